Context: an optimization exercise on an open-source flow, tuned for small area, a short achievable clock period and few clock cycles. The choices shown serve that exercise and are no tape-out recipe.
Where RTL was checked, it was by simulation tests only, not by an equivalence proof against the original.
Order is by start time. A run may have started before the one above it ended, and the first run may already hold edits.
Not every run is shown, and edits may drop behaviour that the tests do not exercise.
Function not checked in runs 5 to 7, 11, 12, 15, 16 and 24: the RTL went through the layout flow alone.
Power is estimated from default activity; no workload was simulated.

`flow/run.sh`:
```
#!/bin/bash
# synth_recipe.tcl (not shown) runs the flow's synth.tcl, then flattens the netlist and writes it again
# the make line also repeats each setting of config.mk as NAME=value (left out here)
make -C /OpenROAD-flow-scripts/flow DESIGN_CONFIG=/design/flow/config.mk WORK_HOME=/design/flow/orfs CLKGATE_MAP_FILE= SYNTH_SCRIPT=/design/flow/synth_recipe.tcl finish
```
`flow/config.mk`:
```
export PLATFORM = sky130hd
export DESIGN_NAME = cfc
export DESIGN_NICKNAME = cfc
export VERILOG_FILES = /design/flow/design.v
export SDC_FILE = /design/flow/constraint.sdc
export NUM_CORES = 4
export LEC_CHECK = 0
export CAP_MARGIN = 20
export CORE_MARGIN = 2
export CORE_UTILIZATION = 40
export SLEW_MARGIN = 20
```
`flow/constraint.sdc`:
```
create_clock -name core_clock -period 8.0 [get_ports {clk}]
set_input_delay 1.6000 -clock core_clock [delete_from_list [all_inputs] [get_ports {clk}]]
set_output_delay 1.6000 -clock core_clock [all_outputs]
set_load 0.01 [all_outputs]
```
`flow/design.v`:
```
module cfc_encoder (
    input  wire         fmt,       
    input  wire [31:0]  id,
    input  wire         rtr,
    input  wire [3:0]   dlc,
    input  wire [3:0]   len,       
    input  wire [63:0]  data,      
    output wire         wf,        
    output reg  [103:0] image,     
    output reg  [12:0]  written,   
    output wire [3:0]   nbytes     
);
    wire wf_id  = fmt ? (id[31:29] == 3'd0) : (id[31:11] == 21'd0);
    wire wf_dlc = (dlc <= 4'd8);
    wire wf_dat = rtr ? (len == 4'd0) : (len == dlc);
    assign wf = wf_id & wf_dlc & wf_dat;
    wire [3:0] dbase = fmt ? 4'd5 : 4'd3;
    wire [3:0] ndata = rtr ? 4'd0 : dlc;
    assign nbytes = dbase + ndata;
    integer k;
    always @(*) begin
        image   = 104'd0;
        written = 13'd0;
        image[7:0] = {fmt, rtr, 2'b00, dlc};
        if (fmt) begin
            image[15:8]  = id[28:21];
            image[23:16] = id[20:13];
            image[31:24] = id[12:5];
            image[39:32] = {id[4:0], 3'b000};
        end else begin
            image[15:8]  = id[10:3];
            image[23:16] = {id[2:0], 5'b00000};
        end
        for (k = 0; k < 8; k = k + 1)
            if (k < ndata)
                image[8*({28'd0, dbase}+k) +: 8] = data[8*k +: 8];
        for (k = 0; k < 13; k = k + 1)
            written[k] = (k < nbytes);
    end
endmodule
module cfc_decoder (
    input  wire [103:0] image,
    output wire         fmt,
    output wire [28:0]  id,
    output wire         rtr,
    output wire [3:0]   dlc,
    output reg  [63:0]  data
);
    wire [7:0] fi = image[7:0];
    wire [7:0] b1 = image[15:8];
    wire [7:0] b2 = image[23:16];
    wire [7:0] b3 = image[31:24];
    wire [7:0] b4 = image[39:32];
    assign fmt = fi[7];
    assign rtr = fi[6];
    assign dlc = (fi[3:0] > 4'd8) ? 4'd8 : fi[3:0];
    assign id  = fmt ? {b1, b2, b3, b4[7:3]} : {18'd0, b1, b2[7:5]};
    integer i;
    always @(*) begin
        for (i = 0; i < 8; i = i + 1)
            data[8*i +: 8] = fmt ? image[8*(5+i) +: 8] : image[8*(3+i) +: 8];
    end
endmodule
module cfc_image_len (
    input  wire [7:0] fi,
    output wire [3:0] nbytes
);
    wire [3:0] dlc = (fi[3:0] > 4'd8) ? 4'd8 : fi[3:0];
    wire [3:0] ndata = fi[6] ? 4'd0 : dlc;
    assign nbytes = (fi[7] ? 4'd5 : 4'd3) + ndata;
endmodule
module cfc_ecc_decode (
    input  wire [7:0] b,
    output wire [1:0] errc,    
    output wire       dir,     
    output wire [4:0] seg,     
    output reg  [4:0] name     
);
    assign errc = b[7:6];
    assign dir  = b[5];
    assign seg  = b[4:0];
    always @(*) begin
        case (b[4:0])
            5'h02: name = 5'd1;    
            5'h03: name = 5'd2;    
            5'h04: name = 5'd3;    
            5'h05: name = 5'd4;    
            5'h06: name = 5'd5;    
            5'h07: name = 5'd6;    
            5'h08: name = 5'd7;    
            5'h09: name = 5'd8;    
            5'h0A: name = 5'd9;    
            5'h0B: name = 5'd10;   
            5'h0C: name = 5'd11;   
            5'h0D: name = 5'd12;   
            5'h0E: name = 5'd13;   
            5'h0F: name = 5'd14;   
            5'h11: name = 5'd15;   
            5'h12: name = 5'd16;   
            5'h13: name = 5'd17;   
            5'h16: name = 5'd18;   
            5'h17: name = 5'd19;   
            5'h18: name = 5'd20;   
            5'h19: name = 5'd21;   
            5'h1A: name = 5'd22;   
            5'h1B: name = 5'd23;   
            5'h1C: name = 5'd24;   
            default: name = 5'd0;  
        endcase
    end
endmodule
module cfc_alc_decode (
    input  wire [7:0] b,
    output wire [4:0] bitno,
    output reg  [1:0] field,   
    output reg  [4:0] idbit    
);
    assign bitno = b[4:0];
    always @(*) begin
        field = 2'd0;
        idbit = 5'd0;
        if (bitno <= 5'd10) begin
            idbit = 5'd28 - bitno;
        end else if (bitno == 5'd11) begin
            field = 2'd1;
        end else if (bitno == 5'd12) begin
            field = 2'd2;
        end else if (bitno == 5'd31) begin
            field = 2'd3;
        end else begin
            idbit = 5'd30 - bitno;
        end
    end
endmodule
module cfc_classify (
    input  wire [7:0] sr,
    input  wire [7:0] ewlr,
    input  wire [7:0] rxerr,
    input  wire [7:0] txerr,
    output reg  [1:0] cls      
);
    localparam [7:0] PASSIVE_LIMIT = 8'd128;
    localparam [7:0] BUSOFF_TXERR  = 8'd255;
    always @(*) begin
        if (sr[7] || txerr >= BUSOFF_TXERR)
            cls = 2'd3;
        else if (rxerr >= PASSIVE_LIMIT || txerr >= PASSIVE_LIMIT)
            cls = 2'd2;
        else if (rxerr >= ewlr || txerr >= ewlr)
            cls = 2'd1;
        else
            cls = 2'd0;
    end
endmodule
module cfc (
    input  wire         clk,
    input  wire         rst,            
    input  wire         cmd_valid,
    output wire         cmd_ready,
    input  wire [7:0]   cmd_word,
    input  wire         cmd_fmt,        
    input  wire [31:0]  cmd_id,         
    input  wire         cmd_rtr,
    input  wire [3:0]   cmd_dlc,
    input  wire [3:0]   cmd_len,
    input  wire [63:0]  cmd_data,
    input  wire [7:0]   cmd_mode,       
    input  wire [103:0] cmd_image,      
    input  wire [7:0]   cmd_byte,       
    input  wire [31:0]  cmd_cls,        
    input  wire [7:0]   cmd_index,      
    output reg          rsp_valid,
    output reg  [3:0]   rsp_result,
    output reg          rsp_frame_some,
    output reg          rsp_fmt,
    output reg  [28:0]  rsp_id,
    output reg          rsp_rtr,
    output reg  [3:0]   rsp_dlc,
    output reg  [63:0]  rsp_data,
    output reg  [103:0] rsp_image,
    output reg  [12:0]  rsp_image_wr,
    output reg  [11:0]  rsp_status,
    output reg  [7:0]   rsp_mode,
    output reg          rsp_ecc_cap_some,
    output reg  [7:0]   rsp_ecc_cap,
    output reg          rsp_alc_cap_some,
    output reg  [7:0]   rsp_alc_cap,
    output reg  [1:0]   rsp_ecc_errc,
    output reg          rsp_ecc_dir,
    output reg  [4:0]   rsp_ecc_seg,
    output reg  [4:0]   rsp_ecc_name,
    output reg  [4:0]   rsp_alc_bitno,
    output reg  [1:0]   rsp_alc_field,
    output reg  [4:0]   rsp_alc_idbit,
    output reg  [1:0]   rsp_cls,
    output reg  [7:0]   rsp_byte,
    output reg          ev_valid,
    output reg  [1:0]   ev_kind,        
    output wire [11:0]  ev_status,
    output wire         ev_completed,
    output reg          cs,
    output reg          bus_req,
    output reg          bus_we,
    output reg  [6:0]   bus_addr,
    output reg  [7:0]   bus_wdata,
    input  wire         bus_ready,
    input  wire [7:0]   bus_rdata,
    input  wire         bus_noresp,
    output reg          reset_pulse
);
    localparam [3:0] OP_TRANSMIT    = 4'h1,
                     OP_TRANSMIT_SS = 4'h2,
                     OP_ABORT       = 4'h3,
                     OP_TRY_RECEIVE = 4'h4,
                     OP_HANDLE_INT  = 4'h5,
                     OP_SET_MODE    = 4'h6,
                     OP_ACK_EVENTS  = 4'h7,
                     OP_READ_STATUS = 4'h8,
                     OP_RESET       = 4'h9,
                     OP_ENCODE      = 4'hA,
                     OP_DECODE      = 4'hB,
                     OP_DECODE_ECC  = 4'hC,
                     OP_DECODE_ALC  = 4'hD,
                     OP_CLASSIFY    = 4'hE,
                     OP_TX_READBACK = 4'hF;
    localparam [3:0] R_OK              = 4'd0,
                     R_TRANSMIT_BUSY   = 4'd1,
                     R_DEV_NOT_RESP    = 4'd2,
                     R_BUS_OFF         = 4'd3,
                     R_NOT_OPERATING   = 4'd4,
                     R_INVALID_FRAME   = 4'd5,
                     R_ILLEGAL_COMMAND = 4'd6,
                     R_INVALID_OPERAND = 4'd7;
    localparam [1:0] CLS_ACTIVE = 2'd0, CLS_WARNING = 2'd1,
                     CLS_PASSIVE = 2'd2, CLS_BUS_OFF = 2'd3;
    localparam [1:0] EV_STATUS = 2'd0, EV_FRAME = 2'd1,
                     EV_TXDONE = 2'd2, EV_WAKE  = 2'd3;
    localparam [6:0] A_CMR = 7'd1, A_SR = 7'd2, A_IR = 7'd3, A_ALC = 7'd11,
                     A_ECC = 7'd12, A_EWLR = 7'd13, A_RXERR = 7'd14,
                     A_TXERR = 7'd15, A_BUF = 7'd16, A_RMC = 7'd29,
                     A_SHADOW = 7'd96;
    localparam [2:0] S_IDLE = 3'd0, S_EXEC = 3'd1, S_ACCESS = 3'd2,
                     S_EVENT = 3'd3, S_RESP = 3'd4;
    localparam [4:0] P_TX_BUF   = 5'd0,
                     P_TX_CMD   = 5'd1,
                     P_ABORT    = 5'd2,
                     P_READBACK = 5'd3,
                     P_RX_SR    = 5'd4,
                     P_RX_BUF   = 5'd5,
                     P_RX_RMC   = 5'd6,
                     P_RX_RRB   = 5'd7,
                     P_RX_CDO   = 5'd8,
                     P_HI_IR    = 5'd9,
                     P_HI_ECC   = 5'd10,
                     P_HI_ALC   = 5'd11,
                     P_HI_SR    = 5'd12,
                     P_HI_EWLR  = 5'd13,
                     P_HI_RXERR = 5'd14,
                     P_HI_TXERR = 5'd15,
                     P_HI_TI    = 5'd16;
    reg        initialized, msg_waiting, bus_on, tx_busy, err_warning;
    reg        data_overrun, err_passive, arb_lost, bus_error;
    reg [1:0]  bus_class;
    reg        mode_rm, mode_lom, mode_stm, mode_sm;
    reg        ecc_valid, alc_valid;
    reg [7:0]  ecc_cap, alc_cap;
    reg        dev_fault;
    wire [11:0] status_word = {dev_fault, bus_class, bus_error, arb_lost,
                               err_passive, data_overrun, err_warning,
                               tx_busy, bus_on, msg_waiting, initialized};
    wire [7:0]  mode_byte = {3'b000, mode_sm, 1'b0, mode_stm, mode_lom, mode_rm};
    reg [2:0]   state;
    reg [4:0]   phase;
    reg [3:0]   k;              
    reg [3:0]   rx_nbytes;
    reg [7:0]   op_word;
    reg         op_fmt, op_rtr;
    reg [31:0]  op_id;
    reg [3:0]   op_dlc, op_len;
    reg [63:0]  op_data;
    reg [7:0]   op_mode, op_byte, op_index;
    reg [31:0]  op_cls;
    reg [103:0] op_image;       
    reg [10:0]  snap;           
    reg [7:0]   ir_q, sr_q, ewlr_q, rxerr_q, rmc_q;
    reg         done_bit;
    reg         ev_frame_pend, ev_done_pend, ev_wake_pend, status_sent;
    reg         frame_ok;
    wire [3:0] op = op_word[3:0];
    wire       op_legal = (op_word[7:4] == 4'h0) && (op_word[3:0] != 4'h0);
    assign cmd_ready = (state == S_IDLE);
    wire         enc_wf;
    wire [103:0] enc_image;
    wire [12:0]  enc_written;
    wire [3:0]   enc_nbytes;
    cfc_encoder u_enc (
        .fmt(op_fmt), .id(op_id), .rtr(op_rtr), .dlc(op_dlc), .len(op_len),
        .data(op_data), .wf(enc_wf), .image(enc_image),
        .written(enc_written), .nbytes(enc_nbytes)
    );
    wire        dec_fmt, dec_rtr;
    wire [28:0] dec_id;
    wire [3:0]  dec_dlc;
    wire [63:0] dec_data;
    cfc_decoder u_dec (
        .image(op_image), .fmt(dec_fmt), .id(dec_id), .rtr(dec_rtr),
        .dlc(dec_dlc), .data(dec_data)
    );
    wire [3:0] rd_nbytes;
    cfc_image_len u_len (.fi(bus_rdata), .nbytes(rd_nbytes));
    wire [1:0] ecc_errc;
    wire       ecc_dir;
    wire [4:0] ecc_seg, ecc_name;
    cfc_ecc_decode u_ecc (
        .b(op_byte), .errc(ecc_errc), .dir(ecc_dir), .seg(ecc_seg), .name(ecc_name)
    );
    wire [4:0] alc_bitno, alc_idbit;
    wire [1:0] alc_field;
    cfc_alc_decode u_alc (
        .b(op_byte), .bitno(alc_bitno), .field(alc_field), .idbit(alc_idbit)
    );
    wire [1:0] cmd_class;
    cfc_classify u_cls_cmd (
        .sr(op_cls[7:0]), .ewlr(op_cls[15:8]), .rxerr(op_cls[23:16]),
        .txerr(op_cls[31:24]), .cls(cmd_class)
    );
    wire [1:0] int_class;
    cfc_classify u_cls_int (
        .sr(sr_q), .ewlr(ewlr_q), .rxerr(rxerr_q), .txerr(bus_rdata),
        .cls(int_class)
    );
    always @(*) begin
        bus_req   = (state == S_ACCESS);
        bus_we    = 1'b0;
        bus_addr  = 7'd0;
        bus_wdata = 8'd0;
        case (phase)
            P_TX_BUF: begin
                bus_we    = 1'b1;
                bus_addr  = A_BUF + {3'd0, k};
                bus_wdata = enc_image[8*k +: 8];
            end
            P_TX_CMD: begin
                bus_we   = 1'b1;
                bus_addr = A_CMR;
                if (op == OP_TRANSMIT_SS)
                    bus_wdata = mode_stm ? 8'h12 : 8'h03;
                else
                    bus_wdata = mode_stm ? 8'h10 : 8'h01;
            end
            P_ABORT:    begin bus_we = 1'b1; bus_addr = A_CMR; bus_wdata = 8'h02; end
            P_READBACK: bus_addr = A_SHADOW + op_index[6:0];
            P_RX_SR:    bus_addr = A_SR;
            P_RX_BUF:   bus_addr = A_BUF + {3'd0, k};
            P_RX_RMC:   bus_addr = A_RMC;
            P_RX_RRB:   begin bus_we = 1'b1; bus_addr = A_CMR; bus_wdata = 8'h04; end
            P_RX_CDO:   begin bus_we = 1'b1; bus_addr = A_CMR; bus_wdata = 8'h08; end
            P_HI_IR:    bus_addr = A_IR;
            P_HI_ECC:   bus_addr = A_ECC;
            P_HI_ALC:   bus_addr = A_ALC;
            P_HI_SR:    bus_addr = A_SR;
            P_HI_EWLR:  bus_addr = A_EWLR;
            P_HI_RXERR: bus_addr = A_RXERR;
            P_HI_TXERR: bus_addr = A_TXERR;
            P_HI_TI:    bus_addr = A_SR;
            default:    bus_addr = 7'd0;
        endcase
    end
    wire access_done = (state == S_ACCESS) && bus_ready;
    always @(*) begin
        ev_valid = 1'b0;
        ev_kind  = EV_STATUS;
        if (state == S_EVENT) begin
            if (ev_done_pend) begin
                ev_valid = 1'b1; ev_kind = EV_TXDONE;
            end else if (ev_wake_pend) begin
                ev_valid = 1'b1; ev_kind = EV_WAKE;
            end else if (ev_frame_pend) begin
                ev_valid = 1'b1; ev_kind = EV_FRAME;
            end else if (status_changed && !status_sent) begin
                ev_valid = 1'b1; ev_kind = EV_STATUS;
            end
        end
    end
    assign ev_status    = status_word;
    assign ev_completed = done_bit;
    wire status_changed = (status_word[10:0] != snap);
    task automatic clear_state;
        begin
            initialized  <= 1'b0;
            msg_waiting  <= 1'b0;
            bus_on       <= 1'b0;
            tx_busy      <= 1'b0;
            err_warning  <= 1'b0;
            data_overrun <= 1'b0;
            err_passive  <= 1'b0;
            arb_lost     <= 1'b0;
            bus_error    <= 1'b0;
            bus_class    <= CLS_ACTIVE;
            mode_rm      <= 1'b1;
            mode_lom     <= 1'b0;
            mode_stm     <= 1'b0;
            mode_sm      <= 1'b0;
            ecc_valid    <= 1'b0;
            alc_valid    <= 1'b0;
            dev_fault    <= 1'b0;
        end
    endtask
    task automatic end_access;
        begin
            cs    <= 1'b0;
            state <= S_EVENT;
        end
    endtask
    wire hi_cls_needed = ir_q[5] | ir_q[2];
    always @(posedge clk) begin
        rsp_valid   <= 1'b0;
        reset_pulse <= 1'b0;
        if (rst) begin
            clear_state;
            state          <= S_IDLE;
            phase          <= P_TX_BUF;
            cs             <= 1'b0;
            k              <= 4'd0;
            ev_frame_pend  <= 1'b0;
            ev_done_pend   <= 1'b0;
            ev_wake_pend   <= 1'b0;
            status_sent    <= 1'b0;
            done_bit       <= 1'b0;
        end else begin
            case (state)
            S_IDLE: begin
                if (cmd_valid) begin
                    op_word  <= cmd_word;
                    op_fmt   <= cmd_fmt;
                    op_id    <= cmd_id;
                    op_rtr   <= cmd_rtr;
                    op_dlc   <= cmd_dlc;
                    op_len   <= cmd_len;
                    op_data  <= cmd_data;
                    op_mode  <= cmd_mode;
                    op_image <= cmd_image;
                    op_byte  <= cmd_byte;
                    op_cls   <= cmd_cls;
                    op_index <= cmd_index;
                    snap     <= status_word[10:0];
                    state    <= S_EXEC;
                end
            end
            S_EXEC: begin
                rsp_result     <= R_OK;
                rsp_frame_some <= 1'b0;
                ev_frame_pend  <= 1'b0;
                ev_done_pend   <= 1'b0;
                ev_wake_pend   <= 1'b0;
                status_sent    <= 1'b0;
                frame_ok       <= 1'b0;
                k              <= 4'd0;
                state          <= S_RESP;
                if (!op_legal) begin
                    rsp_result <= R_ILLEGAL_COMMAND;
                end else begin
                    case (op)
                    OP_TRANSMIT, OP_TRANSMIT_SS: begin
                        if (dev_fault)
                            rsp_result <= R_DEV_NOT_RESP;
                        else if (!enc_wf)
                            rsp_result <= R_INVALID_FRAME;
                        else if (bus_class == CLS_BUS_OFF)
                            rsp_result <= R_BUS_OFF;
                        else if (mode_rm || mode_lom || mode_sm)
                            rsp_result <= R_NOT_OPERATING;
                        else if (tx_busy)
                            rsp_result <= R_TRANSMIT_BUSY;
                        else begin
                            cs    <= 1'b1;
                            phase <= P_TX_BUF;
                            state <= S_ACCESS;
                        end
                    end
                    OP_ABORT: begin
                        if (dev_fault)
                            rsp_result <= R_DEV_NOT_RESP;
                        else if (tx_busy) begin
                            cs    <= 1'b1;
                            phase <= P_ABORT;
                            state <= S_ACCESS;
                        end
                    end
                    OP_TRY_RECEIVE: begin
                        if (dev_fault)
                            rsp_result <= R_DEV_NOT_RESP;
                        else if (mode_rm)
                            rsp_result <= R_NOT_OPERATING;
                        else begin
                            cs    <= 1'b1;
                            phase <= P_RX_SR;
                            state <= S_ACCESS;
                        end
                    end
                    OP_HANDLE_INT: begin
                        if (dev_fault)
                            rsp_result <= R_DEV_NOT_RESP;
                        else begin
                            cs    <= 1'b1;
                            phase <= P_HI_IR;
                            state <= S_ACCESS;
                        end
                    end
                    OP_SET_MODE: begin
                        if (dev_fault)
                            rsp_result <= R_DEV_NOT_RESP;
                        else if (op_mode[7:5] != 3'b000)
                            rsp_result <= R_INVALID_OPERAND;
                        else begin
                            mode_rm  <= op_mode[0];
                            mode_lom <= op_mode[1];
                            mode_stm <= op_mode[2];
                            mode_sm  <= op_mode[4];
                            tx_busy  <= 1'b0;
                            if (!op_mode[0]) begin
                                initialized <= 1'b1;
                                bus_on      <= 1'b1;
                                if (bus_class == CLS_BUS_OFF)
                                    bus_class <= CLS_ACTIVE;
                            end else begin
                                bus_on <= 1'b0;
                            end
                            state <= S_EVENT;
                        end
                    end
                    OP_ACK_EVENTS: begin
                        arb_lost  <= 1'b0;
                        bus_error <= 1'b0;
                        state     <= S_EVENT;
                    end
                    OP_READ_STATUS: begin
                        rsp_status       <= status_word;
                        rsp_mode         <= mode_byte;
                        rsp_ecc_cap_some <= ecc_valid;
                        rsp_ecc_cap      <= ecc_cap;
                        rsp_alc_cap_some <= alc_valid;
                        rsp_alc_cap      <= alc_cap;
                    end
                    OP_RESET: begin
                        reset_pulse <= 1'b1;
                        clear_state;
                    end
                    OP_ENCODE: begin
                        if (!enc_wf)
                            rsp_result <= R_INVALID_FRAME;
                        else begin
                            rsp_image    <= enc_image;
                            rsp_image_wr <= enc_written;
                        end
                    end
                    OP_DECODE: begin
                        rsp_frame_some <= 1'b1;
                        rsp_fmt        <= dec_fmt;
                        rsp_id         <= dec_id;
                        rsp_rtr        <= dec_rtr;
                        rsp_dlc        <= dec_dlc;
                        rsp_data       <= dec_data;
                    end
                    OP_DECODE_ECC: begin
                        rsp_ecc_errc <= ecc_errc;
                        rsp_ecc_dir  <= ecc_dir;
                        rsp_ecc_seg  <= ecc_seg;
                        rsp_ecc_name <= ecc_name;
                    end
                    OP_DECODE_ALC: begin
                        rsp_alc_bitno <= alc_bitno;
                        rsp_alc_field <= alc_field;
                        rsp_alc_idbit <= alc_idbit;
                    end
                    OP_CLASSIFY: begin
                        rsp_cls <= cmd_class;
                    end
                    OP_TX_READBACK: begin
                        if (dev_fault)
                            rsp_result <= R_DEV_NOT_RESP;
                        else if (op_index > 8'd12)
                            rsp_result <= R_INVALID_OPERAND;
                        else begin
                            cs    <= 1'b1;
                            phase <= P_READBACK;
                            state <= S_ACCESS;
                        end
                    end
                    default: rsp_result <= R_ILLEGAL_COMMAND;
                    endcase
                end
            end
            S_ACCESS: begin
                if (access_done && bus_noresp) begin
                    dev_fault     <= 1'b1;
                    rsp_result    <= R_DEV_NOT_RESP;
                    ev_frame_pend <= 1'b0;
                    ev_done_pend  <= 1'b0;
                    ev_wake_pend  <= 1'b0;
                    frame_ok      <= 1'b0;
                    end_access;
                end else if (access_done) begin
                    case (phase)
                    P_TX_BUF: begin
                        if (k == enc_nbytes - 4'd1) begin
                            tx_busy <= 1'b1;
                            phase   <= P_TX_CMD;
                        end else begin
                            k <= k + 4'd1;
                        end
                    end
                    P_TX_CMD: end_access;
                    P_ABORT:  end_access;
                    P_READBACK: begin
                        rsp_byte <= bus_rdata;
                        end_access;
                    end
                    P_RX_SR: begin
                        if (!bus_rdata[0]) begin
                            msg_waiting <= 1'b0;
                            end_access;
                        end else begin
                            k     <= 4'd0;
                            phase <= P_RX_BUF;
                        end
                    end
                    P_RX_BUF: begin
                        op_image[8*k +: 8] <= bus_rdata;
                        if (k == 4'd0)
                            rx_nbytes <= rd_nbytes;
                        if (k != 4'd0 && k == rx_nbytes - 4'd1)
                            phase <= P_RX_RMC;
                        else
                            k <= k + 4'd1;
                    end
                    P_RX_RMC: begin
                        rmc_q <= bus_rdata;
                        phase <= P_RX_RRB;
                    end
                    P_RX_RRB: begin
                        msg_waiting   <= (rmc_q[4:0] > 5'd1);
                        frame_ok      <= 1'b1;
                        ev_frame_pend <= 1'b1;
                        if (data_overrun)
                            phase <= P_RX_CDO;
                        else
                            end_access;
                    end
                    P_RX_CDO: begin
                        data_overrun <= 1'b0;
                        end_access;
                    end
                    P_HI_IR: begin
                        ir_q <= bus_rdata;
                        ev_wake_pend <= bus_rdata[4];
                        if (bus_rdata[3])
                            data_overrun <= 1'b1;
                        if (bus_rdata[7]) begin
                            bus_error <= 1'b1;
                            phase     <= P_HI_ECC;
                        end else if (bus_rdata[6]) begin
                            arb_lost <= 1'b1;
                            phase    <= P_HI_ALC;
                        end else if (bus_rdata[5] | bus_rdata[2]) begin
                            phase <= P_HI_SR;
                        end else begin
                            if (bus_rdata[0])
                                msg_waiting <= 1'b1;
                            if (bus_rdata[1])
                                phase <= P_HI_TI;
                            else
                                end_access;
                        end
                    end
                    P_HI_ECC: begin
                        ecc_cap   <= bus_rdata;
                        ecc_valid <= 1'b1;
                        if (ir_q[6]) begin
                            arb_lost <= 1'b1;
                            phase    <= P_HI_ALC;
                        end else if (hi_cls_needed) begin
                            phase <= P_HI_SR;
                        end else begin
                            if (ir_q[0])
                                msg_waiting <= 1'b1;
                            if (ir_q[1])
                                phase <= P_HI_TI;
                            else
                                end_access;
                        end
                    end
                    P_HI_ALC: begin
                        alc_cap   <= bus_rdata;
                        alc_valid <= 1'b1;
                        if (hi_cls_needed) begin
                            phase <= P_HI_SR;
                        end else begin
                            if (ir_q[0])
                                msg_waiting <= 1'b1;
                            if (ir_q[1])
                                phase <= P_HI_TI;
                            else
                                end_access;
                        end
                    end
                    P_HI_SR:    begin sr_q    <= bus_rdata; phase <= P_HI_EWLR;  end
                    P_HI_EWLR:  begin ewlr_q  <= bus_rdata; phase <= P_HI_RXERR; end
                    P_HI_RXERR: begin rxerr_q <= bus_rdata; phase <= P_HI_TXERR; end
                    P_HI_TXERR: begin
                        if (int_class == CLS_BUS_OFF) begin
                            bus_class   <= CLS_BUS_OFF;
                            bus_on      <= 1'b0;
                            err_warning <= 1'b0;
                            err_passive <= 1'b0;
                            mode_rm     <= 1'b1;
                        end else if (bus_class != CLS_BUS_OFF) begin
                            bus_class   <= int_class;
                            err_warning <= (int_class == CLS_WARNING);
                            err_passive <= (int_class == CLS_PASSIVE);
                        end
                        if (ir_q[0])
                            msg_waiting <= 1'b1;
                        if (ir_q[1])
                            phase <= P_HI_TI;
                        else
                            end_access;
                    end
                    P_HI_TI: begin
                        tx_busy      <= 1'b0;
                        done_bit     <= bus_rdata[3];
                        ev_done_pend <= 1'b1;
                        end_access;
                    end
                    default: end_access;
                    endcase
                end
            end
            S_EVENT: begin
                if (ev_done_pend)
                    ev_done_pend <= 1'b0;
                else if (ev_wake_pend)
                    ev_wake_pend <= 1'b0;
                else if (ev_frame_pend)
                    ev_frame_pend <= 1'b0;
                else if (status_changed && !status_sent)
                    status_sent <= 1'b1;
                else
                    state <= S_RESP;
            end
            S_RESP: begin
                if (frame_ok) begin
                    rsp_frame_some <= 1'b1;
                    rsp_fmt        <= dec_fmt;
                    rsp_id         <= dec_id;
                    rsp_rtr        <= dec_rtr;
                    rsp_dlc        <= dec_dlc;
                    rsp_data       <= dec_data;
                end
                rsp_valid <= 1'b1;
                state     <= S_IDLE;
            end
            default: state <= S_IDLE;
            endcase
        end
    end
endmodule
```
==> impl_metrics.csv, run 1 <==
group,metric,value,unit
status,outcome,"finished clean",
placed_design,port-buffer-count,600,
yosys,synth_edf_count,609,
setup_path,critPathMaxFanout,24,
timing,fin_crit_sh,0.731,
clock_network,cts_buffers,73,
yosys,synth_cells,2239,
floorplanning,die_h,275,µm
timing,slew_viol_final,0,
floorplanning,rows,99,
yosys,ys_seq_area_frac,0.651,
clock_network,cts_setup_buffers,0,
clock_network,cts_resized,0,
timing,skew,21.4,ps
yosys,ys_warn_count,6,
placed_design,gp_congestion,0.919,
yosys,synth-main-ff-cell,"edfxtp_1",
detailed_routing,wl_per_cell,26.5,µm
timing,tightest_slew,1210,ps
timing,rsz0062_at_grt,"false",
clock_network,cts_buffer_depth,3,
placed_design,dp.final_hpwl,73.8,mm
final_layout,syn_to_final_growth,31.5,%
yosys,avgSynthCellArea,13.1,µm²
power_and_ir_drop,p_per_area,264,nW/µm²
placed_design,dp.cells,3695,
detailed_routing,drt_iter0_drc,2272,
timing,finalHoldViolCount,0,
timing,slew_headroom,0.183,
clock_network,htreeDepth,3,
setup_path,crit_required,6400,ps
timing,fmax,171,MHz
setup_path,cp_cell_sequence,"inv_1 > a21oi_1 > a22o_1 > mux4_2 > a221oi_1 > o22ai_1 > clkdlybuf4s50_1",
global_routing,grt.overflow.total,0,
clock_network,cts.sinks,647,
power_and_ir_drop,p_leak,0.0133,µW
final_layout,fin_cells,3835,
setup_path,arrival,4240,ps
power_and_ir_drop,ir_drop,0.000172,V
floorplanning,coreArea,72700,µm²
detailed_routing,routed_wl,102,mm
setup_path,slowest_delay,1010,ps
yosys,synth_top_area_share,0.625,
yosys,synthArstFlopShare,0,
timing,period_minus_slack,5840,ps
floorplanning,io_pins,618,
setup_path,cp-end-kind,"output pin",
global_routing,antenna_found_initial,18,
detailed_routing,vias_per_cell,5.71,
floorplanning,fp.dieW,275,µm
yosys,yosysMostFrequentCell,"edfxtp_1",
clock_network,insertion_delay,610,ps
final_layout,final_util,0.529,
detailed_routing,vias,21900,
yosys,synth_area,29300,µm²
worst_hold_path,hp-class,"flop to flop",
detailed_routing,drcViolationCount,0,
final_layout,layout-drive-gt1-share,0.0988,
clock_network,postCtsHoldBufs,0,
yosys,yosysTopAreaCell,"edfxtp_1",
setup_path,startpoint_type,"flop",
timing,tns,0,ps
flow_run,maxCapViolCount,0,
yosys,ys_types,99,
floorplanning,initial_core_util,0.403,
clock_network,cts_root_buf,"clkbuf_16",
final_layout,final_nets,3155,
setup_path,crit_path_top_delay_cell,"edfxtp_1",
yosys,yosys-top-cells-area,"edfxtp_1, mux2_2, nor2_1",
global_routing,first_global_vias,21400,
setup_path,path_class,"flop to output pin",
clock_network,tritoncts,"built",
floorplanning,design.die.area,75400,µm²
detailed_routing,ant_nets,0,
setup_path,cpLargestDelayFamily,"compound AO/OA/AOI/OAI gates",
yosys,synth_common_cells,"edfxtp_1, nor2_1, nand2_1",
global_routing,track_usage,0.261,
setup_path,worst-path-buf-inv,2,
global_routing,grt_pass1_wl,145,mm
yosys,ys_ff_latch,647,
global_routing,grt_max_degree,93,
clock_network,path_clk_slew,60,ps
detailed_routing,dr.pass1.iters,6,
power_and_ir_drop,finalPower,10200,µW
timing,finalSetupViolCount,0,
## worst paths after layout
kind                            cells after the start  slack (ps)              to  startpoint
worst min register to register                      0         420  rsp_alc_cap[3]  alc_cap[3]
worst max-delay path                                7        2160    bus_wdata[0]   op_dlc[3]
worst min-delay path                                0         420  rsp_alc_cap[3]  alc_cap[3]
worst max register to register                      6        3780   op_image[103]        k[3]
## area by class of cell
class | count | area [µm²]
sequential | 647 | 19100
tap | 959 | 1200
fill | 6165 | 34200
clock buffer | 89 | 1890
clock inverter | 39 | 374
antenna | 11 | 27.5
inverter | 56 | 210
multi-input combinational | 1396 | 9430
timing repair buffer | 638 | 6310
## routing by layer
metal | track usage | part of all wire | wire, µm | vias up
li1 | - | - | - | 9731
met4 | 0.109 | 0.039 | 3920 | 12
met1 | 0.332 | 0.39 | 40000 | 10900
met5 | 0 | 0.00074 | 75 | -
met2 | 0.432 | 0.48 | 49300 | 1084
met3 | 0.0597 | 0.083 | 8470 | 195
## worst register-to-register path, cell delays in order, from the launching register on
cell	delay, ps
dfxtp_1	920
clkinv_1	720
ha_1	580
nor2b_1	740
nand2_1	570
mux2i_1	330
o21ai_1	80
## layout by cell type, fill, tap and decap left out, drive strengths merged, types with 10 or more instances in the layout
cell type / instances
a211oi: 16
a21o: 12
a21oi: 82
a221oi: 57
a22o: 47
a31oi: 14
a32oi: 27
and2: 44
and3: 21
buf: 38
clkbuf: 89
clkdlybuf4s50: 600
clkinv: 27
dfxtp: 38
diode: 11
edfxtp: 609
ha: 54
inv: 57
mux2: 89
mux2i: 40
nand2: 158
nand2b: 24
nand3: 28
nand4: 10
nor2: 240
nor2b: 33
nor3: 46
nor4: 17
o211ai: 12
o21ai: 117
o31ai: 11
or3: 14
xnor2: 23
## cells by family (layout without fill, tap and decap cells)
kind of cell,count (synthesis),after routing,share of synthesized area
and+or+nand+nor,677,677,0.113
xor gates and xnor gates,28,28,0.00838
DFF,647,647,0.651
other,1,18,0.000128
adders and majority gates,57,57,0.0248
muxes,138,138,0.0550
AOI/OAI and AO/OA,489,489,0.119
buffers and inverters,202,822,0.0299
## through the flow
step / setup WS [ps] / cell area (µm²) / hold slack, ps
finish: 2160 / 38500 / 415
floorplan: 325 / 29300 / 400
global route: 1950 / 38500 / 424
detailed placement: 2910 / 36200 / 405
CTS: 2220 / 38400 / 417
global placement: 2880 / 36200 / 401
## power breakdown
part / total (µW) / internal (µW) / switching, µW
Clock: 3250 / 1880 / 1380
Combinational: 2310 / 945 / 1360
Sequential: 4610 / 4300 / 307
Total: 10200 / 7120 / 3050
## registers in the layout, summed over array words and instances, names as in the netlist, 11 cells and up
register,count
op_image,102
rsp_image,102
op_data,64
rsp_data,64
op_id,32
rsp_id,29
op_cls,25
rsp_image_wr,13
rsp_status,12
snap,11
Testbench counts, summed over its fixed seeds: cycles 160,065.
==> inputs of run 2 (changes only) <==
==> flow/design.v (replaced) <==
module cfc_ecc_name (
    input  wire [4:0] seg,
    output reg  [4:0] name     
);
    always @(*) begin
        case (seg)
            5'h02: name = 5'd1;    
            5'h03: name = 5'd2;    
            5'h04: name = 5'd3;    
            5'h05: name = 5'd4;    
            5'h06: name = 5'd5;    
            5'h07: name = 5'd6;    
            5'h08: name = 5'd7;    
            5'h09: name = 5'd8;    
            5'h0A: name = 5'd9;    
            5'h0B: name = 5'd10;   
            5'h0C: name = 5'd11;   
            5'h0D: name = 5'd12;   
            5'h0E: name = 5'd13;   
            5'h0F: name = 5'd14;   
            5'h11: name = 5'd15;   
            5'h12: name = 5'd16;   
            5'h13: name = 5'd17;   
            5'h16: name = 5'd18;   
            5'h17: name = 5'd19;   
            5'h18: name = 5'd20;   
            5'h19: name = 5'd21;   
            5'h1A: name = 5'd22;   
            5'h1B: name = 5'd23;   
            5'h1C: name = 5'd24;   
            default: name = 5'd0;  
        endcase
    end
endmodule
module cfc_alc_decode (
    input  wire [4:0] bitno,
    output reg  [1:0] field,   
    output reg  [4:0] idbit    
);
    always @(*) begin
        field = 2'd0;
        idbit = 5'd0;
        if (bitno <= 5'd10) begin
            idbit = 5'd28 - bitno;
        end else if (bitno == 5'd11) begin
            field = 2'd1;
        end else if (bitno == 5'd12) begin
            field = 2'd2;
        end else if (bitno == 5'd31) begin
            field = 2'd3;
        end else begin
            idbit = 5'd30 - bitno;
        end
    end
endmodule
module cfc_classify (
    input  wire [7:0] sr,
    input  wire [7:0] ewlr,
    input  wire [7:0] rxerr,
    input  wire [7:0] txerr,
    output reg  [1:0] cls      
);
    always @(*) begin
        if (sr[7] || txerr == 8'd255)
            cls = 2'd3;
        else if (rxerr[7] || txerr[7])
            cls = 2'd2;
        else if (rxerr >= ewlr || txerr >= ewlr)
            cls = 2'd1;
        else
            cls = 2'd0;
    end
endmodule
module cfc (
    input  wire         clk,
    input  wire         rst,            
    input  wire         cmd_valid,
    output wire         cmd_ready,
    input  wire [7:0]   cmd_word,
    input  wire         cmd_fmt,        
    input  wire [31:0]  cmd_id,         
    input  wire         cmd_rtr,
    input  wire [3:0]   cmd_dlc,
    input  wire [3:0]   cmd_len,
    input  wire [63:0]  cmd_data,
    input  wire [7:0]   cmd_mode,       
    input  wire [103:0] cmd_image,      
    input  wire [7:0]   cmd_byte,       
    input  wire [31:0]  cmd_cls,        
    input  wire [7:0]   cmd_index,      
    output wire         rsp_valid,
    output wire [3:0]   rsp_result,
    output wire         rsp_frame_some,
    output wire         rsp_fmt,
    output wire [28:0]  rsp_id,
    output wire         rsp_rtr,
    output wire [3:0]   rsp_dlc,
    output reg  [63:0]  rsp_data,
    output wire [103:0] rsp_image,
    output reg  [12:0]  rsp_image_wr,
    output wire [11:0]  rsp_status,
    output wire [7:0]   rsp_mode,
    output wire         rsp_ecc_cap_some,
    output wire [7:0]   rsp_ecc_cap,
    output wire         rsp_alc_cap_some,
    output wire [7:0]   rsp_alc_cap,
    output wire [1:0]   rsp_ecc_errc,
    output wire         rsp_ecc_dir,
    output wire [4:0]   rsp_ecc_seg,
    output wire [4:0]   rsp_ecc_name,
    output wire [4:0]   rsp_alc_bitno,
    output wire [1:0]   rsp_alc_field,
    output wire [4:0]   rsp_alc_idbit,
    output wire [1:0]   rsp_cls,
    output wire [7:0]   rsp_byte,
    output wire         ev_valid,
    output reg  [1:0]   ev_kind,        
    output wire [11:0]  ev_status,
    output wire         ev_completed,
    output wire         cs,
    output wire         bus_req,
    output reg          bus_we,
    output reg  [6:0]   bus_addr,
    output reg  [7:0]   bus_wdata,
    input  wire         bus_ready,
    input  wire [7:0]   bus_rdata,
    input  wire         bus_noresp,
    output wire         reset_pulse
);
    localparam [3:0] OP_TRANSMIT    = 4'h1,
                     OP_TRANSMIT_SS = 4'h2,
                     OP_ABORT       = 4'h3,
                     OP_TRY_RECEIVE = 4'h4,
                     OP_HANDLE_INT  = 4'h5,
                     OP_SET_MODE    = 4'h6,
                     OP_ACK_EVENTS  = 4'h7,
                     OP_READ_STATUS = 4'h8,
                     OP_RESET       = 4'h9,
                     OP_ENCODE      = 4'hA,
                     OP_DECODE      = 4'hB,
                     OP_DECODE_ECC  = 4'hC,
                     OP_DECODE_ALC  = 4'hD,
                     OP_CLASSIFY    = 4'hE,
                     OP_TX_READBACK = 4'hF;
    localparam [2:0] R_OK              = 3'd0,
                     R_TRANSMIT_BUSY   = 3'd1,
                     R_DEV_NOT_RESP    = 3'd2,
                     R_BUS_OFF         = 3'd3,
                     R_NOT_OPERATING   = 3'd4,
                     R_INVALID_FRAME   = 3'd5,
                     R_ILLEGAL_COMMAND = 3'd6,
                     R_INVALID_OPERAND = 3'd7;
    localparam [1:0] CLS_ACTIVE = 2'd0, CLS_WARNING = 2'd1,
                     CLS_PASSIVE = 2'd2, CLS_BUS_OFF = 2'd3;
    localparam [1:0] EV_STATUS = 2'd0, EV_FRAME = 2'd1,
                     EV_TXDONE = 2'd2, EV_WAKE  = 2'd3;
    localparam [4:0] P_TX_BUF   = 5'd0,
                     P_TX_CMD   = 5'd1,
                     P_ABORT    = 5'd2,
                     P_READBACK = 5'd3,
                     P_RX_SR    = 5'd4,
                     P_RX_BUF   = 5'd5,
                     P_RX_RMC   = 5'd6,
                     P_RX_RRB   = 5'd7,
                     P_RX_CDO   = 5'd8,
                     P_HI_IR    = 5'd9,
                     P_HI_ECC   = 5'd10,
                     P_HI_ALC   = 5'd11,
                     P_HI_SR    = 5'd12,
                     P_HI_EWLR  = 5'd13,
                     P_HI_RXERR = 5'd14,
                     P_HI_TXERR = 5'd15,
                     P_HI_TI    = 5'd16;
    reg        initialized, msg_waiting, bus_on, tx_busy, err_warning;
    reg        data_overrun, err_passive, arb_lost, bus_error;
    reg [1:0]  bus_class;
    reg        mode_rm, mode_lom, mode_stm, mode_sm;
    reg        ecc_valid, alc_valid;
    reg [7:0]  ecc_cap, alc_cap;
    reg        dev_fault;
    wire [11:0] status_word = {dev_fault, bus_class, bus_error, arb_lost,
                               err_passive, data_overrun, err_warning,
                               tx_busy, bus_on, msg_waiting, initialized};
    wire [7:0]  mode_byte = {3'b000, mode_sm, 1'b0, mode_stm, mode_lom, mode_rm};
    reg        acc;             
    reg        evph;            
    reg [4:0]  phase;
    reg [3:0]  k;               
    reg        op_ss;           
    reg [2:0]  res;             
    reg        fsome;           
    reg        img_fmt, img_rtr;
    reg [3:0]  img_dlc;
    reg [95:0] img_b;           
    reg [7:0]  byte_q;          
    reg [1:0]  cls_q;
    reg        ir_alc, ir_cls, ir_ri, ir_ti;    
    reg        sr7_q, rxp_q, rxw_q;             
    reg        rmc_q;                           
    reg        done_bit;
    reg        chg;             
    reg        pd_done, pd_wake, pd_frame;      
    reg        rp, rpw;         
    wire multi = (pd_done & (pd_wake | pd_frame | chg)) |
                 (pd_wake & (pd_frame | chg)) | (pd_frame & chg);
    wire last  = ~multi & ~rpw;
    assign cmd_ready   = ~acc & ~(evph & ~last);
    assign rsp_valid   = evph & last;
    assign rsp_result  = {1'b0, res};
    assign ev_valid    = evph & (pd_done | pd_wake | pd_frame | chg);
    always @(*) begin
        if (pd_done)       ev_kind = EV_TXDONE;
        else if (pd_wake)  ev_kind = EV_WAKE;
        else if (pd_frame) ev_kind = EV_FRAME;
        else               ev_kind = EV_STATUS;
    end
    assign ev_status    = status_word;
    assign ev_completed = done_bit;
    assign reset_pulse  = rp;
    assign cs           = acc;
    assign bus_req      = acc;
    wire [7:0] b1 = img_b[7:0];
    wire [7:0] b2 = img_b[15:8];
    wire [7:0] b3 = img_b[23:16];
    wire [7:0] b4 = img_b[31:24];
    assign rsp_frame_some = fsome;
    assign rsp_fmt  = img_fmt;
    assign rsp_rtr  = img_rtr;
    assign rsp_dlc  = img_dlc;
    assign rsp_id   = img_fmt ? {b1, b2, b3, b4[7:3]} : {18'd0, b1, b2[7:5]};
    integer i;
    always @(*) begin
        for (i = 0; i < 8; i = i + 1)
            rsp_data[8*i +: 8] = img_fmt ? img_b[8*(4+i) +: 8] : img_b[8*(2+i) +: 8];
    end
    assign rsp_image = {img_b, img_fmt, img_rtr, 2'b00, img_dlc};
    wire [3:0] nbytes = (img_fmt ? 4'd5 : 4'd3) + (img_rtr ? 4'd0 : img_dlc);
    always @(*) begin
        for (i = 0; i < 13; i = i + 1)
            rsp_image_wr[i] = (i < nbytes);
    end
    assign rsp_status       = status_word;
    assign rsp_mode         = mode_byte;
    assign rsp_ecc_cap_some = ecc_valid;
    assign rsp_ecc_cap      = ecc_cap;
    assign rsp_alc_cap_some = alc_valid;
    assign rsp_alc_cap      = alc_cap;
    assign rsp_ecc_errc  = byte_q[7:6];
    assign rsp_ecc_dir   = byte_q[5];
    assign rsp_ecc_seg   = byte_q[4:0];
    cfc_ecc_name u_ecc (.seg(byte_q[4:0]), .name(rsp_ecc_name));
    assign rsp_alc_bitno = byte_q[4:0];
    cfc_alc_decode u_alc (.bitno(byte_q[4:0]), .field(rsp_alc_field), .idbit(rsp_alc_idbit));
    assign rsp_cls  = cls_q;
    assign rsp_byte = byte_q;
    wire [7:0] img_k = (k == 4'd0) ? {img_fmt, img_rtr, 2'b00, img_dlc}
                                   : img_b[8*(k-4'd1) +: 8];
    always @(*) begin
        bus_we    = 1'b0;
        bus_addr  = 7'd0;
        bus_wdata = 8'd0;
        case (phase)
            P_TX_BUF:   begin bus_we = 1'b1; bus_addr = {3'b001, k}; bus_wdata = img_k; end
            P_TX_CMD:   begin bus_we = 1'b1; bus_addr = 7'd1;
                              bus_wdata = {3'b000, mode_stm, 2'b00, op_ss, ~mode_stm}; end
            P_ABORT:    begin bus_we = 1'b1; bus_addr = 7'd1; bus_wdata = 8'h02; end
            P_READBACK: bus_addr = {3'b110, k};
            P_RX_SR:    bus_addr = 7'd2;
            P_RX_BUF:   bus_addr = {3'b001, k};
            P_RX_RMC:   bus_addr = 7'd29;
            P_RX_RRB:   begin bus_we = 1'b1; bus_addr = 7'd1; bus_wdata = 8'h04; end
            P_RX_CDO:   begin bus_we = 1'b1; bus_addr = 7'd1; bus_wdata = 8'h08; end
            P_HI_IR:    bus_addr = 7'd3;
            P_HI_ECC:   bus_addr = 7'd12;
            P_HI_ALC:   bus_addr = 7'd11;
            P_HI_SR:    bus_addr = 7'd2;
            P_HI_EWLR:  bus_addr = 7'd13;
            P_HI_RXERR: bus_addr = 7'd14;
            P_HI_TXERR: bus_addr = 7'd15;
            P_HI_TI:    bus_addr = 7'd2;
            default:    bus_addr = 7'd0;
        endcase
    end
    wire       acpt  = cmd_valid & cmd_ready;
    wire [3:0] cw    = cmd_word[3:0];
    wire       legal = (cmd_word[7:4] == 4'h0) && (cw != 4'h0);
    wire wf = (cmd_fmt ? (cmd_id[31:29] == 3'd0) : (cmd_id[31:11] == 21'd0)) &
              (cmd_dlc <= 4'd8) &
              (cmd_rtr ? (cmd_len == 4'd0) : (cmd_len == cmd_dlc));
    reg [95:0] enc_b;
    always @(*) begin
        if (cmd_fmt) begin
            enc_b[7:0]   = cmd_id[28:21];
            enc_b[15:8]  = cmd_id[20:13];
            enc_b[23:16] = cmd_id[12:5];
            enc_b[31:24] = {cmd_id[4:0], 3'b000};
            enc_b[95:32] = cmd_data;
        end else begin
            enc_b[7:0]   = cmd_id[10:3];
            enc_b[15:8]  = {cmd_id[2:0], 5'b00000};
            enc_b[79:16] = cmd_data;
            enc_b[95:80] = cmd_data[63:48];
        end
    end
    function [3:0] clamp8(input [3:0] d);
        clamp8 = (d > 4'd8) ? 4'd8 : d;
    endfunction
    wire [1:0] cmd_class;
    cfc_classify u_cls_cmd (
        .sr(cmd_cls[7:0]), .ewlr(cmd_cls[15:8]), .rxerr(cmd_cls[23:16]),
        .txerr(cmd_cls[31:24]), .cls(cmd_class)
    );
    wire       tx_bo = sr7_q | (bus_rdata == 8'd255);
    wire       tx_ps = rxp_q | bus_rdata[7];
    wire       tx_wn = rxw_q | (bus_rdata >= byte_q);
    wire [1:0] int_class = tx_bo ? CLS_BUS_OFF : tx_ps ? CLS_PASSIVE :
                           tx_wn ? CLS_WARNING : CLS_ACTIVE;
    reg        initialized_n, msg_waiting_n, bus_on_n, tx_busy_n, err_warning_n;
    reg        data_overrun_n, err_passive_n, arb_lost_n, bus_error_n;
    reg [1:0]  bus_class_n;
    reg        mode_rm_n, mode_lom_n, mode_stm_n, mode_sm_n;
    reg        ecc_valid_n, alc_valid_n, dev_fault_n;
    reg [7:0]  ecc_cap_n, alc_cap_n;
    reg        acc_n, evph_n, op_ss_n, fsome_n;
    reg [4:0]  phase_n;
    reg [3:0]  k_n;
    reg [2:0]  res_n;
    reg        img_fmt_n, img_rtr_n;
    reg [3:0]  img_dlc_n;
    reg [95:0] img_b_n;
    reg [7:0]  byte_q_n;
    reg [1:0]  cls_q_n;
    reg        ir_alc_n, ir_cls_n, ir_ri_n, ir_ti_n;
    reg        sr7_q_n, rxp_q_n, rxw_q_n, rmc_q_n, done_bit_n;
    reg        chg_n, pd_done_n, pd_wake_n, pd_frame_n, rp_n, rpw_n;
    reg        no_chg;         
    wire [10:0] status_n = {bus_class_n, bus_error_n, arb_lost_n,
                            err_passive_n, data_overrun_n, err_warning_n,
                            tx_busy_n, bus_on_n, msg_waiting_n, initialized_n};
    wire last_byte = (k != 4'd0) && (k == nbytes - 4'd1);
    task automatic hi_after_cls(input ri, input ti);
        begin
            if (ri)
                msg_waiting_n = 1'b1;
            if (ti)
                phase_n = P_HI_TI;
            else
                end_access;
        end
    endtask
    task automatic hi_after_ecc(input alc, input cls, input ri, input ti);
        begin
            if (alc) begin
                arb_lost_n = 1'b1;
                phase_n    = P_HI_ALC;
            end else if (cls)
                phase_n = P_HI_SR;
            else
                hi_after_cls(ri, ti);
        end
    endtask
    task automatic end_access;
        begin
            acc_n  = 1'b0;
            evph_n = 1'b1;
        end
    endtask
    task automatic clear_state;
        begin
            initialized_n  = 1'b0;
            msg_waiting_n  = 1'b0;
            bus_on_n       = 1'b0;
            tx_busy_n      = 1'b0;
            err_warning_n  = 1'b0;
            data_overrun_n = 1'b0;
            err_passive_n  = 1'b0;
            arb_lost_n     = 1'b0;
            bus_error_n    = 1'b0;
            bus_class_n    = CLS_ACTIVE;
            mode_rm_n      = 1'b1;
            mode_lom_n     = 1'b0;
            mode_stm_n     = 1'b0;
            mode_sm_n      = 1'b0;
            ecc_valid_n    = 1'b0;
            alc_valid_n    = 1'b0;
            dev_fault_n    = 1'b0;
        end
    endtask
    always @(*) begin
        initialized_n  = initialized;
        msg_waiting_n  = msg_waiting;
        bus_on_n       = bus_on;
        tx_busy_n      = tx_busy;
        err_warning_n  = err_warning;
        data_overrun_n = data_overrun;
        err_passive_n  = err_passive;
        arb_lost_n     = arb_lost;
        bus_error_n    = bus_error;
        bus_class_n    = bus_class;
        mode_rm_n      = mode_rm;
        mode_lom_n     = mode_lom;
        mode_stm_n     = mode_stm;
        mode_sm_n      = mode_sm;
        ecc_valid_n    = ecc_valid;
        alc_valid_n    = alc_valid;
        dev_fault_n    = dev_fault;
        ecc_cap_n      = ecc_cap;
        alc_cap_n      = alc_cap;
        acc_n          = acc;
        evph_n         = evph;
        op_ss_n        = op_ss;
        fsome_n        = fsome;
        phase_n        = phase;
        k_n            = k;
        res_n          = res;
        img_fmt_n      = img_fmt;
        img_rtr_n      = img_rtr;
        img_dlc_n      = img_dlc;
        img_b_n        = img_b;
        byte_q_n       = byte_q;
        cls_q_n        = cls_q;
        ir_alc_n       = ir_alc;
        ir_cls_n       = ir_cls;
        ir_ri_n        = ir_ri;
        ir_ti_n        = ir_ti;
        sr7_q_n        = sr7_q;
        rxp_q_n        = rxp_q;
        rxw_q_n        = rxw_q;
        rmc_q_n        = rmc_q;
        done_bit_n     = done_bit;
        chg_n          = chg;
        pd_done_n      = pd_done;
        pd_wake_n      = pd_wake;
        pd_frame_n     = pd_frame;
        rp_n           = 1'b0;
        rpw_n          = rpw;
        no_chg         = 1'b0;
        if (evph) begin
            if (rpw) begin
                rpw_n = 1'b0;
                rp_n  = 1'b1;
            end else if (pd_done)
                pd_done_n = 1'b0;
            else if (pd_wake)
                pd_wake_n = 1'b0;
            else if (pd_frame)
                pd_frame_n = 1'b0;
            else
                chg_n = 1'b0;
            if (last)
                evph_n = 1'b0;
        end
        if (acpt) begin
            if (cw == OP_DECODE) begin
                img_fmt_n = cmd_image[7];
                img_rtr_n = cmd_image[6];
                img_dlc_n = clamp8(cmd_image[3:0]);
                img_b_n   = cmd_image[103:8];
            end else begin
                img_fmt_n = cmd_fmt;
                img_rtr_n = cmd_rtr;
                img_dlc_n = cmd_dlc;
                img_b_n   = enc_b;
            end
            byte_q_n = cmd_byte;
            cls_q_n  = cmd_class;
            op_ss_n  = (cw == OP_TRANSMIT_SS);
            k_n      = (cw == OP_TX_READBACK) ? cmd_index[3:0] : 4'd0;
            fsome_n  = (cw == OP_DECODE);
            phase_n  = P_TX_BUF;
            chg_n      = 1'b0;
            pd_done_n  = 1'b0;
            pd_wake_n  = 1'b0;
            pd_frame_n = 1'b0;
            rpw_n      = 1'b0;
            res_n      = R_OK;
            acc_n      = 1'b0;
            evph_n     = 1'b1;
            if (!legal) begin
                res_n = R_ILLEGAL_COMMAND;
            end else begin
                case (cw)
                OP_TRANSMIT, OP_TRANSMIT_SS: begin
                    if (dev_fault)
                        res_n = R_DEV_NOT_RESP;
                    else if (!wf)
                        res_n = R_INVALID_FRAME;
                    else if (bus_class == CLS_BUS_OFF)
                        res_n = R_BUS_OFF;
                    else if (mode_rm || mode_lom || mode_sm)
                        res_n = R_NOT_OPERATING;
                    else if (tx_busy)
                        res_n = R_TRANSMIT_BUSY;
                    else begin
                        acc_n   = 1'b1;
                        evph_n  = 1'b0;
                        phase_n = P_TX_BUF;
                    end
                end
                OP_ABORT: begin
                    if (dev_fault)
                        res_n = R_DEV_NOT_RESP;
                    else if (tx_busy) begin
                        acc_n   = 1'b1;
                        evph_n  = 1'b0;
                        phase_n = P_ABORT;
                    end
                end
                OP_TRY_RECEIVE: begin
                    if (dev_fault)
                        res_n = R_DEV_NOT_RESP;
                    else if (mode_rm)
                        res_n = R_NOT_OPERATING;
                    else begin
                        acc_n   = 1'b1;
                        evph_n  = 1'b0;
                        phase_n = P_RX_SR;
                    end
                end
                OP_HANDLE_INT: begin
                    if (dev_fault)
                        res_n = R_DEV_NOT_RESP;
                    else begin
                        acc_n   = 1'b1;
                        evph_n  = 1'b0;
                        phase_n = P_HI_IR;
                    end
                end
                OP_SET_MODE: begin
                    if (dev_fault)
                        res_n = R_DEV_NOT_RESP;
                    else if (cmd_mode[7:5] != 3'b000)
                        res_n = R_INVALID_OPERAND;
                    else begin
                        mode_rm_n  = cmd_mode[0];
                        mode_lom_n = cmd_mode[1];
                        mode_stm_n = cmd_mode[2];
                        mode_sm_n  = cmd_mode[4];
                        tx_busy_n  = 1'b0;
                        if (!cmd_mode[0]) begin
                            initialized_n = 1'b1;
                            bus_on_n      = 1'b1;
                            if (bus_class == CLS_BUS_OFF)
                                bus_class_n = CLS_ACTIVE;
                        end else begin
                            bus_on_n = 1'b0;
                        end
                    end
                end
                OP_ACK_EVENTS: begin
                    arb_lost_n  = 1'b0;
                    bus_error_n = 1'b0;
                end
                OP_RESET: begin
                    clear_state;
                    no_chg = 1'b1;
                    if (rp)
                        rpw_n = 1'b1;
                    else
                        rp_n  = 1'b1;
                end
                OP_ENCODE: begin
                    if (!wf)
                        res_n = R_INVALID_FRAME;
                end
                OP_TX_READBACK: begin
                    if (dev_fault)
                        res_n = R_DEV_NOT_RESP;
                    else if (cmd_index > 8'd12)
                        res_n = R_INVALID_OPERAND;
                    else begin
                        acc_n   = 1'b1;
                        evph_n  = 1'b0;
                        phase_n = P_READBACK;
                    end
                end
                default: ;
                endcase
            end
        end else if (acc && bus_ready) begin
            if (bus_noresp) begin
                dev_fault_n = 1'b1;
                res_n       = R_DEV_NOT_RESP;
                pd_done_n   = 1'b0;
                pd_wake_n   = 1'b0;
                pd_frame_n  = 1'b0;
                end_access;
            end else begin
                case (phase)
                P_TX_BUF: begin
                    if (last_byte) begin
                        tx_busy_n = 1'b1;
                        phase_n   = P_TX_CMD;
                    end else
                        k_n = k + 4'd1;
                end
                P_TX_CMD, P_ABORT: end_access;
                P_READBACK: begin
                    byte_q_n = bus_rdata;
                    end_access;
                end
                P_RX_SR: begin
                    if (!bus_rdata[0]) begin
                        msg_waiting_n = 1'b0;
                        end_access;
                    end else begin
                        fsome_n = 1'b1;
                        phase_n = P_RX_BUF;
                    end
                end
                P_RX_BUF: begin
                    if (k == 4'd0) begin
                        img_fmt_n = bus_rdata[7];
                        img_rtr_n = bus_rdata[6];
                        img_dlc_n = clamp8(bus_rdata[3:0]);
                    end else
                        img_b_n[8*(k-4'd1) +: 8] = bus_rdata;
                    if (last_byte)
                        phase_n = P_RX_RMC;
                    else
                        k_n = k + 4'd1;
                end
                P_RX_RMC: begin
                    rmc_q_n = (bus_rdata[4:0] > 5'd1);
                    phase_n = P_RX_RRB;
                end
                P_RX_RRB: begin
                    msg_waiting_n = rmc_q;
                    pd_frame_n    = 1'b1;
                    if (data_overrun)
                        phase_n = P_RX_CDO;
                    else
                        end_access;
                end
                P_RX_CDO: begin
                    data_overrun_n = 1'b0;
                    end_access;
                end
                P_HI_IR: begin
                    ir_alc_n  = bus_rdata[6];
                    ir_cls_n  = bus_rdata[5] | bus_rdata[2];
                    ir_ri_n   = bus_rdata[0];
                    ir_ti_n   = bus_rdata[1];
                    pd_wake_n = bus_rdata[4];
                    if (bus_rdata[3])
                        data_overrun_n = 1'b1;
                    if (bus_rdata[7]) begin
                        bus_error_n = 1'b1;
                        phase_n     = P_HI_ECC;
                    end else
                        hi_after_ecc(bus_rdata[6], bus_rdata[5] | bus_rdata[2],
                                     bus_rdata[0], bus_rdata[1]);
                end
                P_HI_ECC: begin
                    ecc_cap_n   = bus_rdata;
                    ecc_valid_n = 1'b1;
                    hi_after_ecc(ir_alc, ir_cls, ir_ri, ir_ti);
                end
                P_HI_ALC: begin
                    alc_cap_n   = bus_rdata;
                    alc_valid_n = 1'b1;
                    if (ir_cls)
                        phase_n = P_HI_SR;
                    else
                        hi_after_cls(ir_ri, ir_ti);
                end
                P_HI_SR: begin
                    sr7_q_n = bus_rdata[7];
                    phase_n = P_HI_EWLR;
                end
                P_HI_EWLR: begin
                    byte_q_n = bus_rdata;
                    phase_n  = P_HI_RXERR;
                end
                P_HI_RXERR: begin
                    rxp_q_n = bus_rdata[7];
                    rxw_q_n = (bus_rdata >= byte_q);
                    phase_n = P_HI_TXERR;
                end
                P_HI_TXERR: begin
                    if (int_class == CLS_BUS_OFF) begin
                        bus_class_n   = CLS_BUS_OFF;
                        bus_on_n      = 1'b0;
                        err_warning_n = 1'b0;
                        err_passive_n = 1'b0;
                        mode_rm_n     = 1'b1;
                    end else if (bus_class != CLS_BUS_OFF) begin
                        bus_class_n   = int_class;
                        err_warning_n = (int_class == CLS_WARNING);
                        err_passive_n = (int_class == CLS_PASSIVE);
                    end
                    hi_after_cls(ir_ri, ir_ti);
                end
                P_HI_TI: begin
                    tx_busy_n  = 1'b0;
                    done_bit_n = bus_rdata[3];
                    pd_done_n  = 1'b1;
                    end_access;
                end
                default: end_access;
                endcase
            end
        end
        if (!no_chg && (status_n != status_word[10:0]))
            chg_n = 1'b1;
    end
    always @(posedge clk) begin
        if (rst) begin
            initialized  <= 1'b0;
            msg_waiting  <= 1'b0;
            bus_on       <= 1'b0;
            tx_busy      <= 1'b0;
            err_warning  <= 1'b0;
            data_overrun <= 1'b0;
            err_passive  <= 1'b0;
            arb_lost     <= 1'b0;
            bus_error    <= 1'b0;
            bus_class    <= CLS_ACTIVE;
            mode_rm      <= 1'b1;
            mode_lom     <= 1'b0;
            mode_stm     <= 1'b0;
            mode_sm      <= 1'b0;
            ecc_valid    <= 1'b0;
            alc_valid    <= 1'b0;
            dev_fault    <= 1'b0;
            acc          <= 1'b0;
            evph         <= 1'b0;
            chg          <= 1'b0;
            pd_done      <= 1'b0;
            pd_wake      <= 1'b0;
            pd_frame     <= 1'b0;
            rp           <= 1'b0;
            rpw          <= 1'b0;
        end else begin
            initialized  <= initialized_n;
            msg_waiting  <= msg_waiting_n;
            bus_on       <= bus_on_n;
            tx_busy      <= tx_busy_n;
            err_warning  <= err_warning_n;
            data_overrun <= data_overrun_n;
            err_passive  <= err_passive_n;
            arb_lost     <= arb_lost_n;
            bus_error    <= bus_error_n;
            bus_class    <= bus_class_n;
            mode_rm      <= mode_rm_n;
            mode_lom     <= mode_lom_n;
            mode_stm     <= mode_stm_n;
            mode_sm      <= mode_sm_n;
            ecc_valid    <= ecc_valid_n;
            alc_valid    <= alc_valid_n;
            dev_fault    <= dev_fault_n;
            acc          <= acc_n;
            evph         <= evph_n;
            chg          <= chg_n;
            pd_done      <= pd_done_n;
            pd_wake      <= pd_wake_n;
            pd_frame     <= pd_frame_n;
            rp           <= rp_n;
            rpw          <= rpw_n;
        end
        ecc_cap  <= ecc_cap_n;
        alc_cap  <= alc_cap_n;
        op_ss    <= op_ss_n;
        fsome    <= fsome_n;
        phase    <= phase_n;
        k        <= k_n;
        res      <= res_n;
        img_fmt  <= img_fmt_n;
        img_rtr  <= img_rtr_n;
        img_dlc  <= img_dlc_n;
        img_b    <= img_b_n;
        byte_q   <= byte_q_n;
        cls_q    <= cls_q_n;
        ir_alc   <= ir_alc_n;
        ir_cls   <= ir_cls_n;
        ir_ri    <= ir_ri_n;
        ir_ti    <= ir_ti_n;
        sr7_q    <= sr7_q_n;
        rxp_q    <= rxp_q_n;
        rxw_q    <= rxw_q_n;
        rmc_q    <= rmc_q_n;
        done_bit <= done_bit_n;
    end
endmodule
==> run 2 against run 1 <==
Compared with the run above: still clean on timing, DRC and antenna; sequential power down 73%; largest cell class is now multi-input gates; final cell count down 28%; largest power group unchanged; highest routed layer unchanged; routed wire length down 25%.
==> impl_metrics.csv, run 2 <==
group,metric,value,unit
clock_network,cts.sinks,182,
worst_hold_path,hp-class,"flop to flop",
final_layout,syn_to_final_growth,42.4,%
detailed_routing,vias_per_cell,6.13,
clock_network,tritoncts,"built",
floorplanning,die_h,202,µm
global_routing,grt_pass1_wl,109,mm
clock_network,cts_setup_buffers,0,
final_layout,layout-drive-gt1-share,0.0882,
placed_design,dp_slack,2580,ps
detailed_routing,vias,16900,
detailed_routing,drcViolationCount,0,
timing,fin_crit_sh,0.756,
yosys,avgSynthCellArea,8.87,µm²
floorplanning,io_pins,618,
setup_path,cp-end-kind,"output pin",
setup_path,startpoint_type,"flop",
yosys,synth_top_area_share,0.290,
final_layout,top_register,"img_b",
floorplanning,initial_core_util,0.405,
timing,slew_headroom,0.240,
global_routing,first_global_vias,16000,
setup_path,arrival,4450,ps
detailed_routing,drt_iter0_drc,1846,
global_routing,antenna_found_initial,4,
global_routing,grt.overflow.total,0,
global_routing,track_usage,0.361,
yosys,ys_ff_latch,182,
clock_network,postCtsHoldBufs,0,
timing,fin_ws,1950,ps
clock_network,cts_resized,0,
timing,tightest_slew,1130,ps
final_layout,final_common_cell,"clkdlybuf4s50_1",
floorplanning,fp.dieW,202,µm
setup_path,path_class,"flop to output pin",
yosys,yosys-top-cells-area,"edfxtp_1, mux2i_1, mux2_2",
clock_network,cts_buffers,17,
clock_network,path_clk_slew,80,ps
yosys,synthArstFlopShare,0,
final_layout,largest_reg_flops,96,
floorplanning,rows,72,
yosys,synth_common_cells,"nand2_1, edfxtp_1, nor2_1",
status,outcome,"finished clean",
yosys,synth_area,15700,µm²
global_routing,grt_max_degree,76,
flow_run,maxCapViolCount,0,
timing,tns,0,ps
timing,period_minus_slack,6050,ps
clock_network,cts_root_buf,"clkbuf_16",
placed_design,dp.final_hpwl,59.2,mm
timing,skew,18.3,ps
yosys,yosysMostFrequentCell,"nand2_1",
timing,slew_viol_final,0,
power_and_ir_drop,ir_drop,0.000150,V
yosys,yosysTopAreaCell,"edfxtp_1",
yosys,synth_edf_count,151,
power_and_ir_drop,finalPower,3340,µW
detailed_routing,dr.pass1.iters,8,
power_and_ir_drop,p_per_area,150,nW/µm²
clock_network,insertion_delay,460,ps
yosys,synth_cells,1764,
timing,rsz0062_at_grt,"false",
setup_path,crit_required,6400,ps
floorplanning,design.die.area,40700,µm²
final_layout,final_cell_mix,"clkdlybuf4s50_1, nand2_1, edfxtp_1, nor2_1, a21oi_1",
placed_design,port-buffer-count,600,
detailed_routing,wl_per_cell,27.8,µm
power_and_ir_drop,p_leak,0.00808,µW
timing,fmax,165,MHz
clock_network,htreeDepth,4,
detailed_routing,ant_nets,0,
timing,finalHoldViolCount,0,
floorplanning,coreArea,38600,µm²
final_layout,final_nets,2571,
yosys,ys_types,85,
setup_path,critPathMaxFanout,14,
detailed_routing,routed_wl,76.8,mm
timing,finalSetupViolCount,0,
yosys,ys_warn_count,4,
timing,hold_slack,489,ps
clock_network,cts_buffer_depth,2,
yosys,ys_seq_area_frac,0.329,
yosys,synth-main-ff-cell,"edfxtp_1",
placed_design,gp_congestion,0.988,
-- run 2: cell families after synthesis --
logic type,count (synthesis),share of synthesized area
simple gates,573,0.178
compound gates,487,0.206
buf+inv,234,0.0708
mux,211,0.159
flops,182,0.329
fa+ha+maj,54,0.0433
xor+xnor,22,0.0133
other cells,1,0.000240
-- run 2: layout make-up --
type	count	area, µm²
Antenna cell	2	5.00
Clock buffer	17	425
Clock inverter	15	205
Fill cell	3447	16400
Inverter	48	183
Multi-Input combinational cell	1354	9440
Sequential cell	182	5150
Tap cell	518	648
Timing Repair Buffer	629	6220
-- run 2: per-layer routing --
layer	routed length (µm)	share of wire	vias to the layer above	global-route usage
li1	-	-	7566	-
met1	29900	0.39	8158	0.460
met2	36600	0.48	1054	0.605
met3	6930	0.090	156	0.0714
met4	3300	0.043	2	0.140
met5	8	0.00010	-	0
-- run 2: worst max-delay path, stage by stage (launching register included) --
cell	delay, ps
edfxtp_1	920
inv_1	340
ha_1	360
xor2_1	790
nand2_1	130
a21oi_1	270
a31oi_1	80
o21ai_0	440
clkdlybuf4s50_1	670
-- run 2: power breakdown --
part | internal [µW] | switching [µW]
registers | 1100 | 134
logic | 590 | 585
clock network | 457 | 469
-- run 2: per-stage QoR --
stage,cells,util,area (µm²)
6_report,2765,0.577,22300
5_1_grt,2764,0.576,22300
4_1_cts,2763,0.576,22300
3_5_place_dp,2731,0.560,21600
3_3_place_gp,2731,0.560,21600
2_1_floorplan,1770,-,15700
-- run 2: final timing paths --
check          start            to  slack, ps  depth (start not counted)
max             k[0]  bus_wdata[1]       1950                          8
min          mode_sm       mode_sm        490                          2
max reg2reg     k[0]     img_b[35]       2500                         12
min reg2reg  mode_sm       mode_sm        490                          2
Testbench counts for the RTL of run 2, summed over its fixed seeds: cycles 93,800.
==> inputs of run 3 (changes only) <==
--- a/flow/config.mk
+++ b/flow/config.mk
@@ -8,4 +8,5 @@
 export CAP_MARGIN = 20
 export CORE_MARGIN = 2
 export CORE_UTILIZATION = 40
+export SETUP_SLACK_MARGIN = 4
 export SLEW_MARGIN = 20
==> run 3 against run 2 <==
Compared with the run above: sequential cell count stayed put; maximum frequency is 39% higher; register-to-register slack better by 1500 ps; design area is 7.7% higher; sequential share of layout area is 1.7 points lower; critical path depth stayed put; sequential power hardly changed; routed wire length is 8.2% higher; utilization is 4.4 points higher; still clean; clock skew is 4.0 ps higher; combinational power is 21% higher; worst hold slack better by 18 ps.
==> impl_metrics.csv, run 3 <==
group,metric,value,unit
detailed_routing,dr.pass1.iters,6,
yosys,synth_area,15700,µm²
clock_network,insertion_delay,470,ps
timing,finalSetupViolCount,0,
setup_path,path_class,"flop to output pin",
final_layout,final_cell_mix,"clkdlybuf4s50_1, nand2_1, edfxtp_1, nor2_1, a21oi_1",
timing,fin_crit_sh,0.546,
placed_design,port-buffer-count,600,
final_layout,top_register,"img_b",
flow_run,maxCapViolCount,0,
timing,skew,22.3,ps
clock_network,cts_buffer_depth,2,
timing,fmax,229,MHz
global_routing,first_global_vias,16800,
final_layout,layout-drive-gt1-share,0.179,
floorplanning,initial_core_util,0.405,
timing,slew_headroom,0.219,
final_layout,largest_reg_flops,96,
floorplanning,die_h,202,µm
timing,slew_viol_final,0,
global_routing,antenna_found_initial,3,
final_layout,final_util,0.621,
yosys,ys_types,85,
clock_network,postCtsHoldBufs,0,
clock_network,cts.sinks,182,
yosys,synth_common_cells,"nand2_1, edfxtp_1, nor2_1",
timing,tns,0,ps
yosys,avgSynthCellArea,8.87,µm²
power_and_ir_drop,ir_drop,0.000101,V
yosys,ys_warn_count,4,
yosys,synth_edf_count,151,
yosys,synthArstFlopShare,0,
floorplanning,fp.dieW,202,µm
setup_path,rrSetupSlack,4010,ps
final_layout,final_common_cell,"clkdlybuf4s50_1",
timing,finalHoldViolCount,0,
floorplanning,io_pins,618,
yosys,synth_cells,1764,
placed_design,dp.cells,2729,
yosys,yosysTopAreaCell,"edfxtp_1",
setup_path,arrival,2760,ps
placed_design,gp_congestion,0.932,
clock_network,htreeDepth,4,
power_and_ir_drop,p_leak,0.00894,µW
detailed_routing,vias,17800,
power_and_ir_drop,switchingPower,1270,µW
timing,hold_slack,507,ps
detailed_routing,drcViolationCount,0,
clock_network,tritoncts,"built",
final_layout,final_nets,2673,
power_and_ir_drop,combPwrFrac,0.405,
power_and_ir_drop,seqPwrFrac,0.350,
setup_path,critPathMaxFanout,36,
yosys,yosysMostFrequentCell,"nand2_1",
global_routing,track_usage,0.385,
clock_network,cts_root_buf,"clkbuf_16",
worst_hold_path,hp-class,"flop to flop",
floorplanning,coreArea,38600,µm²
yosys,ys_seq_area_frac,0.329,
timing,period_minus_slack,4360,ps
yosys,synth_top_area_share,0.290,
status,outcome,"finished clean",
clock_network,path_clk_slew,70,ps
yosys,ys_ff_latch,182,
timing,rsz0062_at_grt,"true",
yosys,yosys-top-cells-area,"edfxtp_1, mux2i_1, mux2_2",
clock_network,cts_buffers,17,
detailed_routing,wl_per_cell,29.0,µm
placed_design,dp.final_hpwl,59.7,mm
power_and_ir_drop,p_per_area,146,nW/µm²
detailed_routing,vias_per_cell,6.23,
floorplanning,rows,72,
final_layout,syn_to_final_growth,53.3,%
global_routing,grt_pass1_wl,116,mm
final_layout,fillCellCount,3320,
setup_path,crit_required,6400,ps
timing,tightest_slew,1160,ps
global_routing,grt_max_degree,108,
global_routing,grt.overflow.total,0,
power_and_ir_drop,pwr-share-clk,0.245,
detailed_routing,ant_nets,0,
detailed_routing,drt_iter0_drc,2029,
detailed_routing,routed_wl,83.0,mm
yosys,synth-main-ff-cell,"edfxtp_1",
final_layout,fin_cells,2865,
power_and_ir_drop,finalPower,3510,µW
floorplanning,design.die.area,40700,µm²
setup_path,cp-end-kind,"output pin",
power_and_ir_drop,switching_share,0.364,
setup_path,startpoint_type,"flop",
power_and_ir_drop,internal_power,2230,µW
run 3: cell count changes in the layout (fill, tap and decap cells not counted), moves of 9 or more:
cell / previous run / this run
a21oi_1: 126 / 112
buf_2: 0 / 13
buf_4: 30 / 86
buf_6: 0 / 25
clkdlybuf4s50_1: 599 / 556
nor2_1: 140 / 131
o21ai_0: 95 / 84
run 3: final cells by class:
cell class | instances | area (µm²) | area share
Multi-Input combinational cell | 1358 | 10200 | 0.423
Timing Repair Buffer | 726 | 7250 | 0.302
Sequential cell | 182 | 5150 | 0.215
Tap cell | 518 | 648 | 0.0270
Clock buffer | 17 | 425 | 0.0177
Inverter | 48 | 223 | 0.00928
Clock inverter | 14 | 134 | 0.00558
Timing Repair inverter | 1 | 8.76 | 0.000365
Antenna cell | 1 | 2.50 | 0.000104
run 3: layer usage:
metal  vias to the layer above  global-route usage  part of all wire
met5                         -                   0           0.00016
met4                         2               0.177             0.054
met3                       242              0.0819              0.10
met2                      1302               0.638              0.47
met1                      8537               0.482              0.37
li1                       7764                   -                 -
run 3: logic make-up (layout without fill, tap and decap cells):
family,after synthesis,in the layout,share of synthesized area
other,1,8,0.000240
buffers and inverters,234,806,0.0708
flip-flops,182,182,0.329
multiplexers,211,211,0.159
AND/OR/NAND/NOR,573,576,0.178
adder cells (fa/ha/maj),54,54,0.0433
XOR/XNOR,22,23,0.0133
AO/OA/AOI/OAI,487,487,0.206
run 3: power by group through the flow:
stage                     registers [µW]  logic [µW]  clock network, µW
after floorplan                     1190         564                  0
after global placement              1250        1150                  0
after detailed placement            1250        1160                  0
after CTS                           1220        1320                855
after global routing                1220        1480                892
final                               1230        1420                858
run 3: worst max-delay path, stage by stage, from the launching register on:
cell and delay (ps):
edfxtp_1 370, buf_4 270, nor2_2 270, nand2_1 220, nor2_1 320, nand3_4 180
a221oi_1 290, a32o_2 260, buf_6 130
run 3: final timing paths:
check | cells after the start | to | from
setup / recovery | 8 | bus_wdata[4] | phase[3]
hold reg to reg | 2 | ecc_valid | ecc_valid
setup reg to reg | 14 | img_b[79] | k[0]
hold / removal | 2 | ecc_valid | ecc_valid
run 3: repair_timing:
item,4_1_cts,5_1_grt
gates resized for setup,229,107
hold endpoints to repair,0,0
gates cloned,7,4
setup endpoints to repair,286,203
setup buffers,70,23
pin swaps,25,26
run 3: metrics by stage:
stage | worst slack [ps] | cell area [µm²]
after CTS | 3700 | 23400
after detailed placement | 2300 | 21600
after global routing | 3580 | 24000
after global placement | 2460 | 21600
after floorplan | 4000 | 15700
final | 3640 | 24000
==> inputs of run 4 (changes only) <==
--- a/flow/config.mk
+++ b/flow/config.mk
@@ -8,5 +8,5 @@
 export CAP_MARGIN = 20
 export CORE_MARGIN = 2
 export CORE_UTILIZATION = 40
-export SETUP_SLACK_MARGIN = 4
+export SETUP_SLACK_MARGIN = 5
 export SLEW_MARGIN = 20
==> run 4 against run 3 <==
Compared with the run above: non-clock buffer count grew 315; still clean on timing, DRC and antenna; combinational power is 33% higher; critical endpoint is now bus_wdata[5]; die area unchanged.
==> impl_metrics.csv, run 4 <==
group,metric,value,unit
setup_path,worst-path-buf-inv,3,
power_and_ir_drop,p_leak,0.0118,µW
global_routing,first_global_vias,19300,
yosys,synth-main-ff-cell,"edfxtp_1",
detailed_routing,vias_per_cell,6.39,
clock_network,cts_buffers,17,
detailed_routing,wl_per_cell,30.1,µm
global_routing,grt_max_degree,58,
global_routing,track_usage,0.446,
clock_network,cts.sinks,182,
setup_path,critPathMaxFanout,6,
timing,fin_crit_sh,0.544,
yosys,synth_common_cells,"nand2_1, edfxtp_1, nor2_1",
timing,slew_headroom,0.275,
clock_network,htreeDepth,4,
yosys,synth_edf_count,151,
final_layout,final_cell_mix,"buf_4, clkdlybuf4s50_1, buf_6, edfxtp_1, nand2_1",
yosys,synth_top_area_share,0.290,
setup_path,rr_worst_depth,15,
setup_path,path_class,"flop to output pin",
placed_design,dp_slack,2850,ps
timing,tightest_slew,1090,ps
global_routing,grt_pass1_wl,133,mm
setup_path,cp.depth,9,
timing,tns,0,ps
setup_path,crit_required,6400,ps
clock_network,cts_root_buf,"clkbuf_16",
detailed_routing,vias,20400,
timing,finalHoldViolCount,0,
yosys,synth_area,15700,µm²
placed_design,gp_congestion,0.977,
global_routing,antenna_found_initial,5,
flow_run,maxCapViolCount,0,
power_and_ir_drop,ir_drop,0.000104,V
floorplanning,initial_core_util,0.405,
yosys,synth_cells,1764,
yosys,yosysTopAreaCell,"edfxtp_1",
placed_design,dp.cells,2727,
setup_path,startpoint_type,"flop",
placed_design,port-buffer-count,600,
global_routing,grt.overflow.total,0,
setup_path,slowest_delay,460,ps
clock_network,tritoncts,"built",
yosys,yosys-top-cells-area,"edfxtp_1, mux2i_1, mux2_2",
clock_network,postCtsHoldBufs,0,
final_layout,final_common_cell,"buf_4",
status,outcome,"finished clean",
detailed_routing,drt_iter0_drc,3012,
placed_design,dp.final_hpwl,59.9,mm
floorplanning,design.die.area,40700,µm²
detailed_routing,dr.pass1.iters,7,
power_and_ir_drop,p_per_area,138,nW/µm²
setup_path,cp_cell_sequence,"clkinvlp_4 > ha_4 > buf_6 > mux4_2 > a22oi_2 > nor2_1 > a31oi_1 > nor2_1 > buf_4",
timing,period_minus_slack,4350,ps
detailed_routing,routed_wl,96.3,mm
final_layout,syn_to_final_growth,82.9,%
timing,skew,15.0,ps
clock_network,cts_buffer_depth,2,
timing,rsz0062_at_grt,"true",
detailed_routing,drcViolationCount,0,
yosys,yosysMostFrequentCell,"nand2_1",
timing,finalSetupViolCount,0,
detailed_routing,ant_nets,0,
yosys,synthArstFlopShare,0,
setup_path,cp-end-kind,"output pin",
worst_hold_path,hp-class,"flop to flop",
yosys,ys_seq_area_frac,0.329,
setup_path,crit_top_cell,"nor2_1",
clock_network,path_clk_slew,80,ps
final_layout,largest_reg_flops,96,
yosys,ys_types,85,
yosys,avgSynthCellArea,8.87,µm²
worst_hold_path,hold_path_depth,2,
final_layout,top_register,"img_b",
yosys,ys_warn_count,4,
clock_network,insertion_delay,460,ps
timing,hold_slack,496,ps
setup_path,cpLargestDelayFamily,"buffers and inverters",
timing,fin_ws,3650,ps
setup_path,arrival,2750,ps
floorplanning,io_pins,618,
floorplanning,rows,72,
final_layout,final_nets,2996,
floorplanning,die_h,202,µm
yosys,ys_ff_latch,182,
floorplanning,coreArea,38600,µm²
final_layout,layout-drive-gt1-share,0.420,
final_layout,fin_cells,3195,
timing,fmax,230,MHz
floorplanning,fp.dieW,202,µm
timing,slew_viol_final,0,
setup_path,crit_path_top_delay_cell,"edfxtp_1",
run 4: cell counts after synthesis:
No cell type changed its count.
run 4: cell type report:
type                    instances  area [µm²]
diodes                          7        17.5
inverters                      48         243
flip-flops and latches        182        5200
repair inverters                3        26.3
fillers                      2711       10000
clock buffers                  17         425
multi-input cells            1364       11500
repair buffers               1041       10400
well taps                     518         648
clock inverters                15         181
run 4: where the power goes:
| part | internal, µW | switching, µW | leakage [µW] | total [µW] |
|---|---|---|---|---|
| combinational | 949 | 941 | 0.00974 | 1890 |
| clock | 452 | 461 | 0.000301 | 913 |
| sequential | 1100 | 61.9 | 0.00173 | 1160 |
run 4: logic make-up after synthesis:
logic type / share of synthesized area
xor gates and xnor gates: 0.0133
and+or+nand+nor: 0.178
buffers and inverters: 0.0708
muxes: 0.159
other: 0.000240
AOI/OAI and AO/OA: 0.206
DFF: 0.329
adders and majority gates: 0.0433
run 4: through the flow:
stage	area, µm²	utilization	power [µW]
global placement	22100	0.573	2460
floorplan	16500	-	1830
detailed placement	22100	0.573	2470
finish	28600	0.741	3960
CTS	27200	0.704	3720
global route	28600	0.740	4040
run 4: path summary, 6_finish.rpt:
kind / start / end / slack (ps)
worst max-delay path: k[0] / bus_wdata[5] / 3650
worst max register to register: k[0] / img_b[2] / 4010
worst min-delay path: initialized / initialized / 500
worst min register to register: initialized / initialized / 500
run 4: tightest hold or removal path: stages, from the launching register on:
cell	delay, ps
dfxtp_2	350
nand2_1	60
a21oi_1	50
run 4: metal layers:
metal,up-vias,part of all wire,track usage
met2,1798,0.46,0.719
met1,9729,0.34,0.529
met3,433,0.12,0.119
met4,0,0.081,0.278
li1,8459,-,-
met5,-,0,0
run 4: what timing repair did:
action / CTS / global route
setup buffers: 323 / 71
cloned: 32 / 3
gates resized for setup: 1446 / 230
setup endpoints to repair: 595 / 419
pin swaps: 103 / 90
==> inputs of run 5 (changes only) <==
--- a/flow/design.v
+++ b/flow/design.v
@@ -185,13 +185,13 @@
     reg        acc;             
     reg        evph;            
     reg [4:0]  phase;
-    reg [3:0]  k;               
     reg        op_ss;           
     reg [2:0]  res;             
     reg        fsome;           
     reg        img_fmt, img_rtr;
     reg [3:0]  img_dlc;
     reg [95:0] img_b;           
+    wire [103:0] img = {img_b, img_fmt, img_rtr, 2'b00, img_dlc};
     reg [7:0]  byte_q;          
     reg [1:0]  cls_q;
     reg        ir_alc, ir_cls, ir_ri, ir_ti;    
@@ -201,6 +201,7 @@
     reg        chg;             
     reg        pd_done, pd_wake, pd_frame;      
     reg        rp, rpw;         
+    wire [3:0] k = bus_addr[3:0];
     wire multi = (pd_done & (pd_wake | pd_frame | chg)) |
                  (pd_wake & (pd_frame | chg)) | (pd_frame & chg);
     wire last  = ~multi & ~rpw;
@@ -233,12 +234,28 @@
         for (i = 0; i < 8; i = i + 1)
             rsp_data[8*i +: 8] = img_fmt ? img_b[8*(4+i) +: 8] : img_b[8*(2+i) +: 8];
     end
-    assign rsp_image = {img_b, img_fmt, img_rtr, 2'b00, img_dlc};
-    wire [3:0] nbytes = (img_fmt ? 4'd5 : 4'd3) + (img_rtr ? 4'd0 : img_dlc);
+    assign rsp_image = img;
+    wire [3:0] ndata = img_rtr ? 4'd0 : img_dlc;
+    reg  [7:0] dth;             
     always @(*) begin
-        for (i = 0; i < 13; i = i + 1)
-            rsp_image_wr[i] = (i < nbytes);
+        dth[0] = |ndata;
+        dth[1] = ndata[3] | ndata[2] | ndata[1];
+        dth[2] = ndata[3] | ndata[2] | (ndata[1] & ndata[0]);
+        dth[3] = ndata[3] | ndata[2];
+        dth[4] = ndata[3] | (ndata[2] & (ndata[1] | ndata[0]));
+        dth[5] = ndata[3] | (ndata[2] & ndata[1]);
+        dth[6] = ndata[3] | (ndata[2] & ndata[1] & ndata[0]);
+        dth[7] = ndata[3];
+        rsp_image_wr[2:0] = 3'b111;
+        rsp_image_wr[3]   = img_fmt | dth[0];
+        rsp_image_wr[4]   = img_fmt | dth[1];
+        for (i = 5; i < 11; i = i + 1)
+            rsp_image_wr[i] = img_fmt ? dth[i-5] : dth[i-3];
+        rsp_image_wr[11]  = img_fmt & dth[6];
+        rsp_image_wr[12]  = img_fmt & dth[7];
     end
+    wire [3:0] nbm1 = (img_fmt ? 4'd4 : 4'd2) + ndata;
+    wire last_byte = (k != 4'd0) && (k == nbm1);
     assign rsp_status       = status_word;
     assign rsp_mode         = mode_byte;
     assign rsp_ecc_cap_some = ecc_valid;
@@ -253,39 +270,12 @@
     cfc_alc_decode u_alc (.bitno(byte_q[4:0]), .field(rsp_alc_field), .idbit(rsp_alc_idbit));
     assign rsp_cls  = cls_q;
     assign rsp_byte = byte_q;
-    wire [7:0] img_k = (k == 4'd0) ? {img_fmt, img_rtr, 2'b00, img_dlc}
-                                   : img_b[8*(k-4'd1) +: 8];
-    always @(*) begin
-        bus_we    = 1'b0;
-        bus_addr  = 7'd0;
-        bus_wdata = 8'd0;
-        case (phase)
-            P_TX_BUF:   begin bus_we = 1'b1; bus_addr = {3'b001, k}; bus_wdata = img_k; end
-            P_TX_CMD:   begin bus_we = 1'b1; bus_addr = 7'd1;
-                              bus_wdata = {3'b000, mode_stm, 2'b00, op_ss, ~mode_stm}; end
-            P_ABORT:    begin bus_we = 1'b1; bus_addr = 7'd1; bus_wdata = 8'h02; end
-            P_READBACK: bus_addr = {3'b110, k};
-            P_RX_SR:    bus_addr = 7'd2;
-            P_RX_BUF:   bus_addr = {3'b001, k};
-            P_RX_RMC:   bus_addr = 7'd29;
-            P_RX_RRB:   begin bus_we = 1'b1; bus_addr = 7'd1; bus_wdata = 8'h04; end
-            P_RX_CDO:   begin bus_we = 1'b1; bus_addr = 7'd1; bus_wdata = 8'h08; end
-            P_HI_IR:    bus_addr = 7'd3;
-            P_HI_ECC:   bus_addr = 7'd12;
-            P_HI_ALC:   bus_addr = 7'd11;
-            P_HI_SR:    bus_addr = 7'd2;
-            P_HI_EWLR:  bus_addr = 7'd13;
-            P_HI_RXERR: bus_addr = 7'd14;
-            P_HI_TXERR: bus_addr = 7'd15;
-            P_HI_TI:    bus_addr = 7'd2;
-            default:    bus_addr = 7'd0;
-        endcase
-    end
     wire       acpt  = cmd_valid & cmd_ready;
     wire [3:0] cw    = cmd_word[3:0];
     wire       legal = (cmd_word[7:4] == 4'h0) && (cw != 4'h0);
+    wire idx_big = (|cmd_index[7:4]) | (cmd_index[3] & cmd_index[2] & (cmd_index[1] | cmd_index[0]));
     wire wf = (cmd_fmt ? (cmd_id[31:29] == 3'd0) : (cmd_id[31:11] == 21'd0)) &
-              (cmd_dlc <= 4'd8) &
+              (~cmd_dlc[3] | (cmd_dlc[2:0] == 3'd0)) &
               (cmd_rtr ? (cmd_len == 4'd0) : (cmd_len == cmd_dlc));
     reg [95:0] enc_b;
     always @(*) begin
@@ -303,16 +293,17 @@
         end
     end
     function [3:0] clamp8(input [3:0] d);
-        clamp8 = (d > 4'd8) ? 4'd8 : d;
+        clamp8 = (d[3] & (|d[2:0])) ? 4'd8 : d;
     endfunction
     wire [1:0] cmd_class;
     cfc_classify u_cls_cmd (
         .sr(cmd_cls[7:0]), .ewlr(cmd_cls[15:8]), .rxerr(cmd_cls[23:16]),
         .txerr(cmd_cls[31:24]), .cls(cmd_class)
     );
+    wire       ge_ewlr = (bus_rdata >= byte_q);
     wire       tx_bo = sr7_q | (bus_rdata == 8'd255);
     wire       tx_ps = rxp_q | bus_rdata[7];
-    wire       tx_wn = rxw_q | (bus_rdata >= byte_q);
+    wire       tx_wn = rxw_q | ge_ewlr;
     wire [1:0] int_class = tx_bo ? CLS_BUS_OFF : tx_ps ? CLS_PASSIVE :
                            tx_wn ? CLS_WARNING : CLS_ACTIVE;
     reg        initialized_n, msg_waiting_n, bus_on_n, tx_busy_n, err_warning_n;
@@ -323,7 +314,6 @@
     reg [7:0]  ecc_cap_n, alc_cap_n;
     reg        acc_n, evph_n, op_ss_n, fsome_n;
     reg [4:0]  phase_n;
-    reg [3:0]  k_n;
     reg [2:0]  res_n;
     reg        img_fmt_n, img_rtr_n;
     reg [3:0]  img_dlc_n;
@@ -333,17 +323,40 @@
     reg        ir_alc_n, ir_cls_n, ir_ri_n, ir_ti_n;
     reg        sr7_q_n, rxp_q_n, rxw_q_n, rmc_q_n, done_bit_n;
     reg        chg_n, pd_done_n, pd_wake_n, pd_frame_n, rp_n, rpw_n;
+    reg        bus_we_n;
+    reg [6:0]  bus_addr_n;
+    reg [7:0]  bus_wdata_n;
     reg        no_chg;         
     wire [10:0] status_n = {bus_class_n, bus_error_n, arb_lost_n,
                             err_passive_n, data_overrun_n, err_warning_n,
                             tx_busy_n, bus_on_n, msg_waiting_n, initialized_n};
-    wire last_byte = (k != 4'd0) && (k == nbytes - 4'd1);
+    reg  [7:0]   img_next;
+    always @(*) begin
+        img_next = 8'd0;
+        for (i = 0; i < 12; i = i + 1)
+            if (k == i)
+                img_next = img[8*(i+1) +: 8];
+    end
+    task automatic go_phase(input [4:0] p, input we, input [6:0] a, input [7:0] d);
+        begin
+            phase_n     = p;
+            bus_we_n    = we;
+            bus_addr_n  = a;
+            bus_wdata_n = d;
+        end
+    endtask
+    task automatic end_access;
+        begin
+            acc_n  = 1'b0;
+            evph_n = 1'b1;
+        end
+    endtask
     task automatic hi_after_cls(input ri, input ti);
         begin
             if (ri)
                 msg_waiting_n = 1'b1;
             if (ti)
-                phase_n = P_HI_TI;
+                go_phase(P_HI_TI, 1'b0, 7'd2, 8'd0);
             else
                 end_access;
         end
@@ -352,19 +365,13 @@
         begin
             if (alc) begin
                 arb_lost_n = 1'b1;
-                phase_n    = P_HI_ALC;
+                go_phase(P_HI_ALC, 1'b0, 7'd11, 8'd0);
             end else if (cls)
-                phase_n = P_HI_SR;
+                go_phase(P_HI_SR, 1'b0, 7'd2, 8'd0);
             else
                 hi_after_cls(ri, ti);
         end
     endtask
-    task automatic end_access;
-        begin
-            acc_n  = 1'b0;
-            evph_n = 1'b1;
-        end
-    endtask
     task automatic clear_state;
         begin
             initialized_n  = 1'b0;
@@ -411,7 +418,6 @@
         op_ss_n        = op_ss;
         fsome_n        = fsome;
         phase_n        = phase;
-        k_n            = k;
         res_n          = res;
         img_fmt_n      = img_fmt;
         img_rtr_n      = img_rtr;
@@ -434,6 +440,9 @@
         pd_frame_n     = pd_frame;
         rp_n           = 1'b0;
         rpw_n          = rpw;
+        bus_we_n       = bus_we;
+        bus_addr_n     = bus_addr;
+        bus_wdata_n    = bus_wdata;
         no_chg         = 1'b0;
         if (evph) begin
             if (rpw) begin
@@ -450,7 +459,7 @@
             if (last)
                 evph_n = 1'b0;
         end
-        if (acpt) begin
+        if (cmd_ready) begin
             if (cw == OP_DECODE) begin
                 img_fmt_n = cmd_image[7];
                 img_rtr_n = cmd_image[6];
@@ -465,17 +474,16 @@
             byte_q_n = cmd_byte;
             cls_q_n  = cmd_class;
             op_ss_n  = (cw == OP_TRANSMIT_SS);
-            k_n      = (cw == OP_TX_READBACK) ? cmd_index[3:0] : 4'd0;
             fsome_n  = (cw == OP_DECODE);
-            phase_n  = P_TX_BUF;
-            chg_n      = 1'b0;
-            pd_done_n  = 1'b0;
-            pd_wake_n  = 1'b0;
-            pd_frame_n = 1'b0;
-            rpw_n      = 1'b0;
-            res_n      = R_OK;
-            acc_n      = 1'b0;
-            evph_n     = 1'b1;
+            case (cw)
+                OP_ABORT:       go_phase(P_ABORT,    1'b1, 7'd1, 8'h02);
+                OP_TRY_RECEIVE: go_phase(P_RX_SR,    1'b0, 7'd2, 8'h00);
+                OP_HANDLE_INT:  go_phase(P_HI_IR,    1'b0, 7'd3, 8'h00);
+                OP_TX_READBACK: go_phase(P_READBACK, 1'b0, {3'b110, cmd_index[3:0]}, 8'h00);
+                default:        go_phase(P_TX_BUF,   1'b1, 7'd16,
+                                         {cmd_fmt, cmd_rtr, 2'b00, cmd_dlc});
+            endcase
+            res_n = R_OK;
             if (!legal) begin
                 res_n = R_ILLEGAL_COMMAND;
             end else begin
@@ -491,47 +499,74 @@
                         res_n = R_NOT_OPERATING;
                     else if (tx_busy)
                         res_n = R_TRANSMIT_BUSY;
-                    else begin
-                        acc_n   = 1'b1;
-                        evph_n  = 1'b0;
-                        phase_n = P_TX_BUF;
-                    end
                 end
-                OP_ABORT: begin
+                OP_ABORT, OP_HANDLE_INT: begin
                     if (dev_fault)
                         res_n = R_DEV_NOT_RESP;
-                    else if (tx_busy) begin
-                        acc_n   = 1'b1;
-                        evph_n  = 1'b0;
-                        phase_n = P_ABORT;
-                    end
                 end
                 OP_TRY_RECEIVE: begin
                     if (dev_fault)
                         res_n = R_DEV_NOT_RESP;
                     else if (mode_rm)
                         res_n = R_NOT_OPERATING;
-                    else begin
-                        acc_n   = 1'b1;
-                        evph_n  = 1'b0;
-                        phase_n = P_RX_SR;
-                    end
                 end
-                OP_HANDLE_INT: begin
+                OP_SET_MODE: begin
                     if (dev_fault)
                         res_n = R_DEV_NOT_RESP;
-                    else begin
-                        acc_n   = 1'b1;
-                        evph_n  = 1'b0;
-                        phase_n = P_HI_IR;
-                    end
+                    else if (cmd_mode[7:5] != 3'b000)
+                        res_n = R_INVALID_OPERAND;
                 end
-                OP_SET_MODE: begin
+                OP_ENCODE: begin
+                    if (!wf)
+                        res_n = R_INVALID_FRAME;
+                end
+                OP_TX_READBACK: begin
                     if (dev_fault)
                         res_n = R_DEV_NOT_RESP;
-                    else if (cmd_mode[7:5] != 3'b000)
+                    else if (idx_big)
                         res_n = R_INVALID_OPERAND;
-                    else begin
+                end
+                default: ;
+                endcase
+            end
+        end
+        if (acpt) begin
+            chg_n      = 1'b0;
+            pd_done_n  = 1'b0;
+            pd_wake_n  = 1'b0;
+            pd_frame_n = 1'b0;
+            rpw_n      = 1'b0;
+            acc_n      = 1'b0;
+            evph_n     = 1'b1;
+            if (legal) begin
+                case (cw)
+                OP_TRANSMIT, OP_TRANSMIT_SS: begin
+                    if (!dev_fault && wf && bus_class != CLS_BUS_OFF &&
+                        !mode_rm && !mode_lom && !mode_sm && !tx_busy) begin
+                        acc_n  = 1'b1;
+                        evph_n = 1'b0;
+                    end
+                end
+                OP_ABORT: begin
+                    if (!dev_fault && tx_busy) begin
+                        acc_n  = 1'b1;
+                        evph_n = 1'b0;
+                    end
+                end
+                OP_TRY_RECEIVE: begin
+                    if (!dev_fault && !mode_rm) begin
+                        acc_n  = 1'b1;
+                        evph_n = 1'b0;
+                    end
+                end
+                OP_HANDLE_INT: begin
+                    if (!dev_fault) begin
+                        acc_n  = 1'b1;
+                        evph_n = 1'b0;
+                    end
+                end
+                OP_SET_MODE: begin
+                    if (!dev_fault && cmd_mode[7:5] == 3'b000) begin
                         mode_rm_n  = cmd_mode[0];
                         mode_lom_n = cmd_mode[1];
                         mode_stm_n = cmd_mode[2];
@@ -559,19 +594,10 @@
                     else
                         rp_n  = 1'b1;
                 end
-                OP_ENCODE: begin
-                    if (!wf)
-                        res_n = R_INVALID_FRAME;
-                end
                 OP_TX_READBACK: begin
-                    if (dev_fault)
-                        res_n = R_DEV_NOT_RESP;
-                    else if (cmd_index > 8'd12)
-                        res_n = R_INVALID_OPERAND;
-                    else begin
-                        acc_n   = 1'b1;
-                        evph_n  = 1'b0;
-                        phase_n = P_READBACK;
+                    if (!dev_fault && !idx_big) begin
+                        acc_n  = 1'b1;
+                        evph_n = 1'b0;
                     end
                 end
                 default: ;
@@ -590,9 +616,12 @@
                 P_TX_BUF: begin
                     if (last_byte) begin
                         tx_busy_n = 1'b1;
-                        phase_n   = P_TX_CMD;
-                    end else
-                        k_n = k + 4'd1;
+                        go_phase(P_TX_CMD, 1'b1, 7'd1,
+                                 {3'b000, mode_stm, 2'b00, op_ss, ~mode_stm});
+                    end else begin
+                        bus_addr_n  = {3'b001, k + 4'd1};
+                        bus_wdata_n = img_next;
+                    end
                 end
                 P_TX_CMD, P_ABORT: end_access;
                 P_READBACK: begin
@@ -605,7 +634,7 @@
                         end_access;
                     end else begin
                         fsome_n = 1'b1;
-                        phase_n = P_RX_BUF;
+                        go_phase(P_RX_BUF, 1'b0, 7'd16, 8'h00);
                     end
                 end
                 P_RX_BUF: begin
@@ -613,22 +642,24 @@
                         img_fmt_n = bus_rdata[7];
                         img_rtr_n = bus_rdata[6];
                         img_dlc_n = clamp8(bus_rdata[3:0]);
-                    end else
-                        img_b_n[8*(k-4'd1) +: 8] = bus_rdata;
+                    end
+                    for (i = 1; i < 13; i = i + 1)
+                        if (k == i)
+                            img_b_n[8*(i-1) +: 8] = bus_rdata;
                     if (last_byte)
-                        phase_n = P_RX_RMC;
+                        go_phase(P_RX_RMC, 1'b0, 7'd29, 8'h00);
                     else
-                        k_n = k + 4'd1;
+                        bus_addr_n = {3'b001, k + 4'd1};
                 end
                 P_RX_RMC: begin
-                    rmc_q_n = (bus_rdata[4:0] > 5'd1);
-                    phase_n = P_RX_RRB;
+                    rmc_q_n = |bus_rdata[4:1];
+                    go_phase(P_RX_RRB, 1'b1, 7'd1, 8'h04);
                 end
                 P_RX_RRB: begin
                     msg_waiting_n = rmc_q;
                     pd_frame_n    = 1'b1;
                     if (data_overrun)
-                        phase_n = P_RX_CDO;
+                        go_phase(P_RX_CDO, 1'b1, 7'd1, 8'h08);
                     else
                         end_access;
                 end
@@ -646,7 +677,7 @@
                         data_overrun_n = 1'b1;
                     if (bus_rdata[7]) begin
                         bus_error_n = 1'b1;
-                        phase_n     = P_HI_ECC;
+                        go_phase(P_HI_ECC, 1'b0, 7'd12, 8'h00);
                     end else
                         hi_after_ecc(bus_rdata[6], bus_rdata[5] | bus_rdata[2],
                                      bus_rdata[0], bus_rdata[1]);
@@ -660,22 +691,22 @@
                     alc_cap_n   = bus_rdata;
                     alc_valid_n = 1'b1;
                     if (ir_cls)
-                        phase_n = P_HI_SR;
+                        go_phase(P_HI_SR, 1'b0, 7'd2, 8'h00);
                     else
                         hi_after_cls(ir_ri, ir_ti);
                 end
                 P_HI_SR: begin
                     sr7_q_n = bus_rdata[7];
-                    phase_n = P_HI_EWLR;
+                    go_phase(P_HI_EWLR, 1'b0, 7'd13, 8'h00);
                 end
                 P_HI_EWLR: begin
                     byte_q_n = bus_rdata;
-                    phase_n  = P_HI_RXERR;
+                    go_phase(P_HI_RXERR, 1'b0, 7'd14, 8'h00);
                 end
                 P_HI_RXERR: begin
                     rxp_q_n = bus_rdata[7];
-                    rxw_q_n = (bus_rdata >= byte_q);
-                    phase_n = P_HI_TXERR;
+                    rxw_q_n = ge_ewlr;
+                    go_phase(P_HI_TXERR, 1'b0, 7'd15, 8'h00);
                 end
                 P_HI_TXERR: begin
                     if (int_class == CLS_BUS_OFF) begin
@@ -758,27 +789,29 @@
             rp           <= rp_n;
             rpw          <= rpw_n;
         end
-        ecc_cap  <= ecc_cap_n;
-        alc_cap  <= alc_cap_n;
-        op_ss    <= op_ss_n;
-        fsome    <= fsome_n;
-        phase    <= phase_n;
-        k        <= k_n;
-        res      <= res_n;
-        img_fmt  <= img_fmt_n;
-        img_rtr  <= img_rtr_n;
-        img_dlc  <= img_dlc_n;
-        img_b    <= img_b_n;
-        byte_q   <= byte_q_n;
-        cls_q    <= cls_q_n;
-        ir_alc   <= ir_alc_n;
-        ir_cls   <= ir_cls_n;
-        ir_ri    <= ir_ri_n;
-        ir_ti    <= ir_ti_n;
-        sr7_q    <= sr7_q_n;
-        rxp_q    <= rxp_q_n;
-        rxw_q    <= rxw_q_n;
-        rmc_q    <= rmc_q_n;
-        done_bit <= done_bit_n;
+        ecc_cap   <= ecc_cap_n;
+        alc_cap   <= alc_cap_n;
+        op_ss     <= op_ss_n;
+        fsome     <= fsome_n;
+        phase     <= phase_n;
+        res       <= res_n;
+        img_fmt   <= img_fmt_n;
+        img_rtr   <= img_rtr_n;
+        img_dlc   <= img_dlc_n;
+        img_b     <= img_b_n;
+        byte_q    <= byte_q_n;
+        cls_q     <= cls_q_n;
+        ir_alc    <= ir_alc_n;
+        ir_cls    <= ir_cls_n;
+        ir_ri     <= ir_ri_n;
+        ir_ti     <= ir_ti_n;
+        sr7_q     <= sr7_q_n;
+        rxp_q     <= rxp_q_n;
+        rxw_q     <= rxw_q_n;
+        rmc_q     <= rmc_q_n;
+        done_bit  <= done_bit_n;
+        bus_we    <= bus_we_n;
+        bus_addr  <= bus_addr_n;
+        bus_wdata <= bus_wdata_n;
     end
 endmodule
==> flow/flow/run.sh (new file) <==
#!/bin/bash
# Layout flow: the standard flow (standard.sh, unchanged synthesis),
# with the port buffers made of sky130_fd_sc_hd__buf_2 cells.
set -o pipefail
export BUFFER_PORTS_ARGS="-buffer_cell sky130_fd_sc_hd__buf_2"
bash standard.sh > standard.log 2>&1
==> flow/standard.sh (new file) <==
#!/bin/bash
# synth_recipe.tcl (not shown) runs the flow's synth.tcl, then flattens the netlist and writes it again
# the make line also repeats each setting of config.mk as NAME=value (left out here)
make -C /OpenROAD-flow-scripts/flow DESIGN_CONFIG=/design/flow/config.mk WORK_HOME=/design/flow/orfs CLKGATE_MAP_FILE= SYNTH_SCRIPT=/design/flow/synth_recipe.tcl "${@:-finish}"
--- a/flow/config.mk
+++ b/flow/config.mk
@@ -8,5 +8,5 @@
 export CAP_MARGIN = 20
 export CORE_MARGIN = 2
 export CORE_UTILIZATION = 40
-export SETUP_SLACK_MARGIN = 5
+export SETUP_SLACK_MARGIN = 4
 export SLEW_MARGIN = 20
removed: flow/run.sh
==> run 5 against run 4 <==
Compared with the run above: critical endpoint is now chg; utilization shrank 24 points; critical path depth grew 1; still clean on timing, DRC and antenna; clock skew grew 2.2 ps; die area shrank 5.5%; non-clock buffer count shrank 415; sequential cell count grew 12.
==> impl_metrics.csv, run 5 <==
group,metric,value,unit
final_layout,fillCellCount,3814,
clock_network,cts.sinks,194,
final_layout,final_common_cell,"buf_2",
power_and_ir_drop,p_leak,0.00803,µW
placed_design,post_dp_cell_area,17500,µm²
status,outcome,"finished clean",
final_layout,layout-drive-gt1-share,0.321,
clock_network,path_clk_slew,80,ps
placed_design,dp.cells,2834,
setup_path,crit_required,8340,ps
timing,finalHoldViolCount,0,
yosys,synth_area,14800,µm²
clock_network,cts_buffers,17,
worst_hold_path,holdCritStartpoint,"bus_addr[5]",
setup_path,path_class,"input pin to flop",
global_routing,grt_pass1_wl,105,mm
placed_design,port-buffer-count,597,
setup_path,cp_cell_sequence,"buf_2 > ha_1 > a21o_1 > a21oi_1 > o21ai_0 > o31ai_2 > mux2_2 > nor4_2 > nand3_1 > mux2i_1",
yosys,synth_top_area_share,0.225,
setup_path,rr_worst_depth,12,
floorplanning,coreArea,36500,µm²
floorplanning,io_pins,618,
timing,tns,0,ps
detailed_routing,vias_per_cell,6.04,
placed_design,dp.final_hpwl,57.1,mm
setup_path,slowest_delay,540,ps
setup_path,critPathMaxFanout,19,
yosys,synth_edf_count,28,
placed_design,gp_congestion,1.00,
clock_network,cts_root_buf,"clkbuf_16",
final_layout,design_area,18200,µm²
global_routing,grt.overflow.total,0,
yosys,ys_warn_count,4,
yosys,synthArstFlopShare,0,
yosys,yosysMostFrequentCell,"nand2_1",
timing,rsz0062_at_grt,"true",
floorplanning,design.die.area,38500,µm²
yosys,ys_seq_area_frac,0.282,
yosys,synth-main-ff-cell,"dfxtp_1",
floorplanning,initial_core_util,0.404,
global_routing,grt_use_met1,0.484,
detailed_routing,drcViolationCount,0,
yosys,yosysTopAreaCell,"dfxtp_1",
setup_path,rrSetupSlack,4290,ps
detailed_routing,ant_nets,0,
worst_hold_path,hp-class,"flop to flop",
timing,slew_viol_final,0,
setup_path,cp-end-kind,"flop",
setup_path,rr_endpoint,"bus_wdata[3]",
global_routing,antenna_found_initial,8,
timing,tightest_slew,1070,ps
final_layout,largest_reg_flops,96,
timing,skew,17.2,ps
clock_network,cts_buffer_depth,2,
clock_network,postCtsHoldBufs,0,
flow_run,maxCapViolCount,0,
floorplanning,die_h,196,µm
setup_path,startpoint_type,"input pin",
timing,slew_headroom,0.280,
yosys,ys_types,95,
yosys,synth_common_cells,"nand2_1, nor2_1, a21oi_1",
final_layout,final_cell_mix,"buf_2, nand2_1, nor2_1, a21oi_1, dfxtp_1",
global_routing,met3_usage,0.0707,
final_layout,syn_to_final_growth,23.2,%
floorplanning,fp.dieW,196,µm
worst_hold_path,hold_path_depth,2,
timing,fin_crit_sh,0.485,
detailed_routing,routed_wl,74.9,mm
setup_path,rr_startpoint,"img_fmt",
global_routing,top_usage_layer,"met2",
setup_path,arrival,4220,ps
yosys,synth_cells,1957,
power_and_ir_drop,p_per_area,166,nW/µm²
clock_network,tritoncts,"built",
final_layout,top_register,"img_b",
setup_path,crit_path_top_delay_cell,"buf_2",
floorplanning,rows,70,
yosys,avgSynthCellArea,7.54,µm²
global_routing,use_met2,0.596,
yosys,ys_ff_latch,194,
detailed_routing,drt_iter0_drc,1632,
detailed_routing,vias,17400,
final_layout,fin_cells,2886,
timing,fmax,258,MHz
final_layout,final_nets,2724,
global_routing,track_usage,0.367,
timing,period_minus_slack,3880,ps
global_routing,grt_max_degree,101,
power_and_ir_drop,ir_drop,0.000113,V
clock_network,htreeDepth,4,
global_routing,first_global_vias,15800,
detailed_routing,dr.pass1.iters,8,
yosys,yosys-top-cells-area,"dfxtp_1, a21oi_1, mux2_2",
clock_network,insertion_delay,460,ps
worst_hold_path,hold_path_end,"bus_addr[5]",
timing,finalSetupViolCount,0,
detailed_routing,wl_per_cell,26.0,µm
-- run 5: changes by cell type after synthesis, sizes merged, moves of 24 or more --
cell | before | now
a31oi | 41 | 15
dfxtp | 31 | 166
nor2 | 140 | 207
a211oi | 40 | 99
mux2i | 105 | 81
nand2 | 181 | 222
a21oi | 127 | 206
edfxtp | 151 | 28
a221o | 33 | 2
o21ai | 101 | 146
-- run 5: cell type report --
type	count	area, µm²	area share
Timing Repair Buffer	626	3230	0.178
Multi-Input combinational cell	1509	9430	0.519
Clock inverter	11	92.6	0.00509
Inverter	51	199	0.0109
Antenna cell	6	15.0	0.000826
Sequential cell	194	4170	0.230
Tap cell	468	586	0.0322
Clock buffer	21	462	0.0254
-- run 5: metal layers --
metal / routed length (µm) / vias up
met5: 11 / -
met3: 6970 / 134
met4: 2680 / 2
met1: 30700 / 8325
li1: - / 7955
met2: 34500 / 1003
-- run 5: logic make-up (layout without fill, tap and decap cells) --
family	count (synthesis)	in the layout	synth area share
simple gates	664	665	0.212
compound gates	624	624	0.266
buf+inv	263	709	0.0837
flops	194	194	0.282
mux	158	158	0.114
fa+ha+maj	40	40	0.0341
xor+xnor	12	12	0.00712
other cells	2	16	0.000509
-- run 5: worst max path at each step --
stage	from	end	cells past startpoint
3_5_place_dp	bus_rdata[0]	chg	11
2_1_floorplan	bus_rdata[0]	chg	10
5_1_grt	byte_q[1]	rsp_alc_idbit[2]	10
3_3_place_gp	bus_rdata[0]	chg	11
4_1_cts	bus_rdata[0]	chg	11
6_report	bus_rdata[5]	chg	10
-- run 5: metrics by stage --
stage	total power, µW	utilization	setup WS (ps)	hold WS [ps]
after floorplan	1690	-	4330	475
after global placement	2160	0.478	2920	440
after detailed placement	2160	0.478	2910	445
after CTS	3000	0.494	3940	455
after global routing	3130	0.498	3940	472
final	3020	0.498	4120	453
-- run 5: power breakdown --
group | switching, µW | total (µW) | internal (µW)
combinational | 537 | 926 | 389
sequential | 184 | 1250 | 1070
clock | 420 | 845 | 426
total | 1140 | 3020 | 1880
-- run 5: critical path, delay by kind of cell --
family | cells | cell delay (ps)
AOI/OAI and AO/OA | 4 | 850
buffers and inverters | 1 | 540
muxes | 2 | 530
adders and majority gates | 1 | 380
and+or+nand+nor | 2 | 290
-- run 5: timing repair --
| action | 4_1_cts | 5_1_grt |
|---|---|---|
| resized for setup | 10 | 8 |
| pin swaps | 0 | 2 |
| cloned | 0 | 1 |
| setup endpoints to repair | 60 | 84 |
| setup buffers | 0 | 10 |
==> inputs of run 6 (changes only) <==
--- a/flow/design.v
+++ b/flow/design.v
@@ -265,14 +265,27 @@
     assign rsp_ecc_errc  = byte_q[7:6];
     assign rsp_ecc_dir   = byte_q[5];
     assign rsp_ecc_seg   = byte_q[4:0];
-    cfc_ecc_name u_ecc (.seg(byte_q[4:0]), .name(rsp_ecc_name));
     assign rsp_alc_bitno = byte_q[4:0];
-    cfc_alc_decode u_alc (.bitno(byte_q[4:0]), .field(rsp_alc_field), .idbit(rsp_alc_idbit));
+    wire [4:0] ecc_name_d, alc_idbit_d;
+    wire [1:0] alc_field_d;
+    cfc_ecc_name u_ecc (.seg(cmd_byte[4:0]), .name(ecc_name_d));
+    cfc_alc_decode u_alc (.bitno(cmd_byte[4:0]), .field(alc_field_d), .idbit(alc_idbit_d));
+    reg  [4:0] ecc_name_q, alc_idbit_q;
+    reg  [1:0] alc_field_q;
+    always @(posedge clk) begin
+        ecc_name_q  <= ecc_name_d;
+        alc_field_q <= alc_field_d;
+        alc_idbit_q <= alc_idbit_d;
+    end
+    assign rsp_ecc_name  = ecc_name_q;
+    assign rsp_alc_field = alc_field_q;
+    assign rsp_alc_idbit = alc_idbit_q;
     assign rsp_cls  = cls_q;
     assign rsp_byte = byte_q;
     wire       acpt  = cmd_valid & cmd_ready;
     wire [3:0] cw    = cmd_word[3:0];
     wire       legal = (cmd_word[7:4] == 4'h0) && (cw != 4'h0);
+    wire       sel_img = cmd_word[3] & cmd_word[0];
     wire idx_big = (|cmd_index[7:4]) | (cmd_index[3] & cmd_index[2] & (cmd_index[1] | cmd_index[0]));
     wire wf = (cmd_fmt ? (cmd_id[31:29] == 3'd0) : (cmd_id[31:11] == 21'd0)) &
               (~cmd_dlc[3] | (cmd_dlc[2:0] == 3'd0)) &
@@ -327,6 +340,8 @@
     reg [6:0]  bus_addr_n;
     reg [7:0]  bus_wdata_n;
     reg        no_chg;         
+    reg        do_apply;       
+    reg        chg_m;          
     wire [10:0] status_n = {bus_class_n, bus_error_n, arb_lost_n,
                             err_passive_n, data_overrun_n, err_warning_n,
                             tx_busy_n, bus_on_n, msg_waiting_n, initialized_n};
@@ -444,6 +459,7 @@
         bus_addr_n     = bus_addr;
         bus_wdata_n    = bus_wdata;
         no_chg         = 1'b0;
+        do_apply       = 1'b0;
         if (evph) begin
             if (rpw) begin
                 rpw_n = 1'b0;
@@ -460,7 +476,7 @@
                 evph_n = 1'b0;
         end
         if (cmd_ready) begin
-            if (cw == OP_DECODE) begin
+            if (sel_img) begin
                 img_fmt_n = cmd_image[7];
                 img_rtr_n = cmd_image[6];
                 img_dlc_n = clamp8(cmd_image[3:0]);
@@ -474,7 +490,7 @@
             byte_q_n = cmd_byte;
             cls_q_n  = cmd_class;
             op_ss_n  = (cw == OP_TRANSMIT_SS);
-            fsome_n  = (cw == OP_DECODE);
+            fsome_n  = sel_img;
             case (cw)
                 OP_ABORT:       go_phase(P_ABORT,    1'b1, 7'd1, 8'h02);
                 OP_TRY_RECEIVE: go_phase(P_RX_SR,    1'b0, 7'd2, 8'h00);
@@ -709,17 +725,7 @@
                     go_phase(P_HI_TXERR, 1'b0, 7'd15, 8'h00);
                 end
                 P_HI_TXERR: begin
-                    if (int_class == CLS_BUS_OFF) begin
-                        bus_class_n   = CLS_BUS_OFF;
-                        bus_on_n      = 1'b0;
-                        err_warning_n = 1'b0;
-                        err_passive_n = 1'b0;
-                        mode_rm_n     = 1'b1;
-                    end else if (bus_class != CLS_BUS_OFF) begin
-                        bus_class_n   = int_class;
-                        err_warning_n = (int_class == CLS_WARNING);
-                        err_passive_n = (int_class == CLS_PASSIVE);
-                    end
+                    do_apply = 1'b1;
                     hi_after_cls(ir_ri, ir_ti);
                 end
                 P_HI_TI: begin
@@ -732,9 +738,37 @@
                 endcase
             end
         end
-        if (!no_chg && (status_n != status_word[10:0]))
-            chg_n = 1'b1;
+        chg_m = chg_n | (!no_chg && (status_n != status_word[10:0]));
+    end
+    reg  [1:0] bus_class_f;
+    reg        bus_on_f, err_warning_f, err_passive_f, mode_rm_f;
+    always @(*) begin
+        bus_class_f   = bus_class_n;
+        bus_on_f      = bus_on_n;
+        err_warning_f = err_warning_n;
+        err_passive_f = err_passive_n;
+        mode_rm_f     = mode_rm_n;
+        if (do_apply) begin
+            if (int_class == CLS_BUS_OFF) begin
+                bus_class_f   = CLS_BUS_OFF;
+                bus_on_f      = 1'b0;
+                err_warning_f = 1'b0;
+                err_passive_f = 1'b0;
+                mode_rm_f     = 1'b1;
+            end else if (bus_class != CLS_BUS_OFF) begin
+                bus_class_f   = int_class;
+                err_warning_f = (int_class == CLS_WARNING);
+                err_passive_f = (int_class == CLS_PASSIVE);
+            end
+        end
     end
+    wire not_bo = (bus_class != CLS_BUS_OFF);
+    wire chg_bo = not_bo | bus_on | err_warning | err_passive;
+    wire chg_ps = not_bo & ((bus_class != CLS_PASSIVE) | err_warning | ~err_passive);
+    wire chg_wn = not_bo & ((bus_class != CLS_WARNING) | ~err_warning | err_passive);
+    wire chg_ac = not_bo & ((bus_class != CLS_ACTIVE) | err_warning | err_passive);
+    wire chg_cls = tx_bo ? chg_bo : tx_ps ? chg_ps : tx_wn ? chg_wn : chg_ac;
+    wire chg_f = chg_m | (do_apply & chg_cls);
     always @(posedge clk) begin
         if (rst) begin
             initialized  <= 1'b0;
@@ -765,15 +799,15 @@
         end else begin
             initialized  <= initialized_n;
             msg_waiting  <= msg_waiting_n;
-            bus_on       <= bus_on_n;
+            bus_on       <= bus_on_f;
             tx_busy      <= tx_busy_n;
-            err_warning  <= err_warning_n;
+            err_warning  <= err_warning_f;
             data_overrun <= data_overrun_n;
-            err_passive  <= err_passive_n;
+            err_passive  <= err_passive_f;
             arb_lost     <= arb_lost_n;
             bus_error    <= bus_error_n;
-            bus_class    <= bus_class_n;
-            mode_rm      <= mode_rm_n;
+            bus_class    <= bus_class_f;
+            mode_rm      <= mode_rm_f;
             mode_lom     <= mode_lom_n;
             mode_stm     <= mode_stm_n;
             mode_sm      <= mode_sm_n;
@@ -782,7 +816,7 @@
             dev_fault    <= dev_fault_n;
             acc          <= acc_n;
             evph         <= evph_n;
-            chg          <= chg_n;
+            chg          <= chg_f;
             pd_done      <= pd_done_n;
             pd_wake      <= pd_wake_n;
             pd_frame     <= pd_frame_n;
--- a/flow/config.mk
+++ b/flow/config.mk
@@ -8,5 +8,5 @@
 export CAP_MARGIN = 20
 export CORE_MARGIN = 2
 export CORE_UTILIZATION = 40
-export SETUP_SLACK_MARGIN = 4
+export SETUP_SLACK_MARGIN = 5
 export SLEW_MARGIN = 20
==> run 6 against run 5 <==
Compared with the run above: still clean on timing, DRC and antenna; combinational power increased by 58%; area after synthesis increased by 2.2%; maximum frequency increased by 12%.
==> impl_metrics.csv, run 6 <==
group,metric,value,unit
yosys,synth-xor-area-share,0.00639,
floorplanning,rows,71,
power_and_ir_drop,switchingPower,1450,µW
clock_network,path_clk_slew,60,ps
timing,finalHoldViolCount,0,
setup_path,worstSetupStartpoint,"pd_done",
worst_hold_path,hp-class,"flop to flop",
status,outcome,"finished clean",
yosys,synthSimpleGateAreaFrac,0.221,
setup_path,rr_endpoint,"bus_wdata[2]",
timing,tns,0,ps
setup_path,slowest_delay,380,ps
floorplanning,io_pins,618,
power_and_ir_drop,combPwrFrac,0.373,
yosys,synth_cells,2011,
final_layout,final_cell_mix,"buf_2, a21oi_1, nor2_1, nand2_1, dfxtp_1",
setup_path,arrival,1870,ps
setup_path,critPathMaxFanout,7,
power_and_ir_drop,p_leak,0.00962,µW
yosys,synth_edf_count,28,
placed_design,dp.cells,2932,
yosys,synth-main-ff-cell,"dfxtp_1",
setup_path,path_class,"flop to output pin",
detailed_routing,vias_per_cell,6.17,
timing,hold_slack,461,ps
final_layout,top_register,"img_b",
yosys,synth_area,15100,µm²
timing,finalSetupViolCount,0,
final_layout,fin_cells,3051,
placed_design,gp_congestion,0.976,
setup_path,rr_worst_depth,9,
floorplanning,design.die.area,39300,µm²
power_and_ir_drop,switching_share,0.370,
setup_path,cpLargestDelayFamily,"simple AND/OR/NAND/NOR gates",
yosys,ys_ff_latch,201,
global_routing,first_global_vias,17000,
yosys,yosysTopAreaCell,"dfxtp_1",
yosys,synth_top_area_share,0.230,
floorplanning,die_h,198,µm
timing,skew,10.2,ps
global_routing,antenna_found_initial,5,
yosys,ys_types,90,
setup_path,rrSetupSlack,4980,ps
placed_design,dp.final_hpwl,60.0,mm
detailed_routing,ant_nets,0,
detailed_routing,drcViolationCount,0,
clock_network,cts_buffer_depth,3,
worst_hold_path,holdCritStartpoint,"bus_addr[6]",
final_layout,final_common_cell,"buf_2",
final_layout,final_nets,2847,
global_routing,grt_use_met1,0.526,
setup_path,crit_required,6400,ps
detailed_routing,wl_per_cell,28.1,µm
timing,rsz0062_at_grt,"true",
power_and_ir_drop,ir_drop,0.000155,V
global_routing,grt.overflow.total,0,
global_routing,use_met2,0.639,
flow_run,maxCapViolCount,0,
setup_path,cp_cell_sequence,"or3_4 > a41o_4 > clkinv_8 > buf_12 > buf_6",
final_layout,layout-drive-gt1-share,0.366,
clock_network,postCtsHoldBufs,0,
yosys,yosysMostFrequentCell,"a21oi_1",
placed_design,dp_slack,3770,ps
timing,fin_crit_sh,0.434,
setup_path,crit_path_top_delay_cell,"or3_4",
placed_design,port-buffer-count,597,
worst_hold_path,hold_path_depth,2,
detailed_routing,drt_iter0_drc,2129,
global_routing,top_usage_layer,"met2",
yosys,synth_compound_area_frac,0.263,
detailed_routing,routed_wl,85.9,mm
setup_path,worst-path-buf-inv,3,
yosys,synthArstFlopShare,0,
setup_path,startpoint_type,"flop",
yosys,avgSynthCellArea,7.50,µm²
timing,fmax,288,MHz
floorplanning,initial_core_util,0.403,
setup_path,cp-end-kind,"output pin",
power_and_ir_drop,finalPower,3930,µW
worst_hold_path,hold_path_end,"bus_addr[6]",
clock_network,insertion_delay,530,ps
clock_network,htreeDepth,1,
power_and_ir_drop,pwr-share-clk,0.286,
global_routing,grt_max_degree,85,
yosys,synth_comb_area_leader,"compound AO/OA/AOI/OAI gates",
timing,fin_ws,4530,ps
global_routing,track_usage,0.404,
global_routing,grt_pass1_wl,116,mm
yosys,synth_common_cells,"a21oi_1, nor2_1, nand2_1",
timing,slew_viol_final,0,
yosys,ys_warn_count,4,
final_layout,syn_to_final_growth,40.7,%
yosys,synthMuxAreaShare,0.110,
timing,period_minus_slack,3470,ps
timing,tightest_slew,957,ps
power_and_ir_drop,seqPwrFrac,0.341,
yosys,yosys-top-cells-area,"dfxtp_1, a21oi_1, nor2_1",
final_layout,largest_reg_flops,96,
yosys,ys_seq_area_frac,0.285,
detailed_routing,vias,18800,
clock_network,tritoncts,"built",
clock_network,cts_buffers,24,
power_and_ir_drop,internal_power,2480,µW
clock_network,cts_root_buf,"clkbuf_16",
floorplanning,fp.dieW,198,µm
clock_network,cts.sinks,201,
power_and_ir_drop,p_per_area,185,nW/µm²
floorplanning,coreArea,37400,µm²
detailed_routing,dr.pass1.iters,6,
global_routing,met3_usage,0.0853,
timing,slew_headroom,0.359,
setup_path,rr_startpoint,"bus_addr[0]",
yosys,synth_fa_ha_area_frac,0.0315,
## run 6: layer usage
layer  share of wire  wire length, µm
met2            0.45            38900
met1            0.40            34500
met4           0.049             4210
met3           0.095             8170
met5         0.00013               11
## run 6: worst max path at each step
stage	cells after the start	slack, ps	endpoint
after floorplan	8	4780	chg
after global placement	8	3780	acc
after detailed placement	8	3770	acc
after CTS	5	4540	cmd_ready
after global routing	5	4500	cmd_ready
final	5	4530	cmd_ready
## run 6: per-stage QoR
step / util / instance area, µm²
floorplan: - / 15200
global placement: 0.479 / 17900
detailed placement: 0.479 / 17900
CTS: 0.541 / 20200
global route: 0.568 / 21200
finish: 0.568 / 21200
## run 6: layout make-up
cell class | count | area [µm²]
clock inverters | 7 | 45.0
well taps | 511 | 639
inverters | 49 | 216
diodes | 2 | 5.00
repair buffers | 687 | 4830
flip-flops and latches | 201 | 4350
clock buffers | 35 | 756
multi-input cells | 1559 | 10400
fillers | 3631 | 16200
## run 6: tightest hold or removal path, cell delays in order (launching register included)
cell and delay (ps):
dfxtp_1 310, nand2_1 50, a21oi_1 50
## run 6: repair_timing
action | 4_1_cts | 5_1_grt
pin swaps | 18 | 31
gates resized for setup | 222 | 152
cloned | 15 | 7
setup endpoints to repair | 223 | 156
endpoints found under the hold margin | 0 | 0
setup buffers | 31 | 22
## run 6: cell families after synthesis
group	after synthesis
simple gates	710
compound gates	630
buf+inv	262
flops	201
mux	157
fa+ha+maj	38
xor+xnor	11
other cells	2
## run 6: power groups by stage
stage	Combinational, µW	Sequential [µW]	Clock, µW
2_1_floorplan	600	1260	0
3_3_place_gp	1070	1340	0
3_5_place_dp	1070	1340	0
4_1_cts	1290	1320	1130
5_1_grt	1530	1340	1170
6_report	1460	1340	1120
==> inputs of run 7 (changes only) <==
--- a/flow/config.mk
+++ b/flow/config.mk
@@ -8,5 +8,5 @@
 export CAP_MARGIN = 20
 export CORE_MARGIN = 2
 export CORE_UTILIZATION = 40
-export SETUP_SLACK_MARGIN = 5
+export SETUP_SLACK_MARGIN = 4.5
 export SLEW_MARGIN = 20
==> run 7 against run 6 <==
Compared with the run above: clock power up 8%; non-clock buffer count down 62; final cell count down 2.0%; area after synthesis unchanged; clock skew up 7.8 ps; largest power group is now sequential cells; first-iteration DRC count down 8.3%; worst hold slack better by 2.5 ps.
==> impl_metrics.csv, run 7 <==
group,metric,value,unit
status,outcome,"finished clean",
yosys,yosys-top-cells-area,"dfxtp_1, a21oi_1, nor2_1",
yosys,yosysTopAreaCell,"dfxtp_1",
detailed_routing,vias,18300,
yosys,synth_fa_ha_area_frac,0.0315,
final_layout,final_common_cell,"buf_2",
yosys,avgSynthCellArea,7.50,µm²
clock_network,cts_root_buf,"clkbuf_16",
final_layout,diodes,0,
floorplanning,coreArea,37400,µm²
detailed_routing,drcViolationCount,0,
yosys,ys_types,90,
clock_network,cts.sinks,201,
yosys,synth-main-ff-cell,"dfxtp_1",
floorplanning,design.die.area,39300,µm²
timing,hold_slack,463,ps
global_routing,first_global_vias,16600,
timing,period_minus_slack,3480,ps
placed_design,post_dp_cell_area,17900,µm²
power_and_ir_drop,p_leak,0.00856,µW
timing,finalSetupViolCount,0,
yosys,synthSimpleGateAreaFrac,0.221,
detailed_routing,wl_per_cell,27.9,µm
global_routing,grt_pass1_wl,115,mm
yosys,ys_ff_latch,201,
yosys,synth-xor-area-share,0.00639,
clock_network,cts_buffers,25,
placed_design,port-buffer-count,597,
global_routing,track_usage,0.401,
detailed_routing,vias_per_cell,6.11,
detailed_routing,routed_wl,83.3,mm
floorplanning,initial_core_util,0.403,
global_routing,antenna_found_initial,7,
detailed_routing,dr.pass1.iters,6,
timing,tightest_slew,972,ps
detailed_routing,ant_nets,0,
yosys,synth_cells,2011,
setup_path,rr_worst_depth,10,
yosys,ys_seq_area_frac,0.285,
yosys,synth_comb_area_leader,"compound AO/OA/AOI/OAI gates",
yosys,synth_area,15100,µm²
yosys,synthMuxAreaShare,0.110,
setup_path,path_class,"flop to output pin",
placed_design,dp.final_hpwl,61.1,mm
placed_design,gp_congestion,0.971,
final_layout,design_area,19000,µm²
global_routing,grt_max_degree,89,
floorplanning,io_pins,618,
clock_network,path_clk_slew,70,ps
setup_path,critPathMaxFanout,21,
final_layout,final_nets,2785,
floorplanning,rows,71,
flow_run,maxCapViolCount,0,
detailed_routing,drt_iter0_drc,1953,
timing,fmax,288,MHz
clock_network,insertion_delay,540,ps
final_layout,largest_reg_flops,96,
worst_hold_path,hold_path_depth,2,
yosys,synth_compound_area_frac,0.263,
power_and_ir_drop,p_per_area,194,nW/µm²
yosys,ys_warn_count,4,
yosys,synth_top_area_share,0.230,
final_layout,syn_to_final_growth,26.0,%
clock_network,htreeDepth,1,
timing,slew_headroom,0.351,
yosys,yosysMostFrequentCell,"a21oi_1",
setup_path,crit_required,6400,ps
setup_path,arrival,1880,ps
yosys,synth_common_cells,"a21oi_1, nor2_1, nand2_1",
timing,tns,0,ps
global_routing,grt.overflow.total,0,
yosys,synth_edf_count,28,
floorplanning,die_h,198,µm
clock_network,cts_buffer_depth,3,
final_layout,final_util,0.508,
timing,slew_viol_final,0,
clock_network,tritoncts,"built",
final_layout,final_cell_mix,"buf_2, a21oi_1, nor2_1, nand2_1, dfxtp_1",
timing,fin_crit_sh,0.435,
yosys,synthArstFlopShare,0,
clock_network,postCtsHoldBufs,0,
final_layout,top_register,"img_b",
worst_hold_path,hp-class,"flop to flop",
timing,finalHoldViolCount,0,
final_layout,layout-drive-gt1-share,0.316,
timing,skew,18.0,ps
floorplanning,fp.dieW,198,µm
power_and_ir_drop,ir_drop,0.000149,V
timing,rsz0062_at_grt,"true",
setup_path,startpoint_type,"flop",
setup_path,cp-end-kind,"output pin",
[run 7: changes by cell type in the layout (fill, tap and decap cells not counted), sizes merged]
cell,change
inv,+1
clkinv,+1
clkinvlp,-2
bufinv,+1
clkbuf,+1
bufbuf,-2
buf,-58
diode,-2
o21ai,-1
[run 7: final timing paths]
kind	startpoint	to	slack, ps
min	bus_addr[6]	bus_addr[6]	460
max	img_fmt	rsp_data[50]	4520
min reg2reg	bus_addr[6]	bus_addr[6]	460
max reg2reg	img_fmt	bus_addr[3]	4610
[run 7: kinds of logic after synthesis]
group                      Yosys count
AOI/OAI and AO/OA                  630
other                                2
adders and majority gates           38
buffers and inverters              262
and+or+nand+nor                    710
muxes                              157
DFF                                201
xor gates and xnor gates            11
[run 7: worst max-delay path: stages (launching register included)]
cell,delay [ps]
dfxtp_4,510
buf_16,220
mux2_2,440
buf_2,170
[run 7: final cells by class]
| class | count | area, µm² |
|---|---|---|
| fillers | 3850 | 18400 |
| clock inverters | 8 | 78.8 |
| well taps | 511 | 639 |
| flip-flops and latches | 201 | 4310 |
| multi-input cells | 1558 | 9690 |
| repair buffers | 625 | 3290 |
| clock buffers | 38 | 808 |
| inverters | 49 | 193 |
[run 7: stage by stage]
| step | cells | power, µW | setup WS [ps] |
|---|---|---|---|
| final | 2990 | 3680 | 4520 |
| after global routing | 2990 | 3800 | 4490 |
| after CTS | 2988 | 3640 | 4500 |
| after detailed placement | 2933 | 2420 | 3560 |
| after global placement | 2933 | 2410 | 3620 |
| after floorplan | 2019 | 1850 | 4750 |
[run 7: per-layer routing]
| layer | vias to the layer above | global-route usage | part of all wire |
|---|---|---|---|
| met5 | - | 0 | 0.00042 |
| li1 | 8198 | - | - |
| met4 | 6 | 0.163 | 0.044 |
| met1 | 8741 | 0.519 | 0.40 |
| met3 | 196 | 0.0937 | 0.10 |
| met2 | 1122 | 0.641 | 0.45 |
[run 7: timing repair]
action,CTS,global route
setup endpoints to repair,98,29
gates cloned,3,1
setup buffers,6,1
pin swaps,4,2
gates resized for setup,17,14
endpoints found under the hold margin,0,0
[run 7: power breakdown]
group	internal, µW	total (µW)	switching (µW)	leakage, µW
logic	459	1140	676	0.00642
registers	1120	1330	216	0.00170
clock network	731	1210	483	0.000438
total	2310	3680	1370	0.00856
==> inputs of run 8 (changes only) <==
--- a/flow/design.v
+++ b/flow/design.v
@@ -190,7 +190,7 @@
     reg        fsome;           
     reg        img_fmt, img_rtr;
     reg [3:0]  img_dlc;
-    reg [95:0] img_b;           
+    reg [95:0] img_b;
     wire [103:0] img = {img_b, img_fmt, img_rtr, 2'b00, img_dlc};
     reg [7:0]  byte_q;          
     reg [1:0]  cls_q;
@@ -205,16 +205,16 @@
     wire multi = (pd_done & (pd_wake | pd_frame | chg)) |
                  (pd_wake & (pd_frame | chg)) | (pd_frame & chg);
     wire last  = ~multi & ~rpw;
-    assign cmd_ready   = ~acc & ~(evph & ~last);
-    assign rsp_valid   = evph & last;
+    reg        busy1;           
+    reg        one_ev;          
+    reg        rsp_ok;          
+    reg        ev_any;          
+    reg [1:0]  ev_kind_q;
+    assign cmd_ready   = ~busy1 & ~(one_ev & chg);
+    assign rsp_valid   = rsp_ok & ~(one_ev & chg);
     assign rsp_result  = {1'b0, res};
-    assign ev_valid    = evph & (pd_done | pd_wake | pd_frame | chg);
-    always @(*) begin
-        if (pd_done)       ev_kind = EV_TXDONE;
-        else if (pd_wake)  ev_kind = EV_WAKE;
-        else if (pd_frame) ev_kind = EV_FRAME;
-        else               ev_kind = EV_STATUS;
-    end
+    assign ev_valid    = ev_any | (evph & chg);
+    always @(*) ev_kind = ev_kind_q;
     assign ev_status    = status_word;
     assign ev_completed = done_bit;
     assign reset_pulse  = rp;
@@ -228,12 +228,9 @@
     assign rsp_fmt  = img_fmt;
     assign rsp_rtr  = img_rtr;
     assign rsp_dlc  = img_dlc;
-    assign rsp_id   = img_fmt ? {b1, b2, b3, b4[7:3]} : {18'd0, b1, b2[7:5]};
+    assign rsp_id   = {b1, b2, b3, b4[7:3]};
     integer i;
-    always @(*) begin
-        for (i = 0; i < 8; i = i + 1)
-            rsp_data[8*i +: 8] = img_fmt ? img_b[8*(4+i) +: 8] : img_b[8*(2+i) +: 8];
-    end
+    always @(*) rsp_data = img_b[95:32];
     assign rsp_image = img;
     wire [3:0] ndata = img_rtr ? 4'd0 : img_dlc;
     reg  [7:0] dth;             
@@ -246,13 +243,6 @@
         dth[5] = ndata[3] | (ndata[2] & ndata[1]);
         dth[6] = ndata[3] | (ndata[2] & ndata[1] & ndata[0]);
         dth[7] = ndata[3];
-        rsp_image_wr[2:0] = 3'b111;
-        rsp_image_wr[3]   = img_fmt | dth[0];
-        rsp_image_wr[4]   = img_fmt | dth[1];
-        for (i = 5; i < 11; i = i + 1)
-            rsp_image_wr[i] = img_fmt ? dth[i-5] : dth[i-3];
-        rsp_image_wr[11]  = img_fmt & dth[6];
-        rsp_image_wr[12]  = img_fmt & dth[7];
     end
     wire [3:0] nbm1 = (img_fmt ? 4'd4 : 4'd2) + ndata;
     wire last_byte = (k != 4'd0) && (k == nbm1);
@@ -278,6 +268,28 @@
         alc_idbit_q <= alc_idbit_d;
     end
     assign rsp_ecc_name  = ecc_name_q;
+    wire [3:0] c_ndata = cmd_rtr ? 4'd0 : cmd_dlc;
+    reg  [7:0] cth;
+    reg  [12:3] wr_d;
+    reg  [12:3] wr_q;
+    always @(*) begin
+        cth[0] = |c_ndata;
+        cth[1] = c_ndata[3] | c_ndata[2] | c_ndata[1];
+        cth[2] = c_ndata[3] | c_ndata[2] | (c_ndata[1] & c_ndata[0]);
+        cth[3] = c_ndata[3] | c_ndata[2];
+        cth[4] = c_ndata[3] | (c_ndata[2] & (c_ndata[1] | c_ndata[0]));
+        cth[5] = c_ndata[3] | (c_ndata[2] & c_ndata[1]);
+        cth[6] = c_ndata[3] | (c_ndata[2] & c_ndata[1] & c_ndata[0]);
+        cth[7] = c_ndata[3];
+        wr_d[3]  = cmd_fmt | cth[0];
+        wr_d[4]  = cmd_fmt | cth[1];
+        for (i = 5; i < 11; i = i + 1)
+            wr_d[i] = cmd_fmt ? cth[i-5] : cth[i-3];
+        wr_d[11] = cmd_fmt & cth[6];
+        wr_d[12] = cmd_fmt & cth[7];
+    end
+    always @(posedge clk) wr_q <= wr_d;
+    always @(*) rsp_image_wr = {wr_q, 3'b111};
     assign rsp_alc_field = alc_field_q;
     assign rsp_alc_idbit = alc_idbit_q;
     assign rsp_cls  = cls_q;
@@ -330,7 +342,6 @@
     reg [2:0]  res_n;
     reg        img_fmt_n, img_rtr_n;
     reg [3:0]  img_dlc_n;
-    reg [95:0] img_b_n;
     reg [7:0]  byte_q_n;
     reg [1:0]  cls_q_n;
     reg        ir_alc_n, ir_cls_n, ir_ri_n, ir_ti_n;
@@ -345,6 +356,50 @@
     wire [10:0] status_n = {bus_class_n, bus_error_n, arb_lost_n,
                             err_passive_n, data_overrun_n, err_warning_n,
                             tx_busy_n, bus_on_n, msg_waiting_n, initialized_n};
+    wire [7:0] ci1 = cmd_image[15:8];
+    wire [7:0] ci2 = cmd_image[23:16];
+    reg  [95:0] dec_b;
+    always @(*) begin
+        if (cmd_image[7])
+            dec_b = cmd_image[103:8];
+        else begin
+            dec_b[7:0]   = 8'd0;
+            dec_b[15:8]  = 8'd0;
+            dec_b[23:16] = {2'b00, ci1[7:2]};
+            dec_b[31:24] = {ci1[1:0], ci2[7:5], 3'b000};
+            dec_b[95:32] = cmd_image[87:24];
+        end
+    end
+    wire rx_wr = acc & bus_ready & (phase == P_RX_BUF);
+    reg  [95:0] img_rx;         
+    reg  [95:0] img_rx_en;      
+    always @(*) begin
+        img_rx    = {12{bus_rdata}};
+        img_rx_en = 96'd0;
+        if (img_fmt) begin
+            for (i = 1; i < 13; i = i + 1)
+                if (k == i)
+                    img_rx_en[8*(i-1) +: 8] = 8'hFF;
+        end else begin
+            img_rx[23:0]  = {2'b00, bus_rdata[7:2], 16'd0};
+            img_rx[31:24] = {bus_rdata[1:0], bus_rdata[7:5], 3'b000};
+            if (k == 4'd1)
+                img_rx_en[31:0] = 32'hC0FF_FFFF;
+            if (k == 4'd2)
+                img_rx_en[31:24] = 8'h38;
+            for (i = 5; i < 13; i = i + 1)
+                if (k == i - 2)
+                    img_rx_en[8*(i-1) +: 8] = 8'hFF;
+        end
+    end
+    always @(posedge clk) begin
+        for (i = 0; i < 96; i = i + 1) begin
+            if (cmd_ready)
+                img_b[i] <= sel_img ? dec_b[i] : enc_b[i];
+            else if (rx_wr & img_rx_en[i])
+                img_b[i] <= img_rx[i];
+        end
+    end
     reg  [7:0]   img_next;
     always @(*) begin
         img_next = 8'd0;
@@ -437,7 +492,6 @@
         img_fmt_n      = img_fmt;
         img_rtr_n      = img_rtr;
         img_dlc_n      = img_dlc;
-        img_b_n        = img_b;
         byte_q_n       = byte_q;
         cls_q_n        = cls_q;
         ir_alc_n       = ir_alc;
@@ -480,12 +534,10 @@
                 img_fmt_n = cmd_image[7];
                 img_rtr_n = cmd_image[6];
                 img_dlc_n = clamp8(cmd_image[3:0]);
-                img_b_n   = cmd_image[103:8];
             end else begin
                 img_fmt_n = cmd_fmt;
                 img_rtr_n = cmd_rtr;
                 img_dlc_n = cmd_dlc;
-                img_b_n   = enc_b;
             end
             byte_q_n = cmd_byte;
             cls_q_n  = cmd_class;
@@ -659,9 +711,6 @@
                         img_rtr_n = bus_rdata[6];
                         img_dlc_n = clamp8(bus_rdata[3:0]);
                     end
-                    for (i = 1; i < 13; i = i + 1)
-                        if (k == i)
-                            img_b_n[8*(i-1) +: 8] = bus_rdata;
                     if (last_byte)
                         go_phase(P_RX_RMC, 1'b0, 7'd29, 8'h00);
                     else
@@ -769,6 +818,25 @@
     wire chg_ac = not_bo & ((bus_class != CLS_ACTIVE) | err_warning | err_passive);
     wire chg_cls = tx_bo ? chg_bo : tx_ps ? chg_ps : tx_wn ? chg_wn : chg_ac;
     wire chg_f = chg_m | (do_apply & chg_cls);
+    wire ev_ge1 = pd_done_n | pd_wake_n | pd_frame_n;
+    wire ev_ge2 = (pd_done_n & (pd_wake_n | pd_frame_n)) | (pd_wake_n & pd_frame_n);
+    always @(posedge clk) begin
+        if (rst) begin
+            busy1  <= 1'b0;
+            one_ev <= 1'b0;
+            rsp_ok <= 1'b0;
+            ev_any <= 1'b0;
+        end else begin
+            busy1  <= acc_n | (evph_n & (ev_ge2 | rpw_n));
+            one_ev <= evph_n & ev_ge1 & ~ev_ge2 & ~rpw_n;
+            rsp_ok <= evph_n & ~ev_ge2 & ~rpw_n;
+            ev_any <= evph_n & ev_ge1;
+        end
+        if (pd_done_n)       ev_kind_q <= EV_TXDONE;
+        else if (pd_wake_n)  ev_kind_q <= EV_WAKE;
+        else if (pd_frame_n) ev_kind_q <= EV_FRAME;
+        else                 ev_kind_q <= EV_STATUS;
+    end
     always @(posedge clk) begin
         if (rst) begin
             initialized  <= 1'b0;
@@ -832,7 +900,6 @@
         img_fmt   <= img_fmt_n;
         img_rtr   <= img_rtr_n;
         img_dlc   <= img_dlc_n;
-        img_b     <= img_b_n;
         byte_q    <= byte_q_n;
         cls_q     <= cls_q_n;
         ir_alc    <= ir_alc_n;
==> run 8 against run 7 <==
Compared with the run above: utilization fell by 2.5 points; via count shrank 8.9%; maximum frequency about the same; synthesized cell count fell by 3.0%; sequential share of layout area is 6.3 points higher; largest power group unchanged; highest routed layer is now met4.
==> impl_metrics.csv, run 8 <==
group,metric,value,unit
status,outcome,"finished clean",
yosys,yosys-top-cells-area,"edfxtp_1, dfxtp_1, buf_4",
timing,fin_ws,4520,ps
flow_run,maxCapViolCount,0,
final_layout,final_nets,2631,
timing,tightest_slew,966,ps
timing,fmax,288,MHz
setup_path,crit_top_cell,"buf_4",
yosys,yosysTopAreaCell,"edfxtp_1",
floorplanning,initial_core_util,0.408,
global_routing,track_usage,0.328,
global_routing,first_global_vias,15700,
global_routing,met3_usage,0.0497,
setup_path,startpoint_type,"input pin",
timing,slew_viol_final,0,
timing,slew_headroom,0.356,
yosys,synth_top_area_share,0.229,
final_layout,layout-drive-gt1-share,0.324,
timing,skew,34.9,ps
clock_network,cts_buffer_depth,3,
timing,rsz0062_at_grt,"true",
power_and_ir_drop,ir_drop,0.000179,V
setup_path,cp-end-kind,"flop",
timing,tns,0,ps
detailed_routing,vias_per_cell,5.83,
yosys,ys_warn_count,4,
yosys,synth-main-ff-cell,"edfxtp_1",
timing,finalHoldViolCount,0,
detailed_routing,drcViolationCount,0,
yosys,synth_cells,1950,
global_routing,grt.overflow.total,0,
placed_design,dp.final_hpwl,56.9,mm
global_routing,antenna_found_initial,4,
floorplanning,rows,73,
global_routing,grt_use_met1,0.422,
worst_hold_path,hp-class,"flop to flop",
global_routing,grt_max_degree,91,
power_and_ir_drop,p_per_area,169,nW/µm²
global_routing,grt_pass1_wl,103,mm
final_layout,design_area,19300,µm²
timing,period_minus_slack,3480,ps
yosys,ys_seq_area_frac,0.343,
final_layout,reg.largest.list,"img_b: 96 flops, wr_q: 10 flops",
global_routing,top_usage_layer,"met2",
clock_network,insertion_delay,550,ps
setup_path,arrival,3710,ps
setup_path,crit_path_top_delay_cell,"buf_4",
clock_network,cts.sinks,217,
floorplanning,design.die.area,42300,µm²
clock_network,cts_root_buf,"clkbuf_16",
final_layout,final_common_cell,"buf_2",
timing,fin_crit_sh,0.435,
final_layout,fillCellCount,3898,
detailed_routing,vias,16600,
final_layout,final_cell_mix,"buf_2, nor2_1, o21ai_0, a21oi_1, nand2_1",
clock_network,cts_buffers,24,
clock_network,tritoncts,"built",
placed_design,dp_slack,3770,ps
setup_path,critPathMaxFanout,49,
timing,finalSetupViolCount,0,
detailed_routing,routed_wl,72.7,mm
yosys,avgSynthCellArea,8.35,µm²
yosys,ys_ff_latch,217,
detailed_routing,wl_per_cell,25.5,µm
placed_design,gp_congestion,0.955,
setup_path,slowest_delay,720,ps
yosys,yosysMostFrequentCell,"nor2_1",
setup_path,crit_required,8240,ps
clock_network,htreeDepth,1,
power_and_ir_drop,p_leak,0.00854,µW
detailed_routing,drt_iter0_drc,1565,
power_and_ir_drop,finalPower,3260,µW
setup_path,path_class,"input pin to flop",
yosys,synthArstFlopShare,0,
detailed_routing,dr.pass1.iters,5,
yosys,synth_common_cells,"nor2_1, o21ai_0, a21oi_1",
final_layout,syn_to_final_growth,18.5,%
placed_design,post_dp_cell_area,18400,µm²
yosys,synth_edf_count,124,
clock_network,path_clk_slew,70,ps
floorplanning,fp.dieW,206,µm
detailed_routing,ant_nets,0,
floorplanning,coreArea,39900,µm²
final_layout,largest_reg_flops,96,
placed_design,port-buffer-count,597,
floorplanning,io_pins,618,
yosys,ys_types,94,
timing,hold_slack,470,ps
global_routing,use_met2,0.540,
setup_path,cp_cell_sequence,"buf_4 > buf_4 > mux2_2 > a21oi_1 > o21ai_0",
final_layout,top_register,"img_b",
floorplanning,die_h,206,µm
yosys,synth_area,16300,µm²
-- run 8: path summary, 6_finish.rpt --
kind / start / end / slack (ps) / cells after the start
max reg2reg: img_fmt / bus_wdata[2] / 4680 / 12
min: res[0] / res[0] / 470 / 2
min reg2reg: res[0] / res[0] / 470 / 2
max: cmd_fmt / img_b[35] / 4520 / 5
-- run 8: power breakdown --
| group | leakage [µW] | switching [µW] | total, µW | internal (µW) |
|---|---|---|---|---|
| Combinational | 0.00610 | 437 | 723 | 286 |
| Sequential | 0.00206 | 101 | 1360 | 1260 |
| Clock | 0.000376 | 500 | 1170 | 674 |
| Total | 0.00854 | 1040 | 3260 | 2220 |
-- run 8: logic make-up after synthesis --
family,synth area share
AND/OR/NAND/NOR,0.173
XOR/XNOR,0.00523
buffers and inverters,0.117
multiplexers,0.104
flip-flops,0.343
other,0.000461
adder cells (fa/ha/maj),0.0303
AO/OA/AOI/OAI,0.227
-- run 8: per-layer routing --
| layer | vias to the layer above | wire [µm] |
|---|---|---|
| met2 | 836 | 34300 |
| met1 | 7926 | 29200 |
| met4 | 0 | 3620 |
| met5 | - | 0 |
| met3 | 149 | 5580 |
| li1 | 7726 | - |
-- run 8: critical path, delay by kind of cell --
kind                   cells  cell delay, ps
AOI/OAI and AO/OA          2             410
buffers and inverters      2            1210
muxes                      1             410
-- run 8: layout make-up --
class,count,area [µm²],area share
repair buffers,615,3140,0.163
multi-input cells,1397,8880,0.460
clock inverters,16,183,0.00947
well taps,525,657,0.0341
clock buffers,28,637,0.0330
flip-flops and latches,217,5590,0.290
diodes,3,7.51,0.000389
inverters,51,194,0.0101
-- run 8: stage by stage --
| stage | utilization | std cells |
|---|---|---|
| global placement | 0.461 | 2803 |
| detailed placement | 0.461 | 2803 |
| CTS | 0.482 | 2848 |
| global route | 0.483 | 2851 |
| floorplan | - | 1958 |
| finish | 0.483 | 2852 |
-- run 8: repair_timing --
action	in CTS	in global routing
pin swaps	1	1
gates resized for setup	5	11
endpoints found under the setup margin	14	20
setup buffers	0	0
gates cloned	1	1
hold buffers	0	0
Testbench counts for the RTL of run 8, summed over its fixed seeds: cycles 93,800.
==> inputs of run 9 (changes only) <==
--- a/flow/config.mk
+++ b/flow/config.mk
@@ -8,5 +8,5 @@
 export CAP_MARGIN = 20
 export CORE_MARGIN = 2
 export CORE_UTILIZATION = 40
-export SETUP_SLACK_MARGIN = 4.5
+export SETUP_SLACK_MARGIN = 5
 export SLEW_MARGIN = 20
==> run 9 against run 8 <==
Compared with the run above: sequential share of layout area decreased by 0.85 points; critical path depth decreased by 2; synthesized cell count unchanged; routed wire length increased by 0.53%; non-clock buffer count increased by 12; area after synthesis unchanged; final cell count increased by 0.35%; worst setup slack improved by 410 ps; sequential power about the same; register-to-register slack improved by 420 ps; power decreased by 0.77%; die area unchanged.
==> impl_metrics.csv, run 9 <==
group,metric,value,unit
detailed_routing,routed_wl,73.1,mm
final_layout,fillCellCount,3907,
detailed_routing,met3WireLength,5.34,mm
setup_path,critPathMaxFanout,10,
setup_path,arrival,1470,ps
setup_path,rr_startpoint,"bus_addr[1]",
clock_network,cts_buffers,25,
floorplanning,coreArea,39900,µm²
detailed_routing,ant_nets,0,
setup_path,rr_worst_depth,9,
floorplanning,rows,73,
timing,slew_headroom,0.349,
timing,slew_viol_final,0,
timing,tightest_slew,977,ps
placed_design,port-buffer-count,597,
timing,fin_ws,4930,ps
yosys,synth_cells,1950,
yosys,synth-main-ff-cell,"edfxtp_1",
timing,period_minus_slack,3070,ps
final_layout,design_area,19900,µm²
yosys,synthArstFlopShare,0,
yosys,ys_warn_count,4,
setup_path,cp-end-kind,"output pin",
floorplanning,fp.dieW,206,µm
power_and_ir_drop,pwr-share-clk,0.344,
setup_path,crit_required,6400,ps
final_layout,final_common_cell,"buf_2",
yosys,synth_area,16300,µm²
timing,finalHoldViolCount,0,
timing,tns,0,ps
detailed_routing,wl_met2,34.9,mm
setup_path,rrSetupSlack,5100,ps
clock_network,path_clk_slew,60,ps
status,outcome,"finished clean",
placed_design,gp_congestion,0.975,
placed_design,dp.final_hpwl,56.8,mm
timing,fin_crit_sh,0.384,
power_and_ir_drop,switching_share,0.323,
detailed_routing,met1_length,29.5,mm
yosys,yosysTopAreaCell,"edfxtp_1",
timing,skew,8.87,ps
timing,fmax,326,MHz
yosys,synth_common_cells,"nor2_1, o21ai_0, a21oi_1",
final_layout,layout-drive-gt1-share,0.355,
floorplanning,initial_core_util,0.408,
power_and_ir_drop,p_per_area,162,nW/µm²
final_layout,syn_to_final_growth,22.3,%
setup_path,cp-endpoint,"cmd_ready",
final_layout,largest_reg_flops,96,
timing,rsz0062_at_grt,"true",
global_routing,grt_pass1_wl,103,mm
floorplanning,io_pins,618,
global_routing,grt.overflow.total,0,
detailed_routing,drcViolationCount,0,
yosys,synth_top_area_share,0.229,
setup_path,rr_endpoint,"bus_wdata[1]",
detailed_routing,drt_iter0_drc,1261,
power_and_ir_drop,combPwrFrac,0.235,
detailed_routing,top_layer,"met5",
power_and_ir_drop,seqPwrFrac,0.421,
timing,finalSetupViolCount,0,
clock_network,insertion_delay,540,ps
global_routing,track_usage,0.328,
detailed_routing,wl_per_cell,25.5,µm
power_and_ir_drop,internal_power,2190,µW
flow_run,maxCapViolCount,0,
yosys,ys_types,94,
detailed_routing,dr.pass1.iters,5,
yosys,ys_ff_latch,217,
yosys,yosysMostFrequentCell,"nor2_1",
global_routing,first_global_vias,15600,
yosys,synth_edf_count,124,
floorplanning,die_h,206,µm
detailed_routing,vias,16700,
worst_hold_path,hp-class,"flop to flop",
setup_path,worstSetupStartpoint,"busy1",
power_and_ir_drop,p_leak,0.00872,µW
placed_design,dp_slack,3820,ps
final_layout,final_nets,2644,
yosys,ys_seq_area_frac,0.343,
floorplanning,design.die.area,42300,µm²
final_layout,reg.largest.list,"img_b: 96 flops, wr_q: 10 flops",
clock_network,tritoncts,"built",
yosys,yosys-top-cells-area,"edfxtp_1, dfxtp_1, buf_4",
global_routing,grt_max_degree,119,
clock_network,cts_buffer_depth,3,
power_and_ir_drop,switchingPower,1040,µW
clock_network,cts.sinks,217,
setup_path,path_class,"flop to output pin",
detailed_routing,vias_per_cell,5.84,
clock_network,htreeDepth,1,
global_routing,antenna_found_initial,4,
final_layout,top_register,"img_b",
placed_design,post_dp_cell_area,18500,µm²
power_and_ir_drop,ir_drop,0.000154,V
clock_network,cts_root_buf,"clkbuf_16",
setup_path,startpoint_type,"flop",
yosys,avgSynthCellArea,8.35,µm²
final_layout,final_cell_mix,"buf_2, nor2_1, a21oi_1, o21ai_0, nand2_1",
-- run 9: cell counts after synthesis --
Identical to the previous run, type by type.
-- run 9: what timing repair did --
item,CTS,global route
endpoints found under the setup margin,224,73
pin swaps,5,20
endpoints found under the hold margin,0,0
gates resized for setup,69,54
setup buffers,8,9
hold buffers,0,0
gates cloned,2,0
-- run 9: worst min-delay path by stage --
stage | cells past startpoint | endpoint | start
floorplan | 2 | mode_lom | mode_lom
global route | 2 | res[0] | res[0]
CTS | 2 | res[0] | res[0]
global placement | 2 | res[0] | res[0]
finish | 2 | res[0] | res[0]
detailed placement | 2 | res[0] | res[0]
-- run 9: power groups by stage --
stage	combinational [µW]	clock [µW]	sequential, µW
after CTS	737	1120	1360
after floorplan	427	0	1360
after global placement	718	0	1380
final	759	1110	1360
after detailed placement	722	0	1380
after global routing	814	1160	1360
-- run 9: cell type report --
| type | count | area (µm²) | area share |
|---|---|---|---|
| Antenna cell | 1 | 2.50 | 0.000126 |
| Clock buffer | 29 | 661 | 0.0332 |
| Clock inverter | 15 | 114 | 0.00572 |
| Inverter | 51 | 230 | 0.0116 |
| Multi-Input combinational cell | 1397 | 9260 | 0.465 |
| Sequential cell | 217 | 5600 | 0.281 |
| Tap cell | 525 | 657 | 0.0330 |
| Timing Repair Buffer | 627 | 3380 | 0.170 |
-- run 9: cell families after synthesis --
group | count (synthesis) | synth area share
simple gates | 576 | 0.173
other cells | 2 | 0.000461
mux | 162 | 0.104
xor+xnor | 8 | 0.00523
compound gates | 600 | 0.227
flops | 217 | 0.343
fa+ha+maj | 39 | 0.0303
buf+inv | 346 | 0.117
-- run 9: worst max-delay path: stages, from the launching register on --
cell,delay [ps]
dfxtp_2,460
a21o_4,190
clkinv_8,110
buf_6,150
-- run 9: through the flow --
stage / utilization / hold WS (ps) / power, µW / cells
after floorplan: - / 445 / 1790 / 1958
after CTS: 0.491 / 466 / 3220 / 2852
after global placement: 0.464 / 445 / 2100 / 2798
after global routing: 0.499 / 497 / 3340 / 2862
after detailed placement: 0.464 / 456 / 2100 / 2798
final: 0.499 / 473 / 3230 / 2862
-- run 9: metal layers --
| metal | up-vias | track usage |
|---|---|---|
| met5 | - | 0 |
| met4 | 8 | 0.147 |
| met3 | 164 | 0.0553 |
| met2 | 838 | 0.547 |
| met1 | 7963 | 0.417 |
| li1 | 7747 | - |
==> inputs of run 10 (changes only) <==
==> flow/flow/run.sh (replaced) <==
#!/bin/bash
# Layout flow: the standard flow (standard.sh, unchanged synthesis),
# with the port buffers made of sky130_fd_sc_hd__buf_2 cells and the timing
# repair aiming at a setup slack margin of 5.5 ns.
set -o pipefail
export BUFFER_PORTS_ARGS="-buffer_cell sky130_fd_sc_hd__buf_2"
sed 's/SETUP_SLACK_MARGIN=[0-9.]*/SETUP_SLACK_MARGIN=5.5/' standard.sh > standard_m.sh
bash standard_m.sh > standard.log 2>&1
==> run 10 against run 9 <==
Compared with the run above: still clean; utilization up 11 points; die area is the same; highest routed layer unchanged; global-route usage is 3.1 points higher; critical path type is now input pin to flop; area after synthesis unchanged; worst setup slack improved by 62 ps; critical path depth up 5; design area rose by 21%; synthesized cell count did not move; sequential power about the same.
==> impl_metrics.csv, run 10 <==
group,metric,value,unit
status,outcome,"finished clean",
final_layout,final_common_cell,"buf_2",
worst_hold_path,holdCritStartpoint,"bus_wdata[4]",
final_layout,multi_input_area,10500,µm²
final_layout,final_util,0.604,
timing,skew,21.3,ps
placed_design,port-buffer-count,597,
timing,finalHoldViolCount,0,
power_and_ir_drop,ir_drop,0.000140,V
setup_path,rr_endpoint,"chg",
detailed_routing,drcViolationCount,0,
clock_network,path_clk_slew,60,ps
detailed_routing,ant_nets,0,
yosys,synth_area,16300,µm²
final_layout,reg.largest.list,"img_b: 96 flops, wr_q: 10 flops",
power_and_ir_drop,p_per_area,149,nW/µm²
clock_network,postCtsHoldBufs,0,
global_routing,grt.overflow.total,0,
detailed_routing,dr.pass1.iters,5,
yosys,yosysTopAreaCell,"edfxtp_1",
clock_network,htreeDepth,1,
floorplanning,io_pins,618,
final_layout,fin_cells,3072,
floorplanning,rows,73,
timing,tns,0,ps
yosys,yosysMostFrequentCell,"nor2_1",
timing,fmax,333,MHz
detailed_routing,wl_per_cell,26.6,µm
global_routing,grt_pass1_wl,112,mm
timing,finalSetupViolCount,0,
yosys,ys_warn_count,4,
detailed_routing,drt_iter0_drc,1855,
setup_path,arrival,3500,ps
placed_design,dp.final_hpwl,57.2,mm
yosys,yosys-top-cells-area,"edfxtp_1, dfxtp_1, buf_4",
yosys,ys_types,94,
final_layout,final_nets,2851,
final_layout,final_cell_mix,"buf_2, buf_4, nor2_1, buf_6, edfxtp_1",
timing,slew_headroom,0.539,
final_layout,top_register,"img_b",
timing,fin_crit_sh,0.376,
global_routing,first_global_vias,16600,
floorplanning,initial_core_util,0.408,
yosys,ys_seq_area_frac,0.343,
floorplanning,coreArea,39900,µm²
setup_path,rrSetupSlack,5060,ps
timing,slew_viol_final,0,
setup_path,rr_startpoint,"phase[2]",
setup_path,crit_required,8490,ps
power_and_ir_drop,p_leak,0.0105,µW
setup_path,critPathMaxFanout,3,
detailed_routing,routed_wl,81.7,mm
timing,period_minus_slack,3010,ps
clock_network,cts_buffer_depth,3,
timing,rsz0062_at_grt,"true",
final_layout,layout-drive-gt1-share,0.495,
detailed_routing,vias,18200,
setup_path,startpoint_type,"input pin",
floorplanning,design.die.area,42300,µm²
final_layout,largest_reg_flops,96,
timing,tightest_slew,692,ps
yosys,ys_ff_latch,217,
setup_path,path_class,"input pin to flop",
clock_network,cts_root_buf,"clkbuf_16",
yosys,synthArstFlopShare,0,
clock_network,cts_buffers,27,
global_routing,grt_max_degree,89,
setup_path,rr_worst_depth,7,
global_routing,track_usage,0.360,
yosys,synth_common_cells,"nor2_1, o21ai_0, a21oi_1",
clock_network,tritoncts,"built",
yosys,synth_cells,1950,
detailed_routing,vias_per_cell,5.93,
final_layout,syn_to_final_growth,48.1,%
yosys,synth-main-ff-cell,"edfxtp_1",
worst_hold_path,hold_path_depth,2,
yosys,synth_edf_count,124,
setup_path,cp-end-kind,"flop",
final_layout,fillCellCount,3461,
placed_design,gp_congestion,0.950,
floorplanning,fp.dieW,206,µm
global_routing,antenna_found_initial,5,
clock_network,insertion_delay,560,ps
yosys,avgSynthCellArea,8.35,µm²
placed_design,dp.cells,2795,
clock_network,cts.sinks,217,
flow_run,maxCapViolCount,0,
worst_hold_path,hp-class,"flop to flop",
final_layout,seq_area,5750,µm²
floorplanning,die_h,206,µm
worst_hold_path,hold_path_end,"bus_wdata[4]",
yosys,synth_top_area_share,0.229,
run 10: cell counts after synthesis:
No cell type changed its count.
run 10: repair_timing:
action / 4_1_cts / 5_1_grt
endpoints found under the setup margin: 588 / 442
gates cloned: 16 / 4
resized for setup: 397 / 81
pin swaps: 53 / 54
setup buffers: 162 / 45
run 10: critical path, stage by stage:
cell	delay, ps
buf_6	90
or4_4	550
nor4_4	310
buf_6	170
o2111a_2	250
o211ai_1	180
a21oi_1	220
a31o_1	120
run 10: logic make-up (layout without fill, tap and decap cells):
kind of cell / count (synthesis) / in the layout / share of synthesized area
AOI/OAI and AO/OA: 600 / 600 / 0.227
xor gates and xnor gates: 8 / 8 / 0.00523
adders and majority gates: 39 / 39 / 0.0303
buffers and inverters: 346 / 927 / 0.117
DFF: 217 / 217 / 0.343
muxes: 162 / 162 / 0.104
other: 2 / 11 / 0.000461
and+or+nand+nor: 576 / 583 / 0.173
run 10: area by class of cell:
cell class | instances | area share
well taps | 525 | 0.0272
clock buffers | 33 | 0.0315
flip-flops and latches | 217 | 0.238
diodes | 1 | 0.000104
inverters | 51 | 0.0102
multi-input cells | 1402 | 0.434
clock inverters | 16 | 0.00519
repair buffers | 825 | 0.252
repair inverters | 2 | 0.000727
run 10: where the power goes:
part	internal [µW]	switching, µW	leakage (µW)	total, µW
clock	710	528	0.000436	1240
sequential	1260	92.9	0.00209	1350
combinational	463	551	0.00794	1010
total	2430	1170	0.0105	3600
run 10: worst max path at each step:
stage	startpoint	to	slack [ps]	cells past startpoint
2_1_floorplan	cmd_word[5]	bus_class[1]	4750	7
3_3_place_gp	cmd_valid	chg	4090	7
3_5_place_dp	cmd_fmt	img_b[48]	4060	5
4_1_cts	cmd_id[20]	busy1	4990	8
5_1_grt	cmd_id[20]	ev_any	4980	8
6_report	cmd_id[20]	busy1	4990	8
run 10: metal layers:
metal / track usage / vias up / part of all wire
li1: - / 8165 / -
met1: 0.478 / 8742 / 0.40
met2: 0.602 / 1122 / 0.48
met3: 0.0531 / 176 / 0.092
met4: 0.109 / 4 / 0.034
met5: 0 / - / 0.00026
run 10: metrics by stage:
| stage | cell area (µm²) | hold slack, ps | setup slack [ps] | total power [µW] |
|---|---|---|---|---|
| global placement | 19300 | 448 | 4090 | 2150 |
| finish | 24100 | 478 | 4990 | 3600 |
| CTS | 23300 | 468 | 4990 | 3530 |
| global route | 24100 | 513 | 4980 | 3700 |
| detailed placement | 19300 | 452 | 4060 | 2150 |
| floorplan | 18000 | 445 | 4750 | 1860 |
==> inputs of run 11 (changes only) <==
--- a/flow/design.v
+++ b/flow/design.v
@@ -672,14 +672,7 @@
                 endcase
             end
         end else if (acc && bus_ready) begin
-            if (bus_noresp) begin
-                dev_fault_n = 1'b1;
-                res_n       = R_DEV_NOT_RESP;
-                pd_done_n   = 1'b0;
-                pd_wake_n   = 1'b0;
-                pd_frame_n  = 1'b0;
-                end_access;
-            end else begin
+            begin
                 case (phase)
                 P_TX_BUF: begin
                     if (last_byte) begin
@@ -786,6 +779,33 @@
                 default: end_access;
                 endcase
             end
+            if (bus_noresp) begin
+                initialized_n  = initialized;
+                msg_waiting_n  = msg_waiting;
+                bus_on_n       = bus_on;
+                tx_busy_n      = tx_busy;
+                err_warning_n  = err_warning;
+                data_overrun_n = data_overrun;
+                err_passive_n  = err_passive;
+                arb_lost_n     = arb_lost;
+                bus_error_n    = bus_error;
+                bus_class_n    = bus_class;
+                mode_rm_n      = mode_rm;
+                mode_lom_n     = mode_lom;
+                mode_stm_n     = mode_stm;
+                mode_sm_n      = mode_sm;
+                ecc_valid_n    = ecc_valid;
+                alc_valid_n    = alc_valid;
+                ecc_cap_n      = ecc_cap;
+                alc_cap_n      = alc_cap;
+                do_apply       = 1'b0;
+                dev_fault_n    = 1'b1;
+                res_n          = R_DEV_NOT_RESP;
+                pd_done_n      = 1'b0;
+                pd_wake_n      = 1'b0;
+                pd_frame_n     = 1'b0;
+                end_access;
+            end
         end
         chg_m = chg_n | (!no_chg && (status_n != status_word[10:0]));
     end
==> flow/flow/run.sh (replaced) <==
#!/bin/bash
# Layout flow: the standard flow (standard.sh, unchanged synthesis),
# with the port buffers made of sky130_fd_sc_hd__buf_2 cells.
set -o pipefail
export BUFFER_PORTS_ARGS="-buffer_cell sky130_fd_sc_hd__buf_2"
bash standard.sh > standard.log 2>&1
==> run 11 against run 10 <==
Compared with the run above: still clean; synthesized cell count shrank 0.41%; sequential power about the same; first-iteration DRC count shrank 20%; combinational power fell by about 20%; utilization fell by 10 points; worst hold slack worse by 6.4 ps; area after synthesis grew 0.38%; final cell count shrank 5.7%; critical endpoint is now cmd_ready; largest cell class unchanged; highest routed layer unchanged.
==> impl_metrics.csv, run 11 <==
group,metric,value,unit
status,outcome,"finished clean",
yosys,yosysMostFrequentCell,"nor2_1",
timing,fin_crit_sh,0.388,
placed_design,dp.final_hpwl,56.3,mm
placed_design,port-buffer-count,597,
setup_path,crit_path_top_delay_cell,"dfxtp_2",
setup_path,arrival,1510,ps
timing,tightest_slew,1160,ps
clock_network,cts_buffers,26,
yosys,ys_seq_area_frac,0.342,
clock_network,cts_buffer_depth,3,
final_layout,largest_reg_flops,96,
timing,slew_viol_final,0,
yosys,avgSynthCellArea,8.41,µm²
final_layout,reg.largest.list,"img_b: 96 flops, wr_q: 10 flops",
global_routing,grt_max_degree,128,
clock_network,path_clk_slew,60,ps
timing,skew,16.1,ps
detailed_routing,ant_nets,0,
detailed_routing,vias_per_cell,5.90,
setup_path,crit_required,6400,ps
detailed_routing,wl_per_cell,25.5,µm
detailed_routing,drt_iter0_drc,1480,
timing,rsz0062_at_grt,"true",
final_layout,final_cell_mix,"buf_2, nor2_1, o21ai_0, a21oi_1, nand2_1",
setup_path,startpoint_type,"flop",
clock_network,insertion_delay,560,ps
yosys,synth-main-ff-cell,"edfxtp_1",
yosys,synthArstFlopShare,0,
yosys,ys_types,99,
detailed_routing,vias,17100,
floorplanning,coreArea,40600,µm²
power_and_ir_drop,p_leak,0.00896,µW
setup_path,rrSetupSlack,5080,ps
global_routing,grt_pass1_wl,104,mm
timing,finalSetupViolCount,0,
setup_path,rr_endpoint,"bus_wdata[7]",
power_and_ir_drop,ir_drop,0.000127,V
clock_network,postCtsHoldBufs,0,
clock_network,htreeDepth,1,
clock_network,tritoncts,"built",
global_routing,first_global_vias,16000,
yosys,synth_edf_count,124,
floorplanning,design.die.area,42500,µm²
floorplanning,initial_core_util,0.403,
final_layout,final_util,0.503,
power_and_ir_drop,p_per_area,171,nW/µm²
floorplanning,fp.dieW,206,µm
global_routing,track_usage,0.329,
final_layout,layout-drive-gt1-share,0.366,
floorplanning,io_pins,618,
timing,tns,0,ps
flow_run,maxCapViolCount,0,
timing,finalHoldViolCount,0,
final_layout,fillCellCount,3975,
timing,slew_headroom,0.224,
yosys,synth_cells,1942,
setup_path,rr_worst_depth,11,
final_layout,final_common_cell,"buf_2",
yosys,ys_warn_count,4,
worst_hold_path,hold_path_depth,1,
yosys,ys_ff_latch,217,
setup_path,cp_cell_sequence,"a21o_4 > inv_12 > buf_16 > buf_2",
final_layout,final_nets,2668,
timing,fmax,322,MHz
setup_path,slowest_delay,360,ps
global_routing,antenna_found_initial,4,
yosys,yosysTopAreaCell,"edfxtp_1",
global_routing,grt.overflow.total,0,
floorplanning,rows,74,
floorplanning,die_h,206,µm
setup_path,path_class,"flop to output pin",
timing,period_minus_slack,3110,ps
clock_network,cts_root_buf,"clkbuf_16",
worst_hold_path,hp-class,"flop to flop",
clock_network,cts.sinks,217,
detailed_routing,routed_wl,73.8,mm
yosys,synth_area,16300,µm²
power_and_ir_drop,finalPower,3500,µW
final_layout,syn_to_final_growth,24.9,%
yosys,synth_common_cells,"nor2_1, o21ai_0, a21oi_1",
yosys,yosys-top-cells-area,"edfxtp_1, dfxtp_1, buf_4",
setup_path,cp-end-kind,"output pin",
detailed_routing,dr.pass1.iters,6,
final_layout,top_register,"img_b",
worst_hold_path,hold_path_end,"alc_valid",
yosys,synth_top_area_share,0.228,
worst_hold_path,holdCritStartpoint,"alc_valid",
detailed_routing,drcViolationCount,0,
setup_path,critPathMaxFanout,8,
placed_design,gp_congestion,0.976,
setup_path,rr_startpoint,"bus_addr[1]",
==> run 11: cell count changes after synthesis, moves of 9 or more <==
| cell | before | now |
|---|---|---|
| o21ai_1 | 1 | 12 |
| nor2_1 | 200 | 186 |
| a21oi_1 | 176 | 161 |
| o211ai_1 | 16 | 25 |
| nand2_1 | 138 | 153 |
| a22oi_1 | 18 | 7 |
| o21ai_0 | 183 | 173 |
==> run 11: per-stage QoR <==
step	setup WS [ps]	std cells	area (µm²)	hold slack, ps
final	4890	2897	20400	472
after global routing	4870	2896	20400	501
after CTS	4810	2878	20100	479
after detailed placement	3790	2802	18600	464
after global placement	3770	2802	18600	447
after floorplan	4630	1950	16500	445
==> run 11: cell families after synthesis <==
| logic type | synth area share |
|---|---|
| xor gates and xnor gates | 0.00413 |
| and+or+nand+nor | 0.178 |
| AOI/OAI and AO/OA | 0.228 |
| muxes | 0.101 |
| adders and majority gates | 0.0308 |
| buffers and inverters | 0.116 |
| DFF | 0.342 |
| other | 0.000460 |
==> run 11: layer usage <==
metal  up-vias  global-route usage  wire (µm)
li1       7842                   -          -
met1      8143               0.415      29100
met2       920               0.548      34900
met3       197              0.0539       5610
met4         2               0.159       4170
met5         -                   0         12
==> run 11: cell type report <==
type	instances	area (µm²)	share of cell area
antenna	2	5.00	0.000245
clock buffer	27	676	0.0331
clock inverter	21	283	0.0139
inverter	51	234	0.0115
multi-input combinational	1390	9290	0.455
sequential	217	5600	0.274
tap	532	666	0.0326
timing repair buffer	656	3650	0.179
timing repair inverter	1	8.76	0.000429
==> run 11: worst max-delay path by stage <==
stage	startpoint	end	slack [ps]	cells after the start
floorplan	cmd_word[5]	chg	4630	8
global placement	cmd_id[13]	one_ev	3770	7
detailed placement	cmd_id[13]	one_ev	3790	7
CTS	chg	cmd_ready	4810	4
global route	bus_addr[1]	bus_wdata[7]	4870	11
finish	one_ev	cmd_ready	4890	4
==> run 11: report_power, final <==
| group | internal, µW | switching, µW | total [µW] |
|---|---|---|---|
| clock network | 813 | 520 | 1330 |
| registers | 1260 | 100 | 1360 |
| logic | 325 | 478 | 803 |
==> run 11: timing repair <==
action                     4_1_cts  5_1_grt
setup buffers                   25       16
pin swaps                        9       15
setup endpoints to repair      226      168
cloned                           3        1
hold endpoints to repair         0        0
resized for setup               80       41
==> run 11: critical path, delay by kind of cell (launching register included) <==
kind / cells / cell delay, ps
DFF: 1 / 360
buffers and inverters: 3 / 340
AOI/OAI and AO/OA: 1 / 240
==> inputs of run 12 (changes only) <==
--- a/flow/config.mk
+++ b/flow/config.mk
@@ -5,6 +5,7 @@
 export SDC_FILE = /design/flow/constraint.sdc
 export NUM_CORES = 4
 export LEC_CHECK = 0
+export ABC_CLOCK_PERIOD_IN_PS = 1500
 export CAP_MARGIN = 20
 export CORE_MARGIN = 2
 export CORE_UTILIZATION = 40
==> run 12 against run 11 <==
Compared with the run above: global-route usage stayed put; largest cell class unchanged; critical endpoint unchanged; combinational power hardly changed; non-clock buffer count stayed put; still clean on timing, DRC and antenna; final cell count stayed put; largest power group unchanged; sequential share of layout area stayed put.
==> impl_metrics.csv, run 12 <==
group,metric,value,unit
status,outcome,"finished clean",
detailed_routing,vias_per_cell,5.90,
timing,rsz0062_at_grt,"true",
yosys,avgSynthCellArea,8.41,µm²
setup_path,slowest_delay,360,ps
clock_network,tritoncts,"built",
setup_path,worst-path-buf-inv,3,
yosys,ys_seq_area_frac,0.342,
detailed_routing,ant_nets,0,
detailed_routing,wl_per_cell,25.5,µm
global_routing,antenna_found_initial,4,
global_routing,first_global_vias,16000,
power_and_ir_drop,switching_share,0.314,
setup_path,startpoint_type,"flop",
yosys,yosysTopAreaCell,"edfxtp_1",
yosys,synth_edf_count,124,
placed_design,dp.final_hpwl,56.3,mm
flow_run,maxCapViolCount,0,
detailed_routing,vias,17100,
timing,fmax,322,MHz
timing,slew_headroom,0.224,
timing,finalHoldViolCount,0,
floorplanning,io_pins,618,
yosys,ys_ff_latch,217,
floorplanning,initial_core_util,0.403,
placed_design,gp_congestion,0.976,
power_and_ir_drop,seqPwrFrac,0.389,
detailed_routing,dr.pass1.iters,6,
detailed_routing,drt_iter0_drc,1480,
setup_path,cp_cell_sequence,"a21o_4 > inv_12 > buf_16 > buf_2",
global_routing,grt_pass1_wl,104,mm
power_and_ir_drop,combPwrFrac,0.230,
setup_path,path_class,"flop to output pin",
global_routing,track_usage,0.329,
yosys,synth-main-ff-cell,"edfxtp_1",
yosys,ys_warn_count,4,
floorplanning,die_h,206,µm
final_layout,top_register,"img_b",
worst_hold_path,hp-class,"flop to flop",
timing,tightest_slew,1160,ps
yosys,synth_cells,1942,
power_and_ir_drop,p_per_area,171,nW/µm²
setup_path,cp-end-kind,"output pin",
yosys,synth_area,16300,µm²
floorplanning,rows,74,
setup_path,arrival,1510,ps
power_and_ir_drop,internal_power,2400,µW
final_layout,final_common_cell,"buf_2",
global_routing,grt.overflow.total,0,
yosys,synthArstFlopShare,0,
yosys,yosys-top-cells-area,"edfxtp_1, dfxtp_1, buf_4",
timing,period_minus_slack,3110,ps
setup_path,cpLargestDelayFamily,"flip-flops",
yosys,yosysMostFrequentCell,"nor2_1",
clock_network,cts_root_buf,"clkbuf_16",
final_layout,final_cell_mix,"buf_2, nor2_1, o21ai_0, a21oi_1, nand2_1",
final_layout,syn_to_final_growth,24.9,%
power_and_ir_drop,pwr-share-clk,0.381,
timing,finalSetupViolCount,0,
power_and_ir_drop,switchingPower,1100,µW
yosys,ys_types,99,
yosys,synth_top_area_share,0.228,
timing,tns,0,ps
timing,hold_slack,472,ps
setup_path,critPathMaxFanout,8,
final_layout,final_util,0.503,
clock_network,cts_buffers,26,
global_routing,grt_max_degree,128,
placed_design,port-buffer-count,597,
floorplanning,fp.dieW,206,µm
timing,fin_crit_sh,0.388,
final_layout,largest_reg_flops,96,
detailed_routing,routed_wl,73.8,mm
floorplanning,design.die.area,42500,µm²
final_layout,final_nets,2668,
timing,skew,16.1,ps
yosys,synth_common_cells,"nor2_1, o21ai_0, a21oi_1",
clock_network,path_clk_slew,60,ps
power_and_ir_drop,p_leak,0.00896,µW
setup_path,crit_required,6400,ps
setup_path,crit_path_top_delay_cell,"dfxtp_2",
final_layout,layout-drive-gt1-share,0.366,
clock_network,insertion_delay,560,ps
detailed_routing,drcViolationCount,0,
clock_network,htreeDepth,1,
floorplanning,coreArea,40600,µm²
final_layout,reg.largest.list,"img_b: 96 flops, wr_q: 10 flops",
clock_network,cts_buffer_depth,3,
power_and_ir_drop,ir_drop,0.000127,V
timing,slew_viol_final,0,
clock_network,cts.sinks,217,
[run 12: cell counts after synthesis]
No cell type changed its count.
[run 12: final cells by class]
class | instances | area, µm²
Fill cell | 3975 | 20100
Multi-Input combinational cell | 1390 | 9290
Sequential cell | 217 | 5600
Timing Repair Buffer | 656 | 3650
Clock buffer | 27 | 676
Tap cell | 532 | 666
Clock inverter | 21 | 283
Inverter | 51 | 234
Timing Repair inverter | 1 | 8.76
Antenna cell | 2 | 5.00
[run 12: cell families (layout without fill, tap and decap cells)]
logic type / count (synthesis) / after routing / synth area share
buffers and inverters: 344 / 756 / 0.116
other: 2 / 12 / 0.000460
adders and majority gates: 40 / 40 / 0.0308
muxes: 158 / 158 / 0.101
DFF: 217 / 217 / 0.342
xor gates and xnor gates: 6 / 6 / 0.00413
and+or+nand+nor: 579 / 579 / 0.178
AOI/OAI and AO/OA: 596 / 597 / 0.228
[run 12: worst register-to-register path: cells and delay by family (launching register included)]
kind / cells / cell delay, ps
compound gates: 4 / 1170
simple gates: 3 / 460
buf+inv: 3 / 420
flops: 1 / 420
fa+ha+maj: 1 / 330
[run 12: path summary, 6_finish.rpt]
check	startpoint	endpoint	slack (ps)	depth (start not counted)
worst max-delay path	one_ev	cmd_ready	4890	4
worst min-delay path	alc_valid	alc_valid	470	1
worst max register to register	bus_addr[1]	bus_wdata[7]	5080	11
worst min register to register	alc_valid	alc_valid	470	1
[run 12: layer usage]
metal  part of all wire  track usage  vias up
met5            0.00016            0        -
li1                   -            -     7842
met1               0.39        0.415     8143
met4              0.057        0.159        2
met2               0.47        0.548      920
met3              0.076       0.0539      197
[run 12: stage by stage]
stage / instances / area, µm² / setup WS, ps / total power (µW)
floorplan: 1950 / 16500 / 4630 / 1800
global placement: 2802 / 18600 / 3770 / 2120
detailed placement: 2802 / 18600 / 3790 / 2120
CTS: 2878 / 20100 / 4810 / 3470
global route: 2896 / 20400 / 4870 / 3600
finish: 2897 / 20400 / 4890 / 3500
[run 12: repair_timing]
| action | in CTS | in global routing |
|---|---|---|
| pin swaps | 9 | 15 |
| cloned | 3 | 1 |
| resized for setup | 80 | 41 |
| setup endpoints to repair | 226 | 168 |
| hold buffers | 0 | 0 |
| setup buffers | 25 | 16 |
[run 12: power groups by stage]
stage	registers (µW)	clock network (µW)	logic, µW
after floorplan	1360	0	436
after global placement	1380	0	736
after detailed placement	1380	0	738
after CTS	1360	1340	772
after global routing	1360	1380	857
final	1360	1330	803
==> inputs of run 13 (changes only) <==
--- a/flow/design.v
+++ b/flow/design.v
@@ -672,7 +672,14 @@
                 endcase
             end
         end else if (acc && bus_ready) begin
-            begin
+            if (bus_noresp) begin
+                dev_fault_n = 1'b1;
+                res_n       = R_DEV_NOT_RESP;
+                pd_done_n   = 1'b0;
+                pd_wake_n   = 1'b0;
+                pd_frame_n  = 1'b0;
+                end_access;
+            end else begin
                 case (phase)
                 P_TX_BUF: begin
                     if (last_byte) begin
@@ -779,33 +786,6 @@
                 default: end_access;
                 endcase
             end
-            if (bus_noresp) begin
-                initialized_n  = initialized;
-                msg_waiting_n  = msg_waiting;
-                bus_on_n       = bus_on;
-                tx_busy_n      = tx_busy;
-                err_warning_n  = err_warning;
-                data_overrun_n = data_overrun;
-                err_passive_n  = err_passive;
-                arb_lost_n     = arb_lost;
-                bus_error_n    = bus_error;
-                bus_class_n    = bus_class;
-                mode_rm_n      = mode_rm;
-                mode_lom_n     = mode_lom;
-                mode_stm_n     = mode_stm;
-                mode_sm_n      = mode_sm;
-                ecc_valid_n    = ecc_valid;
-                alc_valid_n    = alc_valid;
-                ecc_cap_n      = ecc_cap;
-                alc_cap_n      = alc_cap;
-                do_apply       = 1'b0;
-                dev_fault_n    = 1'b1;
-                res_n          = R_DEV_NOT_RESP;
-                pd_done_n      = 1'b0;
-                pd_wake_n      = 1'b0;
-                pd_frame_n     = 1'b0;
-                end_access;
-            end
         end
         chg_m = chg_n | (!no_chg && (status_n != status_word[10:0]));
     end
--- a/flow/config.mk
+++ b/flow/config.mk
@@ -5,7 +5,7 @@
 export SDC_FILE = /design/flow/constraint.sdc
 export NUM_CORES = 4
 export LEC_CHECK = 0
-export ABC_CLOCK_PERIOD_IN_PS = 1500
+export ABC_AREA = 1
 export CAP_MARGIN = 20
 export CORE_MARGIN = 2
 export CORE_UTILIZATION = 40
==> run 13 against run 12 <==
Compared with the run above: maximum frequency increased by 3.1%; worst setup slack improved by 93 ps; count of clock-buffer cells in the layout increased by 4; synthesized cell count increased by 23%; sequential power about the same; critical path depth increased by 1; utilization increased by 0.24 points; clock skew increased by 4.5 ps; combinational power about the same; die area decreased by 1.3%; largest cell class unchanged; critical endpoint unchanged; global-route usage increased by 5.9 points; sequential share of layout area increased by 0.38 points.
==> impl_metrics.csv, run 13 <==
group,metric,value,unit
global_routing,first_global_vias,17900,
global_routing,antenna_found_initial,4,
detailed_routing,drcViolationCount,0,
final_layout,layout-drive-gt1-share,0.275,
yosys,synth_top_area_share,0.231,
yosys,synth-main-ff-cell,"edfxtp_1",
global_routing,track_usage,0.388,
final_layout,syn_to_final_growth,24.6,%
flow_run,maxCapViolCount,0,
yosys,synth_area,16100,µm²
placed_design,port-buffer-count,597,
yosys,synth_cells,2387,
setup_path,crit_required,6400,ps
detailed_routing,vias,19200,
timing,tns,0,ps
final_layout,final_nets,3143,
final_layout,final_cell_mix,"nand2_1, buf_2, o21ai_0, inv_1, nor2_1",
yosys,ys_warn_count,4,
yosys,yosys-top-cells-area,"edfxtp_1, nand2_1, dfxtp_1",
global_routing,grt_pass1_wl,119,mm
timing,skew,20.6,ps
worst_hold_path,hp-class,"flop to flop",
clock_network,cts_buffers,27,
global_routing,grt_max_degree,97,
final_layout,reg.largest.list,"img_b: 96 flops, wr_q: 10 flops",
yosys,yosysMostFrequentCell,"nand2_1",
clock_network,tritoncts,"built",
final_layout,top_register,"img_b",
power_and_ir_drop,ir_drop,0.000166,V
yosys,synth_edf_count,124,
floorplanning,initial_core_util,0.406,
detailed_routing,routed_wl,85.2,mm
placed_design,dp.cells,3281,
setup_path,path_class,"flop to output pin",
global_routing,grt.overflow.total,0,
power_and_ir_drop,finalPower,3460,µW
detailed_routing,dr.pass1.iters,6,
yosys,ys_seq_area_frac,0.346,
final_layout,fin_cells,3366,
detailed_routing,wl_per_cell,25.3,µm
yosys,synth_common_cells,"nand2_1, o21ai_0, inv_1",
setup_path,cp-end-kind,"output pin",
yosys,ys_ff_latch,217,
setup_path,critPathMaxFanout,2,
yosys,yosysTopAreaCell,"edfxtp_1",
final_layout,final_common_cell,"nand2_1",
floorplanning,rows,73,
detailed_routing,drt_iter0_drc,2301,
placed_design,dp.final_hpwl,63.8,mm
floorplanning,design.die.area,41900,µm²
clock_network,htreeDepth,1,
clock_network,cts.sinks,217,
floorplanning,io_pins,618,
clock_network,postCtsHoldBufs,0,
timing,finalHoldViolCount,0,
power_and_ir_drop,p_leak,0.0102,µW
setup_path,arrival,1410,ps
timing,slew_headroom,0.448,
timing,fmax,332,MHz
yosys,avgSynthCellArea,6.76,µm²
yosys,ys_types,55,
timing,period_minus_slack,3010,ps
clock_network,cts_root_buf,"clkbuf_16",
final_layout,largest_reg_flops,96,
detailed_routing,vias_per_cell,5.71,
timing,rsz0062_at_grt,"true",
clock_network,cts_buffer_depth,3,
status,outcome,"finished clean",
floorplanning,fp.dieW,205,µm
detailed_routing,ant_nets,0,
timing,hold_slack,483,ps
timing,finalSetupViolCount,0,
timing,fin_crit_sh,0.377,
clock_network,insertion_delay,570,ps
clock_network,path_clk_slew,70,ps
timing,tightest_slew,822,ps
floorplanning,die_h,205,µm
timing,slew_viol_final,0,
setup_path,startpoint_type,"flop",
yosys,synthArstFlopShare,0,
power_and_ir_drop,p_per_area,172,nW/µm²
placed_design,gp_congestion,0.971,
floorplanning,coreArea,39700,µm²
-- run 13: cell types whose count changed after synthesis, moves of 35 or more --
| cell | change |
|---|---|
| nand2_1 | +467 |
| inv_1 | +195 |
| mux2i_1 | -103 |
| o21ai_0 | +85 |
| nand3_1 | +62 |
| mux2_2 | -55 |
| nor2_1 | +40 |
| clkbuf_1 | -36 |
| a31oi_1 | -35 |
-- run 13: critical path, cell delays in order, from the launching register on --
cell and delay, ps:
dfxtp_2 340, nand2_2 70, inv_2 50, nor2_4 110
clkbuf_16 170, buf_6 100
-- run 13: area by class of cell --
type | instances | area [µm²]
tap | 525 | 657
clock inverter | 19 | 213
sequential | 217 | 5590
inverter | 265 | 1010
timing repair buffer | 644 | 3620
antenna | 2 | 5.00
timing repair inverter | 2 | 12.5
clock buffer | 31 | 691
fill | 4136 | 19600
multi-input combinational | 1661 | 8300
-- run 13: repair_timing --
action                     in CTS  in global routing
pin swaps                       5                  9
cloned                          8                  1
gates resized for setup        56                 48
setup buffers                  14                  9
setup endpoints to repair     187                101
-- run 13: cell families after synthesis --
| family | share of synthesized area |
|---|---|
| buffers and inverters | 0.157 |
| adders and majority gates | 0.0299 |
| xor gates and xnor gates | 0.00380 |
| and+or+nand+nor | 0.270 |
| DFF | 0.346 |
| other | 0.000466 |
| AOI/OAI and AO/OA | 0.193 |
-- run 13: path summary, 6_finish.rpt --
check                           slack (ps)  cells past startpoint    startpoint           end
worst max-delay path                  4990                      5           chg     cmd_ready
worst min-delay path                   480                      2  bus_wdata[5]  bus_wdata[5]
worst max register to register        5130                     16   bus_addr[1]  bus_wdata[1]
worst min register to register         480                      2  bus_wdata[5]  bus_wdata[5]
-- run 13: metrics by stage --
step,worst slack (ps),instance area [µm²],util
floorplan,4910,16200,-
detailed placement,3580,18400,0.464
finish,4990,20100,0.506
global placement,3630,18400,0.464
CTS,4950,19800,0.499
global route,4950,20100,0.506
-- run 13: layer usage --
| layer | part of all wire | track usage |
|---|---|---|
| met1 | 0.39 | 0.504 |
| met2 | 0.46 | 0.635 |
| met3 | 0.10 | 0.0743 |
| met4 | 0.049 | 0.151 |
| met5 | 0.00036 | 0 |
-- run 13: where the power goes --
group | switching [µW] | internal (µW) | leakage (µW) | total, µW
sequential | 97.4 | 1270 | 0.00205 | 1360
clock | 542 | 750 | 0.000432 | 1290
combinational | 517 | 288 | 0.00774 | 805
Testbench counts for the RTL of run 13, summed over its fixed seeds: cycles 93,800.
==> inputs of run 14 (changes only) <==
--- a/flow/config.mk
+++ b/flow/config.mk
@@ -9,5 +9,6 @@
 export CAP_MARGIN = 20
 export CORE_MARGIN = 2
 export CORE_UTILIZATION = 40
+export CTS_BUF_LIST = sky130_fd_sc_hd__clkbuf_4 sky130_fd_sc_hd__clkbuf_8
 export SETUP_SLACK_MARGIN = 5
 export SLEW_MARGIN = 20
==> run 14 against run 13 <==
Compared with the run above: still clean on timing, DRC and antenna; critical path depth unchanged; sequential share of layout area grew 0.18 points; via count increased by 0.38%; area after synthesis unchanged; clock skew grew 10 ps; power down 2.7%; global-route usage rose by 0.17 points; register-to-register slack got worse by 20 ps; die area unchanged; critical path type unchanged; largest cell class unchanged.
==> impl_metrics.csv, run 14 <==
group,metric,value,unit
timing,tns,0,ps
timing,finalSetupViolCount,0,
final_layout,layout-drive-gt1-share,0.280,
setup_path,critPathMaxFanout,2,
yosys,synth_cells,2387,
yosys,synthMuxAreaShare,0,
yosys,synth_comb_area_leader,"simple AND/OR/NAND/NOR gates",
placed_design,dp.cells,3281,
timing,fin_crit_sh,0.380,
power_and_ir_drop,ir_drop,0.000105,V
detailed_routing,drcViolationCount,0,
timing,slew_viol_final,0,
yosys,synth_common_cells,"nand2_1, o21ai_0, inv_1",
final_layout,multi_input_area,8250,µm²
final_layout,syn_to_final_growth,23.9,%
power_and_ir_drop,p_leak,0.0102,µW
placed_design,gp_congestion,0.971,
yosys,ys_types,55,
setup_path,cp-end-kind,"output pin",
yosys,synth_edf_count,124,
clock_network,htreeDepth,2,
final_layout,seq_area,5600,µm²
final_layout,reg.largest.list,"img_b: 96 flops, wr_q: 10 flops",
floorplanning,io_pins,618,
yosys,synth_top_area_share,0.231,
global_routing,grt_pass1_wl,119,mm
setup_path,startpoint_type,"flop",
final_layout,largest_reg_flops,96,
detailed_routing,ant_nets,0,
global_routing,track_usage,0.390,
global_routing,grt.overflow.total,0,
power_and_ir_drop,p_per_area,169,nW/µm²
placed_design,port-buffer-count,597,
final_layout,final_util,0.503,
final_layout,final_cell_mix,"nand2_1, buf_2, o21ai_0, inv_1, nor2_1",
yosys,ys_warn_count,4,
final_layout,fin_cells,3389,
yosys,synth_fa_ha_area_frac,0.0299,
global_routing,antenna_found_initial,4,
timing,skew,30.7,ps
detailed_routing,vias_per_cell,5.69,
yosys,synth-main-ff-cell,"edfxtp_1",
worst_hold_path,hp-class,"flop to flop",
clock_network,tritoncts,"built",
status,outcome,"finished clean",
timing,finalHoldViolCount,0,
timing,hold_slack,482,ps
clock_network,cts_root_buf,"clkbuf_8",
yosys,ys_seq_area_frac,0.346,
floorplanning,design.die.area,41900,µm²
clock_network,cts.sinks,217,
floorplanning,rows,73,
floorplanning,fp.dieW,205,µm
clock_network,postCtsHoldBufs,0,
yosys,synthArstFlopShare,0,
yosys,synth_compound_area_frac,0.193,
clock_network,cts_buffer_depth,3,
yosys,yosysTopAreaCell,"edfxtp_1",
setup_path,path_class,"flop to output pin",
final_layout,final_common_cell,"nand2_1",
floorplanning,initial_core_util,0.406,
detailed_routing,dr.pass1.iters,7,
clock_network,cts_buffers,44,
global_routing,grt_max_degree,97,
setup_path,rrSetupSlack,5110,ps
timing,period_minus_slack,3040,ps
clock_network,insertion_delay,620,ps
detailed_routing,routed_wl,85.7,mm
detailed_routing,wl_per_cell,25.3,µm
yosys,yosysMostFrequentCell,"nand2_1",
detailed_routing,vias,19300,
yosys,avgSynthCellArea,6.76,µm²
timing,fmax,329,MHz
final_layout,top_register,"img_b",
yosys,yosys-top-cells-area,"edfxtp_1, nand2_1, dfxtp_1",
setup_path,worstSetupStartpoint,"chg",
flow_run,maxCapViolCount,0,
yosys,ys_ff_latch,217,
placed_design,dp.final_hpwl,63.8,mm
timing,rsz0062_at_grt,"true",
floorplanning,die_h,205,µm
setup_path,rr_startpoint,"bus_addr[1]",
floorplanning,coreArea,39700,µm²
clock_network,path_clk_slew,60,ps
yosys,synth_area,16100,µm²
setup_path,arrival,1440,ps
timing,slew_headroom,0.262,
yosys,synth-xor-area-share,0.00380,
detailed_routing,drt_iter0_drc,2295,
final_layout,fillCellCount,4136,
global_routing,first_global_vias,17900,
timing,tightest_slew,1110,ps
worst_hold_path,holdCritStartpoint,"bus_wdata[5]",
yosys,synthSimpleGateAreaFrac,0.270,
setup_path,crit_required,6400,ps
final_layout,final_nets,3154,
[run 14: report_power, final]
part	switching, µW	total, µW	internal [µW]
sequential	97.4	1360	1270
clock	542	1200	661
combinational	515	801	286
[run 14: layer usage]
| metal | track usage | wire, µm | vias to the layer above |
|---|---|---|---|
| li1 | - | - | 8689 |
| met1 | 0.497 | 33100 | 9022 |
| met2 | 0.628 | 38800 | 1347 |
| met3 | 0.0872 | 9630 | 221 |
| met4 | 0.177 | 4090 | 4 |
| met5 | 0 | 23 | - |
[run 14: cell families (layout without fill, tap and decap cells)]
family,after synthesis,in the layout
buffers and inverters,517,984
adder cells (fa/ha/maj),38,38
other,2,12
AO/OA/AOI/OAI,553,553
AND/OR/NAND/NOR,1053,1053
XOR/XNOR,7,7
flip-flops,217,217
[run 14: worst max-delay path, stage by stage (launching register included)]
cell	delay, ps
dfxtp_2	340
nand2_2	70
inv_2	50
nor2_4	100
clkbuf_16	170
buf_6	100
[run 14: what timing repair did]
item	4_1_cts	5_1_grt
cloned	7	2
endpoints found under the setup margin	182	121
pin swaps	4	7
resized for setup	46	42
setup buffers	9	8
[run 14: final timing paths]
kind / endpoint / depth (start not counted)
worst max-delay path: cmd_ready / 5
worst min-delay path: bus_wdata[5] / 2
worst max register to register: bus_wdata[1] / 16
worst min register to register: bus_wdata[5] / 2
[run 14: area by class of cell]
class                   instances  share of cell area
well taps                     525              0.0329
inverters                     265              0.0506
diodes                          2            0.000250
clock inverters                15             0.00457
repair inverters                2            0.000626
clock buffers                  64              0.0394
multi-input cells            1661               0.413
repair buffers                638               0.179
flip-flops and latches        217               0.280
[run 14: stage by stage]
step                      total power, µW  area, µm²  worst slack [ps]
final                                3370      20000              4960
after global routing                 3490      20000              4880
after CTS                            3340      19700              4810
after detailed placement             2120      18400              3580
after global placement               2120      18400              3630
after floorplan                      1790      16200              4910
==> inputs of run 15 (changes only) <==
--- a/flow/design.v
+++ b/flow/design.v
@@ -37,20 +37,23 @@
     output reg  [1:0] field,   
     output reg  [4:0] idbit    
 );
+    integer c;
     always @(*) begin
         field = 2'd0;
         idbit = 5'd0;
-        if (bitno <= 5'd10) begin
-            idbit = 5'd28 - bitno;
-        end else if (bitno == 5'd11) begin
-            field = 2'd1;
-        end else if (bitno == 5'd12) begin
-            field = 2'd2;
-        end else if (bitno == 5'd31) begin
-            field = 2'd3;
-        end else begin
-            idbit = 5'd30 - bitno;
-        end
+        for (c = 0; c < 32; c = c + 1)
+            if (bitno == c) begin
+                if (c <= 10)
+                    idbit = 28 - c;
+                else if (c == 11)
+                    field = 2'd1;
+                else if (c == 12)
+                    field = 2'd2;
+                else if (c == 31)
+                    field = 2'd3;
+                else
+                    idbit = 30 - c;
+            end
     end
 endmodule
 module cfc_classify (
@@ -60,12 +63,25 @@
     input  wire [7:0] txerr,
     output reg  [1:0] cls      
 );
+    function automatic ge8(input [7:0] a, input [7:0] b);
+        integer j;
+        reg gt, eq;
+        begin
+            gt = 1'b0;
+            eq = 1'b1;
+            for (j = 7; j >= 0; j = j - 1) begin
+                gt = gt | (eq & a[j] & ~b[j]);
+                eq = eq & ~(a[j] ^ b[j]);
+            end
+            ge8 = gt | eq;
+        end
+    endfunction
     always @(*) begin
         if (sr[7] || txerr == 8'd255)
             cls = 2'd3;
         else if (rxerr[7] || txerr[7])
             cls = 2'd2;
-        else if (rxerr >= ewlr || txerr >= ewlr)
+        else if (ge8(rxerr, ewlr) || ge8(txerr, ewlr))
             cls = 2'd1;
         else
             cls = 2'd0;
@@ -202,6 +218,8 @@
     reg        pd_done, pd_wake, pd_frame;      
     reg        rp, rpw;         
     wire [3:0] k = bus_addr[3:0];
+    wire [3:0] k_inc = {k[3] ^ (k[2] & k[1] & k[0]), k[2] ^ (k[1] & k[0]),
+                        k[1] ^ k[0], ~k[0]};
     wire multi = (pd_done & (pd_wake | pd_frame | chg)) |
                  (pd_wake & (pd_frame | chg)) | (pd_frame & chg);
     wire last  = ~multi & ~rpw;
@@ -244,7 +262,13 @@
         dth[6] = ndata[3] | (ndata[2] & ndata[1] & ndata[0]);
         dth[7] = ndata[3];
     end
-    wire [3:0] nbm1 = (img_fmt ? 4'd4 : 4'd2) + ndata;
+    reg  [3:0] nbm1;
+    always @(*) begin
+        nbm1 = 4'd0;
+        for (i = 0; i < 9; i = i + 1)
+            if (ndata == i)
+                nbm1 = img_fmt ? i + 4 : i + 2;
+    end
     wire last_byte = (k != 4'd0) && (k == nbm1);
     assign rsp_status       = status_word;
     assign rsp_mode         = mode_byte;
@@ -325,7 +349,20 @@
         .sr(cmd_cls[7:0]), .ewlr(cmd_cls[15:8]), .rxerr(cmd_cls[23:16]),
         .txerr(cmd_cls[31:24]), .cls(cmd_class)
     );
-    wire       ge_ewlr = (bus_rdata >= byte_q);
+    function automatic ge8(input [7:0] a, input [7:0] b);
+        integer j;
+        reg gt, eq;
+        begin
+            gt = 1'b0;
+            eq = 1'b1;
+            for (j = 7; j >= 0; j = j - 1) begin
+                gt = gt | (eq & a[j] & ~b[j]);
+                eq = eq & ~(a[j] ^ b[j]);
+            end
+            ge8 = gt | eq;
+        end
+    endfunction
+    wire       ge_ewlr = ge8(bus_rdata, byte_q);
     wire       tx_bo = sr7_q | (bus_rdata == 8'd255);
     wire       tx_ps = rxp_q | bus_rdata[7];
     wire       tx_wn = rxw_q | ge_ewlr;
@@ -687,7 +724,7 @@
                         go_phase(P_TX_CMD, 1'b1, 7'd1,
                                  {3'b000, mode_stm, 2'b00, op_ss, ~mode_stm});
                     end else begin
-                        bus_addr_n  = {3'b001, k + 4'd1};
+                        bus_addr_n  = {3'b001, k_inc};
                         bus_wdata_n = img_next;
                     end
                 end
@@ -714,7 +751,7 @@
                     if (last_byte)
                         go_phase(P_RX_RMC, 1'b0, 7'd29, 8'h00);
                     else
-                        bus_addr_n = {3'b001, k + 4'd1};
+                        bus_addr_n = {3'b001, k_inc};
                 end
                 P_RX_RMC: begin
                     rmc_q_n = |bus_rdata[4:1];
--- a/flow/config.mk
+++ b/flow/config.mk
@@ -9,6 +9,5 @@
 export CAP_MARGIN = 20
 export CORE_MARGIN = 2
 export CORE_UTILIZATION = 40
-export CTS_BUF_LIST = sky130_fd_sc_hd__clkbuf_4 sky130_fd_sc_hd__clkbuf_8
 export SETUP_SLACK_MARGIN = 5
 export SLEW_MARGIN = 20
==> run 15 against run 14 <==
Compared with the run above: routed wire length down 1.3%; clock power up 8%; count of clock-buffer cells in the layout down 32; final cell count up 1.3%; worst hold slack worse by 12 ps; combinational power up 2%; area after synthesis up 0.68%; sequential cell count unchanged; maximum frequency up 1.6%; highest routed layer unchanged.
==> impl_metrics.csv, run 15 <==
group,metric,value,unit
global_routing,top_usage_layer,"met2",
final_layout,final_nets,3184,
yosys,synthArstFlopShare,0,
floorplanning,initial_core_util,0.407,
timing,period_minus_slack,2990,ps
yosys,ys_warn_count,4,
setup_path,cpLargestDelayFamily,"flip-flops",
global_routing,first_global_vias,18000,
final_layout,final_util,0.508,
timing,rsz0062_at_grt,"true",
yosys,ys_seq_area_frac,0.344,
detailed_routing,wl_per_cell,24.6,µm
yosys,ys_ff_latch,217,
flow_run,maxCapViolCount,0,
timing,finalHoldViolCount,0,
timing,tightest_slew,917,ps
timing,fin_ws,5010,ps
worst_hold_path,hp-class,"flop to flop",
clock_network,cts.sinks,217,
placed_design,post_dp_cell_area,18600,µm²
clock_network,cts_buffer_depth,3,
final_layout,top_register,"img_b",
timing,slew_headroom,0.385,
global_routing,grt.overflow.total,0,
detailed_routing,vias_per_cell,5.73,
floorplanning,io_pins,618,
final_layout,syn_to_final_growth,24.8,%
clock_network,cts_root_buf,"clkbuf_16",
placed_design,dp.final_hpwl,64.6,mm
final_layout,fin_cells,3433,
placed_design,port-buffer-count,597,
detailed_routing,drt_iter0_drc,2221,
timing,slew_viol_final,0,
setup_path,slowest_delay,590,ps
power_and_ir_drop,switchingPower,1160,µW
global_routing,grt_max_degree,90,
timing,finalSetupViolCount,0,
yosys,synth-main-ff-cell,"edfxtp_1",
placed_design,gp_congestion,1.00,
yosys,yosysTopAreaCell,"edfxtp_1",
timing,fin_crit_sh,0.374,
final_layout,design_area,20300,µm²
yosys,yosys-top-cells-area,"edfxtp_1, nand2_1, dfxtp_1",
timing,skew,23.9,ps
setup_path,worst-path-buf-inv,1,
setup_path,path_class,"flop to output pin",
final_layout,reg.largest.list,"img_b: 96 flops, wr_q: 10 flops",
detailed_routing,ant_nets,0,
status,outcome,"finished clean",
yosys,avgSynthCellArea,6.69,µm²
global_routing,met3_usage,0.0716,
final_layout,largest_reg_flops,96,
setup_path,arrival,1390,ps
yosys,synth_cells,2429,
setup_path,crit_required,6400,ps
setup_path,startpoint_type,"flop",
power_and_ir_drop,combPwrFrac,0.235,
clock_network,tritoncts,"built",
clock_network,path_clk_slew,60,ps
detailed_routing,dr.pass1.iters,6,
yosys,synth_edf_count,124,
clock_network,cts_buffers,27,
final_layout,layout-drive-gt1-share,0.285,
setup_path,cp_cell_sequence,"buf_2",
clock_network,htreeDepth,1,
floorplanning,die_h,205,µm
setup_path,crit_path_top_delay_cell,"edfxtp_1",
clock_network,postCtsHoldBufs,0,
timing,fmax,335,MHz
power_and_ir_drop,p_per_area,171,nW/µm²
clock_network,insertion_delay,590,ps
floorplanning,coreArea,39900,µm²
placed_design,dp.cells,3331,
power_and_ir_drop,internal_power,2310,µW
timing,tns,0,ps
yosys,yosysMostFrequentCell,"nand2_1",
power_and_ir_drop,seqPwrFrac,0.394,
yosys,synth_area,16200,µm²
global_routing,track_usage,0.378,
global_routing,grt_pass1_wl,118,mm
detailed_routing,drcViolationCount,0,
power_and_ir_drop,switching_share,0.335,
power_and_ir_drop,ir_drop,0.000155,V
yosys,synth_common_cells,"nand2_1, o21ai_0, nor2_1",
floorplanning,rows,73,
yosys,synth_top_area_share,0.229,
setup_path,critPathMaxFanout,3,
detailed_routing,routed_wl,84.5,mm
final_layout,final_common_cell,"nand2_1",
floorplanning,design.die.area,42200,µm²
setup_path,cp-end-kind,"output pin",
power_and_ir_drop,p_leak,0.0101,µW
global_routing,grt_use_met1,0.475,
placed_design,dp_slack,3530,ps
floorplanning,fp.dieW,205,µm
global_routing,use_met2,0.618,
final_layout,final_cell_mix,"nand2_1, buf_2, o21ai_0, nor2_1, inv_1",
power_and_ir_drop,pwr-share-clk,0.371,
global_routing,antenna_found_initial,5,
detailed_routing,vias,19700,
yosys,ys_types,58,
-- run 15: cell type report --
cell class	count	area [µm²]
Clock buffer	32	694
Multi-Input combinational cell	1719	8460
Inverter	263	1080
Antenna cell	3	7.51
Fill cell	4129	19600
Sequential cell	217	5600
Timing Repair inverter	3	32.5
Tap cell	525	657
Timing Repair Buffer	654	3540
Clock inverter	17	205
-- run 15: timing repair --
item	in CTS	in global routing
resized for setup	38	63
endpoints found under the setup margin	202	99
setup buffers	13	31
gates cloned	3	3
pin swaps	3	9
-- run 15: routing by layer --
| metal | vias up | share of wire |
|---|---|---|
| li1 | 8872 | - |
| met1 | 9276 | 0.38 |
| met2 | 1270 | 0.46 |
| met3 | 260 | 0.095 |
| met4 | 2 | 0.060 |
| met5 | - | 0.00013 |
-- run 15: cells by family (layout without fill, tap and decap cells) --
kind of cell    count (synthesis)  in the layout  share of synthesized area
compound gates                562            562                      0.199
xor+xnor                        4              4                    0.00216
fa+ha+maj                      12             12                    0.00925
buf+inv                       503            969                      0.153
flops                         217            217                      0.344
other cells                     2             13                   0.000462
simple gates                 1129           1131                      0.292
-- run 15: stage by stage --
stage	hold WS (ps)	power, µW
6_report	470	3470
2_1_floorplan	458	1800
5_1_grt	502	3580
3_5_place_dp	462	2140
3_3_place_gp	451	2140
4_1_cts	477	3430
-- run 15: worst register-to-register path: cells and delay by family, from the launching register on --
kind / cells / cell delay, ps
and+or+nand+nor: 8 / 960
buffers and inverters: 4 / 1270
DFF: 1 / 390
AOI/OAI and AO/OA: 2 / 130
-- run 15: power groups by stage --
stage | Sequential (µW) | Combinational, µW | Clock (µW)
after floorplan | 1370 | 429 | 0
after global placement | 1390 | 754 | 0
after detailed placement | 1390 | 756 | 0
after CTS | 1360 | 774 | 1290
after global routing | 1370 | 877 | 1330
final | 1370 | 817 | 1290
-- run 15: path summary, 6_finish.rpt --
path | startpoint | slack, ps | cells past startpoint | to
setup / recovery | img_b[42] | 5010 | 1 | rsp_image[50]
hold reg to reg | bus_addr[5] | 470 | 2 | bus_addr[5]
setup reg to reg | chg | 5130 | 14 | bus_addr[3]
hold / removal | bus_addr[5] | 470 | 2 | bus_addr[5]
==> inputs of run 16 (changes only) <==
==> flow/flow/run.sh (replaced) <==
#!/bin/bash
# Layout flow: the standard flow (standard.sh, unchanged synthesis),
# with the port buffers made of sky130_fd_sc_hd__buf_2 cells and the timing
# repair aiming at a setup slack margin of 5.15 ns.
set -o pipefail
export BUFFER_PORTS_ARGS="-buffer_cell sky130_fd_sc_hd__buf_2"
sed 's/SETUP_SLACK_MARGIN=[0-9.]*/SETUP_SLACK_MARGIN=5.15/' standard.sh > standard_m.sh
bash standard_m.sh > standard.log 2>&1
==> run 16 against run 15 <==
Compared with the run above: synthesized cell count unchanged; power decreased by 0.79%; sequential power about the same; final cell count increased by 0.20%; clock skew decreased by 9.5 ps; critical path type unchanged; critical endpoint is now cmd_ready; largest cell class unchanged; largest power group unchanged.
==> impl_metrics.csv, run 16 <==
group,metric,value,unit
status,outcome,"finished clean",
timing,tns,0,ps
power_and_ir_drop,finalPower,3440,µW
detailed_routing,dr.pass1.iters,6,
yosys,synth-xor-area-share,0.00216,
yosys,synthArstFlopShare,0,
yosys,synth_top_area_share,0.229,
placed_design,dp.final_hpwl,63.4,mm
floorplanning,io_pins,618,
final_layout,layout-drive-gt1-share,0.311,
power_and_ir_drop,pwr-share-clk,0.361,
yosys,ys_warn_count,4,
setup_path,critPathMaxFanout,2,
yosys,synth_comb_area_leader,"simple AND/OR/NAND/NOR gates",
final_layout,multi_input_area,8660,µm²
power_and_ir_drop,switchingPower,1180,µW
timing,slew_viol_final,0,
worst_hold_path,hp-class,"flop to flop",
global_routing,grt_pass1_wl,119,mm
yosys,synthSimpleGateAreaFrac,0.292,
clock_network,postCtsHoldBufs,0,
clock_network,htreeDepth,1,
yosys,yosysMostFrequentCell,"nand2_1",
floorplanning,initial_core_util,0.407,
clock_network,cts_buffers,27,
clock_network,cts_buffer_depth,3,
yosys,avgSynthCellArea,6.69,µm²
final_layout,top_register,"img_b",
final_layout,final_cell_mix,"nand2_1, buf_2, o21ai_0, nor2_1, inv_1",
yosys,synth_edf_count,124,
global_routing,grt_use_met1,0.478,
setup_path,crit_required,6400,ps
final_layout,largest_reg_flops,96,
global_routing,top_usage_layer,"met2",
timing,fmax,321,MHz
timing,fin_crit_sh,0.389,
global_routing,use_met2,0.632,
timing,rsz0062_at_grt,"true",
power_and_ir_drop,combPwrFrac,0.243,
power_and_ir_drop,p_leak,0.0102,µW
floorplanning,design.die.area,42200,µm²
yosys,ys_seq_area_frac,0.344,
clock_network,cts.sinks,217,
floorplanning,die_h,205,µm
yosys,ys_ff_latch,217,
timing,finalSetupViolCount,0,
final_layout,syn_to_final_growth,27.4,%
setup_path,startpoint_type,"flop",
yosys,synth-main-ff-cell,"edfxtp_1",
power_and_ir_drop,ir_drop,0.000159,V
clock_network,path_clk_slew,70,ps
global_routing,met3_usage,0.0824,
clock_network,cts_root_buf,"clkbuf_16",
global_routing,antenna_found_initial,1,
power_and_ir_drop,seqPwrFrac,0.396,
detailed_routing,vias,19700,
setup_path,path_class,"flop to output pin",
yosys,ys_types,58,
floorplanning,fp.dieW,205,µm
setup_path,cp-end-kind,"output pin",
power_and_ir_drop,p_per_area,166,nW/µm²
timing,finalHoldViolCount,0,
flow_run,maxCapViolCount,0,
yosys,synth_common_cells,"nand2_1, o21ai_0, nor2_1",
yosys,synth_area,16200,µm²
clock_network,tritoncts,"built",
detailed_routing,vias_per_cell,5.73,
yosys,synthMuxAreaShare,0,
detailed_routing,ant_nets,0,
detailed_routing,routed_wl,85.1,mm
yosys,yosysTopAreaCell,"edfxtp_1",
timing,skew,14.4,ps
floorplanning,rows,73,
detailed_routing,drt_iter0_drc,2315,
final_layout,seq_area,5620,µm²
yosys,synth_fa_ha_area_frac,0.00925,
yosys,synth_compound_area_frac,0.199,
detailed_routing,wl_per_cell,24.7,µm
global_routing,track_usage,0.384,
detailed_routing,drcViolationCount,0,
floorplanning,coreArea,39900,µm²
timing,slew_headroom,0.416,
final_layout,reg.largest.list,"img_b: 96 flops, wr_q: 10 flops",
timing,period_minus_slack,3110,ps
final_layout,fillCellCount,4112,
power_and_ir_drop,switching_share,0.344,
timing,tightest_slew,870,ps
final_layout,final_common_cell,"nand2_1",
final_layout,final_nets,3193,
global_routing,first_global_vias,18300,
yosys,synth_cells,2429,
yosys,yosys-top-cells-area,"edfxtp_1, nand2_1, dfxtp_1",
setup_path,arrival,1510,ps
final_layout,diodes,0,
power_and_ir_drop,internal_power,2260,µW
placed_design,gp_congestion,0.998,
clock_network,insertion_delay,570,ps
global_routing,grt.overflow.total,0,
global_routing,grt_max_degree,90,
placed_design,port-buffer-count,597,
run 16: cell count changes in the layout (fill, tap and decap cells not counted), sizes merged:
cell / change
inv: -4
buf: +7
clkbuf: -1
clkinvlp: +6
bufbuf: +3
bufinv: -2
diode: -3
clkinv: +1
run 16: final timing paths:
path	slack (ps)	end	startpoint	cells past startpoint
hold / removal	480	bus_addr[5]	bus_addr[5]	2
setup / recovery	4890	cmd_ready	busy1	5
setup reg to reg	5260	bus_addr[4]	busy1	14
hold reg to reg	480	bus_addr[5]	bus_addr[5]	2
run 16: stage by stage:
stage                     setup WS [ps]  cell area [µm²]  hold slack [ps]   util  std cells
after global placement             3750            18700              452  0.468       3327
after detailed placement           3740            18700              467  0.468       3327
after floorplan                    5070            16500              458      -       2437
final                              4890            20700              476  0.518       3440
after global routing               4860            20700              513  0.518       3440
after CTS                          4890            20300              481  0.507       3421
run 16: final cells by class:
type,instances,share of cell area
Multi-Input combinational cell,1719,0.418
Sequential cell,217,0.271
Timing Repair Buffer,663,0.181
Inverter,263,0.0537
Clock buffer,32,0.0336
Tap cell,525,0.0317
Clock inverter,18,0.00828
Timing Repair inverter,3,0.00181
run 16: repair_timing:
action                                  CTS  global route
pin swaps                                 7            18
endpoints found under the setup margin  279           148
gates resized for setup                  77            89
setup buffers                            36            18
cloned                                    8             1
run 16: worst max-delay path, cell delays in order, from the launching register on:
cell and delay (ps):
dfxtp_2 340, clkinvlp_4 130, nand2_8 140, clkinv_16 70, buf_16 140, buf_6 120
run 16: power by group through the flow:
| stage | logic (µW) | clock network, µW | registers (µW) |
|---|---|---|---|
| after floorplan | 433 | 0 | 1370 |
| after global placement | 758 | 0 | 1380 |
| after detailed placement | 760 | 0 | 1380 |
| after CTS | 798 | 1250 | 1360 |
| after global routing | 901 | 1280 | 1360 |
| final | 839 | 1240 | 1360 |
run 16: routing by layer:
| layer | share of wire | routed length (µm) |
|---|---|---|
| met1 | 0.38 | 32300 |
| met2 | 0.46 | 39500 |
| met3 | 0.10 | 8840 |
| met4 | 0.053 | 4480 |
| met5 | 0.00015 | 13 |
run 16: cells by family after synthesis:
group | after synthesis
buffers and inverters | 503
AND/OR/NAND/NOR | 1129
flip-flops | 217
adder cells (fa/ha/maj) | 12
XOR/XNOR | 4
AO/OA/AOI/OAI | 562
other | 2
==> inputs of run 17 (changes only) <==
--- a/flow/design.v
+++ b/flow/design.v
@@ -37,23 +37,15 @@
     output reg  [1:0] field,   
     output reg  [4:0] idbit    
 );
-    integer c;
+    wire le10 = ~bitno[4] & ~(bitno[3] & (bitno[2] | (bitno[1] & bitno[0])));
     always @(*) begin
-        field = 2'd0;
-        idbit = 5'd0;
-        for (c = 0; c < 32; c = c + 1)
-            if (bitno == c) begin
-                if (c <= 10)
-                    idbit = 28 - c;
-                else if (c == 11)
-                    field = 2'd1;
-                else if (c == 12)
-                    field = 2'd2;
-                else if (c == 31)
-                    field = 2'd3;
-                else
-                    idbit = 30 - c;
-            end
+        case (bitno)
+            5'd11:   field = 2'd1;
+            5'd12:   field = 2'd2;
+            5'd31:   field = 2'd3;
+            default: field = 2'd0;
+        endcase
+        idbit = ~bitno - (le10 ? 5'd3 : 5'd1);
     end
 endmodule
 module cfc_classify (
@@ -408,6 +400,7 @@
         end
     end
     wire rx_wr = acc & bus_ready & (phase == P_RX_BUF);
+    wire tx_sh = acc & bus_ready & (phase == P_TX_BUF);
     reg  [95:0] img_rx;         
     reg  [95:0] img_rx_en;      
     always @(*) begin
@@ -433,17 +426,13 @@
         for (i = 0; i < 96; i = i + 1) begin
             if (cmd_ready)
                 img_b[i] <= sel_img ? dec_b[i] : enc_b[i];
+            else if (tx_sh && i < 88)
+                img_b[i] <= img_b[i+8];
             else if (rx_wr & img_rx_en[i])
                 img_b[i] <= img_rx[i];
         end
     end
-    reg  [7:0]   img_next;
-    always @(*) begin
-        img_next = 8'd0;
-        for (i = 0; i < 12; i = i + 1)
-            if (k == i)
-                img_next = img[8*(i+1) +: 8];
-    end
+    wire [7:0]   img_next = img_b[7:0];
     task automatic go_phase(input [4:0] p, input we, input [6:0] a, input [7:0] d);
         begin
             phase_n     = p;
==> flow/flow/run.sh (replaced) <==
#!/bin/bash
# Layout flow: the standard flow (standard.sh, unchanged synthesis),
# with the port buffers made of sky130_fd_sc_hd__buf_2 cells.
set -o pipefail
export BUFFER_PORTS_ARGS="-buffer_cell sky130_fd_sc_hd__buf_2"
bash standard.sh > standard.log 2>&1
--- a/flow/config.mk
+++ b/flow/config.mk
@@ -9,5 +9,6 @@
 export CAP_MARGIN = 20
 export CORE_MARGIN = 2
 export CORE_UTILIZATION = 40
+export CTS_BUF_LIST = sky130_fd_sc_hd__clkbuf_4 sky130_fd_sc_hd__clkbuf_8
 export SETUP_SLACK_MARGIN = 5
 export SLEW_MARGIN = 20
==> run 17 against run 16 <==
Compared with the run above: count of clock-buffer cells in the layout up 35; sequential share of layout area is 2.0 points higher; global-route usage decreased by 0.86 points; critical path type unchanged; synthesized cell count down 13%; via count decreased by 8.9%; critical path depth decreased by 4; power is 5.1% lower; clock power fell by 3%; worst setup slack improved by 110 ps; still clean; area after synthesis fell by 6.3%.
==> impl_metrics.csv, run 17 <==
group,metric,value,unit
power_and_ir_drop,ir_drop,0.0000717,V
timing,tns,0,ps
yosys,synth_top_area_share,0.245,
detailed_routing,wl_per_cell,25.2,µm
setup_path,path_class,"flop to output pin",
timing,tightest_slew,789,ps
final_layout,reg.largest.list,"img_b: 96 flops, wr_q: 10 flops",
detailed_routing,vias_per_cell,5.74,
setup_path,crit_path_top_delay_cell,"edfxtp_1",
setup_path,rr_startpoint,"phase[0]",
worst_hold_path,hp-class,"flop to flop",
global_routing,grt_max_degree,74,
clock_network,cts_root_buf,"clkbuf_8",
floorplanning,die_h,199,µm
timing,hold_slack,456,ps
yosys,yosysMostFrequentCell,"nand2_1",
setup_path,rrSetupSlack,5290,ps
yosys,yosys-top-cells-area,"edfxtp_1, dfxtp_1, nand2_1",
clock_network,tritoncts,"built",
yosys,avgSynthCellArea,7.19,µm²
detailed_routing,ant_nets,0,
timing,slew_headroom,0.472,
detailed_routing,vias,17900,
final_layout,multi_input_area,7470,µm²
yosys,synth_cells,2114,
setup_path,startpoint_type,"flop",
timing,fin_ws,5000,ps
timing,fin_crit_sh,0.375,
clock_network,cts.sinks,217,
final_layout,top_register,"img_b",
setup_path,cpLargestDelayFamily,"flip-flops",
floorplanning,design.die.area,39600,µm²
yosys,synth-main-ff-cell,"edfxtp_1",
timing,skew,17.2,ps
setup_path,rr_endpoint,"img_b[81]",
detailed_routing,drt_iter0_drc,2079,
placed_design,port-buffer-count,597,
yosys,yosysTopAreaCell,"edfxtp_1",
global_routing,first_global_vias,16000,
setup_path,cp_cell_sequence,"buf_2",
timing,finalSetupViolCount,0,
clock_network,cts_buffers,43,
global_routing,track_usage,0.375,
yosys,ys_seq_area_frac,0.367,
floorplanning,fp.dieW,199,µm
power_and_ir_drop,finalPower,3270,µW
setup_path,arrival,1400,ps
floorplanning,coreArea,37600,µm²
final_layout,syn_to_final_growth,26.1,%
placed_design,gp_congestion,1.03,
timing,slew_viol_final,0,
global_routing,grt_pass1_wl,108,mm
final_layout,fillCellCount,3961,
final_layout,final_common_cell,"buf_2",
yosys,synth_edf_count,124,
clock_network,insertion_delay,580,ps
setup_path,slowest_delay,580,ps
setup_path,worst-path-buf-inv,1,
timing,finalHoldViolCount,0,
global_routing,grt.overflow.total,0,
floorplanning,io_pins,618,
detailed_routing,drcViolationCount,0,
detailed_routing,routed_wl,78.9,mm
clock_network,path_clk_slew,70,ps
setup_path,cp-end-kind,"output pin",
final_layout,seq_area,5600,µm²
floorplanning,initial_core_util,0.405,
status,outcome,"finished clean",
final_layout,final_nets,2884,
global_routing,antenna_found_initial,5,
final_layout,final_util,0.510,
yosys,synth_common_cells,"nand2_1, o21ai_0, nor2_1",
floorplanning,rows,71,
yosys,synth_area,15200,µm²
yosys,synthArstFlopShare,0,
clock_network,cts_buffer_depth,3,
final_layout,layout-drive-gt1-share,0.321,
final_layout,largest_reg_flops,96,
timing,period_minus_slack,3000,ps
timing,rsz0062_at_grt,"true",
placed_design,dp.final_hpwl,59.3,mm
yosys,ys_types,66,
clock_network,postCtsHoldBufs,0,
detailed_routing,dr.pass1.iters,6,
flow_run,maxCapViolCount,0,
worst_hold_path,hold_path_depth,2,
placed_design,dp_slack,3510,ps
worst_hold_path,hold_path_end,"bus_addr[6]",
yosys,ys_ff_latch,217,
setup_path,rr_worst_depth,6,
setup_path,critPathMaxFanout,3,
power_and_ir_drop,p_per_area,170,nW/µm²
clock_network,htreeDepth,2,
yosys,ys_warn_count,12,
timing,fmax,334,MHz
setup_path,crit_required,6400,ps
power_and_ir_drop,p_leak,0.00904,µW
worst_hold_path,holdCritStartpoint,"bus_addr[6]",
final_layout,final_cell_mix,"buf_2, nand2_1, o21ai_0, nor2_1, inv_1",
run 17: layout make-up:
cell class                 count  area share
inverter                     229      0.0476
sequential                   217       0.292
timing repair inverter         2    0.000913
timing repair buffer         652       0.191
antenna                        2    0.000261
tap                          511      0.0333
clock inverter                 7     0.00170
clock buffer                  67      0.0442
multi-input combinational   1439       0.390
run 17: routing by layer:
metal / part of all wire / global-route usage
met2: 0.46 / 0.601
met4: 0.047 / 0.155
met1: 0.38 / 0.491
met3: 0.11 / 0.0814
met5: 0.00033 / 0
run 17: how the worst max path moves through the flow:
| stage | start | endpoint | cells past startpoint | slack (ps) |
|---|---|---|---|---|
| after floorplan | bus_ready | img_b[48] | 4 | 4920 |
| after global placement | cmd_word[0] | img_b[0] | 10 | 3490 |
| after detailed placement | cmd_word[3] | img_b[16] | 9 | 3510 |
| after CTS | chg | cmd_ready | 5 | 4800 |
| after global routing | bus_rdata[1] | chg | 15 | 4940 |
| final | img_b[83] | rsp_image[91] | 1 | 5000 |
run 17: power by group:
part	total [µW]	leakage, µW	internal (µW)	switching [µW]
logic	707	0.00650	258	449
registers	1360	0.00206	1270	98.2
clock network	1200	0.000473	668	531
total	3270	0.00904	2190	1080
run 17: timing repair:
item | CTS | global route
gates cloned | 6 | 4
setup buffers | 13 | 20
pin swaps | 2 | 6
setup endpoints to repair | 267 | 94
gates resized for setup | 47 | 28
run 17: cell families (layout without fill, tap and decap cells):
| family | Yosys count | in the layout | synth area share |
|---|---|---|---|
| AND/OR/NAND/NOR | 824 | 825 | 0.236 |
| flip-flops | 217 | 217 | 0.367 |
| buffers and inverters | 467 | 957 | 0.155 |
| XOR/XNOR | 5 | 5 | 0.00288 |
| adder cells (fa/ha/maj) | 13 | 13 | 0.0112 |
| AO/OA/AOI/OAI | 586 | 586 | 0.227 |
| other | 2 | 12 | 0.000494 |
run 17: through the flow:
| stage | instances | instance area [µm²] |
|---|---|---|
| after floorplan | 2122 | 15200 |
| after detailed placement | 3007 | 17500 |
| final | 3126 | 19200 |
| after global placement | 3007 | 17500 |
| after global routing | 3125 | 19200 |
| after CTS | 3100 | 18800 |
Testbench counts for the RTL of run 17, summed over its fixed seeds: cycles 93,800.
==> inputs of run 18 (changes only) <==
--- a/flow/config.mk
+++ b/flow/config.mk
@@ -9,6 +9,5 @@
 export CAP_MARGIN = 20
 export CORE_MARGIN = 2
 export CORE_UTILIZATION = 40
-export CTS_BUF_LIST = sky130_fd_sc_hd__clkbuf_4 sky130_fd_sc_hd__clkbuf_8
 export SETUP_SLACK_MARGIN = 5
 export SLEW_MARGIN = 20
==> run 18 against run 17 <==
Compared with the run above: synthesized cell count did not move; design area barely moved; combinational power fell by 1%; final cell count fell by 0.83%; power rose by 3.2%; largest cell class unchanged; critical path depth rose by 8; register-to-register slack got worse by 180 ps; worst hold slack improved by 4.4 ps; maximum frequency rose by 0.44%; utilization barely moved; critical endpoint is now img_b[16].
==> impl_metrics.csv, run 18 <==
group,metric,value,unit
clock_network,htreeDepth,1,
clock_network,postCtsHoldBufs,0,
final_layout,layout-drive-gt1-share,0.312,
power_and_ir_drop,internal_power,2290,µW
floorplanning,die_h,199,µm
final_layout,seq_area,5590,µm²
timing,fin_crit_sh,0.373,
global_routing,grt_pass1_wl,108,mm
yosys,yosys-top-cells-area,"edfxtp_1, dfxtp_1, nand2_1",
yosys,synth_edf_count,124,
final_layout,multi_input_area,7480,µm²
timing,tns,0,ps
clock_network,cts_root_buf,"clkbuf_16",
final_layout,fillCellCount,3920,
clock_network,tritoncts,"built",
placed_design,port-buffer-count,597,
timing,finalHoldViolCount,0,
yosys,synth_top_area_share,0.245,
setup_path,rrSetupSlack,5110,ps
setup_path,critPathMaxFanout,41,
floorplanning,coreArea,37600,µm²
power_and_ir_drop,p_per_area,176,nW/µm²
yosys,yosysTopAreaCell,"edfxtp_1",
setup_path,rr_endpoint,"img_b[27]",
floorplanning,io_pins,618,
power_and_ir_drop,combPwrFrac,0.207,
status,outcome,"finished clean",
yosys,avgSynthCellArea,7.19,µm²
global_routing,track_usage,0.374,
worst_hold_path,holdCritStartpoint,"bus_addr[6]",
placed_design,dp_slack,3510,ps
yosys,synth_area,15200,µm²
placed_design,dp.final_hpwl,59.3,mm
placed_design,gp_congestion,1.03,
floorplanning,rows,71,
timing,slew_headroom,0.477,
power_and_ir_drop,seqPwrFrac,0.405,
detailed_routing,vias_per_cell,5.73,
detailed_routing,routed_wl,78.2,mm
final_layout,final_nets,2866,
detailed_routing,dr.pass1.iters,5,
power_and_ir_drop,switchingPower,1080,µW
detailed_routing,vias,17800,
yosys,synth_cells,2114,
timing,slew_viol_final,0,
setup_path,arrival,3240,ps
setup_path,path_class,"input pin to flop",
yosys,synth-main-ff-cell,"edfxtp_1",
worst_hold_path,hold_path_end,"bus_addr[6]",
floorplanning,fp.dieW,199,µm
yosys,yosysMostFrequentCell,"nand2_1",
final_layout,top_register,"img_b",
setup_path,rr_startpoint,"phase[0]",
clock_network,cts.sinks,217,
detailed_routing,wl_per_cell,25.2,µm
power_and_ir_drop,switching_share,0.320,
power_and_ir_drop,p_leak,0.00900,µW
clock_network,cts_buffer_depth,3,
yosys,synthArstFlopShare,0,
power_and_ir_drop,ir_drop,0.000132,V
timing,finalSetupViolCount,0,
timing,fmax,335,MHz
detailed_routing,ant_nets,0,
timing,rsz0062_at_grt,"true",
final_layout,syn_to_final_growth,26.2,%
setup_path,rr_worst_depth,11,
final_layout,final_common_cell,"buf_2",
timing,skew,17.1,ps
timing,tightest_slew,781,ps
setup_path,crit_required,8260,ps
global_routing,grt_max_degree,74,
timing,fin_ws,5020,ps
global_routing,first_global_vias,16000,
detailed_routing,drt_iter0_drc,2018,
clock_network,insertion_delay,570,ps
flow_run,maxCapViolCount,0,
floorplanning,design.die.area,39600,µm²
floorplanning,initial_core_util,0.405,
yosys,ys_seq_area_frac,0.367,
yosys,ys_warn_count,12,
yosys,ys_ff_latch,217,
timing,period_minus_slack,2980,ps
global_routing,antenna_found_initial,5,
detailed_routing,drcViolationCount,0,
clock_network,cts_buffers,28,
yosys,ys_types,66,
final_layout,final_cell_mix,"buf_2, nand2_1, o21ai_0, nor2_1, inv_1",
power_and_ir_drop,pwr-share-clk,0.388,
worst_hold_path,hold_path_depth,2,
final_layout,reg.largest.list,"img_b: 96 flops, wr_q: 10 flops",
setup_path,startpoint_type,"input pin",
yosys,synth_common_cells,"nand2_1, o21ai_0, nor2_1",
final_layout,largest_reg_flops,96,
global_routing,grt.overflow.total,0,
clock_network,path_clk_slew,60,ps
setup_path,cp-end-kind,"flop",
worst_hold_path,hp-class,"flop to flop",
run 18: how the worst max path moves through the flow:
stage                endpoint  slack, ps  depth (start not counted)          from
floorplan           img_b[48]       4920                          4     bus_ready
global placement     img_b[0]       3490                         10   cmd_word[0]
detailed placement  img_b[16]       3510                          9   cmd_word[3]
CTS                 cmd_ready       4830                          5           chg
global route              chg       4910                         15  bus_rdata[1]
finish              img_b[16]       5020                          9   cmd_word[0]
run 18: stage by stage:
step	area [µm²]	std cells	hold WS, ps	total power (µW)	utilization
3_3_place_gp	17500	3007	450	2040	0.466
3_5_place_dp	17500	3007	453	2040	0.466
6_report	19200	3100	460	3370	0.511
5_1_grt	19200	3099	488	3470	0.511
4_1_cts	18900	3078	461	3350	0.503
2_1_floorplan	15200	2122	459	1730	-
run 18: layout make-up:
class	count	share of cell area
multi-input combinational	1439	0.390
sequential	217	0.291
timing repair buffer	649	0.188
inverter	229	0.0473
clock buffer	44	0.0450
tap	511	0.0333
clock inverter	8	0.00391
timing repair inverter	2	0.000913
antenna	1	0.000130
run 18: worst max-delay path, stage by stage:
cell	delay, ps
buf_2	160
nand2_8	130
clkinvlp_4	120
buf_12	180
nor2_4	150
buf_12	240
inv_1	230
o221ai_2	290
a32oi_1	90
run 18: what timing repair did:
action / 4_1_cts / 5_1_grt
resized for setup: 51 / 24
endpoints found under the setup margin: 266 / 74
pin swaps: 3 / 6
gates cloned: 7 / 2
setup buffers: 12 / 19
run 18: per-layer routing:
metal / global-route usage / wire, µm
met1: 0.491 / 30000
met2: 0.607 / 36400
met3: 0.0746 / 8590
met4: 0.140 / 3180
met5: 0 / 68
run 18: power groups by stage:
stage	sequential, µW	combinational (µW)	clock (µW)
global placement	1380	654	0
finish	1370	698	1310
detailed placement	1390	656	0
CTS	1360	676	1310
global route	1370	748	1360
floorplan	1370	359	0
run 18: logic make-up (layout without fill, tap and decap cells):
group                    Yosys count  count (layout)  synth area share
buffers and inverters            467             932             0.155
other                              2              11          0.000494
adder cells (fa/ha/maj)           13              13            0.0112
AO/OA/AOI/OAI                    586             586             0.227
AND/OR/NAND/NOR                  824             825             0.236
flip-flops                       217             217             0.367
XOR/XNOR                           5               5           0.00288
==> inputs of run 19 (changes only) <==
--- a/flow/config.mk
+++ b/flow/config.mk
@@ -8,6 +8,6 @@
 export ABC_AREA = 1
 export CAP_MARGIN = 20
 export CORE_MARGIN = 2
-export CORE_UTILIZATION = 40
+export CORE_UTILIZATION = 35
 export SETUP_SLACK_MARGIN = 5
 export SLEW_MARGIN = 20
==> run 19 against run 18 <==
Compared with the run above: first-iteration DRC count is 15% higher; sequential share of layout area grew 0.095 points; sequential cell count unchanged.
==> impl_metrics.csv, run 19 <==
group,metric,value,unit
setup_path,critPathMaxFanout,3,
final_layout,design_area,19100,µm²
yosys,ys_ff_latch,217,
placed_design,post_dp_cell_area,17600,µm²
placed_design,gp_congestion,0.973,
setup_path,cp-end-kind,"output pin",
detailed_routing,drt_iter0_drc,2315,
setup_path,slowest_delay,630,ps
yosys,yosysTopAreaCell,"edfxtp_1",
clock_network,cts.sinks,217,
detailed_routing,drcViolationCount,0,
yosys,synth_area,15200,µm²
final_layout,largest_reg_flops,96,
setup_path,cpLargestDelayFamily,"flip-flops",
timing,finalSetupViolCount,0,
setup_path,path_class,"flop to output pin",
clock_network,insertion_delay,560,ps
setup_path,worst-path-buf-inv,1,
yosys,synth_common_cells,"nand2_1, o21ai_0, nor2_1",
timing,fin_crit_sh,0.377,
detailed_routing,dr.pass1.iters,6,
timing,skew,13.9,ps
yosys,yosys-top-cells-area,"edfxtp_1, dfxtp_1, nand2_1",
floorplanning,die_h,212,µm
yosys,synth_cells,2114,
timing,finalHoldViolCount,0,
global_routing,track_usage,0.325,
global_routing,first_global_vias,16200,
setup_path,cp_cell_sequence,"buf_2",
clock_network,cts_buffers,26,
setup_path,startpoint_type,"flop",
clock_network,cts_buffer_depth,3,
setup_path,crit_path_top_delay_cell,"edfxtp_1",
power_and_ir_drop,p_leak,0.00892,µW
yosys,synth_edf_count,124,
global_routing,grt_max_degree,80,
final_layout,diodes,0,
setup_path,arrival,1410,ps
yosys,yosysMostFrequentCell,"nand2_1",
timing,period_minus_slack,3010,ps
yosys,synth_top_area_share,0.245,
power_and_ir_drop,p_per_area,172,nW/µm²
final_layout,final_cell_mix,"buf_2, nand2_1, nor2_1, o21ai_0, inv_1",
floorplanning,coreArea,43000,µm²
detailed_routing,vias,17800,
final_layout,syn_to_final_growth,25.8,%
yosys,synth-main-ff-cell,"edfxtp_1",
floorplanning,initial_core_util,0.354,
detailed_routing,wl_per_cell,24.5,µm
power_and_ir_drop,ir_drop,0.000116,V
yosys,synthArstFlopShare,0,
clock_network,htreeDepth,1,
yosys,ys_seq_area_frac,0.367,
clock_network,cts_root_buf,"clkbuf_16",
final_layout,fillCellCount,4543,
yosys,ys_types,66,
placed_design,dp.final_hpwl,59.9,mm
final_layout,final_common_cell,"buf_2",
timing,rsz0062_at_grt,"true",
status,outcome,"finished clean",
timing,slew_headroom,0.442,
detailed_routing,ant_nets,0,
timing,fmax,332,MHz
global_routing,grt_pass1_wl,108,mm
final_layout,layout-drive-gt1-share,0.309,
detailed_routing,vias_per_cell,5.62,
final_layout,final_nets,2856,
flow_run,maxCapViolCount,0,
clock_network,path_clk_slew,60,ps
global_routing,grt.overflow.total,0,
final_layout,reg.largest.list,"img_b: 96 flops, wr_q: 10 flops",
yosys,ys_warn_count,12,
worst_hold_path,hp-class,"flop to flop",
setup_path,crit_required,6400,ps
clock_network,postCtsHoldBufs,0,
detailed_routing,routed_wl,77.5,mm
timing,slew_viol_final,0,
floorplanning,design.die.area,45100,µm²
timing,tightest_slew,837,ps
floorplanning,io_pins,618,
final_layout,final_util,0.445,
placed_design,port-buffer-count,597,
yosys,avgSynthCellArea,7.19,µm²
global_routing,antenna_found_initial,7,
timing,tns,0,ps
clock_network,tritoncts,"built",
floorplanning,rows,76,
final_layout,top_register,"img_b",
floorplanning,fp.dieW,212,µm
[run 19: changes by cell type in the layout (fill, tap and decap cells not counted), moves of 3 or more]
cell / change
buf_4: -6
clkbuf_1: +3
clkbuf_16: -4
clkbuf_8: -3
dfxtp_2: -3
inv_1: -4
nand2_1: -4
nand2_2: +3
o21ai_0: -4
o21ai_2: +3
[run 19: logic make-up after synthesis]
kind of cell             count (synthesis)  share of synthesized area
buffers and inverters                  467                      0.155
AO/OA/AOI/OAI                          586                      0.227
AND/OR/NAND/NOR                        824                      0.236
adder cells (fa/ha/maj)                 13                     0.0112
flip-flops                             217                      0.367
XOR/XNOR                                 5                    0.00288
other                                    2                   0.000494
[run 19: power by group]
group / leakage (µW) / switching (µW) / internal (µW)
clock network: 0.000412 / 497 / 713
logic: 0.00644 / 452 / 261
registers: 0.00206 / 95.3 / 1260
total: 0.00892 / 1040 / 2240
[run 19: path summary, 6_finish.rpt]
path	startpoint	endpoint	slack, ps	cells past startpoint
setup / recovery	img_b[91]	rsp_image[99]	4990	1
hold / removal	fsome	fsome	470	2
setup reg to reg	phase[0]	img_b[20]	5190	12
hold reg to reg	fsome	fsome	470	2
[run 19: area by class of cell]
type,instances,area (µm²),share of cell area
Clock buffer,41,759,0.0397
Clock inverter,7,83.8,0.00438
Inverter,229,910,0.0475
Multi-Input combinational cell,1438,7500,0.392
Sequential cell,217,5590,0.292
Tap cell,585,732,0.0383
Timing Repair Buffer,643,3550,0.185
Timing Repair inverter,1,8.76,0.000458
[run 19: what timing repair did]
action | CTS | global route
pin swaps | 3 | 1
setup buffers | 13 | 11
gates cloned | 4 | 1
setup endpoints to repair | 251 | 70
resized for setup | 58 | 30
[run 19: worst min-delay path, delay by kind of cell, from the launching register on]
kind	cells	cell delay (ps)
flip-flops	1	320
AND/OR/NAND/NOR	1	50
AO/OA/AOI/OAI	1	50
[run 19: layer usage]
layer | global-route usage | vias up | share of wire
met5 | 0 | - | 0.00088
met2 | 0.513 | 1189 | 0.46
met4 | 0.107 | 10 | 0.034
met1 | 0.430 | 8364 | 0.40
li1 | - | 8002 | -
met3 | 0.0895 | 193 | 0.11
[run 19: through the flow]
stage | setup slack (ps) | instances | hold WS, ps | total power [µW]
floorplan | 4920 | 2122 | 459 | 1730
global placement | 3470 | 3084 | 449 | 2040
detailed placement | 3430 | 3084 | 455 | 2040
CTS | 5000 | 3149 | 467 | 3270
global route | 4970 | 3161 | 484 | 3400
finish | 4990 | 3161 | 465 | 3280
==> inputs of run 20 (changes only) <==
--- a/flow/config.mk
+++ b/flow/config.mk
@@ -8,6 +8,7 @@
 export ABC_AREA = 1
 export CAP_MARGIN = 20
 export CORE_MARGIN = 2
-export CORE_UTILIZATION = 35
+export CORE_UTILIZATION = 40
 export SETUP_SLACK_MARGIN = 5
 export SLEW_MARGIN = 20
+export TNS_END_PERCENT = 10
==> run 20 against run 19 <==
Compared with the run above: design area shrank 2.5%; sequential power is essentially flat; maximum frequency shrank 4.3%; routed wire length shrank 2.3%; non-clock buffer count shrank 23; still clean on timing, DRC and antenna; highest routed layer unchanged; largest cell class unchanged.
==> impl_metrics.csv, run 20 <==
group,metric,value,unit
timing,hold_slack,458,ps
yosys,ys_seq_area_frac,0.367,
timing,finalSetupViolCount,0,
placed_design,dp.cells,3008,
power_and_ir_drop,internal_power,2260,µW
yosys,synth_comb_area_leader,"simple AND/OR/NAND/NOR gates",
detailed_routing,drcViolationCount,0,
timing,finalHoldViolCount,0,
timing,fin_ws,4850,ps
detailed_routing,dr.pass1.iters,6,
final_layout,fin_cells,3070,
power_and_ir_drop,ir_drop,0.000146,V
power_and_ir_drop,switchingPower,1060,µW
clock_network,cts_root_buf,"clkbuf_16",
detailed_routing,vias,17400,
timing,period_minus_slack,3150,ps
final_layout,final_util,0.496,
floorplanning,coreArea,37600,µm²
detailed_routing,vias_per_cell,5.66,
yosys,synth-xor-area-share,0.00288,
floorplanning,die_h,199,µm
yosys,yosys-top-cells-area,"edfxtp_1, dfxtp_1, nand2_1",
worst_hold_path,hp-class,"flop to flop",
global_routing,first_global_vias,15900,
detailed_routing,wl_per_cell,24.7,µm
clock_network,cts_buffer_depth,3,
clock_network,postCtsHoldBufs,0,
clock_network,path_clk_slew,50,ps
setup_path,critPathMaxFanout,56,
global_routing,antenna_found_initial,11,
power_and_ir_drop,p_per_area,178,nW/µm²
yosys,ys_warn_count,12,
final_layout,layout-drive-gt1-share,0.297,
setup_path,crit_required,8260,ps
placed_design,gp_congestion,1.01,
yosys,ys_ff_latch,217,
detailed_routing,drt_iter0_drc,2066,
flow_run,maxCapViolCount,0,
final_layout,syn_to_final_growth,22.6,%
yosys,synthSimpleGateAreaFrac,0.236,
global_routing,grt_max_degree,93,
power_and_ir_drop,combPwrFrac,0.206,
yosys,synth_fa_ha_area_frac,0.0112,
timing,fin_crit_sh,0.393,
timing,tns,0,ps
yosys,yosysMostFrequentCell,"nand2_1",
power_and_ir_drop,pwr-share-clk,0.383,
timing,slew_viol_final,0,
final_layout,largest_reg_flops,96,
power_and_ir_drop,switching_share,0.319,
global_routing,track_usage,0.363,
setup_path,rrSetupSlack,4980,ps
floorplanning,rows,71,
yosys,avgSynthCellArea,7.19,µm²
power_and_ir_drop,p_leak,0.00876,µW
yosys,synth-main-ff-cell,"edfxtp_1",
floorplanning,design.die.area,39600,µm²
global_routing,grt_pass1_wl,105,mm
status,outcome,"finished clean",
yosys,synth_edf_count,124,
power_and_ir_drop,seqPwrFrac,0.411,
placed_design,port-buffer-count,597,
clock_network,tritoncts,"built",
clock_network,cts.sinks,217,
final_layout,final_cell_mix,"buf_2, nand2_1, o21ai_0, nor2_1, inv_1",
timing,rsz0062_at_grt,"true",
setup_path,cp-end-kind,"flop",
yosys,synth_top_area_share,0.245,
setup_path,path_class,"input pin to flop",
timing,tightest_slew,998,ps
timing,skew,20.3,ps
yosys,synth_compound_area_frac,0.227,
yosys,yosysTopAreaCell,"edfxtp_1",
detailed_routing,routed_wl,75.7,mm
yosys,ys_types,66,
setup_path,startpoint_type,"input pin",
floorplanning,io_pins,618,
final_layout,reg.largest.list,"img_b: 96 flops, wr_q: 10 flops",
clock_network,cts_buffers,27,
yosys,synth_common_cells,"nand2_1, o21ai_0, nor2_1",
final_layout,final_common_cell,"buf_2",
placed_design,dp_slack,3860,ps
floorplanning,fp.dieW,199,µm
detailed_routing,ant_nets,0,
clock_network,insertion_delay,550,ps
yosys,synthArstFlopShare,0,
placed_design,dp.final_hpwl,59.2,mm
yosys,synthMuxAreaShare,0,
final_layout,final_nets,2833,
setup_path,arrival,3410,ps
yosys,synth_cells,2114,
timing,slew_headroom,0.335,
floorplanning,initial_core_util,0.405,
timing,fmax,318,MHz
global_routing,grt.overflow.total,0,
yosys,synth_area,15200,µm²
clock_network,htreeDepth,1,
final_layout,top_register,"img_b",
==> run 20: changes by cell type in the layout (fill, tap and decap cells not counted), sizes merged <==
cell,before,now
buf,639,619
diode,0,6
clkbuf,42,37
bufbuf,3,1
clkinvlp,7,4
inv,221,225
clkinv,7,10
==> run 20: final cells by class <==
class                           count  area (µm²)
Timing Repair Buffer              620        3250
Inverter                          229         885
Multi-Input combinational cell   1438        7370
Tap cell                          511         639
Antenna cell                        6        15.0
Clock buffer                       37         788
Sequential cell                   217        5590
Clock inverter                     12         115
Fill cell                        3910       18900
==> run 20: power by group through the flow <==
stage	clock network (µW)	logic, µW	registers [µW]
floorplan	0	359	1370
global placement	0	660	1380
detailed placement	0	661	1380
CTS	1280	674	1360
global route	1320	734	1370
finish	1270	684	1360
==> run 20: what timing repair did <==
item | in CTS | in global routing
setup buffers | 6 | 0
gates resized for setup | 30 | 3
gates cloned | 1 | 0
setup endpoints to repair | 197 | 138
pin swaps | 1 | 0
==> run 20: path summary, 6_finish.rpt <==
kind / cells after the start / start / end
worst min register to register: 2 / bus_addr[6] / bus_addr[6]
worst min-delay path: 2 / bus_addr[6] / bus_addr[6]
worst max register to register: 9 / phase[0] / img_b[7]
worst max-delay path: 6 / cmd_image[7] / img_b[0]
==> run 20: cell families (layout without fill, tap and decap cells) <==
| group | count (synthesis) | in the layout |
|---|---|---|
| simple gates | 824 | 824 |
| compound gates | 586 | 586 |
| buf+inv | 467 | 898 |
| flops | 217 | 217 |
| fa+ha+maj | 13 | 13 |
| xor+xnor | 5 | 5 |
| other cells | 2 | 16 |
==> run 20: stage by stage <==
stage / power (µW) / cell area [µm²]
finish: 3320 / 18600
detailed placement: 2040 / 17500
global route: 3420 / 18600
CTS: 3310 / 18600
global placement: 2040 / 17500
floorplan: 1730 / 15200
==> run 20: layer usage <==
layer	part of all wire	wire (µm)	global-route usage
met1	0.39	29400	0.472
met2	0.46	35000	0.585
met3	0.11	8150	0.0824
met4	0.040	3040	0.141
met5	0.00075	57	0
==> run 20: critical path, stage by stage <==
cell      delay [ps]
buf_4            210
inv_2            380
buf_6            450
nor2_1           140
a221oi_1         490
a21oi_1           80
==> inputs of run 21 (changes only) <==
--- a/flow/config.mk
+++ b/flow/config.mk
@@ -9,6 +9,6 @@
 export CAP_MARGIN = 20
 export CORE_MARGIN = 2
 export CORE_UTILIZATION = 40
+export PLACE_DENSITY = 0.7
 export SETUP_SLACK_MARGIN = 5
 export SLEW_MARGIN = 20
-export TNS_END_PERCENT = 10
==> run 21 against run 20 <==
Compared with the run above: final cell count rose by 0.20%; sequential power is essentially flat; first-iteration DRC count increased by 4.1%; still clean on timing, DRC and antenna; largest cell class unchanged; non-clock buffer count up 11; highest routed layer unchanged.
==> impl_metrics.csv, run 21 <==
group,metric,value,unit
setup_path,rrSetupSlack,5180,ps
clock_network,cts.sinks,217,
timing,tns,0,ps
placed_design,gp_congestion,1.01,
placed_design,port-buffer-count,597,
floorplanning,fp.dieW,199,µm
setup_path,crit_path_top_delay_cell,"edfxtp_1",
clock_network,cts_root_buf,"clkbuf_16",
timing,tightest_slew,1030,ps
floorplanning,coreArea,37600,µm²
detailed_routing,drt_iter0_drc,2151,
global_routing,grt.overflow.total,0,
clock_network,htreeDepth,1,
yosys,synth_edf_count,124,
setup_path,worstSetupStartpoint,"img_b[85]",
timing,skew,28.0,ps
yosys,ys_ff_latch,217,
setup_path,worst-path-buf-inv,1,
timing,slew_viol_final,0,
worst_hold_path,holdCritStartpoint,"bus_addr[6]",
final_layout,final_cell_mix,"buf_2, nand2_1, o21ai_0, nor2_1, inv_1",
final_layout,final_util,0.502,
setup_path,path_class,"flop to output pin",
yosys,synth_area,15200,µm²
final_layout,reg.largest.list,"img_b: 96 flops, wr_q: 10 flops",
final_layout,largest_reg_flops,96,
setup_path,crit_required,6400,ps
flow_run,maxCapViolCount,0,
setup_path,rr_startpoint,"chg",
detailed_routing,vias,17600,
power_and_ir_drop,switchingPower,1040,µW
global_routing,antenna_found_initial,6,
status,outcome,"finished clean",
setup_path,cp_cell_sequence,"buf_2",
timing,fmax,331,MHz
yosys,avgSynthCellArea,7.19,µm²
worst_hold_path,hold_path_end,"bus_addr[6]",
setup_path,cpLargestDelayFamily,"flip-flops",
setup_path,startpoint_type,"flop",
floorplanning,rows,71,
detailed_routing,ant_nets,0,
final_layout,syn_to_final_growth,24.1,%
timing,slew_headroom,0.311,
power_and_ir_drop,p_leak,0.00882,µW
power_and_ir_drop,combPwrFrac,0.212,
power_and_ir_drop,seqPwrFrac,0.421,
floorplanning,die_h,199,µm
global_routing,track_usage,0.358,
yosys,synth_top_area_share,0.245,
power_and_ir_drop,finalPower,3240,µW
global_routing,grt_pass1_wl,104,mm
timing,finalSetupViolCount,0,
timing,finalHoldViolCount,0,
clock_network,path_clk_slew,60,ps
yosys,synth-main-ff-cell,"edfxtp_1",
detailed_routing,vias_per_cell,5.73,
clock_network,cts_buffer_depth,3,
setup_path,slowest_delay,610,ps
floorplanning,io_pins,618,
floorplanning,initial_core_util,0.405,
final_layout,top_register,"img_b",
setup_path,critPathMaxFanout,3,
clock_network,postCtsHoldBufs,0,
global_routing,first_global_vias,15900,
timing,rsz0062_at_grt,"true",
yosys,ys_seq_area_frac,0.367,
final_layout,final_common_cell,"buf_2",
global_routing,grt_max_degree,84,
clock_network,cts_buffers,25,
worst_hold_path,hp-class,"flop to flop",
final_layout,layout-drive-gt1-share,0.309,
yosys,yosysTopAreaCell,"edfxtp_1",
floorplanning,design.die.area,39600,µm²
detailed_routing,wl_per_cell,24.6,µm
clock_network,tritoncts,"built",
worst_hold_path,hold_path_depth,2,
yosys,yosysMostFrequentCell,"nand2_1",
detailed_routing,dr.pass1.iters,6,
yosys,synthArstFlopShare,0,
setup_path,rr_worst_depth,14,
yosys,ys_warn_count,12,
power_and_ir_drop,switching_share,0.319,
yosys,ys_types,66,
power_and_ir_drop,ir_drop,0.000116,V
timing,hold_slack,460,ps
power_and_ir_drop,p_per_area,172,nW/µm²
timing,period_minus_slack,3020,ps
yosys,yosys-top-cells-area,"edfxtp_1, dfxtp_1, nand2_1",
yosys,synth_common_cells,"nand2_1, o21ai_0, nor2_1",
setup_path,rr_endpoint,"phase[2]",
power_and_ir_drop,internal_power,2210,µW
clock_network,insertion_delay,560,ps
setup_path,cp-end-kind,"output pin",
detailed_routing,drcViolationCount,0,
setup_path,arrival,1420,ps
detailed_routing,routed_wl,75.6,mm
power_and_ir_drop,pwr-share-clk,0.368,
timing,fin_crit_sh,0.377,
yosys,synth_cells,2114,
placed_design,dp.final_hpwl,57.8,mm
final_layout,final_nets,2844,
[run 21: cell counts after synthesis]
No cell type changed its count.
[run 21: kinds of logic (layout without fill, tap and decap cells)]
logic type | count (synthesis) | count (layout) | synth area share
flops | 217 | 217 | 0.367
compound gates | 586 | 586 | 0.227
xor+xnor | 5 | 5 | 0.00288
buf+inv | 467 | 908 | 0.155
other cells | 2 | 12 | 0.000494
simple gates | 824 | 824 | 0.236
fa+ha+maj | 13 | 13 | 0.0112
[run 21: through the flow]
step	cell area, µm²	std cells	setup slack (ps)
finish	18900	3076	4980
global route	18900	3074	4990
floorplan	15200	2122	4920
detailed placement	17500	3006	3480
global placement	17500	3006	3510
CTS	18700	3065	4980
[run 21: how the worst max path moves through the flow]
| stage | to | slack [ps] | cells past startpoint |
|---|---|---|---|
| after CTS | img_b[19] | 4980 | 10 |
| after floorplan | img_b[48] | 4920 | 4 |
| after detailed placement | img_b[82] | 3480 | 7 |
| after global placement | img_b[65] | 3510 | 7 |
| final | rsp_image[93] | 4980 | 1 |
| after global routing | img_b[5] | 4990 | 10 |
[run 21: per-layer routing]
metal / vias to the layer above / routed length (µm) / part of all wire / global-route usage
li1: 7963 / - / - / -
met1: 8165 / 28500 / 0.38 / 0.463
met2: 1308 / 34900 / 0.46 / 0.578
met3: 192 / 8710 / 0.12 / 0.0831
met4: 10 / 3440 / 0.045 / 0.144
met5: - / 61 / 0.00081 / 0
[run 21: what timing repair did]
| item | CTS | global route |
|---|---|---|
| setup buffers | 9 | 7 |
| cloned | 4 | 2 |
| pin swaps | 3 | 2 |
| gates resized for setup | 54 | 26 |
| setup endpoints to repair | 237 | 47 |
[run 21: final cells by class]
class | count | area (µm²)
Timing Repair inverter | 2 | 17.5
Fill cell | 3849 | 18700
Inverter | 229 | 900
Timing Repair Buffer | 631 | 3440
Clock inverter | 14 | 125
Sequential cell | 217 | 5590
Antenna cell | 2 | 5.00
Clock buffer | 32 | 714
Tap cell | 511 | 639
Multi-Input combinational cell | 1438 | 7440
[run 21: power by group through the flow]
stage               Clock [µW]  Sequential [µW]  Combinational, µW
finish                    1190             1360                686
global route              1240             1370                735
CTS                       1200             1360                661
detailed placement           0             1380                651
global placement             0             1380                647
floorplan                    0             1370                359
==> inputs of run 22 (changes only) <==
--- a/flow/config.mk
+++ b/flow/config.mk
@@ -9,6 +9,6 @@
 export CAP_MARGIN = 20
 export CORE_MARGIN = 2
 export CORE_UTILIZATION = 40
-export PLACE_DENSITY = 0.7
+export GPL_TIMING_DRIVEN = 0
 export SETUP_SLACK_MARGIN = 5
 export SLEW_MARGIN = 20
==> run 22 against run 21 <==
Compared with the run above: utilization increased by 4.1 points; sequential power hardly changed; clock skew decreased by 12 ps; die area stayed put; critical path type unchanged; largest cell class unchanged; largest power group unchanged.
==> impl_metrics.csv, run 22 <==
group,metric,value,unit
status,outcome,"finished clean",
final_layout,top_register,"img_b",
detailed_routing,drt_iter0_drc,2400,
yosys,synth_edf_count,124,
floorplanning,die_h,199,µm
setup_path,rr_worst_depth,22,
timing,slew_viol_final,0,
setup_path,critPathMaxFanout,2,
timing,tns,0,ps
global_routing,grt_max_degree,13,
yosys,synthArstFlopShare,0,
setup_path,startpoint_type,"flop",
yosys,synth_cells,2114,
final_layout,final_cell_mix,"buf_2, nand2_1, nor2_1, o21ai_0, inv_1",
detailed_routing,vias_per_cell,5.77,
worst_hold_path,hp-class,"flop to flop",
detailed_routing,wl_per_cell,26.0,µm
timing,period_minus_slack,3260,ps
timing,fin_crit_sh,0.408,
placed_design,dp.final_hpwl,70.2,mm
clock_network,postCtsHoldBufs,0,
worst_hold_path,holdCritStartpoint,"bus_addr[6]",
clock_network,cts_buffers,26,
setup_path,slowest_delay,360,ps
global_routing,use_met2,0.670,
timing,tightest_slew,1060,ps
yosys,synth-main-ff-cell,"edfxtp_1",
power_and_ir_drop,p_per_area,169,nW/µm²
final_layout,largest_reg_flops,96,
power_and_ir_drop,pwr-share-clk,0.367,
yosys,ys_warn_count,12,
timing,rsz0062_at_grt,"true",
setup_path,cp_cell_sequence,"nand2_4 > nand2_4 > inv_4 > buf_6 > buf_8 > buf_12 > buf_12 > buf_6",
floorplanning,coreArea,37600,µm²
final_layout,reg.largest.list,"img_b: 96 flops, wr_q: 10 flops",
detailed_routing,routed_wl,86.7,mm
global_routing,met3_usage,0.114,
yosys,ys_seq_area_frac,0.367,
yosys,synth_area,15200,µm²
power_and_ir_drop,ir_drop,0.000108,V
power_and_ir_drop,finalPower,3460,µW
final_layout,layout-drive-gt1-share,0.348,
yosys,yosysTopAreaCell,"edfxtp_1",
setup_path,rr_endpoint,"phase[2]",
power_and_ir_drop,switchingPower,1110,µW
timing,finalSetupViolCount,0,
yosys,yosys-top-cells-area,"edfxtp_1, dfxtp_1, nand2_1",
final_layout,final_nets,3098,
timing,skew,16.0,ps
setup_path,crit_required,6400,ps
clock_network,cts_buffer_depth,3,
timing,fmax,306,MHz
setup_path,arrival,1660,ps
placed_design,dp.cells,3228,
worst_hold_path,hold_path_depth,2,
yosys,synth_common_cells,"nand2_1, o21ai_0, nor2_1",
detailed_routing,dr.pass1.iters,8,
global_routing,antenna_found_initial,6,
clock_network,path_clk_slew,60,ps
floorplanning,design.die.area,39600,µm²
setup_path,rr_startpoint,"chg",
timing,finalHoldViolCount,0,
setup_path,path_class,"flop to output pin",
power_and_ir_drop,p_leak,0.00991,µW
global_routing,track_usage,0.417,
yosys,synth_top_area_share,0.245,
floorplanning,io_pins,618,
setup_path,crit_path_top_delay_cell,"dfxtp_4",
global_routing,grt_pass1_wl,119,mm
flow_run,maxCapViolCount,0,
floorplanning,initial_core_util,0.405,
power_and_ir_drop,switching_share,0.321,
global_routing,grt.overflow.total,0,
clock_network,tritoncts,"built",
placed_design,gp_congestion,1.04,
setup_path,cp-end-kind,"output pin",
final_layout,final_common_cell,"buf_2",
yosys,yosysMostFrequentCell,"nand2_1",
detailed_routing,ant_nets,0,
power_and_ir_drop,internal_power,2350,µW
setup_path,rrSetupSlack,4910,ps
power_and_ir_drop,seqPwrFrac,0.393,
clock_network,htreeDepth,1,
placed_design,port-buffer-count,595,
yosys,avgSynthCellArea,7.19,µm²
yosys,ys_ff_latch,217,
final_layout,final_util,0.543,
yosys,ys_types,66,
detailed_routing,vias,19200,
clock_network,cts_root_buf,"clkbuf_16",
clock_network,cts.sinks,217,
final_layout,fillCellCount,3795,
global_routing,first_global_vias,17500,
global_routing,top_usage_layer,"met2",
power_and_ir_drop,combPwrFrac,0.240,
detailed_routing,drcViolationCount,0,
global_routing,grt_use_met1,0.523,
final_layout,fin_cells,3331,
timing,slew_headroom,0.287,
worst_hold_path,hold_path_end,"bus_addr[6]",
floorplanning,fp.dieW,199,µm
clock_network,insertion_delay,560,ps
final_layout,syn_to_final_growth,34.2,%
floorplanning,rows,71,
## run 22: cell count changes in the layout (fill, tap and decap cells not counted), moves of 6 or more
cell      previous run  this run
nand2_1            395       402
buf_4               18       198
buf_2              596       610
clkbuf_2             0        15
inv_1              196       202
clkbuf_1             3        44
buf_1                0         6
nand2_2             17         9
buf_6                5        11
## run 22: worst max-delay path by stage
stage | from | end | slack [ps]
6_report | chg | cmd_ready | 4740
5_1_grt | chg | cmd_ready | 4690
4_1_cts | chg | cmd_ready | 4700
3_5_place_dp | cmd_word[0] | img_b[16] | 3810
3_3_place_gp | bus_ready | img_b[69] | 3700
2_1_floorplan | bus_ready | img_b[48] | 4920
## run 22: layout make-up
class                      instances  area, µm²  share of cell area
antenna                            2       5.00            0.000245
tap                              511        639              0.0313
inverter                         229        876              0.0429
clock buffer                      41        842              0.0413
multi-input combinational       1438       7390               0.362
timing repair buffer             648       3430               0.168
clock inverter                     7       58.8             0.00288
sequential                       217       5590               0.274
buffer                           238       1580              0.0775
## run 22: what timing repair did
action                     4_1_cts  5_1_grt
pin swaps                        3        2
setup buffers                   35       18
setup endpoints to repair      119      141
gates resized for setup         51       36
## run 22: per-layer routing
metal	share of wire	up-vias
li1	-	8474
met1	0.37	9090
met2	0.45	1399
met3	0.12	260
met4	0.054	8
met5	0.00054	-
## run 22: power groups by stage
stage                     sequential (µW)  clock (µW)  combinational, µW
after floorplan                      1370           0                359
after global placement               1400           0                748
after detailed placement             1390           0                752
after CTS                            1350        1260                793
after global routing                 1360        1300                875
final                                1360        1270                829
## run 22: critical path: cells and delay by family, from the launching register on
kind / cells / cell delay, ps
buf+inv: 6 / 620
flops: 1 / 360
simple gates: 2 / 130
## run 22: per-stage QoR
stage | hold WS, ps | setup slack (ps) | cell area [µm²]
after detailed placement | 454 | 3810 | 18900
final | 462 | 4740 | 20400
after CTS | 463 | 4700 | 20200
after floorplan | 459 | 4920 | 15200
after global placement | 450 | 3700 | 18900
after global routing | 488 | 4690 | 20400
## run 22: logic make-up (layout without fill, tap and decap cells)
kind of cell               count (synthesis)  count (layout)  synth area share
other                                      2              12          0.000494
and+or+nand+nor                          824             824             0.236
xor gates and xnor gates                   5               5           0.00288
DFF                                      217             217             0.367
buffers and inverters                    467            1163             0.155
adders and majority gates                 13              13            0.0112
AOI/OAI and AO/OA                        586             586             0.227
==> inputs of run 23 (changes only) <==
--- a/flow/config.mk
+++ b/flow/config.mk
@@ -9,6 +9,6 @@
 export CAP_MARGIN = 20
 export CORE_MARGIN = 2
 export CORE_UTILIZATION = 40
-export GPL_TIMING_DRIVEN = 0
+export PLACE_DENSITY = 0.8
 export SETUP_SLACK_MARGIN = 5
 export SLEW_MARGIN = 20
==> run 23 against run 22 <==
Compared with the run above: synthesized cell count unchanged; combinational power decreased by 16%; worst hold slack improved by 14 ps; global-route usage decreased by 5.0 points; clock power increased by 4%; highest routed layer unchanged.
==> impl_metrics.csv, run 23 <==
group,metric,value,unit
final_layout,reg.largest.list,"img_b: 96 flops, wr_q: 10 flops",
final_layout,fillCellCount,3762,
setup_path,crit_top_cell,"clkbuf_8",
yosys,synth_edf_count,124,
setup_path,crit_required,8300,ps
clock_network,cts.sinks,217,
power_and_ir_drop,p_per_area,176,nW/µm²
floorplanning,io_pins,618,
timing,slew_viol_final,0,
setup_path,cp_cell_sequence,"buf_2 > clkbuf_8 > inv_2 > clkbuf_8 > nor2_1 > a221oi_1 > a21oi_1",
timing,hold_slack,476,ps
final_layout,final_nets,2863,
global_routing,first_global_vias,16400,
detailed_routing,vias_per_cell,5.80,
final_layout,layout-drive-gt1-share,0.312,
yosys,synth_cells,2114,
timing,fmax,333,MHz
floorplanning,fp.dieW,199,µm
yosys,synth_common_cells,"nand2_1, o21ai_0, nor2_1",
floorplanning,rows,71,
yosys,synth_area,15200,µm²
clock_network,path_clk_slew,60,ps
setup_path,cp-end-kind,"flop",
setup_path,path_class,"input pin to flop",
setup_path,rrSetupSlack,5290,ps
detailed_routing,drt_iter0_drc,2000,
final_layout,largest_reg_flops,96,
placed_design,post_dp_cell_area,17500,µm²
placed_design,dp.cells,3006,
clock_network,cts_buffers,27,
yosys,synthArstFlopShare,0,
timing,tns,0,ps
status,outcome,"finished clean",
setup_path,startpoint_type,"input pin",
clock_network,postCtsHoldBufs,0,
floorplanning,design.die.area,39600,µm²
yosys,synth-main-ff-cell,"edfxtp_1",
global_routing,antenna_found_initial,6,
yosys,ys_types,66,
timing,skew,19.8,ps
timing,rsz0062_at_grt,"true",
placed_design,port-buffer-count,597,
setup_path,critPathMaxFanout,83,
final_layout,design_area,19200,µm²
flow_run,maxCapViolCount,0,
yosys,yosys-top-cells-area,"edfxtp_1, dfxtp_1, nand2_1",
clock_network,cts_root_buf,"clkbuf_16",
final_layout,top_register,"img_b",
final_layout,final_common_cell,"buf_2",
clock_network,htreeDepth,1,
floorplanning,die_h,199,µm
final_layout,fin_cells,3098,
global_routing,grt_max_degree,84,
power_and_ir_drop,ir_drop,0.000124,V
global_routing,grt.overflow.total,0,
setup_path,cp-endpoint,"img_b[1]",
setup_path,rr_worst_depth,9,
yosys,avgSynthCellArea,7.19,µm²
placed_design,gp_congestion,1.01,
worst_hold_path,hp-class,"flop to flop",
setup_path,worstSetupStartpoint,"cmd_image[7]",
setup_path,worst-path-buf-inv,4,
global_routing,track_usage,0.367,
floorplanning,coreArea,37600,µm²
clock_network,insertion_delay,560,ps
detailed_routing,drcViolationCount,0,
clock_network,tritoncts,"built",
final_layout,syn_to_final_growth,26.3,%
timing,period_minus_slack,3010,ps
yosys,ys_ff_latch,217,
global_routing,grt_pass1_wl,107,mm
detailed_routing,wl_per_cell,24.7,µm
setup_path,rr_endpoint,"img_b[86]",
setup_path,slowest_delay,430,ps
timing,finalSetupViolCount,0,
timing,fin_crit_sh,0.376,
setup_path,rr_startpoint,"phase[0]",
clock_network,cts_buffer_depth,3,
timing,slew_headroom,0.384,
final_layout,final_cell_mix,"buf_2, nand2_1, nor2_1, o21ai_0, inv_1",
yosys,yosysMostFrequentCell,"nand2_1",
power_and_ir_drop,p_leak,0.00901,µW
detailed_routing,routed_wl,76.6,mm
yosys,yosysTopAreaCell,"edfxtp_1",
setup_path,crit_path_top_delay_cell,"clkbuf_8",
detailed_routing,dr.pass1.iters,6,
placed_design,dp.final_hpwl,58.1,mm
detailed_routing,vias,18000,
timing,finalHoldViolCount,0,
setup_path,cpLargestDelayFamily,"buffers and inverters",
setup_path,arrival,3310,ps
detailed_routing,ant_nets,0,
setup_path,cp.depth,7,
timing,tightest_slew,924,ps
yosys,ys_warn_count,12,
floorplanning,initial_core_util,0.405,
yosys,ys_seq_area_frac,0.367,
yosys,synth_top_area_share,0.245,
## run 23: cell types whose count changed in the layout (fill, tap and decap cells not counted), moves of 6 or more
cell	change
buf_4	-162
clkbuf_1	-40
buf_2	-15
clkbuf_2	-15
buf_6	-8
buf_1	-6
## run 23: cells by family after synthesis
family          after synthesis  share of synthesized area
compound gates              586                      0.227
xor+xnor                      5                    0.00288
fa+ha+maj                    13                     0.0112
buf+inv                     467                      0.155
flops                       217                      0.367
other cells                   2                   0.000494
simple gates                824                      0.236
## run 23: what timing repair did
item / 4_1_cts / 5_1_grt
setup buffers: 8 / 23
resized for setup: 47 / 31
pin swaps: 2 / 7
cloned: 6 / 2
setup endpoints to repair: 257 / 88
## run 23: where the power goes
group	leakage (µW)	total (µW)	internal [µW]	switching, µW
clock network	0.000469	1320	810	514
registers	0.00206	1360	1260	96.7
logic	0.00648	694	254	440
## run 23: metal layers
metal | routed length [µm] | vias up | global-route usage
li1 | - | 7999 | -
met1 | 28800 | 8447 | 0.472
met2 | 34800 | 1292 | 0.581
met3 | 8940 | 235 | 0.0851
met4 | 4030 | 4 | 0.180
met5 | 19 | - | 0
## run 23: final cells by class
cell class                 count  area, µm²  area share
multi-input combinational   1438       7470       0.389
sequential                   217       5590       0.291
timing repair buffer         648       3620       0.188
inverter                     229        910      0.0474
clock buffer                  37        785      0.0408
tap                          511        639      0.0333
clock inverter                12        161     0.00840
timing repair inverter         2       17.5    0.000912
antenna                        4       10.0    0.000521
## run 23: how the worst min path moves through the flow
stage	from	endpoint	slack [ps]	cells past startpoint
after floorplan	mode_sm	mode_sm	460	2
after global placement	ecc_valid	ecc_valid	450	2
after detailed placement	fsome	fsome	450	2
after CTS	fsome	fsome	480	2
after global routing	bus_addr[5]	bus_addr[5]	510	2
final	ecc_valid	ecc_valid	480	2
## run 23: stage by stage
| stage | total power (µW) | utilization | worst slack, ps |
|---|---|---|---|
| floorplan | 1730 | - | 4920 |
| global placement | 2020 | 0.466 | 3630 |
| detailed placement | 2030 | 0.466 | 3610 |
| CTS | 3340 | 0.502 | 4840 |
| global route | 3470 | 0.511 | 4830 |
| finish | 3380 | 0.511 | 4990 |
## run 23: worst reg2reg max path, delay by kind of cell (launching register included)
family / cells / cell delay [ps]
simple gates: 6 / 1480
buf+inv: 2 / 370
flops: 1 / 430
compound gates: 1 / 150
==> inputs of run 24 (changes only) <==
--- a/flow/design.v
+++ b/flow/design.v
@@ -422,16 +422,16 @@
                     img_rx_en[8*(i-1) +: 8] = 8'hFF;
         end
     end
-    always @(posedge clk) begin
-        for (i = 0; i < 96; i = i + 1) begin
-            if (cmd_ready)
-                img_b[i] <= sel_img ? dec_b[i] : enc_b[i];
-            else if (tx_sh && i < 88)
-                img_b[i] <= img_b[i+8];
-            else if (rx_wr & img_rx_en[i])
-                img_b[i] <= img_rx[i];
-        end
-    end
+    wire        hold_b = ~cmd_ready & ~tx_sh;
+    wire [95:0] cmd_b  = sel_img ? dec_b : enc_b;
+    wire [95:0] sh_b   = {img_b[95:88], img_b[95:8]};
+    wire [95:0] rx_sel = {96{~cmd_ready & ~tx_sh & rx_wr}} & img_rx_en;
+    wire [95:0] img_b_d = ({96{cmd_ready}} & cmd_b) |
+                          ({96{~cmd_ready & tx_sh}} & {img_b[95:88] & {8{1'b0}}, sh_b[87:0]}) |
+                          (rx_sel & img_rx) |
+                          ({96{hold_b}} & ~rx_sel & img_b) |
+                          ({{8{~cmd_ready & tx_sh}}, 88'd0} & img_b);
+    always @(posedge clk) img_b <= img_b_d;
     wire [7:0]   img_next = img_b[7:0];
     task automatic go_phase(input [4:0] p, input we, input [6:0] a, input [7:0] d);
         begin
--- a/flow/config.mk
+++ b/flow/config.mk
@@ -9,6 +9,5 @@
 export CAP_MARGIN = 20
 export CORE_MARGIN = 2
 export CORE_UTILIZATION = 40
-export PLACE_DENSITY = 0.8
 export SETUP_SLACK_MARGIN = 5
 export SLEW_MARGIN = 20
==> run 24 against run 23 <==
Compared with the run above: die area down 0.44%; first-iteration DRC count fell by 7.4%; maximum frequency shrank 0.62%; sequential power fell by 4%.
==> impl_metrics.csv, run 24 <==
group,metric,value,unit
status,outcome,"finished clean",
global_routing,grt.overflow.total,0,
floorplanning,fp.dieW,199,µm
final_layout,final_nets,3075,
setup_path,startpoint_type,"input pin",
setup_path,rr_startpoint,"phase[1]",
floorplanning,initial_core_util,0.404,
clock_network,cts_root_buf,"clkbuf_16",
global_routing,antenna_found_initial,6,
setup_path,cp-end-kind,"flop",
clock_network,tritoncts,"built",
yosys,synth_top_area_share,0.250,
power_and_ir_drop,ir_drop,0.000130,V
yosys,yosys-top-cells-area,"dfxtp_1, nand2_1, o21ai_0",
timing,finalHoldViolCount,0,
floorplanning,rows,71,
final_layout,final_util,0.512,
detailed_routing,vias,18900,
setup_path,rr_worst_depth,11,
final_layout,reg.largest.list,"img_b: 96 flops, wr_q: 10 flops",
setup_path,path_class,"input pin to flop",
timing,period_minus_slack,3030,ps
final_layout,syn_to_final_growth,26.7,%
worst_hold_path,hold_path_depth,2,
detailed_routing,drt_iter0_drc,1851,
final_layout,layout-drive-gt1-share,0.290,
setup_path,arrival,3430,ps
clock_network,htreeDepth,1,
yosys,ys_types,55,
final_layout,top_register,"img_b",
yosys,avgSynthCellArea,6.48,µm²
floorplanning,design.die.area,39400,µm²
detailed_routing,ant_nets,0,
timing,fin_crit_sh,0.378,
timing,fin_ws,4970,ps
timing,fmax,330,MHz
yosys,synth_edf_count,28,
clock_network,cts_buffers,26,
timing,rsz0062_at_grt,"true",
global_routing,grt_pass1_wl,114,mm
yosys,synth-main-ff-cell,"dfxtp_1",
timing,finalSetupViolCount,0,
detailed_routing,drcViolationCount,0,
timing,skew,17.1,ps
yosys,yosysTopAreaCell,"dfxtp_1",
global_routing,first_global_vias,17400,
flow_run,maxCapViolCount,0,
clock_network,postCtsHoldBufs,0,
power_and_ir_drop,p_per_area,174,nW/µm²
timing,tns,0,ps
placed_design,gp_congestion,0.971,
timing,tightest_slew,1010,ps
setup_path,rrSetupSlack,5140,ps
yosys,yosysMostFrequentCell,"nand2_1",
worst_hold_path,hp-class,"flop to flop",
global_routing,track_usage,0.393,
setup_path,critPathMaxFanout,58,
final_layout,final_common_cell,"nand2_1",
placed_design,port-buffer-count,597,
placed_design,dp_slack,3330,ps
global_routing,grt_max_degree,91,
floorplanning,io_pins,618,
detailed_routing,dr.pass1.iters,6,
detailed_routing,wl_per_cell,24.4,µm
yosys,synth_common_cells,"nand2_1, o21ai_0, inv_1",
yosys,ys_seq_area_frac,0.305,
clock_network,cts.sinks,217,
floorplanning,coreArea,37500,µm²
yosys,ys_ff_latch,217,
placed_design,dp.final_hpwl,60.8,mm
power_and_ir_drop,p_leak,0.00912,µW
final_layout,final_cell_mix,"nand2_1, buf_2, o21ai_0, inv_1, dfxtp_1",
worst_hold_path,hold_path_end,"rp",
clock_network,cts_buffer_depth,3,
yosys,synth_area,15100,µm²
yosys,synth_cells,2338,
timing,slew_viol_final,0,
timing,hold_slack,471,ps
clock_network,path_clk_slew,60,ps
timing,slew_headroom,0.325,
detailed_routing,vias_per_cell,5.72,
yosys,ys_warn_count,4,
yosys,synthArstFlopShare,0,
floorplanning,die_h,199,µm
clock_network,insertion_delay,550,ps
detailed_routing,routed_wl,80.6,mm
final_layout,largest_reg_flops,96,
setup_path,rr_endpoint,"img_b[88]",
worst_hold_path,holdCritStartpoint,"evph",
setup_path,crit_required,8410,ps
==> run 24: cell count changes in the layout (fill, tap and decap cells not counted), moves of 31 or more <==
cell       change
nand3_1       +49
dfxtp_1       +94
nand2_1      +207
edfxtp_1      -96
a31oi_1       -32
o2111ai_1     +86
nor2_1        -31
==> run 24: worst max-delay path by stage <==
stage | startpoint | to
after global routing | bus_ready | img_b[29]
after global placement | bus_ready | img_b[80]
final | cmd_word[3] | img_b[25]
after CTS | cmd_word[3] | bus_addr[0]
after floorplan | cmd_word[5] | chg
after detailed placement | bus_ready | img_b[80]
==> run 24: area by class of cell <==
| cell class | count | area, µm² |
|---|---|---|
| Tap cell | 511 | 639 |
| Multi-Input combinational cell | 1646 | 8500 |
| Sequential cell | 217 | 4630 |
| Clock inverter | 15 | 186 |
| Fill cell | 3979 | 18300 |
| Clock buffer | 32 | 736 |
| Antenna cell | 3 | 7.51 |
| Inverter | 234 | 938 |
| Timing Repair Buffer | 650 | 3560 |
==> run 24: metal layers <==
metal  track usage  vias up  wire, µm
li1              -     8666         -
met1         0.517     8882     32200
met2         0.628     1185     36400
met3        0.0829      170      8470
met4         0.155        4      3540
met5             0        -        27
==> run 24: kinds of logic after synthesis <==
logic type	count (synthesis)	share of synthesized area
AOI/OAI and AO/OA	567	0.232
other	2	0.000496
DFF	217	0.305
adders and majority gates	13	0.0112
xor gates and xnor gates	4	0.00231
and+or+nand+nor	1051	0.291
buffers and inverters	484	0.157
==> run 24: critical path, cell delays in order <==
cell        delay (ps)
buf_2              160
nand2_2            150
clkbuf_8           450
nor2_4             110
clkinvlp_4         120
buf_4              130
buf_4              120
nor2_1              30
o21ai_0            320
o2111ai_1          150
==> run 24: timing repair <==
item                       in CTS  in global routing
pin swaps                       4                 15
setup buffers                  25                 12
resized for setup              61                 55
setup endpoints to repair     161                 88
hold endpoints to repair        0                  0
gates cloned                    4                  0
==> run 24: report_power, final <==
part	leakage [µW]	total, µW	internal (µW)	switching, µW
clock network	0.000449	1300	781	517
logic	0.00684	748	271	477
registers	0.00183	1300	1180	121
total	0.00912	3350	2230	1120
==> run 24: per-stage QoR <==
stage          std cells  area [µm²]  power (µW)
4_1_cts             3293       18900        3320
5_1_grt             3305       19200        3450
6_report            3308       19200        3350
3_5_place_dp        3217       17500        2020
2_1_floorplan       2346       15200        1690
3_3_place_gp        3217       17500        2020

## what the ideal ports hide
Ports are ideal in the flow. The routed layouts listed here were re-timed in OpenROAD. Step 1 sets driving cells, clkbuf_16 on the clock port and buf_2 on the other inputs (assumed; they add their load-dependent delay and slew). Step 2 moves the port delays by t, midway between the first and last clock arrival at a register: inputs arrive t later, outputs are due t later. That takes back most of the time a late clock gives input paths. a / b / c = ideal ports / drivers / drivers and shift; a / b = the first two.
run	t (ns)	slack for setup (ns)	worst hold slack (ns)	pins driven straight from the clock port
run 1	0.659	2.156 / 2.094 / 2.753	0.415 / 0.415 / 0.415	1
run 2	0.508	1.951 / 1.889 / 2.397	0.489 / 0.489 / 0.489	1
run 3	0.524	3.635 / 3.571 / 3.541	0.507 / 0.507 / 0.507	1
run 4	0.513	3.645 / 3.588 / 4.006	0.496 / 0.496 / 0.496	1
run 5	0.504	4.121 / 4.099 / 3.633	0.453 / 0.453 / 0.453	1
run 6	0.577	4.532 / 4.479 / 4.256	0.461 / 0.461 / 0.461	1
run 7	0.583	4.522 / 4.472 / 3.966	0.463 / 0.463 / 0.463	1
run 8	0.587	4.524 / 4.499 / 3.961	0.470 / 0.470 / 0.470	1
run 9	0.594	4.932 / 4.878 / 4.371	0.473 / 0.473 / 0.473	1
run 10	0.601	4.994 / 4.999 / 4.411	0.478 / 0.478 / 0.478	1
run 11	0.600	4.893 / 4.840 / 4.385	0.472 / 0.472 / 0.472	1
run 12	0.600	4.893 / 4.840 / 4.385	0.472 / 0.472 / 0.472	1
run 13	0.621	4.986 / 4.929 / 4.443	0.483 / 0.483 / 0.483	1
run 14	0.659	4.963 / 4.911 / 4.411	0.482 / 0.482 / 0.482	1
run 15	0.633	5.011 / 4.955 / 4.498	0.470 / 0.470 / 0.470	1
run 16	0.622	4.889 / 4.829 / 4.463	0.476 / 0.476 / 0.476	1
run 17	0.621	5.002 / 4.952 / 4.417	0.456 / 0.456 / 0.456	1
run 18	0.613	5.016 / 4.960 / 4.431	0.460 / 0.460 / 0.460	1
run 19	0.607	4.988 / 4.930 / 4.418	0.465 / 0.465 / 0.465	1
run 20	0.597	4.854 / 4.818 / 4.286	0.458 / 0.458 / 0.458	1
run 21	0.599	4.980 / 4.927 / 4.422	0.460 / 0.460 / 0.460	1
run 22	0.602	4.737 / 4.682 / 4.411	0.462 / 0.462 / 0.462	1
run 23	0.608	4.993 / 4.950 / 4.392	0.476 / 0.476 / 0.476	1
run 24	0.605	4.974 / 4.950 / 4.408	0.471 / 0.471 / 0.471	1
After both steps setup and hold are still met in every run listed. For run 23, which loses most, drivers alone change the setup slack by -0.043 ns; drivers and shift together by -0.601 ns.
